From an optimization exercise on the open Yosys and OpenROAD flow, aimed at small area, a short achievable clock period and few clock cycles per item; shortcuts taken in it are not production practice.
At most, simulation tests tie the RTL to the original design; equivalence was not proved.
The runs stand in the order in which they began. Some may have run side by side, so a run need not build on the results above it, and the first need not be the original design.
Some runs may be left out. An edit can pass the tests and still lose a function that they never use.
The RTL of runs 5 to 8, 10, 11, 13 and 15 was laid out without a check of its function.

$ cat config.mk
export PLATFORM = sky130hd
export DESIGN_NAME = fxc_conv
export DESIGN_NICKNAME = fxc_conv
export VERILOG_FILES = /design/flow/design.v
export SDC_FILE = /design/flow/constraint.sdc
export NUM_CORES = 4
export LEC_CHECK = 0
export CAP_MARGIN = 20
export CORE_MARGIN = 2
export CORE_UTILIZATION = 40
export SLEW_MARGIN = 20
$ cat constraint.sdc
create_clock -name core_clock -period 12.0 [get_ports {clk}]
set_input_delay 2.4000 -clock core_clock [delete_from_list [all_inputs] [get_ports {clk}]]
set_output_delay 2.4000 -clock core_clock [all_outputs]
set_load 0.01 [all_outputs]
$ cat design.v
module fxc_conv (
    input  wire        clk,
    input  wire        rst,         
    input  wire        in_valid,
    output wire        in_ready,
    input  wire [31:0] in_cmd,
    input  wire [63:0] in_opnd,
    output reg         out_valid,
    output reg  [63:0] out_data,
    output reg  [1:0]  out_cause,   
    output reg  [2:0]  out_rd
);
    localparam [3:0] OP_SCALE  = 4'd1;
    localparam [3:0] OP_FIXMAX = 4'd2;
    localparam [3:0] OP_FIXMIN = 4'd3;
    localparam [3:0] OP_FLTMAX = 4'd4;
    localparam [3:0] OP_FLTMIN = 4'd5;
    localparam [3:0] OP_TOFIX  = 4'd6;
    localparam [3:0] OP_TOFLT  = 4'd7;
    assign in_ready = 1'b1;
    wire [3:0] op  = in_cmd[31:28];
    wire [7:0] z   = in_cmd[27:20];
    wire [2:0] rs3 = in_cmd[19:17];
    wire [2:0] rs2 = in_cmd[16:14];
    wire [2:0] rs1 = in_cmd[13:11];
    wire [2:0] rd  = in_cmd[10:8];
    wire [1:0] ws  = in_cmd[7:6];
    wire [5:0] n   = in_cmd[5:0];
    wire is_calc = (op >= OP_SCALE) && (op <= OP_FLTMIN);
    wire is_conv = (op == OP_TOFIX) || (op == OP_TOFLT);
    wire row_match = (z == 8'd0) && (rs3 == 3'd0) && (rs2 == 3'd0) &&
                     ((is_calc && rs1 == 3'd0) || is_conv);
    reg [5:0] wm1;
    always @(*) begin
        case (ws)
            2'd0:    wm1 = 6'd7;
            2'd1:    wm1 = 6'd15;
            2'd2:    wm1 = 6'd31;
            default: wm1 = 6'd63;
        endcase
    end
    wire fmt_ok = (n <= wm1);
    wire [5:0] k = wm1 - n;
    reg [63:0] fix_max;
    reg [63:0] fix_min;
    always @(*) begin
        case (ws)
            2'd0:    begin fix_max = 64'h0000_0000_0000_007F; fix_min = 64'hFFFF_FFFF_FFFF_FF80; end
            2'd1:    begin fix_max = 64'h0000_0000_0000_7FFF; fix_min = 64'hFFFF_FFFF_FFFF_8000; end
            2'd2:    begin fix_max = 64'h0000_0000_7FFF_FFFF; fix_min = 64'hFFFF_FFFF_8000_0000; end
            default: begin fix_max = 64'h7FFF_FFFF_FFFF_FFFF; fix_min = 64'h8000_0000_0000_0000; end
        endcase
    end
    wire [7:0] k_exp = {2'b00, k} + 8'd127;
    wire        f_s = in_opnd[31];
    wire [7:0]  f_e = in_opnd[30:23];
    wire [22:0] f_m = in_opnd[22:0];
    wire f_nan = (f_e == 8'hFF) && (f_m != 23'd0);
    wire sat_hi = f_nan || (!f_s && (f_e >= k_exp));
    wire sat_lo = f_s && ((f_e > k_exp) || ((f_e == k_exp) && (f_m != 23'd0)));
    wire [23:0] f_sig = {1'b1, f_m};
    wire signed [10:0] f_sh = $signed({3'b000, f_e}) + $signed({5'b00000, n}) - 11'sd150;
    reg [63:0] fix_mag;
    always @(*) begin
        if (f_e == 8'd0)
            fix_mag = 64'd0;
        else if (f_sh >= 0)
            fix_mag = {40'd0, f_sig} << f_sh[5:0];
        else if (f_sh <= -11'sd24)
            fix_mag = 64'd0;
        else
            fix_mag = {40'd0, f_sig} >> (-f_sh);
    end
    wire [63:0] fix_val = f_s ? (64'd0 - fix_mag) : fix_mag;
    reg [63:0] tofix_res;
    always @(*) begin
        if (sat_hi)
            tofix_res = fix_max;
        else if (sat_lo)
            tofix_res = fix_min;
        else
            tofix_res = fix_val;
    end
    reg [63:0] v;
    always @(*) begin
        case (ws)
            2'd0:    v = {{56{in_opnd[7]}},  in_opnd[7:0]};
            2'd1:    v = {{48{in_opnd[15]}}, in_opnd[15:0]};
            2'd2:    v = {{32{in_opnd[31]}}, in_opnd[31:0]};
            default: v = in_opnd;
        endcase
    end
    wire        v_s   = v[63];
    wire [63:0] v_abs = v_s ? (64'd0 - v) : v;
    reg [6:0] lz;
    integer i;
    always @(*) begin
        lz = 7'd64;
        for (i = 0; i < 64; i = i + 1)
            if (v_abs[i])
                lz = 7'd63 - i[6:0];
    end
    wire [63:0] v_norm = v_abs << lz[5:0];
    wire [23:0] mant  = v_norm[63:40];
    wire        guard = v_norm[39];
    wire        stick = |v_norm[38:0];
    wire        rnd_up = guard && (stick || mant[0]);
    wire [24:0] mant_r = {1'b0, mant} + {24'd0, rnd_up};
    wire [8:0] flt_exp = 9'd190 - {2'b00, lz} - {3'b000, n} + {8'd0, mant_r[24]};
    wire [22:0] flt_frac = mant_r[24] ? 23'd0 : mant_r[22:0];
    wire [31:0] toflt_bits = (v_abs == 64'd0) ? 32'd0 : {v_s, flt_exp[7:0], flt_frac};
    reg [63:0] result;
    always @(*) begin
        case (op)
            OP_SCALE:  result = 64'd1 << n;
            OP_FIXMAX: result = fix_max;
            OP_FIXMIN: result = fix_min;
            OP_FLTMAX: result = {32'd0, 1'b0, k_exp, 23'd0};
            OP_FLTMIN: result = {32'd0, 1'b1, k_exp, 23'd0};
            OP_TOFIX:  result = tofix_res;
            OP_TOFLT:  result = {32'd0, toflt_bits};
            default:   result = 64'd0;
        endcase
    end
    wire [1:0] cause = !row_match ? 2'd1 : (!fmt_ok ? 2'd2 : 2'd0);
    always @(posedge clk) begin
        if (rst) begin
            out_valid <= 1'b0;
        end else begin
            out_valid <= in_valid;
        end
    end
    always @(posedge clk) begin
        if (in_valid) begin
            out_cause <= cause;
            out_data  <= (cause == 2'd0) ? result : 64'd0;
            out_rd    <= (cause == 2'd0) ? rd : 3'd0;
        end
    end
endmodule
$ cat run.sh
#!/bin/bash
# synth_recipe.tcl (not shown) runs the flow's synth.tcl, then flattens the netlist and writes it again
# the make line also repeats each setting of config.mk as NAME=value (left out here)
make -C /OpenROAD-flow-scripts/flow DESIGN_CONFIG=/design/flow/config.mk WORK_HOME=/design/flow/orfs CLKGATE_MAP_FILE= SYNTH_SCRIPT=/design/flow/synth_recipe.tcl finish
==> reports/results.tsv, run 1 <==
metric	value	unit
Critical Path Start	in_opnd[10]	
Unique masters post-synth	119	
crit path capture type	flop	
Synth area leader	edfxtp_1	
Post-route DRC	0	
WHS Path Cells	2	
outcome	finished clean	
hold_buf cts	0	
top-count cell post-synth	nor2_1	
WL final	130	mm
CP arrival	11.59	ns
overall routing resource usage	44.2	%
Overflow after GRT	0	
fraction of layout instances using a drive strength above 1	11.9	%
Slew HR	27.6	%
CTS sink cnt	70	
sequential share of the synthesized area	9.63	%
Mapped Cells	3209	
fin crit period	11.55	ns
Routed WL per cell	32.1	um
Final Wtd Congestion	1.15	
global-route wire length before repair	187	mm
Period Utilization, post-route	96.2	%
RSZ-0062 raised after global routing	false	
synth-to-layout area growth	15.8	%
Die Height	237	um
DR vias	29800	
Max Cap Violations	0	
largest net degree at the start of global routing	72	
Post-synth ARST share	0	%
worst min-delay path category	in -> reg	
Post-synth EDFFs	69	
Core Rows	85	
Syn Area/Cell	6.77	um2
Starting DRT DRC Count	4748	
die area	56200	um2
CTS tree	done	
post-synth top area share	9.54	%
critical path's largest stage delay	0.71	ns
Final Setup Violations	0	
vias in the first global route	28100	
Nets	3488	
Crit Path Class	in -> reg	
worst-path fanout max	25	
Synth Flop Type	edfxtp_1	
initial antenna violation count	4	
floorplan core area	53700	um2
crit path launch type	input port	
FMAX	86.6	MHz
# resized after CTS	0	
setup TNS	0	ns
root buf cell	clkbuf_16	
worst endpoint required time	12.04	ns
Initial Util	40.4	%
Setup Buffers After CTS	0	
dpl hpwl	103	mm
Via-to-Cell Ratio	7.38	
Final Util	46.8	%
Yosys Warn Count	1	
Synth top cells by count	nor2_1 (354), nand2_1 (320), o21ai_0 (251), a21oi_1 (241), clkbuf_1 (175)	
DR pass1 iterations	8	
main area contributors after synthesis	edfxtp_1 (9.5%), nor2_1 (6.1%), o21ai_0 (5.8%)	
final hold vios	0	
H-tree Lvls	3	
die extent in x	237	um
I/O pin cnt	170	
CTS buffer count	9	
Routed Antenna Nets	0	
post-synthesis register bit count	70	
mapped cell area	21700	um2
clk slew on worst S/H paths	0.06	ns
CP max-delay cell	o21ai_0	
I/O Buffers	168	
crit path to	out_data[29]	
Tightest Pin Transition	1.08	ns
# fillers	5489	
clk buf depth	2	
max-slew violations	0	
[how the worst min path moves through the flow]
stage,slack [ns],to,from
after floorplan,2.47,out_valid,rst
after global placement,2.95,out_valid,rst
after detailed placement,2.94,out_valid,rst
after CTS,2.61,out_valid,rst
after global routing,2.63,out_valid,rst
final,2.61,out_valid,rst
[cell families (layout without fill, tap and decap cells)]
logic type                 count (synthesis)  in the layout  synth area share (%)
AOI/OAI and AO/OA                       1185           1185                  37.1
xor gates and xnor gates                 132            132                  5.39
adders and majority gates                 50             50                  3.02
buffers and inverters                    325            460                  6.33
DFF                                       70             70                  9.63
muxes                                    138            138                  8.80
other                                      1              4                0.0173
and+or+nand+nor                         1308           1308                  29.8
[layout make-up]
type / count / area [um2] / area share, %
Clock buffer: 10 / 229 / 0.910
Tap cell: 696 / 871 / 3.46
Inverter: 60 / 229 / 0.910
Sequential cell: 70 / 2090 / 8.32
Antenna cell: 3 / 7.51 / 0.0299
Clock inverter: 6 / 62.6 / 0.249
Multi-Input combinational cell: 2814 / 18300 / 72.9
Timing Repair Buffer: 384 / 3330 / 13.2
[flip-flops by register name (all words and copies together) (netlist names)]
signal and count:
out_valid 1, out_rd 3, out_cause 2, out_data 64
[worst max-delay path: cells and delay by family]
kind	cells	cell delay, ns
XOR/XNOR	1	0.09
adder cells (fa/ha/maj)	2	0.58
buffers and inverters	6	1.75
AO/OA/AOI/OAI	16	4.41
AND/OR/NAND/NOR	9	2.37
[placed cells by master, fill, tap and decap left out, types with 19 or more instances in the layout]
cell             count
a221oi_1            57
a211o_1             20
or3_1               42
and2_1              22
nor3_1             146
xor2_1              46
nand2_1            320
o22ai_1             43
nor4_1              48
nand4_1             49
nor2b_1             20
buf_4              213
a21o_1              42
o21ai_0            251
a211oi_1            59
mux4_2              39
o32ai_1             19
a22oi_1             20
a31oi_1             52
or2_2               29
nand3_1            114
mux2i_1             67
nor2_1             354
a21oi_1            241
and3_1              32
clkdlybuf4s50_1    165
xnor2_1             81
edfxtp_1            69
o31ai_1             36
o211ai_1            63
mux2_2              30
inv_1               50
ha_1                45
nand2b_1            38
o21a_1              27
[metrics by stage]
stage | hold WS (ns) | instances | cell area, um2 | setup WS, ns
detailed placement | 2.94 | 4024 | 24800 | 0.491
global placement | 2.95 | 4024 | 24800 | 0.348
CTS | 2.61 | 4040 | 25100 | 0.778
floorplan | 2.47 | 3209 | 21700 | 2.17
global route | 2.63 | 4040 | 25100 | 0.0741
finish | 2.61 | 4043 | 25100 | 0.452
[routing by layer]
metal / global-route usage [%] / wire length, um / part of all wire (%)
met5: 0 / 13 / 0.010
met4: 31.0 / 11500 / 8.9
met3: 7.03 / 12700 / 9.8
met2: 72.6 / 58100 / 45
met1: 52.8 / 47200 / 36
Testbench counts, summed over its fixed seeds: cycles 24,000, items 24,000.
Power of run 1 is not shown: the default activity estimate is doubtful for this run.
==> run 2: changes to the inputs <==
==> design.v (replaced) <==
module fxc_conv (
    input  wire        clk,
    input  wire        rst,         
    input  wire        in_valid,
    output wire        in_ready,
    input  wire [31:0] in_cmd,
    input  wire [63:0] in_opnd,
    output reg         out_valid,
    output reg  [63:0] out_data,
    output reg  [1:0]  out_cause,   
    output reg  [2:0]  out_rd
);
    assign in_ready = 1'b1;
    wire [3:0] op  = in_cmd[31:28];
    wire [1:0] ws  = in_cmd[7:6];
    wire [5:0] n   = in_cmd[5:0];
    wire op_ok    = !op[3] && (op[2:0] != 3'd0);
    wire is_conv  = (op[2:1] == 2'b11);
    wire row_ok   = op_ok && (in_cmd[27:14] == 14'd0) &&
                    (is_conv || (in_cmd[13:11] == 3'd0));
    wire fmt_ok   = ws[1] ? (ws[0] || !n[5]) : (!n[5] && !n[4] && (ws[0] || !n[3]));
    wire [1:0] cause = !row_ok ? 2'd1 : (!fmt_ok ? 2'd2 : 2'd0);
    reg        v0;
    reg [63:0] d0;
    reg [2:0]  op0;
    reg [1:0]  ws0;
    reg [5:0]  n0;
    reg [2:0]  rd0;
    reg [1:0]  c0;
    always @(posedge clk) begin
        if (rst) v0 <= 1'b0;
        else     v0 <= in_valid;
        d0  <= in_opnd;
        op0 <= op[2:0];
        ws0 <= ws;
        n0  <= n;
        rd0 <= (cause == 2'd0) ? in_cmd[10:8] : 3'd0;
        c0  <= cause;
    end
    wire is_scale = (op0 == 3'd1);
    wire is_fmax  = (op0 == 3'd2);
    wire is_fmin  = (op0 == 3'd3);
    wire is_lmx   = (op0 == 3'd4) || (op0 == 3'd5);
    wire is_lmin  = (op0 == 3'd5);
    wire is_tofix = (op0 == 3'd6);
    wire is_toflt = (op0 == 3'd7);
    reg [5:0] wm1;
    always @(*) begin
        case (ws0)
            2'd0:    wm1 = 6'd7;
            2'd1:    wm1 = 6'd15;
            2'd2:    wm1 = 6'd31;
            default: wm1 = 6'd63;
        endcase
    end
    wire [7:0] kexp   = {2'b00, wm1 - n0} + 8'd127;
    wire [7:0] kexpm1 = {2'b00, wm1 - n0} + 8'd126;
    reg [63:0] u;
    always @(*) begin
        case (ws0)
            2'd0:    u = {d0[7:0],  56'd0};
            2'd1:    u = {d0[15:0], 48'd0};
            2'd2:    u = {d0[31:0], 32'd0};
            default: u = d0;
        endcase
    end
    wire        us = u[63];
    wire [62:0] t  = u[62:0] ^ {63{us}};
    reg [5:0] lzc;
    integer i;
    always @(*) begin
        lzc = 6'd63;
        for (i = 0; i < 63; i = i + 1)
            if (t[i]) lzc = 6'd62 - i[5:0];
    end
    wire tzero = (t == 63'd0);
    reg [62:0] t_rev;
    always @(*) begin
        for (i = 0; i < 63; i = i + 1)
            t_rev[i] = t[62 - i];
    end
    wire        f_s = d0[31];
    wire [7:0]  f_e = d0[30:23];
    wire [22:0] f_m = d0[22:0];
    wire        f_nan = (f_e == 8'hFF) && (f_m != 23'd0);
    wire        f_sat = (f_e >= kexp);           
    wire [8:0]  f_en  = {1'b0, f_e} + {3'b000, n0};
    wire        f_big = (f_en <= 9'd126);        
    wire [5:0]  f_r   = 6'd62 - f_e[5:0] - n0;   
    reg [63:0] x1;
    reg [5:0]  a1;
    always @(*) begin
        if (is_toflt)      x1 = {us, t_rev};
        else if (is_lmx)   x1 = {64{1'b1}};
        else               x1 = {1'b1, (is_tofix ? f_m : 23'd0), 40'd0};
        if (is_toflt)      a1 = lzc;
        else if (is_tofix) a1 = f_r;
        else if (is_scale) a1 = ~n0;
        else               a1 = 6'd0;
    end
    reg        v1;
    reg [63:0] x1_q;
    reg [5:0]  a1_q;
    reg        fill1, sgn1, flt1, sat1, satsel1, zr1;
    reg [1:0]  ws1;
    reg [7:0]  ke1;
    reg [2:0]  rd1;
    reg [1:0]  c1;
    always @(posedge clk) begin
        if (rst) v1 <= 1'b0;
        else     v1 <= v0;
        x1_q    <= x1;
        a1_q    <= a1;
        fill1   <= (is_toflt && us) || is_lmx;
        sgn1    <= is_toflt ? us : (is_tofix ? f_s : is_lmin);
        flt1    <= is_toflt || is_lmx;
        sat1    <= (is_tofix && f_sat) || is_fmax || is_fmin;
        satsel1 <= is_tofix ? (f_s && !f_nan) : is_fmin;
        zr1     <= (is_tofix && f_big) || (is_toflt && tzero && !us);
        ws1     <= ws0;
        ke1     <= kexpm1;
        rd1     <= rd0;
        c1      <= c0;
    end
    wire [127:0] sh_in = {{64{fill1}}, x1_q};
    wire [127:0] sh_out = sh_in >> a1_q;
    wire [63:0]  r2 = sh_out[63:0];
    wire [7:0]   e2 = ke1 - {2'b00, a1_q};
    reg        v2;
    reg [63:0] r2_q;
    reg [7:0]  e2_q;
    reg        sgn2, flt2, sat2, satsel2, zr2;
    reg [1:0]  ws2;
    reg [2:0]  rd2;
    reg [1:0]  c2;
    always @(posedge clk) begin
        if (rst) v2 <= 1'b0;
        else     v2 <= v1;
        r2_q    <= r2;
        e2_q    <= e2;
        sgn2    <= sgn1;
        flt2    <= flt1;
        sat2    <= sat1;
        satsel2 <= satsel1;
        zr2     <= zr1;
        ws2     <= ws1;
        rd2     <= rd1;
        c2      <= c1;
    end
    reg [22:0] mant;
    always @(*) begin
        for (i = 0; i < 23; i = i + 1)
            mant[i] = r2_q[23 - i];             
    end
    wire g   = r2_q[24];                        
    wire l   = r2_q[23];                        
    wire st  = |(r2_q[63:25] ^ {39{sgn2}});    
    wire inc = sgn2 ? (g || (!st && l)) : (g && (st || l));
    wire [22:0] frac = mant + {22'd0, inc};
    wire        ovf  = (&mant) && inc;
    wire [7:0]  fexp = ovf ? (e2_q + 8'd1) : e2_q;
    wire [63:0] flt_res = {32'd0, sgn2, fexp, frac};
    reg [63:0] fix_max;
    always @(*) begin
        case (ws2)
            2'd0:    fix_max = 64'h0000_0000_0000_007F;
            2'd1:    fix_max = 64'h0000_0000_0000_7FFF;
            2'd2:    fix_max = 64'h0000_0000_7FFF_FFFF;
            default: fix_max = 64'h7FFF_FFFF_FFFF_FFFF;
        endcase
    end
    wire [63:0] sat_val = satsel2 ? ~fix_max : fix_max;
    wire [63:0] fix_res = sat2 ? sat_val : (sgn2 ? (64'd0 - r2_q) : r2_q);
    wire [63:0] result = flt2 ? flt_res : fix_res;
    wire        zero   = (c2 != 2'd0) || zr2;
    always @(posedge clk) begin
        if (rst) out_valid <= 1'b0;
        else     out_valid <= v2;
        out_data  <= zero ? 64'd0 : result;
        out_cause <= c2;
        out_rd    <= rd2;
    end
endmodule
==> reports/results.tsv, run 2 <==
metric	value	unit	change
dpl cells	2849		was 4,024
Final Setup Violations	0		unchanged
Worst Hold Slack	0.324	ns	was 2.61 ns
max-slew violations	0		unchanged
post-synthesis register bit count	328		was 70
Final Wtd Congestion	0.942		was 1.15
DR pass1 iterations	6		was 8
I/O pin cnt	170		unchanged
FMAX	262	MHz	was 86.6 MHz
worst skew pair latency	0.56	ns	
DR vias	16400		was 29,800
final setup margin	8.19	ns	was 0.452 ns
floorplan core area	46400	um2	was 53,700 um2
critical path's largest stage delay	0.53	ns	was 0.71 ns
Post-route DRC	0		unchanged
Synth Flop Type	dfxtp_1		was edfxtp_1
CP arrival	1.41	ns	was 11.59 ns
most frequent cells in the layout	nand2_1 (324), dfxtp_1 (321), o21ai_0 (224)		was nor2_1 (354), nand2_1 (320), o21ai_0 (251)
crit path launch type	flop		was input port
Slew HR	34.7	%	was 27.6%
Overflow after GRT	0		unchanged
Synth area leader	dfxtp_1		was edfxtp_1
dpl hpwl	44.0	mm	was 103 mm
worst-path fanout max	1		was 25
Yosys Warn Count	1		unchanged
Syn Area/Cell	8.36	um2	was 6.77 um2
H-tree Lvls	2		was 3
vias in the first global route	15800		was 28,100
Max Cap Violations	0		unchanged
WL final	58.4	mm	was 130 mm
Nets	2417		was 3,488
top-count cell post-synth	dfxtp_1		was nor2_1
post-synth top area share	35.1	%	was 9.54%
root buf cell	clkbuf_16		unchanged
Die Height	220	um	was 237 um
Routed WL per cell	20.0	um	was 32.1 um
fraction of layout instances using a drive strength above 1	8.37	%	was 11.9%
sequential share of the synthesized area	35.1	%	was 9.63%
commonest non-fill, non-tap cell in the layout	nand2_1		was nor2_1
Worst Skew	0.0231	ns	
outcome	finished clean		unchanged
clk slew on worst S/H paths	0.06	ns	about the same
Core Rows	79		was 85
multi-input logic area	11300	um2	was 18,300 um2
worst min-delay path category	reg -> reg		was in -> reg
Via-to-Cell Ratio	5.65		was 7.38
synth-to-layout area growth	16.8	%	was 15.8%
Synth top cells by count	dfxtp_1 (328), nand2_1 (324), o21ai_0 (224), nor2_1 (157), clkbuf_1 (142)		was nor2_1 (354), nand2_1 (320), o21ai_0 (251), a21oi_1 (241), clkbuf_1 (175)
Crit Path Class	reg -> out		was in -> reg
post-place setup slack	8.18	ns	was 0.491 ns
global-route wire length before repair	90.2	mm	was 187 mm
delay-heaviest family, CP	buffers and inverters		was compound AO/OA/AOI/OAI gates
CTS tree	done		unchanged
mapped cell area	18700	um2	was 21,700 um2
Setup Buffers After CTS	0		unchanged
worst endpoint required time	9.60	ns	was 12.04 ns
final hold vios	0		unchanged
Routed Antenna Nets	0		unchanged
Mapped Cells	2240		was 3,209
crit path capture type	output pin		was flop
Tightest Pin Transition	0.971	ns	was 1.08 ns
Post-synth ARST share	0	%	unchanged
overall routing resource usage	23.8	%	was 44.2%
setup TNS	0	ns	unchanged
I/O Buffers	168		unchanged
Buf/Inv on CP	1		was 6
worst-path cell chain	clkdlybuf4s50_1		
hold_buf cts	0		unchanged
main area contributors after synthesis	dfxtp_1 (35%), mux4_2 (6.5%), nand2_1 (6.5%)		was edfxtp_1 (9.5%), nor2_1 (6.1%), o21ai_0 (5.8%)
# resized after CTS	0		unchanged
CP max-delay cell	clkdlybuf4s50_1		was o21ai_0
largest net degree at the start of global routing	75		was 72
CTS sink cnt	328		was 70
die area	48600	um2	was 56,200 um2
CTS buffer count	37		was 9
Period Utilization, post-route	31.8	%	was 96.2%
Initial Util	40.4	%	about the same
Unique masters post-synth	77		was 119
fin cells	2913		was 4,043
FF/Latch Area	6580	um2	was 2090 um2
# fillers	4531		was 5,489
die extent in x	220	um	was 237 um
clk buf depth	3		was 2
fin crit period	3.81	ns	was 11.55 ns
Post-synth EDFFs	0		was 69
RSZ-0062 raised after global routing	false		unchanged
Starting DRT DRC Count	1437		was 4,748
n_diodes	0		was 3
initial antenna violation count	1		was 4
run 2: cell types whose count changed in the layout (fill, tap and decap cells not counted), sizes merged, moves of 57 or more:
cell	previous run	this run
a21oi	242	104
a221oi	57	0
buf	219	21
dfxtp	1	328
edfxtp	69	0
nand3	115	53
nor2	354	157
nor3	149	27
run 2: final cells by class:
type	instances	area share [%]
inverter	44	0.755
timing repair buffer	189	8.41
multi-input combinational	1681	51.6
clock buffer	49	4.91
clock inverter	15	0.841
tap	607	3.47
sequential	328	30.1
run 2: through the flow:
stage	utilization (%)	instance area, um2
after CTS	47.2	21900
after detailed placement	44.5	20600
after global placement	44.5	20600
after global routing	47.2	21900
after floorplan	-	18700
final	47.2	21900
run 2: cells by family (layout without fill, tap and decap cells):
group           count (synthesis)  count (layout)  synth area share [%]
simple gates                  744             744                  18.5
compound gates                579             579                  19.2
flops                         328             328                  35.1
buf+inv                       231             297                  4.84
xor+xnor                      172             172                  8.04
mux                           148             148                  11.7
fa+ha+maj                      37              37                  2.63
other cells                     1               1                0.0200
run 2: path summary, 6_finish.rpt:
path                                    from           end  slack, ns  cells past startpoint
worst max-delay path            out_data[46]  out_data[46]       8.19                      1
worst min-delay path                   c1[1]         c2[1]       0.32                      0
worst max register to register      r2_q[46]  out_data[20]       8.33                     12
worst min register to register         c1[1]         c2[1]       0.32                      0
run 2: per-layer routing:
| layer | part of all wire [%] | wire (um) | global-route usage [%] | up-vias |
|---|---|---|---|---|
| met1 | 42 | 24500 | 29.9 | 7712 |
| met3 | 5.4 | 3140 | 3.30 | 137 |
| li1 | - | - | - | 8032 |
| met4 | 4.2 | 2420 | 10.5 | 2 |
| met2 | 48 | 28300 | 40.7 | 565 |
| met5 | 0.022 | 13 | 0 | - |
Testbench counts for the RTL of run 2, summed over its fixed seeds: cycles 24,024, items 24,000.
Power of run 2 is not shown: the default activity estimate is doubtful for this run.
==> run 3: changes to the inputs <==
--- a/config.mk
+++ b/config.mk
@@ -6,4 +6,5 @@
 export NUM_CORES = 4
 export LEC_CHECK = 0
+export ABC_CLOCK_PERIOD_IN_PS = 3000
 export CAP_MARGIN = 20
 export CORE_MARGIN = 2
==> reports/results.tsv, run 3 <==
metric	value	unit	change
FMAX	262	MHz	unchanged
root buf cell	clkbuf_16		unchanged
Period Utilization, post-route	31.8	%	unchanged
xor/xnor cell area share of the yosys netlist	8.04	%	unchanged
clk slew on worst S/H paths	0.06	ns	about the same
clk buf depth	3		unchanged
Reg2Reg Depth	12		unchanged
worst min-delay path category	reg -> reg		unchanged
Synth area leader	dfxtp_1		unchanged
worst reg2reg endpoint	out_data[20]		unchanged
R2R Setup Slk	8.33	ns	about the same
floorplan core area	46400	um2	unchanged
outcome	finished clean		unchanged
CTS buffer count	37		unchanged
Core Rows	79		unchanged
# fillers	4531		unchanged
mux contribution to synthesized area	11.7	%	unchanged
area fraction in and, or, nand and nor cells after synthesis	18.5	%	unchanged
delay-heaviest family, CP	buffers and inverters		unchanged
sequential share of the synthesized area	35.1	%	unchanged
CTS sink cnt	328		unchanged
Syn Area/Cell	8.36	um2	unchanged
Post-synth ARST share	0	%	unchanged
Via-to-Cell Ratio	5.65		unchanged
Buf/Inv on CP	1		unchanged
Post-route DRC	0		unchanged
Post-synth EDFFs	0		unchanged
max-slew violations	0		unchanged
fraction of layout instances using a drive strength above 1	8.37	%	unchanged
most frequent cells in the layout	nand2_1 (324), dfxtp_1 (321), o21ai_0 (224)		unchanged
Slew HR	34.7	%	unchanged
Initial Util	40.4	%	unchanged
setup TNS	0	ns	unchanged
Final Wtd Congestion	0.942		unchanged
Nets	2417		unchanged
post-synth top area share	35.1	%	unchanged
Tightest Pin Transition	0.971	ns	unchanged
worst-path cell chain	clkdlybuf4s50_1		unchanged
dpl hpwl	44.0	mm	unchanged
hold_buf cts	0		unchanged
Unique masters post-synth	77		unchanged
Routed Antenna Nets	0		unchanged
Worst path depth	1		unchanged
fin crit period	3.81	ns	unchanged
Routed WL per cell	20.0	um	unchanged
post-synthesis adder-cell area fraction	2.63	%	unchanged
WL final	58.4	mm	unchanged
RSZ-0062 raised after global routing	false		unchanged
overall routing resource usage	23.8	%	unchanged
Max Cap Violations	0		unchanged
Overflow after GRT	0		unchanged
Die Height	220	um	unchanged
Crit Path Class	reg -> out		unchanged
worst skew pair latency	0.56	ns	about the same
H-tree Lvls	2		unchanged
synth-to-layout area growth	16.8	%	unchanged
CP arrival	1.41	ns	about the same
largest net degree at the start of global routing	75		unchanged
post-synthesis register bit count	328		unchanged
Yosys Warn Count	1		unchanged
I/O pin cnt	170		unchanged
main area contributors after synthesis	dfxtp_1 (35%), mux4_2 (6.5%), nand2_1 (6.5%)		unchanged
mapped cell area	18700	um2	unchanged
Starting DRT DRC Count	1437		unchanged
worst-path fanout max	1		unchanged
die extent in x	220	um	unchanged
Synth top cells by count	dfxtp_1 (328), nand2_1 (324), o21ai_0 (224), nor2_1 (157), clkbuf_1 (142)		unchanged
global-route wire length before repair	90.2	mm	unchanged
DR pass1 iterations	6		unchanged
CP max-delay cell	clkdlybuf4s50_1		unchanged
final hold vios	0		unchanged
crit path capture type	output pin		unchanged
Hold Crit Start	c1[1]		unchanged
initial antenna violation count	1		unchanged
Hold EP	c2[1]		unchanged
DR vias	16400		unchanged
commonest non-fill, non-tap cell in the layout	nand2_1		unchanged
worst r2r src	r2_q[46]		unchanged
WHS Path Cells	0		unchanged
die area	48600	um2	unchanged
worst endpoint required time	9.60	ns	about the same
Setup Buffers After CTS	0		unchanged
critical path's largest stage delay	0.53	ns	about the same
Worst Skew	0.0231	ns	unchanged
post-synthesis compound-gate area fraction	19.2	%	unchanged
I/O Buffers	168		unchanged
crit path launch type	flop		unchanged
Final Setup Violations	0		unchanged
n_diodes	0		unchanged
# resized after CTS	0		unchanged
CTS tree	done		unchanged
top-count cell post-synth	dfxtp_1		unchanged
vias in the first global route	15800		unchanged
Synth Flop Type	dfxtp_1		unchanged
largest family of logic cells by synthesized area	compound AO/OA/AOI/OAI gates		unchanged
Mapped Cells	2240		unchanged
-- run 3: cell counts after synthesis --
Identical to the previous run, type by type.
-- run 3: cell type report --
type                    instances  area (um2)  share of cell area [%]
multi-input cells            1681       11300                    51.6
flip-flops and latches        328        6580                    30.1
repair buffers                189        1840                    8.41
clock buffers                  49        1070                    4.91
well taps                     607         759                    3.47
clock inverters                15         184                   0.841
inverters                      44         165                   0.755
-- run 3: metrics by stage --
step	worst slack (ns)	area (um2)	std cells	util, %	hold WS, ns
after floorplan	8.62	18700	2240	-	0.310
after global placement	8.20	20600	2849	44.5	0.313
after detailed placement	8.18	20600	2849	44.5	0.312
after CTS	8.14	21900	2913	47.2	0.325
after global routing	8.06	21900	2913	47.2	0.328
final	8.19	21900	2913	47.2	0.324
-- run 3: worst max-delay path by stage --
stage,from,slack [ns],endpoint
after CTS,out_data[46],8.14,out_data[46]
after global placement,in_cmd[23],8.20,rd0[0]
after floorplan,ws0[1],8.62,sat1
after detailed placement,in_cmd[23],8.18,rd0[1]
final,out_data[46],8.19,out_data[46]
after global routing,sgn2,8.06,out_data[16]
-- run 3: per-layer routing --
metal | track usage, % | vias up | part of all wire [%]
li1 | - | 8032 | -
met1 | 29.9 | 7712 | 42
met2 | 40.7 | 565 | 48
met3 | 3.30 | 137 | 5.4
met4 | 10.5 | 2 | 4.2
met5 | 0 | - | 0.022
-- run 3: logic make-up after synthesis --
| kind of cell | Yosys count |
|---|---|
| flip-flops | 328 |
| AO/OA/AOI/OAI | 579 |
| multiplexers | 148 |
| buffers and inverters | 231 |
| XOR/XNOR | 172 |
| AND/OR/NAND/NOR | 744 |
| adder cells (fa/ha/maj) | 37 |
| other | 1 |
Power of run 3 is not shown: the default activity estimate is doubtful for this run.
==> run 4: changes to the inputs <==
==> flow/run.sh (new file) <==
#!/bin/bash
# Standard ORFS layout, with timing repair aimed below the clock period.
set -euo pipefail
bash standard.sh SETUP_SLACK_MARGIN=8.8 finish > flow_make.log 2>&1
==> standard.sh (new file) <==
#!/bin/bash
# synth_recipe.tcl (not shown) runs the flow's synth.tcl, then flattens the netlist and writes it again
# the make line also repeats each setting of config.mk as NAME=value (left out here)
make -C /OpenROAD-flow-scripts/flow DESIGN_CONFIG=/design/flow/config.mk WORK_HOME=/design/flow/orfs CLKGATE_MAP_FILE= SYNTH_SCRIPT=/design/flow/synth_recipe.tcl "${@:-finish}"
--- a/config.mk
+++ b/config.mk
@@ -6,5 +6,5 @@
 export NUM_CORES = 4
 export LEC_CHECK = 0
-export ABC_CLOCK_PERIOD_IN_PS = 3000
+export ABC_AREA = 1
 export CAP_MARGIN = 20
 export CORE_MARGIN = 2
removed: run.sh
==> reports/results.tsv, run 4 <==
metric	value	unit	change
outcome	finished clean		unchanged
Synth top cells by count	nand2_1 (567), o21ai_0 (343), dfxtp_1 (328), inv_1 (244), nand3_1 (185)		was dfxtp_1 (328), nand2_1 (324), o21ai_0 (224), nor2_1 (157), clkbuf_1 (142)
synth-to-layout area growth	39.5	%	was 16.8%
largest family of logic cells by synthesized area	simple AND/OR/NAND/NOR gates		was compound AO/OA/AOI/OAI gates
fin cells	3475		was 2,913
post-synthesis compound-gate area fraction	18.7	%	was 19.2%
fin crit period	4.57	ns	was 3.81 ns
# fillers	4106		was 4,531
Nets	2991		was 2,417
Final Wtd Congestion	1.00		was 0.942
top-count cell post-synth	nand2_1		was dfxtp_1
Routed WL per cell	19.6	um	was 20.0 um
root buf cell	clkbuf_16		unchanged
Routed Antenna Nets	0		unchanged
Synth area leader	dfxtp_1		unchanged
area post-placement	19900	um2	was 20,600 um2
CP arrival	4.99	ns	was 1.41 ns
Synth Flop Type	dfxtp_1		unchanged
post-route cell area	24800	um2	was 21,900 um2
post-synth top area share	37.0	%	was 35.1%
CP max-delay cell	dfxtp_4		was clkdlybuf4s50_1
DR pass1 iterations	5		was 6
Core Rows	77		was 79
I/O Buffers	168		unchanged
clk slew on worst S/H paths	0.06	ns	about the same
die extent in x	215	um	was 220 um
Worst Skew	0.0155	ns	was 0.0231 ns
Die Height	215	um	was 220 um
dpl cells	3196		was 2,849
mux contribution to synthesized area	2.31	%	was 11.7%
post-synthesis register bit count	328		unchanged
CTS tree	done		unchanged
WL final	68.1	mm	was 58.4 mm
fraction of layout instances using a drive strength above 1	24.8	%	was 8.37%
Buf/Inv on CP	8		was 1
area fraction in and, or, nand and nor cells after synthesis	25.7	%	was 18.5%
Via-to-Cell Ratio	5.51		was 5.65
overall routing resource usage	27.4	%	was 23.8%
final setup margin	7.43	ns	was 8.19 ns
final hold vios	0		unchanged
delay-heaviest family, CP	compound AO/OA/AOI/OAI gates		was buffers and inverters
Mapped Cells	2553		was 2,240
crit path launch type	flop		unchanged
sequential share of the synthesized area	37.0	%	was 35.1%
FMAX	219	MHz	was 262 MHz
crit path capture type	flop		was output pin
Syn Area/Cell	6.95	um2	was 8.36 um2
Final Setup Violations	0		unchanged
xor/xnor cell area share of the yosys netlist	4.92	%	was 8.04%
Post-synth ARST share	0	%	unchanged
Unique masters post-synth	57		was 77
CTS buffer count	38		was 37
worst min-delay path category	reg -> reg		unchanged
dpl hpwl	47.9	mm	was 44.0 mm
Crit Path Class	reg -> reg		was reg -> out
Starting DRT DRC Count	1689		was 1,437
Post-synth EDFFs	0		unchanged
H-tree Lvls	2		unchanged
post-synthesis adder-cell area fraction	2.78	%	was 2.63%
max-slew violations	0		unchanged
critical path's largest stage delay	0.38	ns	was 0.53 ns
global-route wire length before repair	100	mm	was 90.2 mm
worst endpoint required time	12.42	ns	was 9.60 ns
Overflow after GRT	0		unchanged
setup TNS	0	ns	unchanged
most frequent cells in the layout	nand2_1 (545), o21ai_0 (308), dfxtp_1 (261)		was nand2_1 (324), dfxtp_1 (321), o21ai_0 (224)
I/O pin cnt	170		unchanged
Max Cap Violations	0		unchanged
die area	46100	um2	was 48,600 um2
floorplan core area	44000	um2	was 46,400 um2
Post-route DRC	0		unchanged
Yosys Warn Count	1		unchanged
initial antenna violation count	0		was 1
commonest non-fill, non-tap cell in the layout	nand2_1		unchanged
vias in the first global route	18200		was 15,800
post-place setup slack	5.51	ns	was 8.18 ns
RSZ-0062 raised after global routing	true		was false
main area contributors after synthesis	dfxtp_1 (37%), nand2_1 (12%), o21ai_0 (9.7%)		was dfxtp_1 (35%), mux4_2 (6.5%), nand2_1 (6.5%)
CTS sink cnt	328		unchanged
R2R Setup Slk	7.43	ns	was 8.33 ns
Period Utilization, post-route	38.1	%	was 31.8%
worst-path fanout max	7		was 1
worst skew pair latency	0.58	ns	was 0.56 ns
Tightest Pin Transition	1.12	ns	was 0.971 ns
DR vias	19100		was 16,400
n_diodes	0		unchanged
Initial Util	40.3	%	was 40.4%
mapped cell area	17700	um2	was 18,700 um2
Slew HR	24.3	%	was 34.7%
most used cell, CP	buf_4		
largest net degree at the start of global routing	68		was 75
clk buf depth	3		unchanged
run 4: layer usage:
layer / track usage [%] / vias up / wire length, um
met4: 15.9 / 0 / 4400
li1: - / 9160 / -
met3: 3.62 / 265 / 4170
met1: 32.2 / 8858 / 26800
met2: 47.9 / 861 / 32800
met5: 0 / - / 0
run 4: area by class of cell:
class	count	area (um2)	area share, %
inverter	253	990	4.00
timing repair buffer	401	3870	15.6
tap	592	741	2.99
clock buffer	49	1080	4.38
sequential	328	6690	27.0
clock inverter	19	219	0.885
multi-input combinational	1833	11200	45.1
run 4: timing repair:
item	CTS	global route
setup buffers	157	48
resized for setup	519	358
gates cloned	4	2
hold buffers	0	0
setup endpoints to repair	184	135
pin swaps	70	125
run 4: final timing paths:
| kind | startpoint | endpoint | depth (start not counted) |
|---|---|---|---|
| worst max-delay path | ws0[0] | a1_q[1] | 36 |
| worst min register to register | rd2[1] | out_rd[1] | 0 |
| worst max register to register | ws0[0] | a1_q[1] | 36 |
| worst min-delay path | rd2[1] | out_rd[1] | 0 |
run 4: through the flow:
stage	hold WS, ns	util (%)
finish	0.323	56.2
global route	0.331	56.2
CTS	0.321	52.1
detailed placement	0.312	45.2
global placement	0.310	45.2
floorplan	0.310	-
run 4: cell families after synthesis:
family / Yosys count
buf+inv: 394
xor+xnor: 98
mux: 41
simple gates: 1065
compound gates: 589
other cells: 1
flops: 328
fa+ha+maj: 37
Power of run 4 is not shown: the default activity estimate is doubtful for this run.
==> run 5: changes to the inputs <==
==> design.v (replaced) <==
module fxc_conv (
    input  wire        clk,
    input  wire        rst,         
    input  wire        in_valid,
    output wire        in_ready,
    input  wire [31:0] in_cmd,
    input  wire [63:0] in_opnd,
    output reg         out_valid,
    output reg  [63:0] out_data,
    output reg  [1:0]  out_cause,   
    output reg  [2:0]  out_rd
);
    assign in_ready = 1'b1;
    integer i;
    wire [3:0] op  = in_cmd[31:28];
    wire [1:0] ws  = in_cmd[7:6];
    wire [5:0] n   = in_cmd[5:0];
    wire op_ok   = !op[3] && (op[2:0] != 3'd0);
    wire is_conv = (op[2:1] == 2'b11);
    wire row_ok  = op_ok && (in_cmd[27:14] == 14'd0) &&
                   (is_conv || (in_cmd[13:11] == 3'd0));
    wire fmt_ok  = ws[1] ? (ws[0] || !n[5]) : (!n[5] && !n[4] && (ws[0] || !n[3]));
    wire [1:0] cause = !row_ok ? 2'd1 : (!fmt_ok ? 2'd2 : 2'd0);
    wire       op_fix = (op == 4'd6);
    wire [1:0] asel   = {ws[1] | op_fix, ws[0] & !op_fix};
    reg [63:0] u_in;
    always @(*) begin
        case (asel)
            2'd0:    u_in = {in_opnd[7:0],  56'd0};
            2'd1:    u_in = {in_opnd[15:0], 48'd0};
            2'd2:    u_in = {in_opnd[31:0], 32'd0};
            default: u_in = in_opnd;
        endcase
    end
    reg        v0;
    reg [63:0] u0;
    reg [2:0]  op0;
    reg        ok0;
    reg [1:0]  ws0;
    reg [5:0]  n0;
    reg [2:0]  rd0;
    reg [1:0]  c0;
    always @(posedge clk) begin
        if (rst) v0 <= 1'b0;
        else     v0 <= in_valid;
        u0  <= u_in;
        op0 <= op[2:0];
        ok0 <= (cause == 2'd0);
        ws0 <= ws;
        n0  <= n;
        rd0 <= (cause == 2'd0) ? in_cmd[10:8] : 3'd0;
        c0  <= cause;
    end
    wire is_scale = (op0 == 3'd1);
    wire is_fmax  = (op0 == 3'd2);
    wire is_fmin  = (op0 == 3'd3);
    wire is_lmax  = (op0 == 3'd4);
    wire is_lmin  = (op0 == 3'd5);
    wire is_tofix = (op0 == 3'd6);
    wire is_toflt = (op0 == 3'd7);
    reg [5:0]  wm1;
    reg [63:0] fix_max;
    always @(*) begin
        case (ws0)
            2'd0:    begin wm1 = 6'd7;  fix_max = 64'h0000_0000_0000_007F; end
            2'd1:    begin wm1 = 6'd15; fix_max = 64'h0000_0000_0000_7FFF; end
            2'd2:    begin wm1 = 6'd31; fix_max = 64'h0000_0000_7FFF_FFFF; end
            default: begin wm1 = 6'd63; fix_max = 64'h7FFF_FFFF_FFFF_FFFF; end
        endcase
    end
    wire [7:0] kexpm1 = {2'b00, wm1 - n0} + 8'd126;
    wire        us = u0[63];
    wire [62:0] t  = u0[62:0] ^ {63{us}};
    reg  [5:0]  lzc;
    always @(*) begin
        lzc = 6'd63;
        for (i = 0; i < 63; i = i + 1)
            if (t[i]) lzc = 6'd62 - i[5:0];
    end
    wire tzero = (t == 63'd0);
    reg [63:0] x_flt;
    always @(*) begin
        x_flt[63] = 1'b0;
        for (i = 0; i < 63; i = i + 1)
            x_flt[i] = u0[62 - i];
    end
    wire        f_s = u0[63];
    wire [7:0]  f_e = u0[62:55];
    wire [22:0] f_m = u0[54:32];
    wire        f_nan = (f_e == 8'hFF) && (f_m != 23'd0);
    wire [8:0]  f_q   = {1'b0, f_e} + {3'b000, n0};
    wire        f_sat = (f_q >= {2'b00, wm1} + 9'd127);   
    wire        f_big = (f_q <= 9'd126);                   
    wire [5:0]  f_r   = 6'd62 - f_q[5:0];                  
    wire lim    = ok0 && (is_fmax || is_fmin || (is_tofix && f_sat));
    wire lim_lo = is_fmin || (is_tofix && f_s && !f_nan);
    wire kill   = !ok0 || (is_tofix && f_big);
    reg [63:0] x;
    reg [5:0]  a;
    reg        fill;
    always @(*) begin
        x    = 64'd0;
        a    = 6'd0;
        fill = 1'b0;
        if (is_toflt) begin
            x = x_flt;
            a = lzc;
        end
        if (is_tofix) begin
            x    = {~f_s, f_m ^ {23{f_s}}, {40{f_s}}};
            a    = f_r;
            fill = f_s;
        end
        if (is_scale) begin
            x = {1'b1, 63'd0};
            a = ~n0;
        end
        if (is_lmax) begin
            x    = {64{1'b1}};
            fill = 1'b1;
        end
    end
    wire [127:0] p1 = {{64{fill}}, x} >> {a[5:3], 3'b000};
    reg        v1;
    reg [63:0] x1;
    reg [2:0]  a1;
    reg        fill1, sgn1, flt1, neg1;
    reg [7:0]  e1;
    reg [2:0]  rd1;
    reg [1:0]  c1;
    always @(posedge clk) begin
        if (rst) v1 <= 1'b0;
        else     v1 <= v0;
        x1    <= lim ? (lim_lo ? ~fix_max : fix_max) : (kill ? 64'd0 : p1[63:0]);
        a1    <= (lim || kill) ? 3'd0 : a[2:0];
        fill1 <= fill && !kill;
        sgn1  <= is_toflt ? us : is_lmin;
        flt1  <= ok0 && (is_toflt || is_lmax || is_lmin);
        neg1  <= ok0 && is_tofix && f_s && !f_sat && !f_big;
        e1    <= (is_toflt && tzero && !us) ? 8'd0 : (kexpm1 - {2'b00, a});
        rd1   <= rd0;
        c1    <= c0;
    end
    wire [127:0] p2 = {{64{fill1}}, x1} >> a1;
    wire [63:0]  r2 = p2[63:0];
    reg [22:0] mant;
    always @(*) begin
        for (i = 0; i < 23; i = i + 1)
            mant[i] = r2[23 - i] ^ sgn1;        
    end
    wire g   = r2[24] ^ sgn1;                   
    wire l   = r2[23] ^ sgn1;                   
    wire st  = |r2[63:25];                      
    wire inc = sgn1 ? (g || (!st && l)) : (g && (st || l));
    wire [22:0] frac = mant + {22'd0, inc};
    wire        ovf  = (&mant) && inc;
    wire [7:0]  fexp = ovf ? (e1 + 8'd1) : e1;
    wire [63:0] fix_res = r2 + {63'd0, neg1};
    always @(posedge clk) begin
        if (rst) out_valid <= 1'b0;
        else     out_valid <= v1;
        out_data  <= flt1 ? {32'd0, sgn1, fexp, frac} : fix_res;
        out_cause <= c1;
        out_rd    <= rd1;
    end
endmodule
--- a/config.mk
+++ b/config.mk
@@ -6,7 +6,8 @@
 export NUM_CORES = 4
 export LEC_CHECK = 0
-export ABC_AREA = 1
 export CAP_MARGIN = 20
 export CORE_MARGIN = 2
 export CORE_UTILIZATION = 40
+export CTS_CLUSTER_DIAMETER = 100
+export CTS_CLUSTER_SIZE = 30
 export SLEW_MARGIN = 20
==> reports/results.tsv, run 5 <==
metric	value	unit	change
outcome	finished clean		unchanged
Synth area leader	dfxtp_1		unchanged
Core Rows	76		was 77
crit path launch type	flop		unchanged
RSZ-0062 raised after global routing	true		unchanged
sequential share of the synthesized area	26.9	%	was 37.0%
Final Util	57.8	%	was 56.2%
Slew HR	26.3	%	was 24.3%
Post-synth EDFFs	0		unchanged
Overflow after GRT	0		unchanged
dpl hpwl	52.0	mm	was 47.9 mm
setup TNS	0	ns	unchanged
post-synth top area share	26.9	%	was 37.0%
I/O Buffers	168		unchanged
worst r2r src	a1[0]		was ws0[0]
Final Setup Violations	0		unchanged
I/O pin cnt	170		unchanged
xor/xnor cell area share of the yosys netlist	6.10	%	was 4.92%
initial antenna violation count	3		was 0
R2R Setup Slk	8.00	ns	was 7.43 ns
die area	45700	um2	was 46,100 um2
top-count cell post-synth	dfxtp_1		was nand2_1
post-synthesis register bit count	237		was 328
CP max-delay cell	mux4_2		was dfxtp_4
vias in the first global route	18000		was 18,200
hold_buf cts	0		unchanged
global-route wire length before repair	112	mm	was 100 mm
Starting DRT DRC Count	1972		was 1,689
worst skew pair latency	0.54	ns	was 0.58 ns
post-synthesis compound-gate area fraction	19.8	%	was 18.7%
Yosys Warn Count	1		unchanged
Hold EP	out_cause[0]		was out_rd[1]
worst-path fanout max	7		unchanged
Via-to-Cell Ratio	6.19		was 5.51
Mapped Cells	2143		was 2,553
DR pass1 iterations	7		was 5
Largest regs	out_data (64), u0 (64), x1 (64)		
most frequent cells in the layout	dfxtp_1 (183), nor2_1 (176), nand2_1 (145)		was nand2_1 (545), o21ai_0 (308), dfxtp_1 (261)
H-tree Lvls	1		was 2
WHS Path Cells	0		unchanged
area post-placement	20000	um2	was 19,900 um2
post-place setup slack	6.65	ns	was 5.51 ns
Routed Antenna Nets	0		unchanged
commonest non-fill, non-tap cell in the layout	dfxtp_1		was nand2_1
worst reg2reg endpoint	out_data[20]		was a1_q[1]
FMAX	250	MHz	was 219 MHz
largest family of logic cells by synthesized area	simple AND/OR/NAND/NOR gates		unchanged
overall routing resource usage	32.4	%	was 27.4%
Worst Skew	0.0173	ns	was 0.0155 ns
CTS tree	done		unchanged
CTS buffer count	15		was 38
Nets	2544		was 2,991
synth-to-layout area growth	42.1	%	was 39.5%
mapped cell area	17600	um2	was 17,700 um2
CP arrival	4.39	ns	was 4.99 ns
Synth top cells by count	dfxtp_1 (237), nor2_1 (201), nand2_1 (173), o21ai_0 (159), mux2i_1 (119)		was nand2_1 (567), o21ai_0 (343), dfxtp_1 (328), inv_1 (244), nand3_1 (185)
Reg2Reg Depth	17		was 36
Tightest Pin Transition	1.10	ns	was 1.12 ns
Period Utilization, post-route	33.3	%	was 38.1%
worst endpoint required time	12.39	ns	was 12.42 ns
final hold vios	0		unchanged
n_diodes	0		unchanged
clk buf depth	3		unchanged
final setup margin	8.00	ns	was 7.43 ns
die extent in x	214	um	was 215 um
CTS sink cnt	237		was 328
max-slew violations	0		unchanged
post-route cell area	25000	um2	was 24,800 um2
Unique masters post-synth	97		was 57
root buf cell	clkbuf_16		unchanged
floorplan core area	43300	um2	was 44,000 um2
largest net degree at the start of global routing	74		was 68
critical path's largest stage delay	0.56	ns	was 0.38 ns
Post-route DRC	0		unchanged
area fraction in and, or, nand and nor cells after synthesis	22.7	%	was 25.7%
worst-path cell chain	buf_12 -> buf_16 -> buf_6 -> mux4_2 -> nor4_2 -> nand2_1 -> o41a_1 -> o41ai_4 -> buf_6 -> xnor2_4 -> ha_4 -> ha_4 -> nand4_1 -> nor2_1 -> mux2i_1 -> xor2_1 -> o21ai_0		
Post-synth ARST share	0	%	unchanged
worst min-delay path category	reg -> reg		unchanged
WL final	76.0	mm	was 68.1 mm
fin crit period	4.00	ns	was 4.57 ns
main area contributors after synthesis	dfxtp_1 (27%), mux2i_1 (6.8%), mux4_2 (6.3%)		was dfxtp_1 (37%), nand2_1 (12%), o21ai_0 (9.7%)
# fillers	3841		was 4,106
DR vias	18600		was 19,100
Routed WL per cell	25.3	um	was 19.6 um
mux contribution to synthesized area	16.6	%	was 2.31%
Syn Area/Cell	8.22	um2	was 6.95 um2
Max Cap Violations	0		unchanged
crit path capture type	flop		unchanged
Die Height	214	um	was 215 um
Synth Flop Type	dfxtp_1		unchanged
fraction of layout instances using a drive strength above 1	35.5	%	was 24.8%
Final Wtd Congestion	0.999		was 1.00
Initial Util	40.7	%	was 40.3%
Crit Path Class	reg -> reg		unchanged
Hold Crit Start	c1[0]		was rd2[1]
clk slew on worst S/H paths	0.11	ns	was 0.06 ns
post-synthesis adder-cell area fraction	2.33	%	was 2.78%
[run 5: cell count changes in the layout (fill, tap and decap cells not counted), moves of 63 or more]
cell	previous run	this run
inv_1	208	42
o21ai_0	308	72
buf_6	150	85
xnor2_1	15	78
nand3_1	160	52
dfxtp_1	261	183
nand2_1	545	145
[run 5: kinds of logic after synthesis]
| group | after synthesis |
|---|---|
| buf+inv | 215 |
| simple gates | 795 |
| flops | 237 |
| xor+xnor | 121 |
| fa+ha+maj | 31 |
| compound gates | 535 |
| mux | 208 |
| other cells | 1 |
[run 5: critical path: cells and delay by family, from the launching register on]
family,cells,cell delay [ns]
muxes,2,0.84
and+or+nand+nor,4,0.74
AOI/OAI and AO/OA,3,0.62
buffers and inverters,4,0.57
DFF,1,0.43
xor gates and xnor gates,2,0.34
adders and majority gates,2,0.32
[run 5: final cells by class]
cell class	instances	area [um2]	share of cell area (%)
flip-flops and latches	237	4840	19.4
inverters	55	229	0.915
clock buffers	16	379	1.51
clock inverters	10	136	0.545
well taps	585	732	2.92
multi-input cells	1697	14300	57.3
repair buffers	408	4360	17.4
[run 5: worst max-delay path by stage]
| stage | from | to | cells past startpoint | slack, ns |
|---|---|---|---|---|
| 2_1_floorplan | a1[0] | out_data[18] | 18 | 8.04 |
| 3_3_place_gp | a1[0] | out_data[20] | 14 | 6.73 |
| 3_5_place_dp | a1[0] | out_data[20] | 14 | 6.65 |
| 4_1_cts | a1[0] | out_data[16] | 18 | 8.09 |
| 5_1_grt | a1[1] | out_data[21] | 15 | 7.87 |
| 6_report | a1[0] | out_data[20] | 17 | 8.00 |
[run 5: timing repair]
action,CTS,global route
resized for setup,723,206
gates cloned,23,2
setup buffers,159,38
endpoints found under the setup margin,279,258
pin swaps,139,113
[run 5: routing by layer]
layer,share of wire [%],vias to the layer above,routed length (um),track usage [%]
met4,6.0,2,4580,17.1
li1,-,8441,-,-
met2,48,921,36800,55.6
met1,39,9032,29300,39.1
met5,0.021,-,16,0
met3,7.0,226,5340,5.20
[run 5: through the flow]
stage / cells / hold WS [ns]
CTS: 2968 / 0.343
floorplan: 2143 / 0.310
detailed placement: 2760 / 0.315
finish: 3008 / 0.339
global placement: 2760 / 0.311
global route: 3008 / 0.347
Power of run 5 is not shown: the default activity estimate is doubtful for this run.
==> run 6: changes to the inputs <==
--- a/config.mk
+++ b/config.mk
@@ -9,5 +9,3 @@
 export CORE_MARGIN = 2
 export CORE_UTILIZATION = 40
-export CTS_CLUSTER_DIAMETER = 100
-export CTS_CLUSTER_SIZE = 30
 export SLEW_MARGIN = 20
==> reports/results.tsv, run 6 <==
metric	value	unit	change
outcome	finished clean		unchanged
clk slew on worst S/H paths	0.07	ns	was 0.11 ns
Synth area leader	dfxtp_1		unchanged
root buf cell	clkbuf_16		unchanged
n_diodes	0		unchanged
multi-input logic area	14100	um2	was 14,300 um2
largest family of logic cells by synthesized area	simple AND/OR/NAND/NOR gates		unchanged
vias in the first global route	17900		was 18,000
xor/xnor cell area share of the yosys netlist	6.10	%	unchanged
die area	45700	um2	unchanged
mux contribution to synthesized area	16.6	%	unchanged
fin crit period	4.01	ns	was 4.00 ns
post-route cell area	24800	um2	was 25,000 um2
sequential share of the synthesized area	26.9	%	unchanged
Unique masters post-synth	97		unchanged
dpl hpwl	52.0	mm	unchanged
WL final	75.5	mm	was 76.0 mm
Post-route DRC	0		unchanged
Synth Flop Type	dfxtp_1		unchanged
Overflow after GRT	0		unchanged
I/O Buffers	168		unchanged
post-synthesis compound-gate area fraction	19.8	%	unchanged
Period Utilization, post-route	33.4	%	was 33.3%
die extent in x	214	um	unchanged
clk buf depth	3		unchanged
mapped cell area	17600	um2	unchanged
CP arrival	4.44	ns	was 4.39 ns
synth-to-layout area growth	41.1	%	was 42.1%
post-synthesis register bit count	237		unchanged
Max Cap Violations	0		unchanged
area post-placement	20000	um2	unchanged
hold_buf cts	0		unchanged
CTS buffer count	27		was 15
Buf/Inv on CP	3		was 4
Nets	2535		was 2,544
H-tree Lvls	1		unchanged
Starting DRT DRC Count	1907		was 1,972
fraction of layout instances using a drive strength above 1	33.7	%	was 35.5%
worst endpoint required time	12.44	ns	was 12.39 ns
Worst Skew	0.0208	ns	was 0.0173 ns
crit path launch type	flop		unchanged
Final Setup Violations	0		unchanged
FF/Latch Area	4840	um2	about the same
Mapped Cells	2143		unchanged
largest net degree at the start of global routing	74		unchanged
critical path's largest stage delay	0.54	ns	was 0.56 ns
post-synthesis adder-cell area fraction	2.33	%	unchanged
Routed Antenna Nets	0		unchanged
crit path capture type	flop		unchanged
CP max-delay cell	mux4_2		unchanged
global-route wire length before repair	112	mm	about the same
Crit Path Class	reg -> reg		unchanged
Via-to-Cell Ratio	6.17		was 6.19
worst-path fanout max	8		was 7
initial antenna violation count	2		was 3
Synth top cells by count	dfxtp_1 (237), nor2_1 (201), nand2_1 (173), o21ai_0 (159), mux2i_1 (119)		unchanged
Post-synth ARST share	0	%	unchanged
I/O pin cnt	170		unchanged
Worst path depth	16		was 17
worst min-delay path category	reg -> reg		unchanged
Syn Area/Cell	8.22	um2	unchanged
worst-path cell chain	buf_16 -> mux4_2 -> or3_4 -> o41ai_2 -> nand4_1 -> o41ai_4 -> buf_6 -> xnor2_4 -> ha_4 -> ha_4 -> nand4_1 -> buf_4 -> o21a_1 -> o21ai_2 -> xnor2_1 -> mux2i_1		was buf_12 -> buf_16 -> buf_6 -> mux4_2 -> nor4_2 -> nand2_1 -> o41a_1 -> o41ai_4 -> buf_6 -> xnor2_4 -> ha_4 -> ha_4 -> nand4_1 -> nor2_1 -> mux2i_1 -> xor2_1 -> o21ai_0
DR vias	18600		about the same
Final Wtd Congestion	0.999		unchanged
floorplan core area	43300	um2	unchanged
max-slew violations	0		unchanged
# fillers	3886		was 3,841
top-count cell post-synth	dfxtp_1		unchanged
overall routing resource usage	32.2	%	was 32.4%
Post-synth EDFFs	0		unchanged
Largest regs	out_data (64), u0 (64), x1 (64)		unchanged
Slew HR	29.7	%	was 26.3%
final hold vios	0		unchanged
most frequent cells in the layout	nor2_1 (185), dfxtp_1 (185), nand2_1 (151)		was dfxtp_1 (183), nor2_1 (176), nand2_1 (145)
CTS sink cnt	237		unchanged
area fraction in and, or, nand and nor cells after synthesis	22.7	%	unchanged
WHS Path Cells	0		unchanged
Tightest Pin Transition	1.05	ns	was 1.10 ns
Yosys Warn Count	1		unchanged
Core Rows	76		unchanged
delay-heaviest family, CP	compound AO/OA/AOI/OAI gates		was multiplexers
CTS tree	done		unchanged
worst skew pair latency	0.58	ns	was 0.54 ns
Reg2Reg Depth	16		was 17
FMAX	250	MHz	about the same
DR pass1 iterations	6		was 7
main area contributors after synthesis	dfxtp_1 (27%), mux2i_1 (6.8%), mux4_2 (6.3%)		unchanged
Routed WL per cell	25.1	um	was 25.3 um
Initial Util	40.7	%	unchanged
post-synth top area share	26.9	%	unchanged
setup TNS	0	ns	unchanged
RSZ-0062 raised after global routing	true		unchanged
Die Height	214	um	unchanged
[run 6: cell counts after synthesis]
No cell type changed its count.
[run 6: path summary, 6_finish.rpt]
path | start | end | slack, ns
max | a1[0] | out_data[16] | 7.99
min | c1[0] | out_cause[0] | 0.33
max reg2reg | a1[0] | out_data[16] | 7.99
min reg2reg | c1[0] | out_cause[0] | 0.33
[run 6: cells by family after synthesis]
kind of cell | Yosys count
multiplexers | 208
flip-flops | 237
AO/OA/AOI/OAI | 535
adder cells (fa/ha/maj) | 31
buffers and inverters | 215
XOR/XNOR | 121
AND/OR/NAND/NOR | 795
other | 1
[run 6: repair_timing]
action	4_1_cts	5_1_grt
setup buffers	131	44
gates cloned	23	3
setup endpoints to repair	279	255
resized for setup	628	197
pin swaps	97	115
[run 6: metal layers]
| metal | global-route usage, % | share of wire (%) | up-vias |
|---|---|---|---|
| met5 | 0 | 0.016 | - |
| met1 | 39.4 | 39 | 8955 |
| li1 | - | - | 8420 |
| met4 | 17.0 | 5.6 | 2 |
| met3 | 5.17 | 7.7 | 215 |
| met2 | 54.4 | 48 | 981 |
[run 6: layout make-up]
cell class | instances | share of cell area, %
Multi-Input combinational cell | 1698 | 56.6
Clock buffer | 32 | 2.88
Clock inverter | 16 | 0.826
Inverter | 55 | 0.902
Timing Repair Buffer | 386 | 16.3
Sequential cell | 237 | 19.5
Tap cell | 585 | 2.95
[run 6: stage by stage]
| stage | util, % | hold WS, ns | cells | setup slack, ns |
|---|---|---|---|---|
| final | 57.4 | 0.326 | 3009 | 7.99 |
| after detailed placement | 46.3 | 0.315 | 2760 | 6.65 |
| after global routing | 57.4 | 0.333 | 3009 | 7.90 |
| after floorplan | - | 0.310 | 2143 | 8.04 |
| after global placement | 46.3 | 0.311 | 2760 | 6.73 |
| after CTS | 54.7 | 0.329 | 2962 | 8.08 |
Power of run 6 is not shown: the default activity estimate is doubtful for this run.
==> run 7: changes to the inputs <==
--- a/design.v
+++ b/design.v
@@ -59,24 +59,46 @@
     wire is_tofix = (op0 == 3'd6);
     wire is_toflt = (op0 == 3'd7);
-    reg [5:0]  wm1;
+    wire [5:0] k = ~n0 & {ws0[1] & ws0[0], ws0[1], ws0[1] | ws0[0], 3'b111};
     reg [63:0] fix_max;
     always @(*) begin
         case (ws0)
-            2'd0:    begin wm1 = 6'd7;  fix_max = 64'h0000_0000_0000_007F; end
-            2'd1:    begin wm1 = 6'd15; fix_max = 64'h0000_0000_0000_7FFF; end
-            2'd2:    begin wm1 = 6'd31; fix_max = 64'h0000_0000_7FFF_FFFF; end
-            default: begin wm1 = 6'd63; fix_max = 64'h7FFF_FFFF_FFFF_FFFF; end
+            2'd0:    fix_max = 64'h0000_0000_0000_007F;
+            2'd1:    fix_max = 64'h0000_0000_0000_7FFF;
+            2'd2:    fix_max = 64'h0000_0000_7FFF_FFFF;
+            default: fix_max = 64'h7FFF_FFFF_FFFF_FFFF;
         endcase
     end
-    wire [7:0] kexpm1 = {2'b00, wm1 - n0} + 8'd126;
     wire        us = u0[63];
-    wire [62:0] t  = u0[62:0] ^ {63{us}};
-    reg  [5:0]  lzc;
-    always @(*) begin
-        lzc = 6'd63;
-        for (i = 0; i < 63; i = i + 1)
-            if (t[i]) lzc = 6'd62 - i[5:0];
-    end
-    wire tzero = (t == 63'd0);
+    wire [63:0] tl = {u0[62:0] ^ {63{us}}, 1'b1};
+    wire [31:0] z1;  wire [31:0] c1_;
+    wire [15:0] z2;  wire [31:0] c2_;
+    wire [7:0]  z3;  wire [23:0] c3_;
+    wire [3:0]  z4;  wire [15:0] c4_;
+    wire [1:0]  z5;  wire [9:0]  c5_;
+    genvar gi;
+    generate
+        for (gi = 0; gi < 32; gi = gi + 1) begin : lz1
+            assign z1[gi]  = !(tl[2*gi+1] | tl[2*gi]);
+            assign c1_[gi] = !tl[2*gi+1];
+        end
+        for (gi = 0; gi < 16; gi = gi + 1) begin : lz2
+            assign z2[gi] = z1[2*gi+1] & z1[2*gi];
+            assign c2_[2*gi+1:2*gi] = z1[2*gi+1] ? {1'b1, c1_[2*gi]} : {1'b0, c1_[2*gi+1]};
+        end
+        for (gi = 0; gi < 8; gi = gi + 1) begin : lz3
+            assign z3[gi] = z2[2*gi+1] & z2[2*gi];
+            assign c3_[3*gi+2:3*gi] = z2[2*gi+1] ? {1'b1, c2_[4*gi+1:4*gi]} : {1'b0, c2_[4*gi+3:4*gi+2]};
+        end
+        for (gi = 0; gi < 4; gi = gi + 1) begin : lz4
+            assign z4[gi] = z3[2*gi+1] & z3[2*gi];
+            assign c4_[4*gi+3:4*gi] = z3[2*gi+1] ? {1'b1, c3_[6*gi+2:6*gi]} : {1'b0, c3_[6*gi+5:6*gi+3]};
+        end
+        for (gi = 0; gi < 2; gi = gi + 1) begin : lz5
+            assign z5[gi] = z4[2*gi+1] & z4[2*gi];
+            assign c5_[5*gi+4:5*gi] = z4[2*gi+1] ? {1'b1, c4_[8*gi+3:8*gi]} : {1'b0, c4_[8*gi+7:8*gi+4]};
+        end
+    endgenerate
+    wire [5:0] lzc   = z5[1] ? {1'b1, c5_[4:0]} : {1'b0, c5_[9:5]};
+    wire       tzero = z5[1] & z4[1] & z3[1] & z2[1] & z1[1] & (tl[1] == 1'b0);
     reg [63:0] x_flt;
     always @(*) begin
@@ -89,8 +111,18 @@
     wire [22:0] f_m = u0[54:32];
     wire        f_nan = (f_e == 8'hFF) && (f_m != 23'd0);
-    wire [8:0]  f_q   = {1'b0, f_e} + {3'b000, n0};
-    wire        f_sat = (f_q >= {2'b00, wm1} + 9'd127);   
-    wire        f_big = (f_q <= 9'd126);                   
-    wire [5:0]  f_r   = 6'd62 - f_q[5:0];                  
+    wire [6:0]  s1   = {1'b0, f_e[5:0]} + {1'b0, n0} + 7'd1;
+    wire [1:0]  qh   = f_e[7:6] + {1'b0, s1[6]};
+    wire        qh8  = f_e[7] & f_e[6] & s1[6];
+    wire [5:0]  f_r  = ~s1[5:0];                                
+    wire        f_big = !f_e[7] && !(f_e[6] && s1[6]);           
+    reg         f_sat;
+    always @(*) begin
+        case (ws0)
+            2'd0:    f_sat = qh8 || (qh == 2'd3) || ((qh == 2'd2) && (s1[5:0] >= 6'd7));
+            2'd1:    f_sat = qh8 || (qh == 2'd3) || ((qh == 2'd2) && (s1[5:0] >= 6'd15));
+            2'd2:    f_sat = qh8 || (qh == 2'd3) || ((qh == 2'd2) && (s1[5:0] >= 6'd31));
+            default: f_sat = qh8 || (qh == 2'd3) || ((qh == 2'd2) && (s1[5:0] == 6'd63));
+        endcase
+    end
     wire lim    = ok0 && (is_fmax || is_fmin || (is_tofix && f_sat));
     wire lim_lo = is_fmin || (is_tofix && f_s && !f_nan);
@@ -124,7 +156,7 @@
     reg        v1;
     reg [63:0] x1;
-    reg [2:0]  a1;
-    reg        fill1, sgn1, flt1, neg1;
-    reg [7:0]  e1;
+    reg [5:0]  a1;
+    reg [5:0]  k1;
+    reg        fill1, sgn1, flt1, neg1, zr1;
     reg [2:0]  rd1;
     reg [1:0]  c1;
@@ -133,15 +165,18 @@
         else     v1 <= v0;
         x1    <= lim ? (lim_lo ? ~fix_max : fix_max) : (kill ? 64'd0 : p1[63:0]);
-        a1    <= (lim || kill) ? 3'd0 : a[2:0];
+        a1    <= (lim || kill) ? 6'd0 : a;
+        k1    <= k;
         fill1 <= fill && !kill;
         sgn1  <= is_toflt ? us : is_lmin;
         flt1  <= ok0 && (is_toflt || is_lmax || is_lmin);
         neg1  <= ok0 && is_tofix && f_s && !f_sat && !f_big;
-        e1    <= (is_toflt && tzero && !us) ? 8'd0 : (kexpm1 - {2'b00, a});
+        zr1   <= is_toflt && tzero && !us;
         rd1   <= rd0;
         c1    <= c0;
     end
-    wire [127:0] p2 = {{64{fill1}}, x1} >> a1;
+    wire [127:0] p2 = {{64{fill1}}, x1} >> a1[2:0];
     wire [63:0]  r2 = p2[63:0];
+    wire [7:0] e_lo = zr1 ? 8'd0 : (8'd126 + {2'b00, k1} - {2'b00, a1});
+    wire [7:0] e_hi = 8'd127 + {2'b00, k1} - {2'b00, a1};
     reg [22:0] mant;
     always @(*) begin
@@ -153,8 +188,19 @@
     wire st  = |r2[63:25];                      
     wire inc = sgn1 ? (g || (!st && l)) : (g && (st || l));
-    wire [22:0] frac = mant + {22'd0, inc};
+    reg [22:0] mant_p1;
+    always @(*) begin
+        mant_p1[0] = !mant[0];
+        for (i = 1; i < 23; i = i + 1)
+            mant_p1[i] = mant[i] ^ (&(mant | ~((23'd1 << i) - 23'd1)));
+    end
     wire        ovf  = (&mant) && inc;
-    wire [7:0]  fexp = ovf ? (e1 + 8'd1) : e1;
-    wire [63:0] fix_res = r2 + {63'd0, neg1};
+    wire [22:0] frac = inc ? mant_p1 : mant;
+    wire [7:0]  fexp = ovf ? e_hi : e_lo;
+    reg [63:0] fix_res;
+    always @(*) begin
+        fix_res[0] = r2[0] ^ neg1;
+        for (i = 1; i < 64; i = i + 1)
+            fix_res[i] = r2[i] ^ (neg1 && (&(r2 | ~((64'd1 << i) - 64'd1))));
+    end
     always @(posedge clk) begin
         if (rst) out_valid <= 1'b0;
==> flow/run.sh (replaced) <==
#!/bin/bash
# Standard ORFS layout with timing repair aimed below the clock period,
# resizing free of footprint matching, and stronger port buffers.
set -euo pipefail
bash standard.sh SETUP_SLACK_MARGIN=8.6 MATCH_CELL_FOOTPRINT=0 \
  "BUFFER_PORTS_ARGS=-buffer_cell sky130_fd_sc_hd__buf_4" finish > flow_make.log 2>&1
==> reports/results.tsv, run 7 <==
metric	value	unit	change
WL final	67.1	mm	was 75.5 mm
worst-path fanout max	18		was 8
Post-route DRC	0		unchanged
CTS sink cnt	239		was 237
FMAX	288	MHz	was 250 MHz
initial antenna violation count	1		was 2
crit path capture type	flop		unchanged
worst skew pair latency	0.57	ns	was 0.58 ns
post-synth top area share	26.5	%	was 26.9%
Initial Util	40.7	%	about the same
Synth Flop Type	dfxtp_1		unchanged
crit path to	out_data[1]		was out_data[16]
Yosys Warn Count	1		unchanged
Die Height	217	um	was 214 um
Routed WL per cell	22.9	um	was 25.1 um
floorplan core area	44400	um2	was 43,300 um2
Largest regs	out_data (64), u0 (64), x1 (64)		unchanged
outcome	finished clean		unchanged
Slew HR	42.0	%	was 29.7%
R2R Setup Slk	8.52	ns	was 7.99 ns
root buf cell	clkbuf_16		unchanged
FF/Latch Area	4910	um2	was 4840 um2
Critical Path Start	a1[2]		was a1[0]
DR vias	18200		was 18,600
post-synthesis register bit count	239		was 237
Starting DRT DRC Count	2253		was 1,907
CTS buffer count	27		unchanged
Reg2Reg Depth	12		was 16
sequential share of the synthesized area	26.5	%	was 26.9%
H-tree Lvls	1		unchanged
RSZ-0062 raised after global routing	true		unchanged
fraction of layout instances using a drive strength above 1	30.7	%	was 33.7%
clk buf depth	3		unchanged
Worst Skew	0.0292	ns	was 0.0208 ns
synth-to-layout area growth	27.2	%	was 41.1%
Final Wtd Congestion	0.965		was 0.999
worst reg2reg endpoint	out_data[1]		was out_data[16]
global-route wire length before repair	99.0	mm	was 112 mm
multi-input logic area	13000	um2	was 14,100 um2
most frequent cells in the layout	buf_4 (197), nor2_1 (174), nand2_1 (156)		was nor2_1 (185), dfxtp_1 (185), nand2_1 (151)
die extent in x	217	um	was 214 um
commonest non-fill, non-tap cell in the layout	buf_4		
vias in the first global route	16900		was 17,900
CP arrival	3.91	ns	was 4.44 ns
worst endpoint required time	12.43	ns	was 12.44 ns
I/O Buffers	168		unchanged
overall routing resource usage	26.6	%	was 32.2%
Via-to-Cell Ratio	6.20		was 6.17
clk slew on worst S/H paths	0.06	ns	was 0.07 ns
largest net degree at the start of global routing	82		was 74
Period Utilization, post-route	29.0	%	was 33.4%
Mapped Cells	2135		was 2,143
Routed Antenna Nets	0		unchanged
Syn Area/Cell	8.46	um2	was 8.22 um2
CTS tree	done		unchanged
DR pass1 iterations	6		unchanged
Final Setup Violations	0		unchanged
main area contributors after synthesis	dfxtp_1 (26%), mux4_2 (7.9%), mux2i_1 (6.3%)		was dfxtp_1 (27%), mux2i_1 (6.8%), mux4_2 (6.3%)
Core Rows	77		was 76
Post-synth EDFFs	0		unchanged
Max Cap Violations	0		unchanged
mapped cell area	18100	um2	was 17,600 um2
dpl hpwl	45.2	mm	was 52.0 mm
Synth area leader	dfxtp_1		unchanged
final hold vios	0		unchanged
worst min-delay path category	reg -> reg		unchanged
Unique masters post-synth	109		was 97
max-slew violations	0		unchanged
Post-synth ARST share	0	%	unchanged
Nets	2450		was 2,535
Tightest Pin Transition	0.866	ns	was 1.05 ns
# fillers	4111		was 3,886
die area	46900	um2	was 45,700 um2
fin crit period	3.48	ns	was 4.01 ns
Overflow after GRT	0		unchanged
Crit Path Class	reg -> reg		unchanged
n_diodes	0		unchanged
crit path launch type	flop		unchanged
setup TNS	0	ns	unchanged
I/O pin cnt	170		unchanged
worst r2r src	a1[2]		was a1[0]
Synth top cells by count	dfxtp_1 (239), nor2_1 (179), nand2_1 (163), o21ai_0 (155), a21oi_1 (141)		was dfxtp_1 (237), nor2_1 (201), nand2_1 (173), o21ai_0 (159), mux2i_1 (119)
top-count cell post-synth	dfxtp_1		unchanged
-- run 7: changes by cell type after synthesis, sizes merged, moves of 9 or more --
cell,previous run,this run
xnor2,92,64
a21oi,116,141
nor2,201,180
mux4,61,77
o22ai,18,33
clkbuf,108,94
buf,52,63
a31oi,21,31
and3,43,33
o21bai,3,13
nand2,173,164
nor2b,32,23
or2,21,12
-- run 7: critical path: stages, from the launching register on --
cell	delay (ns)
dfxtp_2	0.46
buf_12	0.21
mux4_2	0.61
nor3_1	0.28
nor2_1	0.12
nor4_4	0.32
a41oi_4	0.17
buf_4	0.18
buf_4	0.15
clkbuf_16	0.16
mux2i_1	0.12
o21ai_0	0.37
a21oi_1	0.16
-- run 7: how the worst min path moves through the flow --
stage,start,to,slack [ns],depth (start not counted)
final,rd0[2],rd1[2],0.33,0
after CTS,rd1[0],out_rd[0],0.33,0
after detailed placement,rd1[0],out_rd[0],0.31,0
after floorplan,c0[0],c1[0],0.31,0
after global placement,rd0[0],rd1[0],0.31,0
after global routing,c1[0],out_cause[0],0.33,0
-- run 7: layout make-up --
type                       count  share of cell area (%)
tap                          592                    3.22
clock inverter                17                   0.860
clock buffer                  31                    3.09
sequential                   239                    21.4
timing repair buffer         312                    13.7
multi-input combinational   1680                    56.7
timing repair inverter         1                  0.0218
inverter                      60                    1.04
-- run 7: timing repair --
item	4_1_cts	5_1_grt
endpoints found under the setup margin	187	178
hold buffers	0	0
pin swaps	24	41
cloned	15	10
setup buffers	46	56
resized for setup	209	172
-- run 7: logic make-up after synthesis --
kind of cell / Yosys count / share of synthesized area [%]
AO/OA/AOI/OAI: 584 / 20.9
other: 1 / 0.0208
AND/OR/NAND/NOR: 745 / 21.5
buffers and inverters: 220 / 6.07
adder cells (fa/ha/maj): 30 / 2.20
multiplexers: 226 / 18.4
flip-flops: 239 / 26.5
XOR/XNOR: 90 / 4.36
-- run 7: per-stage QoR --
step / hold slack, ns / utilization (%) / instance area, um2 / setup WS, ns / instances
after floorplan: 0.310 / - / 18100 / 8.53 / 2135
after global placement: 0.311 / 43.7 / 19400 / 7.17 / 2757
after detailed placement: 0.312 / 43.7 / 19400 / 6.98 / 2757
after CTS: 0.326 / 48.8 / 21700 / 8.52 / 2866
after global routing: 0.330 / 51.8 / 23000 / 8.48 / 2932
final: 0.326 / 51.8 / 23000 / 8.52 / 2932
-- run 7: layer usage --
metal  up-vias  track usage (%)  routed length (um)
li1       8344                -                   -
met3       219             3.12                4860
met5         -                0                   0
met2      1035             43.6               31100
met4         0             13.1                3710
met1      8572             34.6               27400
Power of run 7 is not shown: the default activity estimate is doubtful for this run.
==> run 8: changes to the inputs <==
--- a/config.mk
+++ b/config.mk
@@ -8,4 +8,6 @@
 export CAP_MARGIN = 20
 export CORE_MARGIN = 2
-export CORE_UTILIZATION = 40
+export CORE_UTILIZATION = 60
+export CTS_CLUSTER_DIAMETER = 100
+export CTS_CLUSTER_SIZE = 30
 export SLEW_MARGIN = 20
==> reports/results.tsv, run 8 <==
metric	value	unit	change
most used cell, CP	buf_4		unchanged
setup TNS	0	ns	unchanged
worst min-delay path category	reg -> reg		unchanged
I/O Buffers	168		unchanged
DR pass1 iterations	7		was 6
Crit Path Class	reg -> reg		unchanged
WL final	64.3	mm	was 67.1 mm
Synth Flop Type	dfxtp_1		unchanged
post-synth top area share	26.5	%	unchanged
floorplan core area	29600	um2	was 44,400 um2
main area contributors after synthesis	dfxtp_1 (26%), mux4_2 (7.9%), mux2i_1 (6.3%)		unchanged
largest net degree at the start of global routing	85		was 82
Routed Antenna Nets	0		unchanged
sequential share of the synthesized area	26.5	%	unchanged
Hold Crit Start	rd1[1]		was rd0[2]
CTS tree	done		unchanged
die extent in x	178	um	was 217 um
Starting DRT DRC Count	2273		was 2,253
Reg2Reg Depth	14		was 12
Final Setup Violations	0		unchanged
Routed WL per cell	23.9	um	was 22.9 um
dpl hpwl	41.9	mm	was 45.2 mm
initial antenna violation count	0		was 1
Tightest Pin Transition	0.839	ns	was 0.866 ns
worst endpoint required time	12.44	ns	was 12.43 ns
Initial Util	61.0	%	was 40.7%
Unique masters post-synth	109		unchanged
Overflow after GRT	0		unchanged
worst skew pair latency	0.52	ns	was 0.57 ns
outcome	finished clean		unchanged
final hold vios	0		unchanged
vias in the first global route	16500		was 16,900
n_diodes	0		unchanged
Max Cap Violations	0		unchanged
crit path launch type	flop		unchanged
Final Wtd Congestion	1.01		was 0.965
fraction of layout instances using a drive strength above 1	27.3	%	was 30.7%
Post-route DRC	0		unchanged
RSZ-0062 raised after global routing	true		unchanged
mapped cell area	18100	um2	unchanged
Critical Path Start	a1[1]		was a1[2]
CTS sink cnt	239		unchanged
post-route cell area	21800	um2	was 23,000 um2
Largest regs	out_data (64), u0 (64), x1 (64)		unchanged
Via-to-Cell Ratio	6.85		was 6.20
most frequent cells in the layout	buf_4 (263), dfxtp_1 (223), nor2_1 (172)		was buf_4 (197), nor2_1 (174), nand2_1 (156)
Slew HR	43.5	%	was 42.0%
Syn Area/Cell	8.46	um2	unchanged
overall routing resource usage	37.8	%	was 26.6%
Synth top cells by count	dfxtp_1 (239), nor2_1 (179), nand2_1 (163), o21ai_0 (155), a21oi_1 (141)		unchanged
R2R Setup Slk	8.48	ns	was 8.52 ns
Period Utilization, post-route	29.3	%	was 29.0%
CTS buffer count	12		was 27
worst-path fanout max	11		was 18
Post-synth EDFFs	0		unchanged
global-route wire length before repair	93.0	mm	was 99.0 mm
Worst Skew	0.0278	ns	was 0.0292 ns
worst-path cell chain	buf_4 -> buf_4 -> buf_12 -> mux4_2 -> mux2i_2 -> nor2_1 -> nand3_2 -> nor4_4 -> buf_4 -> buf_4 -> nand3b_1 -> xor2_1 -> nor2_1 -> a31oi_1		was buf_12 -> mux4_2 -> nor3_1 -> nor2_1 -> nor4_4 -> a41oi_4 -> buf_4 -> buf_4 -> clkbuf_16 -> mux2i_1 -> o21ai_0 -> a21oi_1
root buf cell	clkbuf_16		unchanged
DR vias	18500		was 18,200
critical path's largest stage delay	0.63	ns	was 0.61 ns
Nets	2432		was 2,450
worst r2r src	a1[1]		was a1[2]
H-tree Lvls	1		unchanged
Yosys Warn Count	1		unchanged
synth-to-layout area growth	20.8	%	was 27.2%
top-count cell post-synth	dfxtp_1		unchanged
crit path capture type	flop		unchanged
crit path to	out_data[27]		was out_data[1]
Synth area leader	dfxtp_1		unchanged
die area	31500	um2	was 46,900 um2
clk slew on worst S/H paths	0.10	ns	was 0.06 ns
CP arrival	3.96	ns	was 3.91 ns
Die Height	178	um	was 217 um
max-slew violations	0		unchanged
commonest non-fill, non-tap cell in the layout	buf_4		unchanged
fin crit period	3.52	ns	was 3.48 ns
Mapped Cells	2135		unchanged
hold_buf cts	0		unchanged
post-synthesis register bit count	239		unchanged
CP max-delay cell	mux2i_2		was mux4_2
FMAX	284	MHz	was 288 MHz
clk buf depth	3		unchanged
Core Rows	63		was 77
worst reg2reg endpoint	out_data[27]		was out_data[1]
Post-synth ARST share	0	%	unchanged
area post-placement	19200	um2	was 19,400 um2
I/O pin cnt	170		unchanged
run 8: layout make-up:
cell class	instances	area, um2
timing repair buffer	303	2730
sequential	239	4820
inverter	60	236
fill	2235	7800
multi-input combinational	1683	13200
timing repair inverter	4	25.0
tap	390	488
clock inverter	5	42.5
clock buffer	13	325
run 8: how the worst min path moves through the flow:
| stage | to | slack, ns | depth (start not counted) |
|---|---|---|---|
| floorplan | c1[0] | 0.31 | 0 |
| finish | out_rd[1] | 0.33 | 0 |
| global placement | c1[0] | 0.31 | 0 |
| detailed placement | out_cause[1] | 0.31 | 0 |
| CTS | out_cause[1] | 0.34 | 0 |
| global route | c1[1] | 0.35 | 0 |
run 8: metrics by stage:
stage               std cells  hold slack (ns)  setup slack [ns]  utilization (%)
CTS                      2637            0.337              8.59             69.9
floorplan                2135            0.310              8.53                -
finish                   2697            0.335              8.48             73.7
detailed placement       2557            0.313              6.83             64.7
global placement         2557            0.310              6.99             64.7
global route             2697            0.346              8.40             73.7
run 8: metal layers:
layer  track usage (%)  wire length, um
met2              61.0            29400
met4              26.1             5550
met1              46.7            23600
met3              5.12             5850
met5                 0                0
run 8: worst max-delay path, delay by kind of cell, from the launching register on:
| family | cells | cell delay (ns) |
|---|---|---|
| AO/OA/AOI/OAI | 1 | 0.15 |
| XOR/XNOR | 1 | 0.35 |
| buffers and inverters | 5 | 0.68 |
| flip-flops | 1 | 0.40 |
| multiplexers | 2 | 1.21 |
| AND/OR/NAND/NOR | 5 | 0.64 |
run 8: cell families (layout without fill, tap and decap cells):
kind of cell | Yosys count | count (layout) | synth area share (%)
simple gates | 745 | 747 | 21.5
compound gates | 584 | 588 | 20.9
flops | 239 | 239 | 26.5
mux | 226 | 227 | 18.4
buf+inv | 220 | 385 | 6.07
xor+xnor | 90 | 90 | 4.36
fa+ha+maj | 30 | 30 | 2.20
other cells | 1 | 1 | 0.0208
run 8: timing repair:
item	4_1_cts	5_1_grt
gates cloned	16	11
resized for setup	138	124
endpoints found under the setup margin	135	111
setup buffers	46	49
pin swaps	26	39
Power of run 8 is not shown: the default activity estimate is doubtful for this run.
==> run 9: changes to the inputs <==
==> design.v: back to that of run 2 <==
==> flow/run.sh (replaced) <==
#!/bin/bash
# Standard ORFS layout, with timing repair aimed below the clock period.
set -euo pipefail
bash standard.sh SETUP_SLACK_MARGIN=8.8 finish > flow_make.log 2>&1
--- a/config.mk
+++ b/config.mk
@@ -8,6 +8,4 @@
 export CAP_MARGIN = 20
 export CORE_MARGIN = 2
-export CORE_UTILIZATION = 60
-export CTS_CLUSTER_DIAMETER = 100
-export CTS_CLUSTER_SIZE = 30
+export CORE_UTILIZATION = 40
 export SLEW_MARGIN = 20
==> reports/results.tsv, run 9 <==
metric	value	unit	change
outcome	finished clean		unchanged
DR pass1 iterations	7		unchanged
Overflow after GRT	0		unchanged
global-route wire length before repair	89.6	mm	was 93.0 mm
crit path capture type	output pin		was flop
critical path's largest stage delay	0.33	ns	was 0.63 ns
CP arrival	0.99	ns	was 3.96 ns
WL final	58.9	mm	was 64.3 mm
delay-heaviest family, CP	flip-flops		was multiplexers
mapped cell area	18700	um2	was 18,100 um2
Buf/Inv on CP	1		was 5
commonest non-fill, non-tap cell in the layout	nand2_1		was buf_4
CTS buffer count	38		was 12
final hold vios	0		unchanged
synth-to-layout area growth	18.1	%	was 20.8%
hold_buf cts	0		unchanged
worst r2r src	r2_q[9]		was a1[1]
Unique masters post-synth	77		was 109
Nets	2429		was 2,432
setup TNS	0	ns	unchanged
n_diodes	0		unchanged
Post-synth ARST share	0	%	unchanged
sequential share of the synthesized area	35.1	%	was 26.5%
max-slew violations	0		unchanged
Post-synth EDFFs	0		unchanged
Synth Flop Type	dfxtp_1		unchanged
Core Rows	79		was 63
CTS sink cnt	328		was 239
floorplan core area	46400	um2	was 29,600 um2
Mapped Cells	2240		was 2,135
vias in the first global route	15900		was 16,500
H-tree Lvls	2		was 1
Initial Util	40.4	%	was 61.0%
FMAX	295	MHz	was 284 MHz
worst endpoint required time	9.60	ns	was 12.44 ns
worst-path cell chain	buf_6		was buf_4 -> buf_4 -> buf_12 -> mux4_2 -> mux2i_2 -> nor2_1 -> nand3_2 -> nor4_4 -> buf_4 -> buf_4 -> nand3b_1 -> xor2_1 -> nor2_1 -> a31oi_1
R2R Setup Slk	8.95	ns	was 8.48 ns
post-synthesis register bit count	328		was 239
main area contributors after synthesis	dfxtp_1 (35%), mux4_2 (6.5%), nand2_1 (6.5%)		was dfxtp_1 (26%), mux4_2 (7.9%), mux2i_1 (6.3%)
Max Cap Violations	0		unchanged
fraction of layout instances using a drive strength above 1	14.7	%	was 27.3%
Tightest Pin Transition	1.01	ns	was 0.839 ns
I/O Buffers	168		unchanged
fin crit period	3.39	ns	was 3.52 ns
Final Wtd Congestion	0.925		was 1.01
Reg2Reg Depth	8		was 14
largest net degree at the start of global routing	80		was 85
Routed WL per cell	20.1	um	was 23.9 um
Slew HR	32.9	%	was 43.5%
worst reg2reg endpoint	out_data[45]		was out_data[27]
Hold EP	sgn2		was out_rd[1]
root buf cell	clkbuf_16		unchanged
I/O pin cnt	170		unchanged
worst skew pair latency	0.56	ns	was 0.52 ns
Final Setup Violations	0		unchanged
Routed Antenna Nets	0		unchanged
initial antenna violation count	0		unchanged
Die Height	220	um	was 178 um
worst min-delay path category	reg -> reg		unchanged
worst-path fanout max	1		was 11
overall routing resource usage	23.6	%	was 37.8%
DR vias	16600		was 18,500
Synth area leader	dfxtp_1		unchanged
clk slew on worst S/H paths	0.06	ns	was 0.10 ns
Period Utilization, post-route	28.2	%	was 29.3%
crit path launch type	flop		unchanged
CTS tree	done		unchanged
Yosys Warn Count	1		unchanged
Via-to-Cell Ratio	5.68		was 6.85
Hold Crit Start	sgn1		was rd1[1]
dpl hpwl	43.6	mm	was 41.9 mm
Synth top cells by count	dfxtp_1 (328), nand2_1 (324), o21ai_0 (224), nor2_1 (157), clkbuf_1 (142)		was dfxtp_1 (239), nor2_1 (179), nand2_1 (163), o21ai_0 (155), a21oi_1 (141)
Crit Path Class	reg -> out		was reg -> reg
Syn Area/Cell	8.36	um2	was 8.46 um2
post-synth top area share	35.1	%	was 26.5%
die area	48600	um2	was 31,500 um2
Post-route DRC	0		unchanged
WHS Path Cells	0		unchanged
RSZ-0062 raised after global routing	true		unchanged
CP max-delay cell	dfxtp_2		was mux2i_2
clk buf depth	3		unchanged
die extent in x	220	um	was 178 um
most frequent cells in the layout	nand2_1 (324), dfxtp_1 (290), o21ai_0 (222)		was buf_4 (263), dfxtp_1 (223), nor2_1 (172)
Worst Skew	0.0232	ns	was 0.0278 ns
Starting DRT DRC Count	1534		was 2,273
top-count cell post-synth	dfxtp_1		unchanged
==> run 9: cell type report <==
| type | count | area, um2 |
|---|---|---|
| fill | 4481 | 24200 |
| multi-input combinational | 1681 | 11500 |
| sequential | 328 | 6620 |
| timing repair buffer | 199 | 1810 |
| clock buffer | 47 | 1070 |
| tap | 607 | 759 |
| clock inverter | 20 | 230 |
| inverter | 44 | 170 |
| timing repair inverter | 1 | 5.00 |
==> run 9: per-stage QoR <==
| stage | std cells | worst slack, ns | utilization [%] | hold WS [ns] | instance area, um2 |
|---|---|---|---|---|---|
| finish | 2927 | 8.61 | 47.7 | 0.324 | 22100 |
| global route | 2927 | 8.59 | 47.7 | 0.326 | 22100 |
| CTS | 2920 | 8.58 | 47.0 | 0.324 | 21800 |
| detailed placement | 2850 | 8.11 | 44.5 | 0.312 | 20600 |
| global placement | 2850 | 8.18 | 44.5 | 0.311 | 20600 |
| floorplan | 2240 | 8.74 | - | 0.310 | 18700 |
==> run 9: worst max-delay path by stage <==
stage                             from            to  slack [ns]  cells after the start
after floorplan             in_cmd[23]        rd0[0]        8.74                      5
after global placement      in_cmd[23]        rd0[0]        8.18                      6
after detailed placement    in_cmd[23]        rd0[2]        8.11                      6
after CTS                 out_data[10]  out_data[10]        8.58                      1
after global routing      out_data[10]  out_data[10]        8.59                      1
final                     out_data[10]  out_data[10]        8.61                      1
==> run 9: layer usage <==
layer | GRT usage (%) | part of all wire (%)
met1 | 29.9 | 43
met2 | 40.4 | 48
met3 | 2.68 | 4.7
met4 | 10.7 | 4.3
met5 | 0 | 0
==> run 9: logic make-up after synthesis <==
logic type                 synth area share, %
xor gates and xnor gates                  8.04
AOI/OAI and AO/OA                         19.2
and+or+nand+nor                           18.5
buffers and inverters                     4.84
other                                   0.0200
adders and majority gates                 2.63
muxes                                     11.7
DFF                                       35.1
==> run 9: repair_timing <==
item,CTS,global route
cloned,1,1
setup buffers,2,6
pin swaps,3,7
endpoints found under the setup margin,96,123
gates resized for setup,331,67
Testbench counts for the RTL of run 9, summed over its fixed seeds: cycles 24,024, items 24,000.
Power of run 9 is not shown: the default activity estimate is doubtful for this run.
==> run 10: changes to the inputs <==
==> design.v (replaced) <==
module fxc_conv (
    input  wire        clk,
    input  wire        rst,         
    input  wire        in_valid,
    output wire        in_ready,
    input  wire [31:0] in_cmd,
    input  wire [63:0] in_opnd,
    output reg         out_valid,
    output reg  [63:0] out_data,
    output reg  [1:0]  out_cause,   
    output reg  [2:0]  out_rd
);
    assign in_ready = 1'b1;
    integer i;
    wire [3:0] op  = in_cmd[31:28];
    wire [1:0] ws  = in_cmd[7:6];
    wire [5:0] n   = in_cmd[5:0];
    wire op_ok   = !op[3] && (op[2:0] != 3'd0);
    wire is_conv = (op[2:1] == 2'b11);
    wire row_ok  = op_ok && (in_cmd[27:14] == 14'd0) &&
                   (is_conv || (in_cmd[13:11] == 3'd0));
    wire fmt_ok  = ws[1] ? (ws[0] || !n[5]) : (!n[5] && !n[4] && (ws[0] || !n[3]));
    wire [1:0] cause = !row_ok ? 2'd1 : (!fmt_ok ? 2'd2 : 2'd0);
    wire [1:0] asel = (op == 4'd6) ? 2'd2 : ws;
    reg [63:0] u_in;
    always @(*) begin
        case (asel)
            2'd0:    u_in = {in_opnd[7:0],  56'd0};
            2'd1:    u_in = {in_opnd[15:0], 48'd0};
            2'd2:    u_in = {in_opnd[31:0], 32'd0};
            default: u_in = in_opnd;
        endcase
    end
    reg        v0;
    reg [63:0] u0;
    reg [2:0]  op0;
    reg [1:0]  ws0;
    reg [5:0]  n0;
    reg [2:0]  rd0;
    reg [1:0]  c0;
    always @(posedge clk) begin
        if (rst) v0 <= 1'b0;
        else     v0 <= in_valid;
        u0  <= u_in;
        op0 <= op[2:0];
        ws0 <= ws;
        n0  <= n;
        rd0 <= (cause == 2'd0) ? in_cmd[10:8] : 3'd0;
        c0  <= cause;
    end
    wire ok0      = (c0 == 2'd0);
    wire is_scale = ok0 && (op0 == 3'd1);
    wire is_fmax  = ok0 && (op0 == 3'd2);
    wire is_fmin  = ok0 && (op0 == 3'd3);
    wire is_lmax  = ok0 && (op0 == 3'd4);
    wire is_lmin  = ok0 && (op0 == 3'd5);
    wire is_tofix = ok0 && (op0 == 3'd6);
    wire is_toflt = ok0 && (op0 == 3'd7);
    reg [5:0] wm1, w64;
    always @(*) begin
        case (ws0)
            2'd0:    begin wm1 = 6'd7;  w64 = 6'd56; end
            2'd1:    begin wm1 = 6'd15; w64 = 6'd48; end
            2'd2:    begin wm1 = 6'd31; w64 = 6'd32; end
            default: begin wm1 = 6'd63; w64 = 6'd0;  end
        endcase
    end
    wire [7:0] kexp   = {2'b00, wm1 - n0} + 8'd127;
    wire [7:0] kexpm1 = {2'b00, wm1 - n0} + 8'd126;
    wire        us = u0[63];
    wire [62:0] t  = u0[62:0] ^ {63{us}};
    reg  [5:0]  lzc;
    always @(*) begin
        lzc = 6'd63;
        for (i = 0; i < 63; i = i + 1)
            if (t[i]) lzc = 6'd62 - i[5:0];
    end
    wire tzero = (t == 63'd0);
    reg [63:0] x_flt;
    always @(*) begin
        x_flt[63] = 1'b0;
        for (i = 0; i < 63; i = i + 1)
            x_flt[i] = u0[62 - i];
    end
    wire        f_s = u0[63];
    wire [7:0]  f_e = u0[62:55];
    wire [22:0] f_m = u0[54:32];
    wire        f_nan = (f_e == 8'hFF) && (f_m != 23'd0);
    wire        f_sat = (f_e >= kexp);              
    wire        f_neg = f_s && !f_nan;              
    wire [8:0]  f_q   = {1'b0, f_e} + {3'b000, n0};
    wire        f_big = (f_q <= 9'd126);            
    wire [5:0]  f_r   = 6'd62 - f_q[5:0];           
    wire fix_go  = is_tofix && !f_sat && !f_big;    
    wire lim     = is_fmax || is_fmin || (is_tofix && f_sat);
    wire lim_lo  = is_fmin || (is_tofix && f_neg);
    reg [63:0] x1;
    reg [5:0]  a1;
    always @(*) begin
        x1 = 64'd0;
        if (is_toflt) x1 = x_flt;
        if (fix_go)   x1 = {~f_s, f_m ^ {23{f_s}}, {40{f_s}}};
        if (is_scale || (lim && lim_lo)) x1 = {1'b1, 63'd0};
        if (lim && !lim_lo) x1 = {1'b0, {63{1'b1}}};
        if (is_lmax)  x1 = {64{1'b1}};
        a1 = 6'd0;
        if (is_toflt) a1 = lzc;
        if (fix_go)   a1 = f_r;
        if (lim)      a1 = w64;
        if (is_scale) a1 = ~n0;
    end
    reg        v1;
    reg [63:0] x1_q;
    reg [5:0]  a1_q;
    reg        fill1, sgn1, flt1, zr1, neg1;
    reg [7:0]  ke1;
    reg [2:0]  rd1;
    reg [1:0]  c1;
    always @(posedge clk) begin
        if (rst) v1 <= 1'b0;
        else     v1 <= v0;
        x1_q  <= x1;
        a1_q  <= a1;
        fill1 <= (fix_go && f_s) || (lim && lim_lo) || is_lmax;
        sgn1  <= is_toflt ? us : is_lmin;
        flt1  <= is_toflt || is_lmax || is_lmin;
        zr1   <= is_toflt && tzero && !us;
        neg1  <= fix_go && f_s;
        ke1   <= kexpm1;
        rd1   <= rd0;
        c1    <= c0;
    end
    wire [127:0] sh_in  = {{64{fill1}}, x1_q};
    wire [127:0] sh_out = sh_in >> a1_q;
    wire [7:0]   e2     = zr1 ? 8'd0 : (ke1 - {2'b00, a1_q});
    reg        v2;
    reg [63:0] r2;
    reg [7:0]  e2_q;
    reg        sgn2, flt2, neg2;
    reg [2:0]  rd2;
    reg [1:0]  c2;
    always @(posedge clk) begin
        if (rst) v2 <= 1'b0;
        else     v2 <= v1;
        r2   <= sh_out[63:0];
        e2_q <= e2;
        sgn2 <= sgn1;
        flt2 <= flt1;
        neg2 <= neg1;
        rd2  <= rd1;
        c2   <= c1;
    end
    reg [22:0] mant;
    always @(*) begin
        for (i = 0; i < 23; i = i + 1)
            mant[i] = r2[23 - i] ^ sgn2;        
    end
    wire g   = r2[24] ^ sgn2;                   
    wire l   = r2[23] ^ sgn2;                   
    wire st  = |r2[63:25];                      
    wire inc = sgn2 ? (g || (!st && l)) : (g && (st || l));
    reg [22:0] mant_p1;
    always @(*) begin
        mant_p1[0] = !mant[0];
        for (i = 1; i < 23; i = i + 1)
            mant_p1[i] = mant[i] ^ (&(mant | ~((23'd1 << i) - 23'd1)));
    end
    wire [22:0] frac = inc ? mant_p1 : mant;
    wire        ovf  = (&mant) && inc;
    wire [7:0]  fexp = ovf ? (e2_q + 8'd1) : e2_q;
    reg [63:0] fix_res;
    always @(*) begin
        fix_res[0] = r2[0] ^ neg2;
        for (i = 1; i < 64; i = i + 1)
            fix_res[i] = r2[i] ^ (neg2 && (&(r2 | ~((64'd1 << i) - 64'd1))));
    end
    always @(posedge clk) begin
        if (rst) out_valid <= 1'b0;
        else     out_valid <= v2;
        out_data  <= flt2 ? {32'd0, sgn2, fexp, frac} : fix_res;
        out_cause <= c2;
        out_rd    <= rd2;
    end
endmodule
==> flow/run.sh (replaced) <==
#!/bin/bash
# The standard layout (standard.sh) with timing repair aimed below the
# clock period, resizing free of footprint matching, and small port buffers
# (repair sizes up the ones on critical paths). Each tool's output stays in
# orfs/logs; make's own output is in flow_make.log.
set -euo pipefail
bash standard.sh SETUP_SLACK_MARGIN=8.6 MATCH_CELL_FOOTPRINT=0 \
  "BUFFER_PORTS_ARGS=-buffer_cell sky130_fd_sc_hd__buf_1" finish > flow_make.log 2>&1
==> reports/results.tsv, run 10 <==
metric	value	unit	change
Syn Area/Cell	8.12	um2	was 8.36 um2
H-tree Lvls	2		unchanged
outcome	finished clean		unchanged
critical path's largest stage delay	0.37	ns	was 0.33 ns
Routed Antenna Nets	0		unchanged
Hold Crit Start	rd1[1]		was sgn1
multi-input logic area	11200	um2	was 11,500 um2
n_diodes	0		unchanged
final hold vios	0		unchanged
crit path launch type	flop		unchanged
delay-heaviest family, CP	simple AND/OR/NAND/NOR gates		was flip-flops
worst endpoint required time	12.43	ns	was 9.60 ns
fraction of layout instances using a drive strength above 1	15.4	%	was 14.7%
worst r2r src	ws0[0]		was r2_q[9]
root buf cell	clkbuf_16		unchanged
Hold EP	rd2[1]		was sgn2
post-synth top area share	35.7	%	was 35.1%
Synth area leader	dfxtp_1		unchanged
worst reg2reg endpoint	x1_q[17]		was out_data[45]
WL met3	3.05	mm	was 2.76 mm
Die Height	216	um	was 220 um
WL met1	24.0	mm	was 25.2 mm
most frequent cells in the layout	nand2_1 (320), dfxtp_1 (295), nor2_1 (202)		was nand2_1 (324), dfxtp_1 (290), o21ai_0 (222)
I/O pin cnt	170		unchanged
Synth Flop Type	dfxtp_1		unchanged
Period Utilization, post-route	28.8	%	was 28.2%
dpl hpwl	40.3	mm	was 43.6 mm
Critical Path Start	ws0[0]		was out_data[10]
Core Rows	77		was 79
vias in the first global route	15500		was 15,900
worst-path fanout max	7		was 1
Worst Skew	0.0206	ns	was 0.0232 ns
initial antenna violation count	0		unchanged
top-count cell post-synth	nand2_1		was dfxtp_1
clk buf depth	3		unchanged
Starting DRT DRC Count	1353		was 1,534
Slew HR	37.7	%	was 32.9%
post-synthesis register bit count	321		was 328
R2R Setup Slk	8.55	ns	was 8.95 ns
FMAX	290	MHz	was 295 MHz
WL final	55.8	mm	was 58.9 mm
Final Setup Violations	0		unchanged
mapped cell area	18000	um2	was 18,700 um2
main area contributors after synthesis	dfxtp_1 (36%), nand2_1 (6.7%), mux4_2 (5.5%)		was dfxtp_1 (35%), mux4_2 (6.5%), nand2_1 (6.5%)
fin crit period	3.45	ns	was 3.39 ns
global-route wire length before repair	86.9	mm	was 89.6 mm
most used cell, CP	nor2_4		
I/O Buffers	168		unchanged
clk slew on worst S/H paths	0.05	ns	was 0.06 ns
Mapped Cells	2218		was 2,240
max layer used	met4		unchanged
Unique masters post-synth	83		was 77
Overflow after GRT	0		unchanged
worst-path cell chain	nor2_4 -> ha_4 -> fa_2 -> xnor2_2 -> xnor2_2 -> buf_4 -> nor2_4 -> nor2_4 -> ha_4 -> a2111oi_4 -> nor2b_1 -> o21ai_1 -> and2_4 -> nor3_4 -> o2bb2ai_4 -> clkbuf_16 -> a21oi_4		was buf_6
Post-route DRC	0		unchanged
FF/Latch Area	6470	um2	was 6620 um2
CTS sink cnt	321		was 328
largest net degree at the start of global routing	94		was 80
Final Util	48.0	%	was 47.7%
die extent in x	216	um	was 220 um
Synth top cells by count	nand2_1 (323), dfxtp_1 (321), nor2_1 (210), o21ai_0 (180), a21oi_1 (150)		was dfxtp_1 (328), nand2_1 (324), o21ai_0 (224), nor2_1 (157), clkbuf_1 (142)
Max Cap Violations	0		unchanged
final setup margin	8.55	ns	was 8.61 ns
Via-to-Cell Ratio	5.55		was 5.68
CP arrival	3.88	ns	was 0.99 ns
dpl cells	2822		was 2,850
DR pass1 iterations	6		was 7
Post-synth EDFFs	0		unchanged
Yosys Warn Count	1		unchanged
overall routing resource usage	23.4	%	was 23.6%
synth-to-layout area growth	18.0	%	was 18.1%
WHS Path Cells	0		unchanged
Initial Util	40.7	%	was 40.4%
worst min-delay path category	reg -> reg		unchanged
Tightest Pin Transition	0.924	ns	was 1.01 ns
post-place setup slack	7.64	ns	was 8.11 ns
crit path capture type	flop		was output pin
Final Wtd Congestion	0.997		was 0.925
Routed WL per cell	19.1	um	was 20.1 um
DR vias	16200		was 16,600
Reg2Reg Depth	17		was 8
worst skew pair latency	0.55	ns	was 0.56 ns
setup TNS	0	ns	unchanged
die area	46800	um2	was 48,600 um2
fin cells	2918		was 2,927
CP max-delay cell	fa_2		was dfxtp_2
commonest non-fill, non-tap cell in the layout	nand2_1		unchanged
RSZ-0062 raised after global routing	true		unchanged
Crit Path Class	reg -> reg		was reg -> out
hold_buf cts	0		unchanged
met2 routed WL	26.2	mm	was 28.5 mm
CTS buffer count	36		was 38
max-slew violations	0		unchanged
Buf/Inv on CP	2		was 1
# fillers	4325		was 4,481
Nets	2431		was 2,429
CTS tree	done		unchanged
floorplan core area	44300	um2	was 46,400 um2
sequential share of the synthesized area	35.7	%	was 35.1%
Post-synth ARST share	0	%	unchanged
run 10: cell types whose count changed in the layout (fill, tap and decap cells not counted), sizes merged, moves of 35 or more:
cell           before  now
o21ai             232  183
clkdlybuf4s50      91    0
a21oi             104  150
and2                9   44
nor2              157  212
buf               100  191
run 10: cell type report:
type | instances | share of cell area (%)
clock buffer | 50 | 4.95
clock inverter | 14 | 1.05
inverter | 45 | 0.812
multi-input combinational | 1680 | 52.8
sequential | 321 | 30.4
tap | 592 | 3.48
timing repair buffer | 215 | 6.45
timing repair inverter | 1 | 0.0235
run 10: per-stage QoR:
step / area [um2] / hold slack [ns]
after detailed placement: 18900 / 0.313
after global routing: 21300 / 0.329
after floorplan: 18100 / 0.310
final: 21300 / 0.324
after CTS: 21000 / 0.325
after global placement: 18900 / 0.310
run 10: per-layer routing:
layer,vias up,GRT usage [%]
li1,7981,-
met1,7520,29.7
met2,573,39.7
met3,132,3.23
met4,0,10.5
met5,-,0
run 10: cell families (layout without fill, tap and decap cells):
logic type | after synthesis | count (layout) | share of synthesized area [%]
DFF | 321 | 321 | 35.7
adders and majority gates | 32 | 32 | 2.35
xor gates and xnor gates | 139 | 139 | 6.76
AOI/OAI and AO/OA | 548 | 548 | 18.7
and+or+nand+nor | 824 | 826 | 21.2
muxes | 134 | 134 | 10.6
other | 1 | 1 | 0.0208
buffers and inverters | 219 | 325 | 4.77
run 10: worst max-delay path by stage:
stage                to  slack [ns]  depth (start not counted)
2_1_floorplan    u0[32]        8.49                          5
3_3_place_gp    a1_q[1]        7.82                         15
3_5_place_dp    a1_q[1]        7.64                         15
4_1_cts        x1_q[38]        8.53                         18
5_1_grt        x1_q[17]        8.42                         17
6_report       x1_q[17]        8.55                         17
run 10: repair_timing:
| item | CTS | global route |
|---|---|---|
| setup endpoints to repair | 190 | 172 |
| setup buffers | 11 | 4 |
| resized for setup | 215 | 73 |
| gates cloned | 15 | 2 |
| pin swaps | 23 | 17 |
Power of run 10 is not shown: the default activity estimate is doubtful for this run.
==> run 11: changes to the inputs <==
--- a/config.mk
+++ b/config.mk
@@ -8,4 +8,4 @@
 export CAP_MARGIN = 20
 export CORE_MARGIN = 2
-export CORE_UTILIZATION = 40
+export CORE_UTILIZATION = 55
 export SLEW_MARGIN = 20
==> reports/results.tsv, run 11 <==
metric	value	unit	change
mapped cell area	18000	um2	unchanged
commonest non-fill, non-tap cell in the layout	nand2_1		unchanged
CP arrival	3.94	ns	was 3.88 ns
Unique masters post-synth	83		unchanged
initial antenna violation count	0		unchanged
Synth area leader	dfxtp_1		unchanged
Overflow after GRT	0		unchanged
fraction of layout instances using a drive strength above 1	14.1	%	was 15.4%
FF/Latch Area	6440	um2	was 6470 um2
multi-input logic area	11300	um2	was 11,200 um2
n_diodes	0		unchanged
crit path to	x1_q[63]		was x1_q[17]
top-count cell post-synth	nand2_1		unchanged
setup TNS	0	ns	unchanged
CTS tree	done		unchanged
# fillers	2835		was 4,325
RSZ-0062 raised after global routing	true		unchanged
Yosys Warn Count	1		unchanged
global-route wire length before repair	84.0	mm	was 86.9 mm
crit path capture type	flop		unchanged
worst min-delay path category	reg -> reg		unchanged
H-tree Lvls	2		unchanged
I/O pin cnt	170		unchanged
die area	34200	um2	was 46,800 um2
Routed Antenna Nets	0		unchanged
outcome	finished clean		unchanged
Nets	2430		was 2,431
root buf cell	clkbuf_16		unchanged
die extent in x	185	um	was 216 um
Die Height	185	um	was 216 um
sequential share of the synthesized area	35.7	%	unchanged
fin crit period	3.54	ns	was 3.45 ns
post-synth top area share	35.7	%	unchanged
worst reg2reg endpoint	x1_q[63]		was x1_q[17]
most frequent cells in the layout	nand2_1 (319), dfxtp_1 (313), nor2_1 (204)		was nand2_1 (320), dfxtp_1 (295), nor2_1 (202)
WL final	54.1	mm	was 55.8 mm
DR pass1 iterations	6		unchanged
Max Cap Violations	0		unchanged
dpl hpwl	38.1	mm	was 40.3 mm
final hold vios	0		unchanged
Post-route DRC	0		unchanged
Worst Skew	0.0218	ns	was 0.0206 ns
Syn Area/Cell	8.12	um2	unchanged
Synth top cells by count	nand2_1 (323), dfxtp_1 (321), nor2_1 (210), o21ai_0 (180), a21oi_1 (150)		unchanged
largest net degree at the start of global routing	94		unchanged
CTS buffer count	36		unchanged
R2R Setup Slk	8.46	ns	was 8.55 ns
Final Setup Violations	0		unchanged
Period Utilization, post-route	29.5	%	was 28.8%
worst skew pair latency	0.52	ns	was 0.55 ns
overall routing resource usage	31.2	%	was 23.4%
synth-to-layout area growth	16.3	%	was 18.0%
Starting DRT DRC Count	1330		was 1,353
Final Wtd Congestion	0.969		was 0.997
Slew HR	34.6	%	was 37.7%
Critical Path Start	ws0[1]		was ws0[0]
clk buf depth	3		unchanged
vias in the first global route	15500		about the same
I/O Buffers	168		unchanged
Post-synth EDFFs	0		unchanged
floorplan core area	32400	um2	was 44,300 um2
clk slew on worst S/H paths	0.06	ns	was 0.05 ns
post-synthesis register bit count	321		unchanged
main area contributors after synthesis	dfxtp_1 (36%), nand2_1 (6.7%), mux4_2 (5.5%)		unchanged
Routed WL per cell	19.5	um	was 19.1 um
worst-path fanout max	5		was 7
crit path launch type	flop		unchanged
Reg2Reg Depth	17		unchanged
Core Rows	66		was 77
Synth Flop Type	dfxtp_1		unchanged
Via-to-Cell Ratio	5.95		was 5.55
worst endpoint required time	12.40	ns	was 12.43 ns
Initial Util	55.7	%	was 40.7%
DR vias	16400		was 16,200
Post-synth ARST share	0	%	unchanged
Crit Path Class	reg -> reg		unchanged
worst r2r src	ws0[1]		was ws0[0]
Mapped Cells	2218		unchanged
CTS sink cnt	321		unchanged
max-slew violations	0		unchanged
FMAX	283	MHz	was 290 MHz
Tightest Pin Transition	0.980	ns	was 0.924 ns
run 11: final cells by class:
class                           instances  share of cell area, %
Tap cell                              442                   2.64
Multi-Input combinational cell       1680                   53.7
Timing Repair Buffer                  215                   6.09
Clock buffer                           48                   5.00
Inverter                               45                  0.806
Clock inverter                         14                   1.00
Sequential cell                       321                   30.7
run 11: repair_timing:
item,CTS,global route
gates cloned,13,1
setup buffers,11,5
hold buffers,0,0
resized for setup,68,118
setup endpoints to repair,127,159
pin swaps,16,15
run 11: logic make-up (layout without fill, tap and decap cells):
group	Yosys count	after routing	synth area share, %
flip-flops	321	321	35.7
adder cells (fa/ha/maj)	32	32	2.35
buffers and inverters	219	322	4.77
other	1	1	0.0208
AO/OA/AOI/OAI	548	548	18.7
multiplexers	134	134	10.6
XOR/XNOR	139	139	6.76
AND/OR/NAND/NOR	824	826	21.2
run 11: per-stage QoR:
| stage | cell area, um2 | hold WS [ns] | cells | worst slack, ns | util (%) |
|---|---|---|---|---|---|
| after global routing | 21000 | 0.333 | 2765 | 8.33 | 64.8 |
| after detailed placement | 18700 | 0.313 | 2673 | 7.76 | 57.8 |
| final | 21000 | 0.325 | 2765 | 8.46 | 64.8 |
| after global placement | 18700 | 0.311 | 2673 | 7.93 | 57.8 |
| after CTS | 20600 | 0.326 | 2759 | 8.54 | 63.6 |
| after floorplan | 18100 | 0.310 | 2218 | 8.49 | - |
run 11: worst min-delay path by stage:
stage / startpoint / to / slack [ns] / cells past startpoint
after floorplan: c1[0] / c2[0] / 0.31 / 0
after global placement: c2[1] / out_cause[1] / 0.31 / 0
after detailed placement: flt1 / flt2 / 0.31 / 0
after CTS: flt1 / flt2 / 0.33 / 0
after global routing: c2[0] / out_cause[0] / 0.33 / 0
final: flt1 / flt2 / 0.32 / 0
run 11: routing by layer:
metal | GRT usage [%] | part of all wire (%) | vias to the layer above
li1 | - | - | 7974
met1 | 38.5 | 41 | 7639
met2 | 54.3 | 48 | 683
met3 | 4.21 | 5.8 | 143
met4 | 13.9 | 4.4 | 0
met5 | 0 | 0 | -
run 11: critical path, cell delays in order (launching register included):
cell and delay [ns]:
dfxtp_4 0.36, nor2_4 0.04, ha_4 0.16, fa_2 0.34, xnor2_2 0.16, xnor2_2 0.16
buf_4 0.14, nor2_1 0.20, nor2_4 0.07, ha_4 0.23, a2111oi_4 0.31, nor2b_1 0.18
o21ai_1 0.12, and2_4 0.20, a31oi_4 0.22, o2bb2ai_4 0.16, clkbuf_16 0.20, a21o_1 0.17
Power of run 11 is not shown: the default activity estimate is doubtful for this run.
==> run 12: changes to the inputs <==
--- a/design.v
+++ b/design.v
@@ -92,7 +92,4 @@
     wire        f_big = (f_q <= 9'd126);            
     wire [5:0]  f_r   = 6'd62 - f_q[5:0];           
-    wire fix_go  = is_tofix && !f_sat && !f_big;    
-    wire lim     = is_fmax || is_fmin || (is_tofix && f_sat);
-    wire lim_lo  = is_fmin || (is_tofix && f_neg);
     reg [63:0] x1;
     reg [5:0]  a1;
@@ -100,12 +97,12 @@
         x1 = 64'd0;
         if (is_toflt) x1 = x_flt;
-        if (fix_go)   x1 = {~f_s, f_m ^ {23{f_s}}, {40{f_s}}};
-        if (is_scale || (lim && lim_lo)) x1 = {1'b1, 63'd0};
-        if (lim && !lim_lo) x1 = {1'b0, {63{1'b1}}};
+        if (is_tofix) x1 = {~f_s, f_m ^ {23{f_s}}, {40{f_s}}};
+        if (is_scale || is_fmin) x1 = {1'b1, 63'd0};
+        if (is_fmax)  x1 = {1'b0, {63{1'b1}}};
         if (is_lmax)  x1 = {64{1'b1}};
         a1 = 6'd0;
         if (is_toflt) a1 = lzc;
-        if (fix_go)   a1 = f_r;
-        if (lim)      a1 = w64;
+        if (is_tofix) a1 = f_r;
+        if (is_fmax || is_fmin) a1 = w64;
         if (is_scale) a1 = ~n0;
     end
@@ -113,5 +110,6 @@
     reg [63:0] x1_q;
     reg [5:0]  a1_q;
-    reg        fill1, sgn1, flt1, zr1, neg1;
+    reg        fill1, sgn1, flt1, zr1, neg1, lim1, limlo1, kill1;
+    reg [1:0]  ws1;
     reg [7:0]  ke1;
     reg [2:0]  rd1;
@@ -122,9 +120,13 @@
         x1_q  <= x1;
         a1_q  <= a1;
-        fill1 <= (fix_go && f_s) || (lim && lim_lo) || is_lmax;
+        fill1 <= (is_tofix && f_s) || is_fmin || is_lmax;
         sgn1  <= is_toflt ? us : is_lmin;
         flt1  <= is_toflt || is_lmax || is_lmin;
         zr1   <= is_toflt && tzero && !us;
-        neg1  <= fix_go && f_s;
+        neg1  <= is_tofix && f_s && !f_sat && !f_big;
+        lim1  <= is_tofix && f_sat;
+        limlo1 <= f_neg;
+        kill1 <= is_tofix && f_big;
+        ws1   <= ws0;
         ke1   <= kexpm1;
         rd1   <= rd0;
@@ -133,4 +135,14 @@
     wire [127:0] sh_in  = {{64{fill1}}, x1_q};
     wire [127:0] sh_out = sh_in >> a1_q;
+    reg [63:0] fix_max;
+    always @(*) begin
+        case (ws1)
+            2'd0:    fix_max = 64'h0000_0000_0000_007F;
+            2'd1:    fix_max = 64'h0000_0000_0000_7FFF;
+            2'd2:    fix_max = 64'h0000_0000_7FFF_FFFF;
+            default: fix_max = 64'h7FFF_FFFF_FFFF_FFFF;
+        endcase
+    end
+    wire [63:0] r2_in = lim1 ? (limlo1 ? ~fix_max : fix_max) : (kill1 ? 64'd0 : sh_out[63:0]);
     wire [7:0]   e2     = zr1 ? 8'd0 : (ke1 - {2'b00, a1_q});
     reg        v2;
@@ -143,5 +155,5 @@
         if (rst) v2 <= 1'b0;
         else     v2 <= v1;
-        r2   <= sh_out[63:0];
+        r2   <= r2_in;
         e2_q <= e2;
         sgn2 <= sgn1;
--- a/config.mk
+++ b/config.mk
@@ -8,4 +8,5 @@
 export CAP_MARGIN = 20
 export CORE_MARGIN = 2
-export CORE_UTILIZATION = 55
+export CORE_UTILIZATION = 45
+export CTS_BUF_LIST = sky130_fd_sc_hd__clkbuf_8
 export SLEW_MARGIN = 20
==> reports/results.tsv, run 12 <==
metric	value	unit	change
critical path's largest stage delay	0.32	ns	was 0.36 ns
xor/xnor cell area share of the yosys netlist	5.41	%	was 6.76%
fraction of layout instances using a drive strength above 1	13.6	%	was 14.1%
Worst Skew	0.0468	ns	was 0.0218 ns
Syn Area/Cell	8.40	um2	was 8.12 um2
largest net degree at the start of global routing	87		was 94
Post-route DRC	0		unchanged
I/O Buffers	168		unchanged
Post-synth ARST share	0	%	unchanged
CP arrival	1.08	ns	was 3.94 ns
sequential share of the synthesized area	34.5	%	was 35.7%
clk buf depth	3		unchanged
Max Cap Violations	0		unchanged
worst skew pair latency	0.66	ns	was 0.52 ns
delay-heaviest family, CP	flip-flops		was compound AO/OA/AOI/OAI gates
synth-to-layout area growth	11.7	%	was 16.3%
post-synthesis adder-cell area fraction	2.23	%	was 2.35%
Core Rows	75		was 66
Slew HR	33.3	%	was 34.6%
commonest non-fill, non-tap cell in the layout	dfxtp_1		was nand2_1
Yosys Warn Count	1		unchanged
Tightest Pin Transition	1.00	ns	was 0.980 ns
die area	43700	um2	was 34,200 um2
Starting DRT DRC Count	1279		was 1,330
CTS tree	done		unchanged
Crit Path Class	reg -> out		was reg -> reg
CTS buffer count	53		was 36
largest family of logic cells by synthesized area	simple AND/OR/NAND/NOR gates		unchanged
root buf cell	clkbuf_8		was clkbuf_16
overall routing resource usage	26.5	%	was 31.2%
die extent in x	209	um	was 185 um
final hold vios	0		unchanged
Unique masters post-synth	89		was 83
vias in the first global route	16100		was 15,500
Buf/Inv on CP	1		was 2
post-synthesis register bit count	326		was 321
Synth Flop Type	dfxtp_1		unchanged
n_diodes	0		unchanged
worst min-delay path category	reg -> reg		unchanged
worst endpoint required time	9.60	ns	was 12.40 ns
I/O pin cnt	170		unchanged
most frequent cells in the layout	dfxtp_1 (303), nand2_1 (287), o21ai_0 (189)		was nand2_1 (319), dfxtp_1 (313), nor2_1 (204)
DR pass1 iterations	6		unchanged
Final Setup Violations	0		unchanged
fin crit period	3.48	ns	was 3.54 ns
dpl hpwl	44.6	mm	was 38.1 mm
setup TNS	0	ns	unchanged
area fraction in and, or, nand and nor cells after synthesis	21.3	%	was 21.2%
Nets	2441		was 2,430
worst-path fanout max	1		was 5
# fillers	4102		was 2,835
mapped cell area	18900	um2	was 18,000 um2
clk slew on worst S/H paths	0.06	ns	about the same
global-route wire length before repair	91.0	mm	was 84.0 mm
Mapped Cells	2253		was 2,218
Period Utilization, post-route	29.0	%	was 29.5%
Routed Antenna Nets	0		unchanged
Synth area leader	dfxtp_1		unchanged
post-synth top area share	34.5	%	was 35.7%
RSZ-0062 raised after global routing	true		unchanged
Post-synth EDFFs	0		unchanged
initial antenna violation count	0		unchanged
CTS sink cnt	326		was 321
max-slew violations	0		unchanged
H-tree Lvls	2		unchanged
WL final	58.6	mm	was 54.1 mm
top-count cell post-synth	dfxtp_1		was nand2_1
Die Height	209	um	was 185 um
Final Wtd Congestion	0.969		about the same
Synth top cells by count	dfxtp_1 (326), nand2_1 (288), o21ai_0 (191), nor2_1 (170), clkbuf_1 (128)		was nand2_1 (323), dfxtp_1 (321), nor2_1 (210), o21ai_0 (180), a21oi_1 (150)
Via-to-Cell Ratio	5.86		was 5.95
FMAX	287	MHz	was 283 MHz
crit path launch type	flop		unchanged
crit path capture type	output pin		was flop
Initial Util	45.3	%	was 55.7%
worst-path cell chain	buf_6		was nor2_4 -> ha_4 -> fa_2 -> xnor2_2 -> xnor2_2 -> buf_4 -> nor2_1 -> nor2_4 -> ha_4 -> a2111oi_4 -> nor2b_1 -> o21ai_1 -> and2_4 -> a31oi_4 -> o2bb2ai_4 -> clkbuf_16 -> a21o_1
mux contribution to synthesized area	13.3	%	was 10.6%
outcome	finished clean		unchanged
floorplan core area	41800	um2	was 32,400 um2
Overflow after GRT	0		unchanged
DR vias	16900		was 16,400
post-synthesis compound-gate area fraction	18.2	%	was 18.7%
Routed WL per cell	20.2	um	was 19.5 um
main area contributors after synthesis	dfxtp_1 (34%), mux4_2 (7.4%), nand2_1 (5.7%)		was dfxtp_1 (36%), nand2_1 (6.7%), mux4_2 (5.5%)
CP max-delay cell	dfxtp_2		was dfxtp_4
## run 12: cell count changes in the layout (fill, tap and decap cells not counted), moves of 19 or more
cell	delta
xnor2_1	-25
nand2_1	-32
buf_2	+50
a21oi_1	+26
nor3_1	+29
o21a_1	-29
buf_1	-19
a21oi_2	-46
a221o_1	+24
clkbuf_8	+57
nor2_1	-36
clkbuf_2	-49
clkbuf_16	-44
## run 12: logic make-up after synthesis
family	after synthesis
simple gates	831
compound gates	550
flops	326
buf+inv	224
mux	172
xor+xnor	117
fa+ha+maj	32
other cells	1
## run 12: repair_timing
| action | 4_1_cts | 5_1_grt |
|---|---|---|
| gates cloned | 0 | 0 |
| setup endpoints to repair | 116 | 105 |
| setup buffers | 0 | 0 |
| resized for setup | 157 | 25 |
| hold buffers | 0 | 0 |
| hold endpoints to repair | 0 | 0 |
| pin swaps | 0 | 0 |
## run 12: final timing paths
path / slack [ns] / startpoint / cells past startpoint / end
max: 8.52 / out_data[6] / 1 / out_data[6]
min: 0.32 / rd2[2] / 0 / out_rd[2]
max reg2reg: 8.77 / a1_q[0] / 7 / r2[6]
min reg2reg: 0.32 / rd2[2] / 0 / out_rd[2]
## run 12: per-layer routing
layer  vias up  GRT usage, %  part of all wire (%)
li1       8256             -                     -
met1      7931          32.4                    42
met2       626          46.2                    49
met3       128          3.19                   4.8
met4         0          12.8                   4.6
met5         -             0                     0
## run 12: metrics by stage
step                      worst slack [ns]  util [%]  instances  instance area (um2)  hold slack (ns)
final                                 8.52      50.6       2892                21100            0.325
after global routing                  8.47      50.6       2892                21100            0.336
after CTS                             8.46      50.3       2892                21000            0.327
after floorplan                       8.58         -       2253                19000            0.310
after global placement                7.93      46.9       2794                19600            0.311
after detailed placement              7.90      46.9       2794                19600            0.314
## run 12: area by class of cell
class / count / area, um2 / area share [%]
clock buffer: 63 / 867 / 4.10
clock inverter: 35 / 404 / 1.91
inverter: 41 / 154 / 0.728
multi-input combinational: 1703 / 11500 / 54.4
sequential: 326 / 6560 / 31.0
tap: 539 / 674 / 3.19
timing repair buffer: 185 / 971 / 4.59
Testbench counts for the RTL of run 12, summed over its fixed seeds: cycles 24,024, items 24,000.
Power of run 12 is not shown: the default activity estimate is doubtful for this run.
==> run 13: changes to the inputs <==
--- a/design.v
+++ b/design.v
@@ -12,5 +12,5 @@
 );
     assign in_ready = 1'b1;
-    integer i;
+    integer i, k;
     wire [3:0] op  = in_cmd[31:28];
     wire [1:0] ws  = in_cmd[7:6];
@@ -69,12 +69,35 @@
     wire [7:0] kexpm1 = {2'b00, wm1 - n0} + 8'd126;
     wire        us = u0[63];
-    wire [62:0] t  = u0[62:0] ^ {63{us}};
-    reg  [5:0]  lzc;
-    always @(*) begin
-        lzc = 6'd63;
-        for (i = 0; i < 63; i = i + 1)
-            if (t[i]) lzc = 6'd62 - i[5:0];
-    end
-    wire tzero = (t == 63'd0);
+    wire [63:0] tl = {u0[62:0] ^ {63{us}}, 1'b1};
+    wire [31:0] z1;  wire [31:0] c1_;
+    wire [15:0] z2;  wire [31:0] c2_;
+    wire [7:0]  z3;  wire [23:0] c3_;
+    wire [3:0]  z4;  wire [15:0] c4_;
+    wire [1:0]  z5;  wire [9:0]  c5_;
+    genvar gi;
+    generate
+        for (gi = 0; gi < 32; gi = gi + 1) begin : lz1
+            assign z1[gi]  = !(tl[2*gi+1] | tl[2*gi]);
+            assign c1_[gi] = !tl[2*gi+1];
+        end
+        for (gi = 0; gi < 16; gi = gi + 1) begin : lz2
+            assign z2[gi] = z1[2*gi+1] & z1[2*gi];
+            assign c2_[2*gi+1:2*gi] = z1[2*gi+1] ? {1'b1, c1_[2*gi]} : {1'b0, c1_[2*gi+1]};
+        end
+        for (gi = 0; gi < 8; gi = gi + 1) begin : lz3
+            assign z3[gi] = z2[2*gi+1] & z2[2*gi];
+            assign c3_[3*gi+2:3*gi] = z2[2*gi+1] ? {1'b1, c2_[4*gi+1:4*gi]} : {1'b0, c2_[4*gi+3:4*gi+2]};
+        end
+        for (gi = 0; gi < 4; gi = gi + 1) begin : lz4
+            assign z4[gi] = z3[2*gi+1] & z3[2*gi];
+            assign c4_[4*gi+3:4*gi] = z3[2*gi+1] ? {1'b1, c3_[6*gi+2:6*gi]} : {1'b0, c3_[6*gi+5:6*gi+3]};
+        end
+        for (gi = 0; gi < 2; gi = gi + 1) begin : lz5
+            assign z5[gi] = z4[2*gi+1] & z4[2*gi];
+            assign c5_[5*gi+4:5*gi] = z4[2*gi+1] ? {1'b1, c4_[8*gi+3:8*gi]} : {1'b0, c4_[8*gi+7:8*gi+4]};
+        end
+    endgenerate
+    wire [5:0] lzc   = z5[1] ? {1'b1, c5_[4:0]} : {1'b0, c5_[9:5]};
+    wire       tzero = (u0[62:0] == {63{us}});
     reg [63:0] x_flt;
     always @(*) begin
@@ -172,19 +195,23 @@
     wire st  = |r2[63:25];                      
     wire inc = sgn2 ? (g || (!st && l)) : (g && (st || l));
-    reg [22:0] mant_p1;
-    always @(*) begin
-        mant_p1[0] = !mant[0];
-        for (i = 1; i < 23; i = i + 1)
-            mant_p1[i] = mant[i] ^ (&(mant | ~((23'd1 << i) - 23'd1)));
-    end
+    reg [31:0] mpa [0:5];
+    always @(*) begin
+        mpa[0] = {9'd0, mant};
+        for (k = 0; k < 5; k = k + 1)
+            for (i = 0; i < 32; i = i + 1)
+                mpa[k+1][i] = ((i >> k) & 1) ? (mpa[k][i] & mpa[k][((i >> k) << k) - 1]) : mpa[k][i];
+    end
+    wire [22:0] mant_p1 = mant ^ {mpa[5][21:0], 1'b1};
     wire [22:0] frac = inc ? mant_p1 : mant;
     wire        ovf  = (&mant) && inc;
     wire [7:0]  fexp = ovf ? (e2_q + 8'd1) : e2_q;
-    reg [63:0] fix_res;
-    always @(*) begin
-        fix_res[0] = r2[0] ^ neg2;
-        for (i = 1; i < 64; i = i + 1)
-            fix_res[i] = r2[i] ^ (neg2 && (&(r2 | ~((64'd1 << i) - 64'd1))));
-    end
+    reg [63:0] rpa [0:6];
+    always @(*) begin
+        rpa[0] = r2;
+        for (k = 0; k < 6; k = k + 1)
+            for (i = 0; i < 64; i = i + 1)
+                rpa[k+1][i] = ((i >> k) & 1) ? (rpa[k][i] & rpa[k][((i >> k) << k) - 1]) : rpa[k][i];
+    end
+    wire [63:0] fix_res = r2 ^ ({rpa[6][62:0], 1'b1} & {64{neg2}});
     always @(posedge clk) begin
         if (rst) out_valid <= 1'b0;
==> flow/run.sh (replaced) <==
#!/bin/bash
# The standard layout (standard.sh) with: timing repair aimed below the
# clock period; resizing free of footprint matching; small port buffers
# (repair sizes up the ones on critical paths); ABC's buffers removed before
# CTS without dummy
# loads. Each tool's output stays in orfs/logs; make's output in flow_make.log.
set -euo pipefail
bash standard.sh SETUP_SLACK_MARGIN=8.6 MATCH_CELL_FOOTPRINT=0 \
  "BUFFER_PORTS_ARGS=-buffer_cell sky130_fd_sc_hd__buf_1" \
  "CTS_ARGS=-sink_clustering_enable -repair_clock_nets -dont_use_dummy_load -buf_list sky130_fd_sc_hd__clkbuf_8" \
  finish > flow_make.log 2>&1
--- a/config.mk
+++ b/config.mk
@@ -6,7 +6,7 @@
 export NUM_CORES = 4
 export LEC_CHECK = 0
+export ABC_AREA = 1
 export CAP_MARGIN = 20
 export CORE_MARGIN = 2
 export CORE_UTILIZATION = 45
-export CTS_BUF_LIST = sky130_fd_sc_hd__clkbuf_8
 export SLEW_MARGIN = 20
==> reports/results.tsv, run 13 <==
metric	value	unit	change
floorplan core area	43300	um2	was 41,800 um2
Post-synth ARST share	0	%	unchanged
clk buf depth	3		unchanged
WL final	65.5	mm	was 58.6 mm
Die Height	214	um	was 209 um
CTS tree	done		unchanged
Buf/Inv on CP	1		unchanged
clk slew on worst S/H paths	0.06	ns	about the same
Worst Skew	0.0622	ns	was 0.0468 ns
Slew HR	40.3	%	was 33.3%
RSZ-0062 raised after global routing	true		unchanged
Max Cap Violations	0		unchanged
critical path's largest stage delay	0.32	ns	about the same
crit path launch type	flop		unchanged
Synth Flop Type	dfxtp_1		unchanged
Routed WL per cell	17.5	um	was 20.2 um
fraction of layout instances using a drive strength above 1	9.28	%	was 13.6%
CP arrival	1.07	ns	was 1.08 ns
worst skew pair latency	0.66	ns	about the same
Routed Antenna Nets	0		unchanged
met3 GRT Util	3.69	%	was 3.19%
setup TNS	0	ns	unchanged
Overflow after GRT	0		unchanged
FMAX	288	MHz	was 287 MHz
largest net degree at the start of global routing	81		was 87
worst-path cell chain	buf_6		unchanged
initial antenna violation count	1		was 0
global-route wire length before repair	103	mm	was 91.0 mm
root buf cell	clkbuf_8		unchanged
DR vias	20200		was 16,900
post-place setup slack	7.63	ns	was 7.90 ns
Post-synth EDFFs	0		unchanged
Final Setup Violations	0		unchanged
vias in the first global route	19300		was 16,100
die extent in x	214	um	was 209 um
mapped cell area	19800	um2	was 18,900 um2
crit path capture type	output pin		unchanged
synth-to-layout area growth	9.44	%	was 11.7%
global route hottest layer	met2		unchanged
worst min-delay path category	reg -> reg		unchanged
Yosys Warn Count	3		was 1
Core Rows	76		was 75
hold_buf cts	0		unchanged
Starting DRT DRC Count	1589		was 1,279
most frequent cells in the layout	nand2_1 (883), nand3_1 (514), dfxtp_1 (292)		was dfxtp_1 (303), nand2_1 (287), o21ai_0 (189)
Post-route DRC	0		unchanged
DR pass1 iterations	6		unchanged
# fillers	4522		was 4,102
H-tree Lvls	2		unchanged
dpl hpwl	49.7	mm	was 44.6 mm
Unique masters post-synth	53		was 89
worst-path fanout max	1		unchanged
CTS buffer count	55		was 53
outcome	finished clean		unchanged
met2 Use GR	50.0	%	was 46.2%
CP max-delay cell	dfxtp_2		unchanged
Period Utilization, post-route	28.9	%	was 29.0%
Initial Util	45.7	%	was 45.3%
Crit Path Class	reg -> out		unchanged
delay-heaviest family, CP	flip-flops		unchanged
final hold vios	0		unchanged
max-slew violations	0		unchanged
Final Wtd Congestion	0.970		was 0.969
Tightest Pin Transition	0.895	ns	was 1.00 ns
overall routing resource usage	28.9	%	was 26.5%
I/O pin cnt	170		unchanged
Syn Area/Cell	6.42	um2	was 8.40 um2
Synth area leader	dfxtp_1		unchanged
Mapped Cells	3081		was 2,253
post-synthesis register bit count	326		unchanged
Synth top cells by count	nand2_1 (885), nand3_1 (514), dfxtp_1 (326), inv_1 (245), nor2_1 (197)		was dfxtp_1 (326), nand2_1 (288), o21ai_0 (191), nor2_1 (170), clkbuf_1 (128)
main area contributors after synthesis	dfxtp_1 (33%), nand2_1 (17%), nand3_1 (13%)		was dfxtp_1 (34%), mux4_2 (7.4%), nand2_1 (5.7%)
n_diodes	0		unchanged
commonest non-fill, non-tap cell in the layout	nand2_1		was dfxtp_1
sequential share of the synthesized area	33.0	%	was 34.5%
worst endpoint required time	9.60	ns	about the same
Nets	3296		was 2,441
met1 usage	36.0	%	was 32.4%
post-synth top area share	33.0	%	was 34.5%
fin crit period	3.47	ns	was 3.48 ns
top-count cell post-synth	nand2_1		was dfxtp_1
die area	45700	um2	was 43,700 um2
CTS sink cnt	326		unchanged
final setup margin	8.53	ns	was 8.52 ns
I/O Buffers	168		unchanged
Via-to-Cell Ratio	5.39		was 5.86
run 13: cell count changes in the layout (fill, tap and decap cells not counted), sizes merged, moves of 40 or more:
cell   change
nand2    +603
mux2i     -83
a21oi     +40
mux4      -62
and2      -42
nor2      +46
nand3    +451
inv      +203
run 13: stage by stage:
step                cell area [um2]  std cells  util [%]  hold slack [ns]
detailed placement            20600       3684      47.5            0.312
floorplan                     19800       3081         -            0.310
CTS                           21500       3742      49.6            0.315
global placement              20500       3684      47.5            0.311
global route                  21700       3744      50.1            0.321
finish                        21700       3744      50.1            0.317
run 13: worst paths after layout:
check | slack, ns | cells after the start | to | startpoint
max | 8.53 | 1 | out_data[30] | out_data[30]
min | 0.32 | 0 | rd2[1] | rd1[1]
max reg2reg | 8.85 | 14 | neg1 | ws0[1]
min reg2reg | 0.32 | 0 | rd2[1] | rd1[1]
run 13: cells by family (layout without fill, tap and decap cells):
family | count (synthesis) | after routing | synth area share (%)
AOI/OAI and AO/OA | 389 | 389 | 10.5
xor gates and xnor gates | 93 | 93 | 4.48
adders and majority gates | 36 | 36 | 2.39
buffers and inverters | 433 | 510 | 9.00
DFF | 326 | 326 | 33.0
muxes | 14 | 14 | 0.714
other | 1 | 1 | 0.0190
and+or+nand+nor | 1789 | 1790 | 39.9
run 13: what timing repair did:
item,CTS,global route
pin swaps,1,1
resized for setup,153,47
setup buffers,1,2
gates cloned,2,0
endpoints found under the setup margin,132,103
run 13: final cells by class:
class / instances / area, um2 / share of cell area (%)
flip-flops and latches: 326 / 6570 / 30.3
inverters: 259 / 976 / 4.51
repair buffers: 195 / 1090 / 5.03
multi-input cells: 2323 / 11500 / 53.2
well taps: 585 / 732 / 3.38
repair inverters: 1 / 7.51 / 0.0347
clock buffers: 55 / 757 / 3.50
run 13: metal layers:
metal	wire, um	vias up
met5	0	-
met4	2580	0
met3	3270	120
met2	31700	627
met1	28000	9244
li1	-	10200
Power of run 13 is not shown: the default activity estimate is doubtful for this run.
==> run 14: changes to the inputs <==
==> design.v: back to that of run 12 <==
==> flow/run.sh (replaced) <==
#!/bin/bash
# The standard layout (standard.sh) with: timing repair aimed below the
# clock period; resizing free of footprint matching; small port buffers
# (repair sizes up the ones on critical paths); ABC's buffers removed before
# placement (repair_design buffers again where needed); CTS without dummy
# loads. Each tool's output stays in orfs/logs; make's output in flow_make.log.
set -euo pipefail
bash standard.sh SETUP_SLACK_MARGIN=8.6 MATCH_CELL_FOOTPRINT=0 REMOVE_ABC_BUFFERS=1 \
  "BUFFER_PORTS_ARGS=-buffer_cell sky130_fd_sc_hd__buf_1" \
  "CTS_ARGS=-sink_clustering_enable -repair_clock_nets -dont_use_dummy_load -buf_list sky130_fd_sc_hd__clkbuf_8" \
  finish > flow_make.log 2>&1
--- a/config.mk
+++ b/config.mk
@@ -6,5 +6,4 @@
 export NUM_CORES = 4
 export LEC_CHECK = 0
-export ABC_AREA = 1
 export CAP_MARGIN = 20
 export CORE_MARGIN = 2
==> reports/results.tsv, run 14 <==
metric	value	unit	change
outcome	finished clean		unchanged
Mapped Cells	2253		was 3,081
H-tree Lvls	2		unchanged
Worst Skew	0.0775	ns	was 0.0622 ns
worst skew pair latency	0.64	ns	was 0.66 ns
floorplan core area	41800	um2	was 43,300 um2
Post-route DRC	0		unchanged
RSZ-0062 raised after global routing	true		unchanged
largest net degree at the start of global routing	87		was 81
Synth top cells by count	dfxtp_1 (326), nand2_1 (288), o21ai_0 (191), nor2_1 (170), clkbuf_1 (128)		was nand2_1 (885), nand3_1 (514), dfxtp_1 (326), inv_1 (245), nor2_1 (197)
met1 usage	31.7	%	was 36.0%
Via-to-Cell Ratio	5.95		was 5.39
Period Utilization, post-route	28.9	%	about the same
WL final	57.0	mm	was 65.5 mm
post-route cell area	20500	um2	was 21,700 um2
Yosys Warn Count	1		was 3
CTS buffer count	53		was 55
fin crit period	3.47	ns	about the same
Starting DRT DRC Count	1596		was 1,589
dpl hpwl	43.2	mm	was 49.7 mm
CP max-delay cell	dfxtp_2		unchanged
Initial Util	45.3	%	was 45.7%
met3 GRT Util	3.73	%	was 3.69%
Routed WL per cell	20.0	um	was 17.5 um
initial antenna violation count	0		was 1
post-synth top area share	34.5	%	was 33.0%
DR vias	16900		was 20,200
setup TNS	0	ns	unchanged
Overflow after GRT	0		unchanged
FMAX	288	MHz	about the same
max-slew violations	0		unchanged
Syn Area/Cell	8.40	um2	was 6.42 um2
Synth area leader	dfxtp_1		unchanged
fraction of layout instances using a drive strength above 1	12.0	%	was 9.28%
crit path capture type	output pin		unchanged
Die Height	209	um	was 214 um
hold_buf cts	0		unchanged
I/O pin cnt	170		unchanged
Max Cap Violations	0		unchanged
main area contributors after synthesis	dfxtp_1 (34%), mux4_2 (7.4%), nand2_1 (5.7%)		was dfxtp_1 (33%), nand2_1 (17%), nand3_1 (13%)
CTS sink cnt	326		unchanged
Routed Antenna Nets	0		unchanged
Nets	2443		was 3,296
commonest non-fill, non-tap cell in the layout	dfxtp_1		was nand2_1
top-count cell post-synth	dfxtp_1		was nand2_1
dpl cells	2795		was 3,684
sequential share of the synthesized area	34.5	%	was 33.0%
die area	43700	um2	was 45,700 um2
CTS tree	done		unchanged
met2 Use GR	43.8	%	was 50.0%
crit path launch type	flop		unchanged
Final Wtd Congestion	0.940		was 0.970
final hold vios	0		unchanged
worst-path cell chain	buf_6		unchanged
die extent in x	209	um	was 214 um
synth-to-layout area growth	8.48	%	was 9.44%
Buf/Inv on CP	1		unchanged
Slew HR	29.0	%	was 40.3%
DR pass1 iterations	6		unchanged
Post-synth EDFFs	0		unchanged
delay-heaviest family, CP	flip-flops		unchanged
clk buf depth	3		unchanged
fin cells	2849		was 3,744
global route hottest layer	met2		unchanged
mapped cell area	18900	um2	was 19,800 um2
root buf cell	clkbuf_8		unchanged
n_diodes	0		unchanged
global-route wire length before repair	88.7	mm	was 103 mm
Tightest Pin Transition	1.06	ns	was 0.895 ns
Crit Path Class	reg -> out		unchanged
worst-path fanout max	1		unchanged
post-synthesis register bit count	326		unchanged
worst endpoint required time	9.60	ns	about the same
Final Setup Violations	0		unchanged
I/O Buffers	168		unchanged
worst min-delay path category	reg -> reg		unchanged
vias in the first global route	16000		was 19,300
area post-placement	19600	um2	was 20,600 um2
CP arrival	1.07	ns	about the same
Synth Flop Type	dfxtp_1		unchanged
overall routing resource usage	25.7	%	was 28.9%
Post-synth ARST share	0	%	unchanged
Core Rows	75		was 76
Unique masters post-synth	89		was 53
clk slew on worst S/H paths	0.06	ns	about the same
most frequent cells in the layout	dfxtp_1 (308), nand2_1 (288), o21ai_0 (189)		was nand2_1 (883), nand3_1 (514), dfxtp_1 (292)
critical path's largest stage delay	0.32	ns	about the same
==> run 14: cell types whose count changed in the layout (fill, tap and decap cells not counted), moves of 40 or more <==
cell and delta:
mux2i_1 +83, inv_1 -204, nand2_1 -595, mux4_2 +62
nand3_1 -450, a21oi_1 -40
==> run 14: through the flow <==
step | util (%) | hold WS [ns] | worst slack [ns]
2_1_floorplan | - | 0.310 | 7.61
3_3_place_gp | 46.9 | 0.312 | 8.16
3_5_place_dp | 46.9 | 0.312 | 8.05
4_1_cts | 48.9 | 0.328 | 8.48
5_1_grt | 49.2 | 0.332 | 8.49
6_report | 49.2 | 0.325 | 8.53
==> run 14: cell type report <==
| class | count | area [um2] |
|---|---|---|
| timing repair buffer | 187 | 951 |
| sequential | 326 | 6550 |
| tap | 539 | 674 |
| inverter | 41 | 154 |
| multi-input combinational | 1703 | 11500 |
| fill | 4030 | 21200 |
| clock buffer | 53 | 729 |
==> run 14: cells by family (layout without fill, tap and decap cells) <==
logic type,after synthesis,after routing,share of synthesized area [%]
simple gates,831,831,21.3
compound gates,550,550,18.2
flops,326,326,34.5
buf+inv,224,281,5.04
mux,172,172,13.3
xor+xnor,117,117,5.41
fa+ha+maj,32,32,2.23
other cells,1,1,0.0198
==> run 14: path summary, 6_finish.rpt <==
kind	end	cells after the start	start	slack, ns
worst min-delay path	rd2[1]	0	rd1[1]	0.32
worst min register to register	rd2[1]	0	rd1[1]	0.32
worst max register to register	a1_q[3]	8	u0[63]	8.80
worst max-delay path	out_cause[1]	1	out_cause[1]	8.53
==> run 14: routing by layer <==
| metal | wire length (um) | part of all wire, % |
|---|---|---|
| met2 | 27000 | 47 |
| met3 | 3140 | 5.5 |
| met1 | 24100 | 42 |
| met4 | 2790 | 4.9 |
| met5 | 0 | 0 |
==> run 14: repair_timing <==
action | CTS | global route
pin swaps | 0 | 1
setup buffers | 0 | 1
gates resized for setup | 146 | 22
endpoints found under the setup margin | 70 | 90
Testbench counts for the RTL of run 14, summed over its fixed seeds: cycles 24,024, items 24,000.
Power of run 14 is not shown: the default activity estimate is doubtful for this run.
==> run 15: changes to the inputs <==
==> design.v: back to that of run 13 <==
--- a/config.mk
+++ b/config.mk
@@ -6,4 +6,5 @@
 export NUM_CORES = 4
 export LEC_CHECK = 0
+export ABC_AREA = 1
 export CAP_MARGIN = 20
 export CORE_MARGIN = 2
==> reports/results.tsv, run 15 <==
metric	value	unit	change
Yosys Warn Count	3		was 1
Core Rows	76		was 75
Max Cap Violations	0		unchanged
dpl hpwl	50.0	mm	was 43.2 mm
worst endpoint required time	9.60	ns	about the same
Synth area leader	dfxtp_1		unchanged
initial antenna violation count	0		unchanged
overall routing resource usage	29.1	%	was 25.7%
clk slew on worst S/H paths	0.06	ns	about the same
CTS buffer count	55		was 53
Final Util	49.8	%	was 49.2%
worst min-delay path category	reg -> reg		unchanged
Post-synth EDFFs	0		unchanged
post-place setup slack	7.66	ns	was 8.05 ns
Via-to-Cell Ratio	5.44		was 5.95
fin crit period	3.46	ns	was 3.47 ns
CTS sink cnt	326		unchanged
Unique masters post-synth	53		was 89
synth-to-layout area growth	8.94	%	was 8.48%
FMAX	289	MHz	was 288 MHz
DR pass1 iterations	6		unchanged
main area contributors after synthesis	dfxtp_1 (33%), nand2_1 (17%), nand3_1 (13%)		was dfxtp_1 (34%), mux4_2 (7.4%), nand2_1 (5.7%)
Post-route DRC	0		unchanged
Slew HR	37.9	%	was 29.0%
Reg2Reg Depth	14		was 8
R2R Setup Slk	8.94	ns	was 8.80 ns
post-synth top area share	33.0	%	was 34.5%
Routed Antenna Nets	0		unchanged
setup TNS	0	ns	unchanged
Post-synth ARST share	0	%	unchanged
CTS tree	done		unchanged
post-route cell area	21600	um2	was 20,500 um2
global-route wire length before repair	104	mm	was 88.7 mm
final setup margin	8.54	ns	was 8.53 ns
final hold vios	0		unchanged
root buf cell	clkbuf_8		unchanged
mapped cell area	19800	um2	was 18,900 um2
Buf/Inv on CP	1		unchanged
die extent in x	214	um	was 209 um
Hold Crit Start	rd0[0]		was rd1[1]
crit path launch type	flop		unchanged
crit path capture type	output pin		unchanged
n_diodes	0		unchanged
area post-placement	20500	um2	was 19,600 um2
Period Utilization, post-route	28.9	%	about the same
largest net degree at the start of global routing	81		was 87
most frequent cells in the layout	nand2_1 (883), nand3_1 (513), dfxtp_1 (302)		was dfxtp_1 (308), nand2_1 (288), o21ai_0 (189)
Syn Area/Cell	6.42	um2	was 8.40 um2
Overflow after GRT	0		unchanged
RSZ-0062 raised after global routing	true		unchanged
Crit Path Class	reg -> out		unchanged
post-synthesis register bit count	326		unchanged
WL final	66.1	mm	was 57.0 mm
worst reg2reg endpoint	neg1		was a1_q[3]
Die Height	214	um	was 209 um
top-count cell post-synth	nand2_1		was dfxtp_1
Synth top cells by count	nand2_1 (885), nand3_1 (514), dfxtp_1 (326), inv_1 (245), nor2_1 (197)		was dfxtp_1 (326), nand2_1 (288), o21ai_0 (191), nor2_1 (170), clkbuf_1 (128)
Routed WL per cell	17.7	um	was 20.0 um
I/O Buffers	168		unchanged
worst r2r src	ws0[1]		was u0[63]
critical path's largest stage delay	0.32	ns	about the same
Tightest Pin Transition	0.930	ns	was 1.06 ns
WHS Path Cells	0		unchanged
Final Wtd Congestion	0.932		was 0.940
clk buf depth	3		unchanged
Synth Flop Type	dfxtp_1		unchanged
CP max-delay cell	dfxtp_2		unchanged
worst-path fanout max	1		unchanged
Worst Skew	0.0577	ns	was 0.0775 ns
floorplan core area	43300	um2	was 41,800 um2
fraction of layout instances using a drive strength above 1	8.78	%	was 12.0%
H-tree Lvls	2		unchanged
Mapped Cells	3081		was 2,253
worst skew pair latency	0.64	ns	about the same
delay-heaviest family, CP	flip-flops		unchanged
# fillers	4557		was 4,030
outcome	finished clean		unchanged
sequential share of the synthesized area	33.0	%	was 34.5%
Nets	3292		was 2,443
die area	45700	um2	was 43,700 um2
Initial Util	45.7	%	was 45.3%
DR vias	20300		was 16,900
Starting DRT DRC Count	1641		was 1,596
vias in the first global route	19300		was 16,000
max-slew violations	0		unchanged
CP arrival	1.06	ns	was 1.07 ns
Hold EP	rd1[0]		was rd2[1]
I/O pin cnt	170		unchanged
commonest non-fill, non-tap cell in the layout	nand2_1		was dfxtp_1
worst-path cell chain	buf_6		unchanged
Final Setup Violations	0		unchanged
-- run 15: cell types whose count changed after synthesis, moves of 28 or more --
cell      change
inv_1       +206
mux4_2       -62
nand3_1     +450
nand4_1      +33
mux2i_1      -83
nor3_1       -35
a21oi_1      +40
clkbuf_1     -30
or2_2        +37
and2_1       -40
nand2_1     +597
or3_1        -28
-- run 15: what timing repair did --
action	4_1_cts	5_1_grt
resized for setup	145	37
cloned	1	0
hold buffers	0	0
setup endpoints to repair	134	103
setup buffers	0	1
-- run 15: cells by family after synthesis --
kind of cell | synth area share [%]
and+or+nand+nor | 39.9
buffers and inverters | 9.00
AOI/OAI and AO/OA | 10.5
DFF | 33.0
xor gates and xnor gates | 4.48
adders and majority gates | 2.39
muxes | 0.714
other | 0.0190
-- run 15: worst max path at each step --
stage                       from  slack (ns)      endpoint  depth (start not counted)
floorplan             in_cmd[30]        7.41         u0[0]                          6
global placement      in_cmd[30]        7.72        u0[16]                          8
detailed placement    in_cmd[29]        7.66         u0[6]                          8
CTS                 out_data[54]        8.49  out_data[54]                          1
global route        out_data[26]        8.47  out_data[26]                          1
finish              out_data[54]        8.54  out_data[54]                          1
-- run 15: area by class of cell --
type	instances	area [um2]	share of cell area, %
clock buffer	55	757	3.51
tap	585	732	3.40
timing repair inverter	1	7.51	0.0348
sequential	326	6560	30.4
timing repair buffer	192	1010	4.71
inverter	259	976	4.53
multi-input combinational	2322	11500	53.4
-- run 15: metal layers --
metal  GRT usage (%)  vias up  wire, um
met1            36.8     9334     28700
met3            4.03      128      3250
met2            50.2      668     31600
li1                -    10200         -
met5               0        -         0
met4            11.3        0      2570
-- run 15: metrics by stage --
stage / cells / hold slack [ns]
2_1_floorplan: 2907 / 0.310
3_3_place_gp: 3683 / 0.313
3_5_place_dp: 3683 / 0.312
4_1_cts: 3739 / 0.326
5_1_grt: 3740 / 0.335
6_report: 3740 / 0.325
Power of run 15 is not shown: the default activity estimate is doubtful for this run.
==> run 16: changes to the inputs <==
==> design.v: back to that of run 12 <==
==> flow/run.sh (replaced) <==
#!/bin/bash
# The standard layout (standard.sh) with: timing repair aimed below the
# clock period; resizing free of footprint matching; small port buffers
# (repair sizes up the ones on critical paths); ABC's buffers removed before
# placement (repair_design buffers again where needed); CTS without dummy
# loads, clkbuf_16 at the root and branch points and clkbuf_8 at the leaves.
# Each tool's output stays in orfs/logs; make's own output in flow_make.log.
set -euo pipefail
bash standard.sh SETUP_SLACK_MARGIN=8.6 MATCH_CELL_FOOTPRINT=0 REMOVE_ABC_BUFFERS=1 \
  "BUFFER_PORTS_ARGS=-buffer_cell sky130_fd_sc_hd__buf_1" \
  "CTS_ARGS=-sink_clustering_enable -repair_clock_nets -dont_use_dummy_load -root_buf sky130_fd_sc_hd__clkbuf_16 -tree_buf sky130_fd_sc_hd__clkbuf_16 -buf_list sky130_fd_sc_hd__clkbuf_8" \
  finish > flow_make.log 2>&1
--- a/config.mk
+++ b/config.mk
@@ -6,5 +6,4 @@
 export NUM_CORES = 4
 export LEC_CHECK = 0
-export ABC_AREA = 1
 export CAP_MARGIN = 20
 export CORE_MARGIN = 2
==> reports/results.tsv, run 16 <==
metric	value	unit	change
Synth area leader	dfxtp_1		unchanged
Tightest Pin Transition	1.08	ns	was 0.930 ns
worst min-delay path category	reg -> reg		unchanged
Initial Util	45.3	%	was 45.7%
Synth top cells by count	dfxtp_1 (326), nand2_1 (288), o21ai_0 (191), nor2_1 (170), clkbuf_1 (128)		was nand2_1 (885), nand3_1 (514), dfxtp_1 (326), inv_1 (245), nor2_1 (197)
Core Rows	75		was 76
Final Wtd Congestion	0.940		was 0.932
Worst Skew	0.0589	ns	was 0.0577 ns
max-slew violations	0		unchanged
I/O Buffers	168		unchanged
FMAX	296	MHz	was 289 MHz
sequential share of the synthesized area	34.5	%	was 33.0%
worst-path fanout max	1		unchanged
Final Setup Violations	0		unchanged
I/O pin cnt	170		unchanged
Period Utilization, post-route	28.2	%	was 28.9%
Overflow after GRT	0		unchanged
setup TNS	0	ns	unchanged
clk slew on worst S/H paths	0.06	ns	about the same
crit path launch type	flop		unchanged
crit path to	out_cause[1]		was out_data[54]
DR pass1 iterations	5		was 6
largest net degree at the start of global routing	87		was 81
CTS sink cnt	326		unchanged
worst skew pair latency	0.55	ns	was 0.64 ns
main area contributors after synthesis	dfxtp_1 (34%), mux4_2 (7.4%), nand2_1 (5.7%)		was dfxtp_1 (33%), nand2_1 (17%), nand3_1 (13%)
Critical Path Start	out_cause[1]		was out_data[54]
Post-route DRC	0		unchanged
overall routing resource usage	25.8	%	was 29.1%
Reg2Reg Depth	8		was 14
post-synthesis register bit count	326		unchanged
Nets	2443		was 3,292
R2R Setup Slk	8.79	ns	was 8.94 ns
Yosys Warn Count	1		was 3
H-tree Lvls	2		unchanged
critical path's largest stage delay	0.32	ns	about the same
commonest non-fill, non-tap cell in the layout	dfxtp_1		was nand2_1
post-place setup slack	8.05	ns	was 7.66 ns
Buf/Inv on CP	1		unchanged
die area	43700	um2	was 45,700 um2
Unique masters post-synth	89		was 53
Die Height	209	um	was 214 um
Via-to-Cell Ratio	5.95		was 5.44
most frequent cells in the layout	dfxtp_1 (317), nand2_1 (287), o21ai_0 (189)		was nand2_1 (883), nand3_1 (513), dfxtp_1 (302)
global-route wire length before repair	88.8	mm	was 104 mm
Synth Flop Type	dfxtp_1		unchanged
RSZ-0062 raised after global routing	true		unchanged
worst r2r src	u0[63]		was ws0[1]
hold_buf cts	0		unchanged
delay-heaviest family, CP	flip-flops		unchanged
initial antenna violation count	0		unchanged
area post-placement	19600	um2	was 20,500 um2
top-count cell post-synth	dfxtp_1		was nand2_1
post-synth top area share	34.5	%	was 33.0%
CP arrival	0.98	ns	was 1.06 ns
DR vias	17000		was 20,300
worst reg2reg endpoint	a1_q[3]		was neg1
n_diodes	0		unchanged
Slew HR	28.2	%	was 37.9%
Starting DRT DRC Count	1652		was 1,641
root buf cell	clkbuf_16		was clkbuf_8
crit path capture type	output pin		unchanged
dpl hpwl	43.2	mm	was 50.0 mm
vias in the first global route	15900		was 19,300
Crit Path Class	reg -> out		unchanged
synth-to-layout area growth	8.31	%	was 8.94%
fraction of layout instances using a drive strength above 1	10.7	%	was 8.78%
Syn Area/Cell	8.40	um2	was 6.42 um2
die extent in x	209	um	was 214 um
Worst path depth	1		unchanged
CTS buffer count	53		was 55
Post-synth ARST share	0	%	unchanged
floorplan core area	41800	um2	was 43,300 um2
fin crit period	3.38	ns	was 3.46 ns
Routed Antenna Nets	0		unchanged
final setup margin	8.62	ns	was 8.54 ns
CP max-delay cell	dfxtp_2		unchanged
CTS tree	done		unchanged
mapped cell area	18900	um2	was 19,800 um2
Post-synth EDFFs	0		unchanged
WL final	57.1	mm	was 66.1 mm
Max Cap Violations	0		unchanged
clk buf depth	3		unchanged
final hold vios	0		unchanged
post-route cell area	20500	um2	was 21,600 um2
Routed WL per cell	20.0	um	was 17.7 um
worst endpoint required time	9.60	ns	about the same
Mapped Cells	2253		was 3,081
worst-path cell chain	buf_6		unchanged
outcome	finished clean		unchanged
## run 16: changes by cell type in the layout (fill, tap and decap cells not counted), moves of 28 or more
cell / before / now
nand2_1: 883 / 287
mux4_2: 0 / 62
a21oi_1: 165 / 125
mux2i_1: 13 / 96
clkbuf_2: 0 / 29
inv_1: 244 / 39
and2_1: 7 / 46
nor3_1: 25 / 60
nand4_1: 64 / 31
or3_1: 1 / 29
buf_2: 52 / 17
or2_2: 49 / 12
nand3_1: 513 / 64
## run 16: worst min path at each step
stage / depth (start not counted) / end / startpoint
2_1_floorplan: 0 / c2[0] / c1[0]
3_3_place_gp: 0 / rd1[2] / rd0[2]
3_5_place_dp: 0 / c2[1] / c1[1]
4_1_cts: 0 / out_rd[1] / rd2[1]
5_1_grt: 0 / rd2[0] / rd1[0]
6_report: 0 / rd2[1] / rd1[1]
## run 16: timing repair
| item | CTS | global route |
|---|---|---|
| pin swaps | 0 | 1 |
| setup buffers | 0 | 1 |
| endpoints found under the setup margin | 44 | 74 |
| gates resized for setup | 63 | 19 |
## run 16: layer usage
layer	vias to the layer above	share of wire (%)	track usage (%)
met5	-	0	0
met4	0	5.1	13.5
met3	164	5.5	3.73
met2	624	47	43.8
met1	7956	42	31.7
li1	8217	-	-
## run 16: cell families after synthesis
family	synth area share, %
AOI/OAI and AO/OA	18.2
other	0.0198
xor gates and xnor gates	5.41
adders and majority gates	2.23
and+or+nand+nor	21.3
muxes	13.3
buffers and inverters	5.04
DFF	34.5
## run 16: per-stage QoR
stage	util [%]	hold WS [ns]	instances
after floorplan	-	0.310	2070
after global placement	46.9	0.312	2794
after detailed placement	46.9	0.312	2795
after CTS	49.0	0.327	2848
after global routing	49.1	0.332	2849
final	49.1	0.324	2849
## run 16: final cells by class
type / instances / area (um2)
clock buffers: 53 / 786
fillers: 4033 / 21300
inverters: 41 / 154
multi-input cells: 1703 / 11500
flip-flops and latches: 326 / 6540
well taps: 539 / 674
repair buffers: 187 / 872
Testbench counts for the RTL of run 16, summed over its fixed seeds: cycles 24,024, items 24,000.
Power of run 16 is not shown: the default activity estimate is doubtful for this run.
==> run 17: changes to the inputs <==
--- a/flow/run.sh
+++ b/flow/run.sh
@@ -7,5 +7,5 @@
 # Each tool's output stays in orfs/logs; make's own output in flow_make.log.
 set -euo pipefail
-bash standard.sh SETUP_SLACK_MARGIN=8.6 MATCH_CELL_FOOTPRINT=0 REMOVE_ABC_BUFFERS=1 \
+bash standard.sh SETUP_SLACK_MARGIN=8.7 MATCH_CELL_FOOTPRINT=0 REMOVE_ABC_BUFFERS=1 \
   "BUFFER_PORTS_ARGS=-buffer_cell sky130_fd_sc_hd__buf_1" \
   "CTS_ARGS=-sink_clustering_enable -repair_clock_nets -dont_use_dummy_load -root_buf sky130_fd_sc_hd__clkbuf_16 -tree_buf sky130_fd_sc_hd__clkbuf_16 -buf_list sky130_fd_sc_hd__clkbuf_8" \
==> reports/results.tsv, run 17 <==
metric	value	unit	change
R2R Setup Slk	8.88	ns	was 8.79 ns
xor/xnor cell area share of the yosys netlist	5.41	%	unchanged
fraction of layout instances using a drive strength above 1	12.3	%	was 10.7%
Post-route DRC	0		unchanged
Post-synth ARST share	0	%	unchanged
CP max-delay cell	dfxtp_2		unchanged
I/O pin cnt	170		unchanged
RSZ-0062 raised after global routing	true		unchanged
Unique masters post-synth	89		unchanged
Nets	2444		was 2,443
Period Utilization, post-route	28.2	%	about the same
FMAX	296	MHz	about the same
Starting DRT DRC Count	1664		was 1,652
area fraction in and, or, nand and nor cells after synthesis	21.3	%	unchanged
fin crit period	3.38	ns	about the same
worst reg2reg endpoint	out_data[63]		was a1_q[3]
post-synthesis adder-cell area fraction	2.23	%	unchanged
Worst path depth	1		unchanged
CTS sink cnt	326		unchanged
mux contribution to synthesized area	13.3	%	unchanged
Synth area leader	dfxtp_1		unchanged
Synth Flop Type	dfxtp_1		unchanged
Max Cap Violations	0		unchanged
worst r2r src	r2[17]		was u0[63]
die extent in x	209	um	unchanged
Final Setup Violations	0		unchanged
die area	43700	um2	unchanged
n_diodes	0		unchanged
CTS tree	done		unchanged
Synth top cells by count	dfxtp_1 (326), nand2_1 (288), o21ai_0 (191), nor2_1 (170), clkbuf_1 (128)		unchanged
worst endpoint required time	9.60	ns	about the same
worst-path cell chain	buf_6		unchanged
I/O Buffers	168		unchanged
Routed WL per cell	20.1	um	was 20.0 um
Initial Util	45.3	%	unchanged
overall routing resource usage	25.8	%	about the same
post-synthesis compound-gate area fraction	18.2	%	unchanged
Overflow after GRT	0		unchanged
Core Rows	75		unchanged
CP arrival	0.98	ns	about the same
Tightest Pin Transition	1.07	ns	was 1.08 ns
most frequent cells in the layout	dfxtp_1 (308), nand2_1 (287), o21ai_0 (189)		was dfxtp_1 (317), nand2_1 (287), o21ai_0 (189)
dpl hpwl	43.2	mm	unchanged
Mapped Cells	2253		unchanged
DR pass1 iterations	6		was 5
initial antenna violation count	0		unchanged
Via-to-Cell Ratio	5.93		was 5.95
DR vias	16900		was 17,000
WL final	57.2	mm	was 57.1 mm
worst-path fanout max	1		unchanged
FF/Latch Area	6550	um2	was 6540 um2
vias in the first global route	16000		was 15,900
post-synth top area share	34.5	%	unchanged
# fillers	4022		was 4,033
H-tree Lvls	2		unchanged
post-place setup slack	8.05	ns	unchanged
multi-input logic area	11500	um2	about the same
worst min-delay path category	reg -> reg		unchanged
Routed Antenna Nets	0		unchanged
Worst Skew	0.0587	ns	was 0.0589 ns
global-route wire length before repair	88.8	mm	about the same
Reg2Reg Depth	7		was 8
clk buf depth	3		unchanged
floorplan core area	41800	um2	unchanged
Yosys Warn Count	1		unchanged
top-count cell post-synth	dfxtp_1		unchanged
worst skew pair latency	0.55	ns	about the same
critical path's largest stage delay	0.32	ns	about the same
outcome	finished clean		unchanged
clk slew on worst S/H paths	0.06	ns	about the same
root buf cell	clkbuf_16		unchanged
final hold vios	0		unchanged
Crit Path Class	reg -> out		unchanged
Critical Path Start	out_cause[1]		unchanged
commonest non-fill, non-tap cell in the layout	dfxtp_1		unchanged
crit path to	out_cause[1]		unchanged
Post-synth EDFFs	0		unchanged
crit path launch type	flop		unchanged
Slew HR	28.7	%	was 28.2%
Syn Area/Cell	8.40	um2	unchanged
Final Wtd Congestion	0.940		unchanged
synth-to-layout area growth	9.07	%	was 8.31%
main area contributors after synthesis	dfxtp_1 (34%), mux4_2 (7.4%), nand2_1 (5.7%)		unchanged
Die Height	209	um	unchanged
largest family of logic cells by synthesized area	simple AND/OR/NAND/NOR gates		unchanged
mapped cell area	18900	um2	unchanged
setup TNS	0	ns	unchanged
max-slew violations	0		unchanged
crit path capture type	output pin		unchanged
Final Util	49.4	%	was 49.1%
post-synthesis register bit count	326		unchanged
delay-heaviest family, CP	flip-flops		unchanged
largest net degree at the start of global routing	87		unchanged
Buf/Inv on CP	1		unchanged
hold_buf cts	0		unchanged
final setup margin	8.62	ns	about the same
sequential share of the synthesized area	34.5	%	unchanged
CTS buffer count	53		unchanged
==> run 17: changes by cell type in the layout (fill, tap and decap cells not counted), sizes merged <==
cell | before | now
buf | 158 | 187
clkbuf | 82 | 54
==> run 17: cells by family (layout without fill, tap and decap cells) <==
logic type | count (synthesis) | count (layout)
other | 1 | 1
DFF | 326 | 326
buffers and inverters | 224 | 282
AOI/OAI and AO/OA | 550 | 550
and+or+nand+nor | 831 | 831
muxes | 172 | 172
adders and majority gates | 32 | 32
xor gates and xnor gates | 117 | 117
==> run 17: area by class of cell <==
class	count	share of cell area, %
tap	539	3.27
inverter	41	0.745
clock buffer	53	3.81
sequential	326	31.7
multi-input combinational	1703	55.7
timing repair buffer	188	4.74
==> run 17: timing repair <==
action / CTS / global route
cloned: 0 / 0
pin swaps: 0 / 2
setup buffers: 0 / 2
endpoints found under the setup margin: 118 / 119
endpoints found under the hold margin: 0 / 0
resized for setup: 147 / 29
==> run 17: stage by stage <==
step | area, um2 | hold WS, ns | instances
floorplan | 18100 | 0.310 | 2070
detailed placement | 19600 | 0.312 | 2795
finish | 20600 | 0.324 | 2850
global route | 20600 | 0.332 | 2850
global placement | 19600 | 0.312 | 2794
CTS | 20500 | 0.327 | 2848
==> run 17: metal layers <==
metal	global-route usage, %	routed length [um]
met5	0	0
met2	43.9	27200
met1	31.7	24000
met3	3.74	3110
met4	13.5	2880
==> run 17: how the worst min path moves through the flow <==
stage               depth (start not counted)   endpoint   start
finish                                      0     rd2[1]  rd1[1]
global route                                0     rd2[0]  rd1[0]
CTS                                         0  out_rd[1]  rd2[1]
detailed placement                          0      c2[1]   c1[1]
global placement                            0     rd1[2]  rd0[2]
floorplan                                   0      c2[0]   c1[0]
Power of run 17 is not shown: the default activity estimate is doubtful for this run.
==> run 18: changes to the inputs <==
==> flow/run.sh (replaced) <==
#!/bin/bash
# The standard layout (standard.sh) with: timing repair aimed below the
# clock period; resizing free of footprint matching; small port buffers
# (repair sizes up the ones on critical paths); ABC's buffers removed before
# placement (repair_design buffers again where needed); CTS without dummy
# loads, clkbuf_16 at the root and branch points and clkbuf_8 at the leaves,
# each leaf driving up to 16 registers.
# Each tool's output stays in orfs/logs; make's own output in flow_make.log.
set -euo pipefail
bash standard.sh SETUP_SLACK_MARGIN=8.6 MATCH_CELL_FOOTPRINT=0 REMOVE_ABC_BUFFERS=1 \
  "BUFFER_PORTS_ARGS=-buffer_cell sky130_fd_sc_hd__buf_1" \
  "CTS_ARGS=-sink_clustering_enable -sink_clustering_size 16 -sink_clustering_max_diameter 80 -repair_clock_nets -dont_use_dummy_load -root_buf sky130_fd_sc_hd__clkbuf_16 -tree_buf sky130_fd_sc_hd__clkbuf_16 -buf_list sky130_fd_sc_hd__clkbuf_8" \
  finish > flow_make.log 2>&1
==> reports/results.tsv, run 18 <==
metric	value	unit	change
R2R Setup Slk	8.77	ns	was 8.88 ns
critical path's largest stage delay	0.34	ns	was 0.32 ns
Worst Skew	0.0324	ns	was 0.0587 ns
Mapped Cells	2253		unchanged
post-route cell area	20200	um2	was 20,600 um2
max-slew violations	0		unchanged
CTS tree	done		unchanged
fraction of layout instances using a drive strength above 1	11.0	%	was 12.3%
CTS sink cnt	326		unchanged
H-tree Lvls	1		was 2
Starting DRT DRC Count	1601		was 1,664
Via-to-Cell Ratio	5.94		was 5.93
initial antenna violation count	0		unchanged
xor/xnor cell area share of the yosys netlist	5.41	%	unchanged
fin crit period	3.38	ns	about the same
worst min-delay path category	reg -> reg		unchanged
crit path capture type	output pin		unchanged
DR vias	16800		was 16,900
Nets	2415		was 2,444
Core Rows	75		unchanged
Max Cap Violations	0		unchanged
Hold Crit Start	rd2[2]		was rd1[1]
Routed Antenna Nets	0		unchanged
n_diodes	0		unchanged
worst reg2reg endpoint	a1_q[3]		was out_data[63]
Tightest Pin Transition	1.06	ns	was 1.07 ns
RSZ-0062 raised after global routing	true		unchanged
DR pass1 iterations	6		unchanged
sequential share of the synthesized area	34.5	%	unchanged
Overflow after GRT	0		unchanged
area fraction in and, or, nand and nor cells after synthesis	21.3	%	unchanged
worst skew pair latency	0.54	ns	was 0.55 ns
met2 Use GR	44.1	%	was 43.9%
worst-path cell chain	buf_6		unchanged
setup TNS	0	ns	unchanged
global route hottest layer	met2		unchanged
Synth top cells by count	dfxtp_1 (326), nand2_1 (288), o21ai_0 (191), nor2_1 (170), clkbuf_1 (128)		unchanged
Synth area leader	dfxtp_1		unchanged
Final Wtd Congestion	0.940		unchanged
Die Height	209	um	unchanged
dpl hpwl	43.2	mm	unchanged
WHS Path Cells	0		unchanged
FMAX	296	MHz	about the same
Period Utilization, post-route	28.2	%	about the same
Unique masters post-synth	89		unchanged
largest family of logic cells by synthesized area	simple AND/OR/NAND/NOR gates		unchanged
final hold vios	0		unchanged
crit path launch type	flop		unchanged
area post-placement	19600	um2	unchanged
Crit Path Class	reg -> out		unchanged
post-synth top area share	34.5	%	unchanged
root buf cell	clkbuf_16		unchanged
synth-to-layout area growth	6.75	%	was 9.07%
Routed WL per cell	20.1	um	about the same
worst-path fanout max	1		unchanged
Post-synth EDFFs	0		unchanged
mux contribution to synthesized area	13.3	%	unchanged
floorplan core area	41800	um2	unchanged
I/O pin cnt	170		unchanged
Final Setup Violations	0		unchanged
outcome	finished clean		unchanged
Post-synth ARST share	0	%	unchanged
Post-route DRC	0		unchanged
CP arrival	0.98	ns	about the same
Synth Flop Type	dfxtp_1		unchanged
main area contributors after synthesis	dfxtp_1 (34%), mux4_2 (7.4%), nand2_1 (5.7%)		unchanged
Initial Util	45.3	%	unchanged
Syn Area/Cell	8.40	um2	unchanged
met3 GRT Util	2.69	%	was 3.74%
overall routing resource usage	25.4	%	was 25.8%
die extent in x	209	um	unchanged
global-route wire length before repair	88.1	mm	was 88.8 mm
WL final	56.8	mm	was 57.2 mm
clk buf depth	3		unchanged
met1 usage	31.9	%	was 31.7%
clk slew on worst S/H paths	0.10	ns	was 0.06 ns
delay-heaviest family, CP	flip-flops		unchanged
post-synthesis compound-gate area fraction	18.2	%	unchanged
Slew HR	29.6	%	was 28.7%
post-synthesis register bit count	326		unchanged
worst endpoint required time	9.60	ns	about the same
worst r2r src	u0[63]		was r2[17]
mapped cell area	18900	um2	unchanged
most frequent cells in the layout	dfxtp_1 (304), nand2_1 (287), o21ai_0 (189)		was dfxtp_1 (308), nand2_1 (287), o21ai_0 (189)
post-synthesis adder-cell area fraction	2.23	%	unchanged
Yosys Warn Count	1		unchanged
top-count cell post-synth	dfxtp_1		unchanged
largest net degree at the start of global routing	87		unchanged
Worst Hold Slack	0.334	ns	was 0.324 ns
CTS buffer count	25		was 53
Hold EP	out_rd[2]		was rd2[1]
Reg2Reg Depth	8		was 7
commonest non-fill, non-tap cell in the layout	dfxtp_1		unchanged
CP max-delay cell	dfxtp_2		unchanged
hold_buf cts	0		unchanged
vias in the first global route	15700		was 16,000
Buf/Inv on CP	1		unchanged
die area	43700	um2	unchanged
I/O Buffers	168		unchanged
run 18: cell count changes in the layout (fill, tap and decap cells not counted), moves of 2 or more:
cell       before  now
dfxtp_2        16   20
clkbuf_8       48   22
clkbuf_16       5    3
dfxtp_1       308  304
clkbuf_2        1   20
buf_1          97  101
buf_2          57   32
run 18: timing repair:
action / in CTS / in global routing
cloned: 0 / 0
resized for setup: 89 / 61
endpoints found under the setup margin: 61 / 115
setup buffers: 0 / 1
pin swaps: 0 / 1
run 18: cells by family after synthesis:
logic type               Yosys count
buffers and inverters            224
multiplexers                     172
AO/OA/AOI/OAI                    550
AND/OR/NAND/NOR                  831
other                              1
flip-flops                       326
XOR/XNOR                         117
adder cells (fa/ha/maj)           32
run 18: worst max-delay path by stage:
stage	from	end	slack (ns)	depth (start not counted)
floorplan	a1_q[0]	e2_q[7]	7.61	8
global placement	in_cmd[6]	u0[40]	8.16	5
detailed placement	in_cmd[6]	u0[27]	8.05	5
CTS	out_cause[1]	out_cause[1]	8.58	1
global route	out_data[46]	out_data[46]	8.58	1
finish	out_cause[1]	out_cause[1]	8.62	1
run 18: through the flow:
step                utilization (%)  instances  setup slack (ns)
finish                         48.4       2821              8.62
global route                   48.4       2821              8.58
CTS                            48.1       2820              8.58
detailed placement             46.9       2795              8.05
global placement               46.9       2794              8.16
floorplan                         -       2070              7.61
run 18: layout make-up:
type                            count  area (um2)
Tap cell                          539         674
Timing Repair Buffer              187         962
Inverter                           41         154
Fill cell                        4035       21500
Sequential cell                   326        6560
Clock buffer                       25         378
Multi-Input combinational cell   1703       11500
run 18: layer usage:
metal	wire [um]	share of wire (%)
met2	27300	48
met3	2890	5.1
met1	24200	43
met4	2500	4.4
met5	0	0
Power of run 18 is not shown: the default activity estimate is doubtful for this run.
==> run 19: changes to the inputs <==
--- a/config.mk
+++ b/config.mk
@@ -8,4 +8,4 @@
 export CAP_MARGIN = 20
 export CORE_MARGIN = 2
-export CORE_UTILIZATION = 45
+export CORE_UTILIZATION = 55
 export SLEW_MARGIN = 20
==> reports/results.tsv, run 19 <==
metric	value	unit	change
Slew HR	24.6	%	was 29.6%
Overflow after GRT	0		unchanged
Syn Area/Cell	8.40	um2	unchanged
sequential share of the synthesized area	34.5	%	unchanged
setup TNS	0	ns	unchanged
max-slew violations	0		unchanged
Via-to-Cell Ratio	6.18		was 5.94
final hold vios	0		unchanged
Crit Path Class	reg -> out		unchanged
vias in the first global route	15700		about the same
CTS tree	done		unchanged
Post-route DRC	0		unchanged
Final Wtd Congestion	1.02		was 0.940
initial antenna violation count	1		was 0
Post-synth EDFFs	0		unchanged
CTS sink cnt	326		unchanged
R2R Setup Slk	8.71	ns	was 8.77 ns
DR vias	16900		was 16,800
n_diodes	0		unchanged
Final Setup Violations	0		unchanged
worst min-delay path category	reg -> reg		unchanged
crit path capture type	output pin		unchanged
Routed Antenna Nets	0		unchanged
mapped cell area	18900	um2	unchanged
H-tree Lvls	1		unchanged
Period Utilization, post-route	28.1	%	was 28.2%
area post-placement	19500	um2	was 19,600 um2
post-route cell area	20100	um2	was 20,200 um2
Setup Buffers After CTS	0		unchanged
clk slew on worst S/H paths	0.10	ns	about the same
Post-synth ARST share	0	%	unchanged
dpl hpwl	41.7	mm	was 43.2 mm
CTS buffer count	25		unchanged
worst reg2reg endpoint	out_data[10]		was a1_q[3]
WL final	55.6	mm	was 56.8 mm
worst r2r src	r2[27]		was u0[63]
Worst Hold Slack	0.324	ns	was 0.334 ns
DR pass1 iterations	6		unchanged
Synth area leader	dfxtp_1		unchanged
delay-heaviest family, CP	flip-flops		unchanged
Reg2Reg Depth	7		was 8
Final Util	59.6	%	was 48.4%
I/O Buffers	168		unchanged
Worst path depth	1		unchanged
die area	35900	um2	was 43,700 um2
post-synth top area share	34.5	%	unchanged
Tightest Pin Transition	1.12	ns	was 1.06 ns
FMAX	296	MHz	about the same
commonest non-fill, non-tap cell in the layout	dfxtp_1		unchanged
critical path's largest stage delay	0.34	ns	about the same
synth-to-layout area growth	6.14	%	was 6.75%
Yosys Warn Count	1		unchanged
Synth Flop Type	dfxtp_1		unchanged
largest net degree at the start of global routing	78		was 87
Synth top cells by count	dfxtp_1 (326), nand2_1 (288), o21ai_0 (191), nor2_1 (170), clkbuf_1 (128)		unchanged
Max Cap Violations	0		unchanged
worst-path cell chain	buf_6		unchanged
Starting DRT DRC Count	1484		was 1,601
outcome	finished clean		unchanged
Unique masters post-synth	89		unchanged
Critical Path Start	out_data[12]		was out_cause[1]
fraction of layout instances using a drive strength above 1	10.8	%	was 11.0%
CP max-delay cell	dfxtp_2		unchanged
Core Rows	67		was 75
global-route wire length before repair	86.9	mm	was 88.1 mm
Initial Util	56.2	%	was 45.3%
die extent in x	190	um	was 209 um
RSZ-0062 raised after global routing	true		unchanged
worst-path fanout max	1		unchanged
clk buf depth	3		unchanged
most frequent cells in the layout	dfxtp_1 (305), nand2_1 (287), o21ai_0 (187)		was dfxtp_1 (304), nand2_1 (287), o21ai_0 (189)
worst skew pair latency	0.53	ns	was 0.54 ns
main area contributors after synthesis	dfxtp_1 (34%), mux4_2 (7.4%), nand2_1 (5.7%)		unchanged
Mapped Cells	2253		unchanged
top-count cell post-synth	dfxtp_1		unchanged
I/O pin cnt	170		unchanged
fin crit period	3.38	ns	about the same
Buf/Inv on CP	1		unchanged
Die Height	190	um	was 209 um
Worst Skew	0.0373	ns	was 0.0324 ns
worst endpoint required time	9.60	ns	about the same
crit path to	out_data[12]		was out_cause[1]
floorplan core area	33700	um2	was 41,800 um2
post-synthesis register bit count	326		unchanged
CP arrival	0.98	ns	about the same
Routed WL per cell	20.4	um	was 20.1 um
crit path launch type	flop		unchanged
overall routing resource usage	30.6	%	was 25.4%
Nets	2414		was 2,415
root buf cell	clkbuf_16		unchanged
[run 19: changes by cell type in the layout (fill, tap and decap cells not counted), moves of 2 or more]
cell      previous run  this run
buf_1              101       105
buf_2               32        23
o21ai_0            189       187
o21ai_1              3         5
clkbuf_2            20        25
[run 19: kinds of logic (layout without fill, tap and decap cells)]
kind of cell,after synthesis,after routing,synth area share (%)
and+or+nand+nor,831,831,21.3
other,1,1,0.0198
AOI/OAI and AO/OA,550,550,18.2
adders and majority gates,32,32,2.23
buffers and inverters,224,252,5.04
muxes,172,172,13.3
xor gates and xnor gates,117,117,5.41
DFF,326,326,34.5
[run 19: worst min-delay path by stage]
stage / start / endpoint / depth (start not counted)
after floorplan: c1[0] / c2[0] / 0
after global routing: rd1[2] / rd2[2] / 0
after detailed placement: rd2[2] / out_rd[2] / 0
after CTS: rd0[2] / rd1[2] / 0
after global placement: sgn1 / sgn2 / 0
final: c2[1] / out_cause[1] / 0
[run 19: metrics by stage]
stage,worst slack (ns),instances
2_1_floorplan,7.61,2070
3_3_place_gp,8.18,2704
3_5_place_dp,8.05,2704
4_1_cts,8.58,2729
5_1_grt,8.58,2729
6_report,8.62,2729
[run 19: layer usage]
| layer | track usage [%] | part of all wire, % | up-vias |
|---|---|---|---|
| met5 | 0 | 0.020 | - |
| met4 | 14.9 | 4.8 | 2 |
| met3 | 3.35 | 5.6 | 138 |
| met2 | 52.7 | 48 | 657 |
| met1 | 38.1 | 41 | 7897 |
| li1 | - | - | 8169 |
[run 19: repair_timing]
action | in CTS | in global routing
hold buffers | 0 | 0
setup endpoints to repair | 56 | 124
pin swaps | 0 | 0
cloned | 0 | 0
gates resized for setup | 74 | 68
[run 19: area by class of cell]
type                    count  area (um2)
fillers                  3140       13600
flip-flops and latches    326        6560
well taps                 448         561
clock buffers              25         378
repair buffers            186         953
inverters                  41         154
multi-input cells        1703       11500
Power of run 19 is not shown: the default activity estimate is doubtful for this run.
==> run 20: changes to the inputs <==
--- a/config.mk
+++ b/config.mk
@@ -8,4 +8,5 @@
 export CAP_MARGIN = 20
 export CORE_MARGIN = 2
-export CORE_UTILIZATION = 55
+export CORE_UTILIZATION = 45
 export SLEW_MARGIN = 20
+export TNS_END_PERCENT = 10
==> reports/results.tsv, run 20 <==
metric	value	unit	change
outcome	finished clean		unchanged
crit path launch type	flop		unchanged
Post-route DRC	0		unchanged
worst endpoint required time	9.60	ns	about the same
die extent in x	209	um	was 190 um
vias in the first global route	15700		about the same
Slew HR	29.8	%	was 24.6%
Mapped Cells	2253		unchanged
final hold vios	0		unchanged
Routed Antenna Nets	0		unchanged
DR vias	16700		was 16,900
area post-placement	19600	um2	was 19,500 um2
Nets	2414		unchanged
initial antenna violation count	0		was 1
worst min-delay path category	reg -> reg		unchanged
Initial Util	45.3	%	was 56.2%
Routed WL per cell	20.1	um	was 20.4 um
setup TNS	0	ns	unchanged
Worst Skew	0.0296	ns	was 0.0373 ns
Via-to-Cell Ratio	5.92		was 6.18
CTS tree	done		unchanged
Period Utilization, post-route	28.3	%	was 28.1%
CP max-delay cell	dfxtp_2		unchanged
I/O Buffers	168		unchanged
n_diodes	0		unchanged
mapped cell area	18900	um2	unchanged
delay-heaviest family, CP	flip-flops		unchanged
post-synthesis register bit count	326		unchanged
Buf/Inv on CP	1		unchanged
hold_buf cts	0		unchanged
Core Rows	75		was 67
WL final	56.8	mm	was 55.6 mm
CP arrival	1.00	ns	was 0.98 ns
CTS sink cnt	326		unchanged
root buf cell	clkbuf_16		unchanged
worst-path fanout max	1		unchanged
post-synth top area share	34.5	%	unchanged
worst-path cell chain	clkbuf_2		was buf_6
Post-synth ARST share	0	%	unchanged
top-count cell post-synth	dfxtp_1		unchanged
commonest non-fill, non-tap cell in the layout	dfxtp_1		unchanged
Starting DRT DRC Count	1652		was 1,484
CTS buffer count	25		unchanged
synth-to-layout area growth	5.74	%	was 6.14%
fin crit period	3.40	ns	was 3.38 ns
main area contributors after synthesis	dfxtp_1 (34%), mux4_2 (7.4%), nand2_1 (5.7%)		unchanged
RSZ-0062 raised after global routing	true		unchanged
global-route wire length before repair	88.0	mm	was 86.9 mm
Setup Buffers After CTS	0		unchanged
fraction of layout instances using a drive strength above 1	8.07	%	was 10.8%
critical path's largest stage delay	0.34	ns	about the same
crit path capture type	output pin		unchanged
# fillers	4064		was 3,140
FMAX	295	MHz	was 296 MHz
floorplan core area	41800	um2	was 33,700 um2
H-tree Lvls	1		unchanged
clk slew on worst S/H paths	0.10	ns	about the same
Unique masters post-synth	89		unchanged
Syn Area/Cell	8.40	um2	unchanged
max-slew violations	0		unchanged
clk buf depth	3		unchanged
Final Setup Violations	0		unchanged
Final Wtd Congestion	0.940		was 1.02
Synth area leader	dfxtp_1		unchanged
largest net degree at the start of global routing	87		was 78
worst skew pair latency	0.54	ns	was 0.53 ns
die area	43700	um2	was 35,900 um2
Post-synth EDFFs	0		unchanged
sequential share of the synthesized area	34.5	%	unchanged
most frequent cells in the layout	dfxtp_1 (319), nand2_1 (288), o21ai_0 (189)		was dfxtp_1 (305), nand2_1 (287), o21ai_0 (187)
Synth Flop Type	dfxtp_1		unchanged
Tightest Pin Transition	1.05	ns	was 1.12 ns
Crit Path Class	reg -> out		unchanged
Yosys Warn Count	1		unchanged
Synth top cells by count	dfxtp_1 (326), nand2_1 (288), o21ai_0 (191), nor2_1 (170), clkbuf_1 (128)		unchanged
Overflow after GRT	0		unchanged
dpl hpwl	43.2	mm	was 41.7 mm
# resized after CTS	25		was 74
Die Height	209	um	was 190 um
Max Cap Violations	0		unchanged
DR pass1 iterations	6		unchanged
I/O pin cnt	170		unchanged
post-route cell area	20000	um2	was 20,100 um2
overall routing resource usage	25.4	%	was 30.6%
-- run 20: cell counts after synthesis --
No cell type changed its count.
-- run 20: kinds of logic after synthesis --
family / synth area share (%)
AO/OA/AOI/OAI: 18.2
XOR/XNOR: 5.41
adder cells (fa/ha/maj): 2.23
buffers and inverters: 5.04
flip-flops: 34.5
multiplexers: 13.3
other: 0.0198
AND/OR/NAND/NOR: 21.3
-- run 20: routing by layer --
layer | up-vias | wire length (um) | part of all wire, % | GRT usage [%]
met5 | - | 0 | 0 | 0
met4 | 0 | 2570 | 4.5 | 11.3
met3 | 135 | 2860 | 5.0 | 2.69
met2 | 572 | 27100 | 48 | 44.1
met1 | 7848 | 24200 | 43 | 31.9
li1 | 8145 | - | - | -
-- run 20: layout make-up --
cell class              count  area [um2]  share of cell area (%)
clock buffers              25         378                    1.89
inverters                  41         154                   0.769
multi-input cells        1703       11500                    57.3
flip-flops and latches    326        6540                    32.7
well taps                 539         674                    3.37
repair buffers            186         798                    3.99
-- run 20: final timing paths --
path,slack (ns),cells after the start,from,to
min,0.33,0,rd2[1],out_rd[1]
min reg2reg,0.33,0,rd2[1],out_rd[1]
max reg2reg,8.74,8,a1_q[0],r2[20]
max,8.60,1,out_cause[1],out_cause[1]
-- run 20: through the flow --
stage	hold WS [ns]	cells	util (%)	setup WS (ns)
after floorplan	0.310	2070	-	7.61
after global placement	0.312	2794	46.9	8.16
after detailed placement	0.312	2795	46.9	8.05
after CTS	0.338	2820	47.9	8.57
after global routing	0.343	2820	47.9	8.50
final	0.334	2820	47.9	8.60
-- run 20: worst reg2reg max path, cell delays in order (launching register included) --
cell	delay [ns]
dfxtp_4	0.72
buf_4	0.60
mux4_2	0.61
nand2_1	0.09
nand2_1	0.11
mux2i_1	0.37
nor2_1	0.08
nor3_1	0.24
o21ai_0	0.25
Power of run 20 is not shown: the default activity estimate is doubtful for this run.
==> run 21: changes to the inputs <==
--- a/flow/run.sh
+++ b/flow/run.sh
@@ -8,5 +8,5 @@
 # Each tool's output stays in orfs/logs; make's own output in flow_make.log.
 set -euo pipefail
-bash standard.sh SETUP_SLACK_MARGIN=8.6 MATCH_CELL_FOOTPRINT=0 REMOVE_ABC_BUFFERS=1 \
+bash standard.sh SETUP_SLACK_MARGIN=8.5 MATCH_CELL_FOOTPRINT=0 REMOVE_ABC_BUFFERS=1 \
   "BUFFER_PORTS_ARGS=-buffer_cell sky130_fd_sc_hd__buf_1" \
   "CTS_ARGS=-sink_clustering_enable -sink_clustering_size 16 -sink_clustering_max_diameter 80 -repair_clock_nets -dont_use_dummy_load -root_buf sky130_fd_sc_hd__clkbuf_16 -tree_buf sky130_fd_sc_hd__clkbuf_16 -buf_list sky130_fd_sc_hd__clkbuf_8" \
==> reports/results.tsv, run 21 <==
metric	value	unit	change
multi-input logic area	11500	um2	unchanged
worst-path fanout max	1		unchanged
CTS sink cnt	326		unchanged
Syn Area/Cell	8.40	um2	unchanged
clk slew on worst S/H paths	0.10	ns	about the same
Period Utilization, post-route	28.6	%	was 28.3%
post-synth top area share	34.5	%	unchanged
vias in the first global route	15700		about the same
synth-to-layout area growth	5.58	%	was 5.74%
global-route wire length before repair	88.0	mm	about the same
worst-path cell chain	buf_1		was clkbuf_2
Buf/Inv on CP	1		unchanged
met3 GRT Util	2.69	%	unchanged
clk buf depth	3		unchanged
DR pass1 iterations	6		unchanged
Initial Util	45.3	%	unchanged
Tightest Pin Transition	1.07	ns	was 1.05 ns
crit path capture type	output pin		unchanged
met2 Use GR	44.1	%	about the same
commonest non-fill, non-tap cell in the layout	dfxtp_1		unchanged
CP arrival	1.03	ns	was 1.00 ns
H-tree Lvls	1		unchanged
delay-heaviest family, CP	flip-flops		unchanged
I/O pin cnt	170		unchanged
hold_buf cts	0		unchanged
Post-synth EDFFs	0		unchanged
DR vias	16800		was 16,700
Nets	2414		unchanged
Post-synth ARST share	0	%	unchanged
FMAX	292	MHz	was 295 MHz
critical path's largest stage delay	0.34	ns	about the same
Yosys Warn Count	1		unchanged
post-synthesis register bit count	326		unchanged
worst skew pair latency	0.53	ns	was 0.54 ns
fin crit period	3.43	ns	was 3.40 ns
global route hottest layer	met2		unchanged
mapped cell area	18900	um2	unchanged
Max Cap Violations	0		unchanged
floorplan core area	41800	um2	unchanged
n_diodes	0		unchanged
Post-route DRC	0		unchanged
Worst Skew	0.0296	ns	about the same
Final Util	47.9	%	about the same
Routed WL per cell	20.1	um	about the same
Routed Antenna Nets	0		unchanged
fin cells	2820		unchanged
dpl hpwl	43.2	mm	unchanged
worst min-delay path category	reg -> reg		unchanged
CP max-delay cell	dfxtp_1		was dfxtp_2
Setup Buffers After CTS	0		unchanged
crit path launch type	flop		unchanged
top-count cell post-synth	dfxtp_1		unchanged
die extent in x	209	um	unchanged
Slew HR	28.8	%	was 29.8%
area post-placement	19600	um2	unchanged
largest net degree at the start of global routing	87		unchanged
Synth top cells by count	dfxtp_1 (326), nand2_1 (288), o21ai_0 (191), nor2_1 (170), clkbuf_1 (128)		unchanged
Synth area leader	dfxtp_1		unchanged
initial antenna violation count	0		unchanged
worst endpoint required time	9.60	ns	about the same
# fillers	4063		was 4,064
Final Wtd Congestion	0.940		unchanged
Core Rows	75		unchanged
die area	43700	um2	unchanged
CTS tree	done		unchanged
Via-to-Cell Ratio	5.95		was 5.92
post-route cell area	20000	um2	about the same
fraction of layout instances using a drive strength above 1	7.23	%	was 8.07%
root buf cell	clkbuf_16		unchanged
CTS buffer count	25		unchanged
Overflow after GRT	0		unchanged
I/O Buffers	168		unchanged
Die Height	209	um	unchanged
met1 usage	31.8	%	was 31.9%
max-slew violations	0		unchanged
RSZ-0062 raised after global routing	true		unchanged
Crit Path Class	reg -> out		unchanged
Starting DRT DRC Count	1735		was 1,652
Final Setup Violations	0		unchanged
Mapped Cells	2253		unchanged
dpl cells	2795		unchanged
Synth Flop Type	dfxtp_1		unchanged
main area contributors after synthesis	dfxtp_1 (34%), mux4_2 (7.4%), nand2_1 (5.7%)		unchanged
setup TNS	0	ns	unchanged
most frequent cells in the layout	dfxtp_1 (321), nand2_1 (288), o21ai_0 (189)		was dfxtp_1 (319), nand2_1 (288), o21ai_0 (189)
R2R Setup Slk	8.74	ns	about the same
outcome	finished clean		unchanged
final hold vios	0		unchanged
WL final	56.7	mm	was 56.8 mm
FF/Latch Area	6540	um2	about the same
Unique masters post-synth	89		unchanged
sequential share of the synthesized area	34.5	%	unchanged
overall routing resource usage	25.4	%	about the same
run 21: repair_timing:
| item | CTS | global route |
|---|---|---|
| gates resized for setup | 0 | 1 |
| endpoints found under the hold margin | 0 | 0 |
| setup endpoints to repair | 0 | 34 |
run 21: routing by layer:
layer / share of wire, % / wire [um]
met1: 43 / 24100
met4: 4.4 / 2520
met2: 48 / 27100
met3: 5.2 / 2960
met5: 0 / 0
run 21: path summary, 6_finish.rpt:
check / cells past startpoint / end / from
worst max-delay path: 1 / out_cause[1] / out_cause[1]
worst min-delay path: 0 / out_rd[1] / rd2[1]
worst max register to register: 8 / r2[20] / a1_q[0]
worst min register to register: 0 / out_rd[1] / rd2[1]
run 21: cell type report:
cell class              count  share of cell area (%)
multi-input cells        1703                    57.4
flip-flops and latches    326                    32.7
repair buffers            186                    3.86
well taps                 539                    3.37
clock buffers              25                    1.89
inverters                  41                   0.770
run 21: cell families (layout without fill, tap and decap cells):
kind of cell | count (synthesis) | after routing | synth area share, %
AOI/OAI and AO/OA | 550 | 550 | 18.2
xor gates and xnor gates | 117 | 117 | 5.41
adders and majority gates | 32 | 32 | 2.23
buffers and inverters | 224 | 252 | 5.04
DFF | 326 | 326 | 34.5
muxes | 172 | 172 | 13.3
other | 1 | 1 | 0.0198
and+or+nand+nor | 831 | 831 | 21.3
run 21: through the flow:
step,setup WS (ns),hold WS (ns)
global placement,8.16,0.312
CTS,8.53,0.338
finish,8.57,0.334
global route,8.50,0.343
detailed placement,8.05,0.312
floorplan,7.61,0.310
Power of run 21 is not shown: the default activity estimate is doubtful for this run.
==> run 22: changes to the inputs <==
--- a/flow/run.sh
+++ b/flow/run.sh
@@ -8,5 +8,5 @@
 # Each tool's output stays in orfs/logs; make's own output in flow_make.log.
 set -euo pipefail
-bash standard.sh SETUP_SLACK_MARGIN=8.5 MATCH_CELL_FOOTPRINT=0 REMOVE_ABC_BUFFERS=1 \
+bash standard.sh SETUP_SLACK_MARGIN=8.6 MATCH_CELL_FOOTPRINT=0 REMOVE_ABC_BUFFERS=1 \
   "BUFFER_PORTS_ARGS=-buffer_cell sky130_fd_sc_hd__buf_1" \
   "CTS_ARGS=-sink_clustering_enable -sink_clustering_size 16 -sink_clustering_max_diameter 80 -repair_clock_nets -dont_use_dummy_load -root_buf sky130_fd_sc_hd__clkbuf_16 -tree_buf sky130_fd_sc_hd__clkbuf_16 -buf_list sky130_fd_sc_hd__clkbuf_8" \
--- a/config.mk
+++ b/config.mk
@@ -10,3 +10,3 @@
 export CORE_UTILIZATION = 45
 export SLEW_MARGIN = 20
-export TNS_END_PERCENT = 10
+export TNS_END_PERCENT = 0
==> reports/results.tsv, run 22 <==
metric	value	unit	change
dpl hpwl	43.2	mm	unchanged
Routed Antenna Nets	0		unchanged
Core Rows	75		unchanged
Post-synth EDFFs	0		unchanged
Final Wtd Congestion	0.940		unchanged
fin crit period	3.40	ns	was 3.43 ns
CTS tree	done		unchanged
FMAX	295	MHz	was 292 MHz
worst-path cell chain	clkbuf_2		was buf_1
Routed WL per cell	20.1	um	about the same
Max Cap Violations	0		unchanged
critical path's largest stage delay	0.34	ns	about the same
Setup Buffers After CTS	0		unchanged
n_diodes	0		unchanged
top-count cell post-synth	dfxtp_1		unchanged
CP max-delay cell	dfxtp_2		was dfxtp_1
clk slew on worst S/H paths	0.10	ns	about the same
Tightest Pin Transition	1.05	ns	was 1.07 ns
I/O Buffers	168		unchanged
post-synth top area share	34.5	%	unchanged
Syn Area/Cell	8.40	um2	unchanged
Overflow after GRT	0		unchanged
setup TNS	0	ns	unchanged
synth-to-layout area growth	5.71	%	was 5.58%
Synth Flop Type	dfxtp_1		unchanged
DR pass1 iterations	6		unchanged
Worst Skew	0.0303	ns	was 0.0296 ns
outcome	finished clean		unchanged
Worst Hold Slack	0.334	ns	about the same
main area contributors after synthesis	dfxtp_1 (34%), mux4_2 (7.4%), nand2_1 (5.7%)		unchanged
worst skew pair latency	0.54	ns	was 0.53 ns
final hold vios	0		unchanged
post-synthesis register bit count	326		unchanged
sequential share of the synthesized area	34.5	%	unchanged
crit path capture type	output pin		unchanged
worst-path fanout max	1		unchanged
floorplan core area	41800	um2	unchanged
vias in the first global route	15700		about the same
DR vias	16700		was 16,800
Synth top cells by count	dfxtp_1 (326), nand2_1 (288), o21ai_0 (191), nor2_1 (170), clkbuf_1 (128)		unchanged
Crit Path Class	reg -> out		unchanged
Synth area leader	dfxtp_1		unchanged
root buf cell	clkbuf_16		unchanged
Slew HR	29.9	%	was 28.8%
Yosys Warn Count	1		unchanged
Nets	2414		unchanged
most frequent cells in the layout	dfxtp_1 (319), nand2_1 (288), o21ai_0 (189)		was dfxtp_1 (321), nand2_1 (288), o21ai_0 (189)
Die Height	209	um	unchanged
largest net degree at the start of global routing	87		unchanged
commonest non-fill, non-tap cell in the layout	dfxtp_1		unchanged
CP arrival	1.00	ns	was 1.03 ns
Mapped Cells	2253		unchanged
die area	43700	um2	unchanged
crit path launch type	flop		unchanged
Unique masters post-synth	89		unchanged
WL final	56.7	mm	about the same
CTS sink cnt	326		unchanged
H-tree Lvls	1		unchanged
Via-to-Cell Ratio	5.92		was 5.95
Buf/Inv on CP	1		unchanged
Period Utilization, post-route	28.3	%	was 28.6%
hold_buf cts	0		unchanged
worst endpoint required time	9.60	ns	about the same
CTS buffer count	25		unchanged
I/O pin cnt	170		unchanged
Post-route DRC	0		unchanged
delay-heaviest family, CP	flip-flops		unchanged
overall routing resource usage	25.4	%	about the same
Starting DRT DRC Count	1632		was 1,735
clk buf depth	3		unchanged
global-route wire length before repair	88.0	mm	about the same
Initial Util	45.3	%	unchanged
worst min-delay path category	reg -> reg		unchanged
max-slew violations	0		unchanged
Post-synth ARST share	0	%	unchanged
mapped cell area	18900	um2	unchanged
fraction of layout instances using a drive strength above 1	8.07	%	was 7.23%
# resized after CTS	19		was 0
Final Setup Violations	0		unchanged
initial antenna violation count	0		unchanged
die extent in x	209	um	unchanged
RSZ-0062 raised after global routing	true		unchanged
==> run 22: worst paths after layout <==
path	from	to	slack (ns)	depth (start not counted)
min	rd2[1]	out_rd[1]	0.33	0
max	out_cause[1]	out_cause[1]	8.60	1
max reg2reg	u0[63]	a1_q[3]	8.73	8
min reg2reg	rd2[1]	out_rd[1]	0.33	0
==> run 22: layout make-up <==
class / count / area, um2
Inverter: 41 / 154
Fill cell: 4066 / 21700
Tap cell: 539 / 674
Sequential cell: 326 / 6540
Clock buffer: 25 / 378
Timing Repair Buffer: 186 / 792
Multi-Input combinational cell: 1703 / 11500
==> run 22: cell families after synthesis <==
logic type,Yosys count,share of synthesized area (%)
mux,172,13.3
simple gates,831,21.3
fa+ha+maj,32,2.23
compound gates,550,18.2
other cells,1,0.0198
buf+inv,224,5.04
xor+xnor,117,5.41
flops,326,34.5
==> run 22: routing by layer <==
layer / track usage (%) / share of wire (%) / routed length [um] / up-vias
met3: 2.69 / 5.0 / 2830 / 129
met4: 11.3 / 4.5 / 2540 / 0
met2: 44.1 / 48 / 27100 / 569
met5: 0 / 0 / 0 / -
li1: - / - / - / 8149
met1: 31.9 / 43 / 24300 / 7845
==> run 22: metrics by stage <==
step	cells	setup slack, ns	instance area, um2	utilization, %
floorplan	2070	7.61	18100	-
global placement	2794	8.16	19600	46.9
detailed placement	2795	8.05	19600	46.9
CTS	2820	8.57	20000	47.9
global route	2820	8.50	20000	47.9
finish	2820	8.60	20000	47.9
Power of run 22 is not shown: the default activity estimate is doubtful for this run.
==> run 23: changes to the inputs <==
--- a/config.mk
+++ b/config.mk
@@ -9,4 +9,5 @@
 export CORE_MARGIN = 2
 export CORE_UTILIZATION = 45
+export PLACE_DENSITY = 0.75
 export SLEW_MARGIN = 20
 export TNS_END_PERCENT = 0
==> reports/results.tsv, run 23 <==
metric	value	unit	change
Post-synth ARST share	0	%	unchanged
most frequent cells in the layout	dfxtp_1 (321), nand2_1 (288), o21ai_0 (189)		was dfxtp_1 (319), nand2_1 (288), o21ai_0 (189)
outcome	finished clean		unchanged
Worst Skew	0.0594	ns	was 0.0303 ns
CTS tree	done		unchanged
R2R Setup Slk	8.65	ns	was 8.73 ns
critical path's largest stage delay	0.46	ns	was 0.34 ns
die area	43700	um2	unchanged
fraction of layout instances using a drive strength above 1	7.67	%	was 8.07%
WL met1	23.2	mm	was 24.3 mm
post-synthesis register bit count	326		unchanged
Tightest Pin Transition	1.07	ns	was 1.05 ns
Mapped Cells	2253		unchanged
WHS Path Cells	0		unchanged
Final Wtd Congestion	0.940		about the same
worst r2r src	u0[55]		was u0[63]
H-tree Lvls	1		unchanged
area post-placement	19600	um2	about the same
Synth top cells by count	dfxtp_1 (326), nand2_1 (288), o21ai_0 (191), nor2_1 (170), clkbuf_1 (128)		unchanged
mapped cell area	18900	um2	unchanged
worst min-delay path category	reg -> reg		unchanged
WL final	53.8	mm	was 56.7 mm
main area contributors after synthesis	dfxtp_1 (34%), mux4_2 (7.4%), nand2_1 (5.7%)		unchanged
most used cell, CP	nand2_1		
DR pass1 iterations	5		was 6
Hold EP	out_rd[2]		was out_rd[1]
Core Rows	75		unchanged
Post-synth EDFFs	0		unchanged
CP max-delay cell	or3_1		was dfxtp_2
post-synth top area share	34.5	%	unchanged
max-slew violations	0		unchanged
synth-to-layout area growth	5.78	%	was 5.71%
global-route wire length before repair	84.5	mm	was 88.0 mm
setup TNS	0	ns	unchanged
Yosys Warn Count	1		unchanged
Routed WL per cell	19.1	um	was 20.1 um
Routed Antenna Nets	0		unchanged
I/O Buffers	168		unchanged
Via-to-Cell Ratio	5.98		was 5.92
worst skew pair latency	0.54	ns	about the same
Syn Area/Cell	8.40	um2	unchanged
met2 routed WL	25.2	mm	was 27.1 mm
Final Setup Violations	0		unchanged
clk slew on worst S/H paths	0.09	ns	was 0.10 ns
RSZ-0062 raised after global routing	true		unchanged
Reg2Reg Depth	9		was 8
clk buf depth	3		unchanged
floorplan core area	41800	um2	unchanged
Period Utilization, post-route	28.3	%	about the same
die extent in x	209	um	unchanged
Post-route DRC	0		unchanged
root buf cell	clkbuf_16		unchanged
DR vias	16900		was 16,700
worst reg2reg endpoint	kill1		was a1_q[3]
Initial Util	45.3	%	unchanged
Synth Flop Type	dfxtp_1		unchanged
CTS sink cnt	326		unchanged
vias in the first global route	15800		was 15,700
worst-path cell chain	buf_1 -> nand2_1 -> or3_1 -> nand2_1 -> nor2_1 -> a21oi_1 -> o21ai_0		was clkbuf_2
Starting DRT DRC Count	2117		was 1,632
largest net degree at the start of global routing	94		was 87
Max Cap Violations	0		unchanged
Final Util	48.0	%	was 47.9%
hold_buf cts	0		unchanged
Unique masters post-synth	89		unchanged
crit path launch type	input port		was flop
top-count cell post-synth	dfxtp_1		unchanged
WL met3	3.25	mm	was 2.83 mm
Die Height	209	um	unchanged
post-route cell area	20000	um2	about the same
Buf/Inv on CP	1		unchanged
worst endpoint required time	12.37	ns	was 9.60 ns
max layer used	met4		unchanged
delay-heaviest family, CP	simple AND/OR/NAND/NOR gates		was flip-flops
overall routing resource usage	23.9	%	was 25.4%
fin crit period	3.40	ns	about the same
Slew HR	28.2	%	was 29.9%
Crit Path Class	in -> reg		was reg -> out
n_diodes	0		unchanged
Overflow after GRT	0		unchanged
I/O pin cnt	170		unchanged
crit path capture type	flop		was output pin
Synth area leader	dfxtp_1		unchanged
commonest non-fill, non-tap cell in the layout	dfxtp_1		unchanged
final hold vios	0		unchanged
Nets	2416		was 2,414
Hold Crit Start	rd2[2]		was rd2[1]
CP arrival	3.77	ns	was 1.00 ns
sequential share of the synthesized area	34.5	%	unchanged
initial antenna violation count	1		was 0
FMAX	294	MHz	was 295 MHz
worst-path fanout max	10		was 1
CTS buffer count	26		was 25
dpl hpwl	40.9	mm	was 43.2 mm
run 23: metal layers:
layer	up-vias	GRT usage, %
met5	-	0
met4	0	9.31
met3	126	2.90
met2	699	39.9
met1	7899	31.5
li1	8156	-
run 23: cell type report:
cell class                      count  area (um2)
Clock buffer                       26         392
Fill cell                        3995       21700
Inverter                           41         154
Multi-Input combinational cell   1703       11500
Sequential cell                   326        6540
Tap cell                          539         674
Timing Repair Buffer              187         796
run 23: repair_timing:
item | 4_1_cts | 5_1_grt
endpoints found under the setup margin | 22 | 125
resized for setup | 9 | 1
setup buffers | 0 | 0
cloned | 0 | 0
run 23: worst max path at each step:
stage,from,to,cells after the start
floorplan,a1_q[0],e2_q[7],8
global placement,in_cmd[6],u0[38],5
detailed placement,in_cmd[6],u0[11],5
CTS,out_rd[1],out_rd[1],1
global route,a1_q[0],r2[24],8
finish,in_cmd[29],u0[61],7
run 23: logic make-up (layout without fill, tap and decap cells):
family	after synthesis	in the layout	synth area share, %
flip-flops	326	326	34.5
buffers and inverters	224	254	5.04
multiplexers	172	172	13.3
XOR/XNOR	117	117	5.41
AND/OR/NAND/NOR	831	831	21.3
AO/OA/AOI/OAI	550	550	18.2
adder cells (fa/ha/maj)	32	32	2.23
other	1	1	0.0198
run 23: stage by stage:
stage	setup WS [ns]	hold slack, ns	instances
finish	8.60	0.313	2822
global placement	8.21	0.310	2794
floorplan	7.61	0.310	2070
CTS	8.58	0.324	2820
detailed placement	8.08	0.314	2794
global route	8.45	0.326	2822
Power of run 23 is not shown: the default activity estimate is doubtful for this run.

## separate check: timing with driven ports
No port has a modelled driver above. Below, the same layouts with a new extraction and two added sets of constraints. Step 1 (the two cells are an assumption about what drives the block):
set clk [get_ports {clk}]
set_driving_cell -lib_cell sky130_fd_sc_hd__clkbuf_16 $clk
set_driving_cell -lib_cell sky130_fd_sc_hd__buf_2 [delete_from_list [all_inputs] $clk]
Step 2 adds t to the input delays and takes it off the output delays; t is the mean of the earliest and latest rising clock arrival at the registers after step 1. Input paths then give back, and output paths get back, about the clock's delay inside the block. Slacks: no drivers / after step 1 / after step 2; pairs: no drivers / after step 1.
run | t, ns | setup slack, ns | worst hold slack (ns)
run 1 | 0.359 | 0.452 / 0.467 / 0.107 | 2.608 / 2.597 / 2.956
run 2 | 0.604 | 8.186 / 8.132 / 8.171 | 0.324 / 0.324 / 0.324
run 3 | 0.604 | 8.186 / 8.132 / 8.171 | 0.324 / 0.324 / 0.324
run 4 | 0.626 | 7.428 / 7.428 / 7.428 | 0.323 / 0.323 / 0.323
run 5 | 0.589 | 7.998 / 7.998 / 7.998 | 0.339 / 0.339 / 0.339
run 6 | 0.629 | 7.994 / 7.994 / 7.994 | 0.326 / 0.326 / 0.326
run 7 | 0.619 | 8.523 / 8.478 / 8.159 | 0.326 / 0.326 / 0.326
run 8 | 0.559 | 8.484 / 8.484 / 8.240 | 0.335 / 0.335 / 0.335
run 9 | 0.601 | 8.614 / 8.562 / 8.308 | 0.324 / 0.324 / 0.324
run 10 | 0.595 | 8.549 / 8.549 / 8.167 | 0.324 / 0.324 / 0.324
run 11 | 0.565 | 8.461 / 8.461 / 8.175 | 0.325 / 0.325 / 0.325
run 12 | 0.682 | 8.515 / 8.468 / 8.141 | 0.325 / 0.325 / 0.325
run 13 | 0.685 | 8.529 / 8.472 / 8.146 | 0.317 / 0.317 / 0.317
run 14 | 0.647 | 8.531 / 8.481 / 8.170 | 0.325 / 0.325 / 0.325
run 15 | 0.665 | 8.537 / 8.483 / 8.037 | 0.325 / 0.325 / 0.325
run 16 | 0.574 | 8.619 / 8.566 / 8.160 | 0.324 / 0.324 / 0.324
run 17 | 0.573 | 8.619 / 8.566 / 8.249 | 0.324 / 0.324 / 0.324
run 18 | 0.574 | 8.617 / 8.566 / 8.156 | 0.334 / 0.334 / 0.334
run 19 | 0.564 | 8.625 / 8.570 / 8.187 | 0.324 / 0.324 / 0.324
run 20 | 0.572 | 8.604 / 8.553 / 8.141 | 0.334 / 0.334 / 0.334
run 21 | 0.570 | 8.569 / 8.518 / 8.133 | 0.334 / 0.334 / 0.334
run 22 | 0.572 | 8.605 / 8.553 / 8.141 | 0.334 / 0.334 / 0.334
run 23 | 0.564 | 8.603 / 8.558 / 8.067 | 0.313 / 0.313 / 0.313
After both steps every run listed still meets setup and hold. For run 23, which loses most, drivers alone change the setup slack by -0.045 ns; drivers and shift together by -0.536 ns.
